Source: an optimization exercise on an open RTL-to-GDS flow (aim: small area). Production flows keep margins and buffers that such runs may drop.
At most, simulation tests tie the RTL to the original design; equivalence was not proved.
Order is by start time. A run may have started before the one above it ended, and the first run may already hold edits.
Not every run is shown, and edits may drop behaviour that the tests do not exercise.
For runs 2 to 6 and 17, only the layout was checked, not whether the RTL still works.
The clock cells of run 19 come from the design's own scripts or RTL, not from TritonCTS.
The flow treats the clock pin as an ideal source. Dropping or thinning the clock tree relies on that and would not hold on a real chip.
Power and IR drop assume default switching activity.

<file path="flow/design.v">
module pjon_tx (
    input  wire        clk,
    input  wire        rst_n,           
    input  wire        start,
    input  wire        cfg_shared,
    input  wire        cfg_sender_info,
    input  wire        cfg_ack_request,
    input  wire        cfg_crc32,
    input  wire        tx_explicit,
    input  wire [15:0] tx_header,
    input  wire [7:0]  tx_dest,
    input  wire [31:0] tx_bus,
    input  wire [7:0]  device_id,
    input  wire [31:0] bus_id,
    input  wire [15:0] pay_len,
    input  wire        pay_valid,
    input  wire [7:0]  pay_data,
    output wire        pay_ready,
    output wire        out_valid,
    output wire [7:0]  out_data,
    output wire        out_last,
    input  wire        out_ready,
    input  wire        err_clr,
    output reg         busy,
    output reg         done,
    output reg  [2:0]  result_code,
    output reg  [31:0] result,
    output reg  [15:0] final_hdr,
    output reg  [31:0] err_ctx,
    output reg         ev_error
);
    localparam [16:0] MAX_LENGTH = 17'd1024;
    localparam [16:0] MIN_LENGTH = 17'd5;
    localparam [7:0]  BROADCAST  = 8'd255;
    localparam HB_MODE        = 0;
    localparam HB_SENDER_INFO = 1;
    localparam HB_ACK_REQUEST = 2;
    localparam HB_CRC_MODE    = 5;
    localparam HB_EXT_LENGTH  = 6;
    localparam HB_EXT_HEADER  = 7;
    localparam [2:0] R_NONE    = 3'd0;
    localparam [2:0] R_ACK     = 3'd1;
    localparam [2:0] R_FAIL    = 3'd3;
    localparam [2:0] R_TOOLONG = 3'd5;
    function [7:0] crc8_step;
        input [7:0] acc;
        input [7:0] b;
        integer k;
        reg [7:0] a;
        reg mix;
        begin
            a = acc;
            for (k = 0; k < 8; k = k + 1) begin
                mix = a[0] ^ b[k];
                a = a >> 1;
                if (mix) a = a ^ 8'h8C;
            end
            crc8_step = a;
        end
    endfunction
    function [31:0] crc32_step;
        input [31:0] acc;
        input [7:0]  b;
        integer k;
        reg [31:0] a;
        begin
            a = acc ^ {24'd0, b};
            for (k = 0; k < 8; k = k + 1)
                a = (a >> 1) ^ (a[0] ? 32'hEDB88320 : 32'h00000000);
            crc32_step = a;
        end
    endfunction
    function [16:0] overhead;
        input [15:0] h;
        begin
            overhead = 17'd1 + (h[HB_EXT_HEADER] ? 17'd2 : 17'd1)
                     + (h[HB_EXT_LENGTH] ? 17'd2 : 17'd1)
                     + (h[HB_MODE] ? 17'd4 : 17'd0)
                     + (h[HB_SENDER_INFO] ? (h[HB_MODE] ? 17'd5 : 17'd1) : 17'd0)
                     + (h[HB_CRC_MODE] ? 17'd4 : 17'd1);
        end
    endfunction
    wire [15:0] default_hdr = {10'd0, cfg_crc32, 2'b00, cfg_ack_request,
                               cfg_sender_info, cfg_shared};
    wire [15:0] req_hdr = tx_explicit ? tx_header : default_hdr;
    reg  [15:0] h1, h2;
    reg  [16:0] total1, total2;
    always @(*) begin
        h1 = req_hdr;
        if (tx_dest == BROADCAST) h1[HB_ACK_REQUEST] = 1'b0;
        if (h1 > 16'd255) h1[HB_EXT_HEADER] = 1'b1;
        total1 = {1'b0, pay_len} + overhead(h1);
        h2 = h1;
        total2 = total1;
        if (total1 > 17'd255) begin
            h2[HB_EXT_LENGTH] = 1'b1;
            h2[HB_CRC_MODE]   = 1'b1;
            total2 = {1'b0, pay_len} + overhead(h2);
        end
    end
    wire too_long  = total2 > MAX_LENGTH;
    wire too_short = total2 < MIN_LENGTH;
    reg [15:0] idx;           
    reg [15:0] h_q;           
    reg [15:0] total_q;       
    reg [7:0]  dest_q;
    reg [31:0] txbus_q;
    reg [7:0]  dev_q;
    reg [31:0] bus_q;
    reg [7:0]  crc8_q;
    reg [31:0] crc32_q;
    wire [15:0] hdr_len   = h_q[HB_EXT_HEADER] ? 16'd2 : 16'd1;
    wire [15:0] len_len   = h_q[HB_EXT_LENGTH] ? 16'd2 : 16'd1;
    wire [15:0] crc_len   = h_q[HB_CRC_MODE]   ? 16'd4 : 16'd1;
    wire [15:0] bus_len   = h_q[HB_MODE]       ? 16'd4 : 16'd0;
    wire [15:0] si_len    = h_q[HB_SENDER_INFO] ? (h_q[HB_MODE] ? 16'd5 : 16'd1) : 16'd0;
    wire [15:0] pos_len   = 16'd1 + hdr_len;
    wire [15:0] pos_rxbus = pos_len + len_len;
    wire [15:0] pos_si    = pos_rxbus + bus_len;
    wire [15:0] pos_pay   = pos_si + si_len;
    wire [15:0] pos_crc   = total_q - crc_len;
    wire in_pay = busy && (idx >= pos_pay) && (idx < pos_crc);
    wire [31:0] crc32_fin = crc32_q ^ 32'hFFFFFFFF;
    wire [15:0] crc_k     = idx - pos_crc;
    wire [15:0] bus_k     = idx - pos_rxbus;
    wire [15:0] si_k      = idx - pos_si;
    function [7:0] be_byte;
        input [31:0] v;
        input [1:0]  k;
        begin
            case (k)
                2'd0: be_byte = v[31:24];
                2'd1: be_byte = v[23:16];
                2'd2: be_byte = v[15:8];
                default: be_byte = v[7:0];
            endcase
        end
    endfunction
    reg [7:0] byte_out;
    always @(*) begin
        if (idx == 16'd0)
            byte_out = dest_q;
        else if (idx == 16'd1)
            byte_out = h_q[7:0];
        else if (idx == 16'd2 && h_q[HB_EXT_HEADER])
            byte_out = h_q[15:8];
        else if (idx == pos_len)
            byte_out = h_q[HB_EXT_LENGTH] ? total_q[15:8] : total_q[7:0];
        else if (idx == pos_len + 16'd1 && h_q[HB_EXT_LENGTH])
            byte_out = total_q[7:0];
        else if (h_q[HB_MODE] && idx >= pos_rxbus && idx < pos_rxbus + 16'd4)
            byte_out = be_byte(txbus_q, bus_k[1:0]);
        else if (h_q[HB_SENDER_INFO] && h_q[HB_MODE] && idx >= pos_si && idx < pos_si + 16'd4)
            byte_out = be_byte(bus_q, si_k[1:0]);
        else if (h_q[HB_SENDER_INFO] && idx == pos_pay - 16'd1)
            byte_out = dev_q;
        else if (idx >= pos_crc)
            byte_out = h_q[HB_CRC_MODE] ? be_byte(crc32_fin, crc_k[1:0]) : crc8_q;
        else
            byte_out = pay_data;
    end
    assign out_valid = busy && (in_pay ? pay_valid : 1'b1);
    assign out_data  = byte_out;
    assign out_last  = busy && (idx == total_q - 16'd1);
    assign pay_ready = in_pay && out_ready;
    wire fire = out_valid && out_ready;
    always @(posedge clk) begin
        if (!rst_n) begin
            busy        <= 1'b0;
            done        <= 1'b0;
            result_code <= R_NONE;
            result      <= 32'd0;
            final_hdr   <= 16'd0;
            err_ctx     <= 32'd0;
            ev_error    <= 1'b0;
            idx         <= 16'd0;
            h_q         <= 16'd0;
            total_q     <= 16'd0;
            dest_q      <= 8'd0;
            txbus_q     <= 32'd0;
            dev_q       <= 8'd0;
            bus_q       <= 32'd0;
            crc8_q      <= 8'd0;
            crc32_q     <= 32'hFFFFFFFF;
        end else begin
            done <= 1'b0;
            if (err_clr) ev_error <= 1'b0;
            if (!busy) begin
                if (start) begin
                    final_hdr <= h2;
                    if (too_long) begin
                        result      <= 32'd0;
                        err_ctx     <= {15'd0, total2};
                        ev_error    <= 1'b1;
                        result_code <= R_TOOLONG;
                        done        <= 1'b1;
                    end else if (too_short) begin
                        result      <= 32'd0;
                        result_code <= R_FAIL;
                        done        <= 1'b1;
                    end else begin
                        busy    <= 1'b1;
                        idx     <= 16'd0;
                        h_q     <= h2;
                        total_q <= total2[15:0];
                        dest_q  <= tx_dest;
                        txbus_q <= tx_bus;
                        dev_q   <= device_id;
                        bus_q   <= bus_id;
                        crc8_q  <= 8'h00;
                        crc32_q <= 32'hFFFFFFFF;
                    end
                end
            end else if (fire) begin
                if (idx < pos_crc) begin
                    crc8_q  <= crc8_step(crc8_q, byte_out);
                    crc32_q <= crc32_step(crc32_q, byte_out);
                end
                if (out_last) begin
                    busy        <= 1'b0;
                    done        <= 1'b1;
                    result      <= {16'd0, total_q};
                    result_code <= R_ACK;
                end else begin
                    idx <= idx + 16'd1;
                end
            end
        end
    end
endmodule
</file>
<file path="flow/run.sh">
#!/bin/bash
# synth_recipe.tcl (not shown) runs the flow's synth.tcl, then flattens the netlist and writes it again
# the make line also repeats each setting of config.mk as NAME=value (left out here)
make -C /OpenROAD-flow-scripts/flow DESIGN_CONFIG=/design/flow/config.mk WORK_HOME=/design/flow/orfs CLKGATE_MAP_FILE= SYNTH_SCRIPT=/design/flow/synth_recipe.tcl finish
</file>
<file path="flow/config.mk">
export PLATFORM = sky130hd
export DESIGN_NAME = pjon_tx
export DESIGN_NICKNAME = pjon_tx
export VERILOG_FILES = /design/flow/design.v
export SDC_FILE = /design/flow/constraint.sdc
export NUM_CORES = 4
export LEC_CHECK = 0
export CAP_MARGIN = 20
export CORE_MARGIN = 2
export CORE_UTILIZATION = 40
export SLEW_MARGIN = 20
</file>
<file path="flow/constraint.sdc">
create_clock -name core_clock -period 12.0 [get_ports {clk}]
set_input_delay 2.4000 -clock core_clock [delete_from_list [all_inputs] [get_ports {clk}]]
set_output_delay 2.4000 -clock core_clock [all_outputs]
set_load 0.01 [all_outputs]
</file>
==> results of run 1 <==
## worst paths after layout
| kind | startpoint | to | slack, ns | cells after the start |
|---|---|---|---|---|
| min reg2reg | result_code[0]$_SDFFE_PN0P_ | result_code[0]$_SDFFE_PN0P_ | 0.45 | 2 |
| max | tx_explicit | idx[13]$_SDFFE_PN0P_ | 2.93 | 24 |
| min | result_code[0]$_SDFFE_PN0P_ | result_code[0]$_SDFFE_PN0P_ | 0.45 | 2 |
| max reg2reg | h_q[5]$_SDFFE_PN0P_ | crc8_q[2]$_SDFFE_PN0P_ | 5.25 | 20 |
## layer usage
layer | up-vias | part of all wire [%]
li1 | 6254 | -
met1 | 6096 | 46
met2 | 396 | 46
met3 | 73 | 5.4
met4 | 0 | 2.4
met5 | - | 0
## power groups by stage
| stage | Sequential, µW | Combinational [µW] | Clock, µW |
|---|---|---|---|
| after detailed placement | 775 | 267 | 0 |
| after global placement | 775 | 266 | 0 |
| after floorplan | 777 | 162 | 0 |
| after CTS | 759 | 269 | 768 |
| after global routing | 760 | 296 | 795 |
| final | 759 | 269 | 749 |
## worst max-delay path, delay by kind of cell
family | cells | cell delay [ns]
buf+inv | 6 | 1.10
mux | 4 | 1.22
simple gates | 5 | 1.17
compound gates | 5 | 1.78
fa+ha+maj | 4 | 1.80
## per-stage QoR
stage	power [µW]	worst slack, ns	area, µm²	hold WS (ns)
global route	1850	2.49	17200	0.469
finish	1780	2.93	17200	0.448
detailed placement	1040	2.41	16400	0.439
floorplan	939	3.61	14400	0.431
global placement	1040	2.61	16400	0.438
CTS	1800	2.97	17200	0.450
## cells in the mapped netlist, types with 7 or more instances
cell type,number,share of area (%)
a21oi_1,191,6.7
nand4_1,16,0.70
o31ai_1,9,0.47
or2_2,23,1.0
mux2i_1,34,2.4
nand2_1,293,7.7
o221ai_1,7,0.43
ha_1,70,6.1
buf_1,10,0.26
a211oi_1,21,1.1
and2_1,9,0.39
and3_1,21,0.92
a31oi_1,7,0.31
fa_1,9,1.3
nor3_1,38,1.3
dfxtp_1,223,31
clkbuf_1,102,2.7
nand3_1,56,2.0
nor2b_1,11,0.48
nor2_1,127,3.3
or3_1,7,0.31
buf_4,31,1.6
a211o_1,8,0.49
xnor2_1,92,5.6
o21ai_0,29,1.0
xor2_1,47,2.9
a21o_1,9,0.47
inv_1,49,1.3
nor4_1,14,0.61
mux4_2,24,3.8
a2bb2oi_1,14,0.86
nand2b_1,11,0.48
mux2_2,9,0.71
## final cells by class
type                            instances  area (µm²)
Clock buffer                           38         714
Clock inverter                          8        71.3
Timing Repair Buffer                  210        2080
Multi-Input combinational cell       1350        9120
Tap cell                              461         577
Sequential cell                       223        4460
Fill cell                            3515       18200
Inverter                               51         196
## flip-flops by register name (all words and copies together), names as in the netlist
name and count:
dev_q 8, bus_q 32, ev_error 1, err_ctx 17, dest_q 8, txbus_q 32, result 16, h_q 16
crc8_q 8, done 1, result_code 3, idx 16, busy 1, total_q 16, crc32_q 32, final_hdr 16
## cells by family after synthesis
family	share of synthesized area (%)
and+or+nand+nor	21.0
adders and majority gates	7.38
other	0.0262
AOI/OAI and AO/OA	15.9
DFF	31.2
muxes	6.86
xor gates and xnor gates	11.6
buffers and inverters	6.09
==> results.py, run 1 <==
metrics = {
    "placement": {
        "place.gp.congestion": 0.897,
        "dpl.hpwl_um": 31700,
        "portBuffers": 196,
        "placedCellCount": 2295,
    },
    "detailed_routing": {
        "routed_via_density": 5.48,
        "drc": 0,
        "dr.pass1.iters": 8,
        "final_antenna_net_count": 0,
        "wl_per_cell_um": 18.6,
        "dr_total_vias": 12800,
        "wirelength_um": 43500,
        "drt_iter0_drc": 1129,
    },
    "global_route": {
        "grt_usage_pct": 22.9,
        "grt.overflow.total": 0,
        "grt_pass1_vias": 12200,
        "grtUsageMet1_pct": 32.2,
        "grt_pass1_wl_um": 67500,
        "antenna_found_initial": 0,
        "use_met2_pct": 37.3,
        "grt_max_degree": 115,
        "top_usage_layer": "met2",
        "met3_usage_pct": 2.66,
    },
    "worst_setup_path": {
        "crit_arrival_ns": 9.49,
        "path_max_fanout": 26,
        "endpoint_kind": "register",
        "critPathSlowestCell": "o41a_1",
        "crit_type": "input pin to register",
        "crit_chain": "clkdlybuf4s50_1 > buf_4 > mux2i_1 > or2_2 > inv_1 > fa_1 > inv_1 > fa_1 > inv_1 > ha_1 > fa_1 > a211oi_1 > o21bai_1 > nand4_1 > mux2i_1 > o211ai_1 > nor2_1 > buf_4 > mux2i_1 > o41a_1 > o21ai_1 > nand4_1 > nor3_1 > mux2_2",
        "start_kind": "input pin",
        "slowest_delay_ns": 0.58,
        "crit_required_ns": 12.42,
    },
    "power_and_ir_drop": {
        "p_int_uw": 1310,
        "p_leak_uw": 0.00650,
        "power.switching_uw": 468,
        "powerDensity_nw_per_um2": 103,
        "seqPwrFrac_pct": 42.7,
        "switching_share_pct": 26.3,
        "vdd_drop_max_mv": 0.0969,
        "p_clk_share_pct": 42.2,
        "pwr-share-comb_pct": 15.2,
    },
    "cts": {
        "cts_buffer_depth": 3,
        "cts_setup_buffers": 0,
        "clock_sinks": 223,
        "hold_buffers": 0,
        "tritoncts": "built",
        "cts_buffers": 25,
        "clock_latency_ns": 0.55,
        "htreeDepth": 1,
        "post_cts_resized": 0,
        "clkTransAtPathRegs_ns": 0.07,
        "clock-root-buffer": "clkbuf_16",
    },
    "timing": {
        "skew_ns": 0.0279,
        "fin_setup_tns_ns": 0,
        "min_period_ns": 9.07,
        "period_share_pct": 75.6,
        "worst_pin_slew_ns": 1.01,
        "relSlewSlack_pct": 32.5,
        "max_freq_ghz": 0.110,
        "setup_viol_count_final": 0,
        "drv_slew": 0,
        "rsz0062_at_grt": "false",
        "hold_violations": 0,
    },
    "synthesis": {
        "synth_cells": 1740,
        "yosysWarnings": 1,
        "synth-seq-area-share_pct": 31.2,
        "netlist_area_um2": 14300,
        "ys.flop_type": "dfxtp_1",
        "ys_ff_latch": 223,
        "async_flop_share_pct": 0,
        "syn_area_per_cell_um2": 8.23,
        "synth_cell_types": 89,
        "synth_edf_count": 0,
    },
    "outcome": {
        "outcome": "finished clean",
    },
    "final_layout": {
        "area_growth_pct": 20.3,
        "drive_gt1_share_pct": 7.45,
        "fin_nets": 2071,
        "layout_common_cells": "nand2_1, dfxtp_1, clkdlybuf4s50_1, a21oi_1, nor2_1",
        "final_util_pct": 48.6,
        "layout_commonest_cell": "nand2_1",
        "diodes": 0,
        "fin_cells": 2341,
    },
    "hold_path": {
        "hold_path_class": "register to register",
    },
    "floorplanning": {
        "die_h_um": 193,
        "fp.coreArea_um2": 35400,
        "start_util_pct": 40.4,
        "die_w_um": 193,
        "die-area_um2": 37300,
        "row_count": 69,
        "io_pins": 228,
    },
    "run": {
        "cap_violations": 0,
    },
}
==> run 2, diff against run 1 <==
==> flow/design.v (replaced) <==
module pjon_tx (
    input  wire        clk,
    input  wire        rst_n,           
    input  wire        start,
    input  wire        cfg_shared,
    input  wire        cfg_sender_info,
    input  wire        cfg_ack_request,
    input  wire        cfg_crc32,
    input  wire        tx_explicit,
    input  wire [15:0] tx_header,
    input  wire [7:0]  tx_dest,
    input  wire [31:0] tx_bus,
    input  wire [7:0]  device_id,
    input  wire [31:0] bus_id,
    input  wire [15:0] pay_len,
    input  wire        pay_valid,
    input  wire [7:0]  pay_data,
    output wire        pay_ready,
    output wire        out_valid,
    output wire [7:0]  out_data,
    output wire        out_last,
    input  wire        out_ready,
    input  wire        err_clr,
    output reg         busy,
    output reg         done,
    output reg  [2:0]  result_code,
    output wire [31:0] result,
    output reg  [15:0] final_hdr,
    output wire [31:0] err_ctx,
    output reg         ev_error
);
    function [31:0] t32;
        input [7:0] x;
        integer k;
        reg [31:0] a;
        begin
            a = {24'd0, x};
            for (k = 0; k < 8; k = k + 1)
                a = (a >> 1) ^ (a[0] ? 32'hEDB88320 : 32'h00000000);
            t32 = a;
        end
    endfunction
    function [7:0] t8;
        input [7:0] x;
        integer k;
        reg [7:0] a;
        begin
            a = x;
            for (k = 0; k < 8; k = k + 1)
                a = (a >> 1) ^ (a[0] ? 8'h8C : 8'h00);
            t8 = a;
        end
    endfunction
    wire [15:0] req_hdr = tx_explicit ? tx_header
                        : {10'd0, cfg_crc32, 2'b00, cfg_ack_request, cfg_sender_info, cfg_shared};
    wire        bcast   = &tx_dest;
    wire [15:0] h1 = {req_hdr[15:8], req_hdr[7] | (|req_hdr[15:8]), req_hdr[6:3],
                      req_hdr[2] & ~bcast, req_hdr[1:0]};
    wire [3:0] ob = 4'd3 + {3'd0, h1[7]} + (h1[0] ? 4'd4 : 4'd0)
                  + (h1[1] ? (h1[0] ? 4'd5 : 4'd1) : 4'd0);
    wire [4:0] o1 = {1'b0, ob} + {4'd0, h1[6]} + (h1[5] ? 5'd4 : 5'd1);
    wire [16:0] total1 = {1'b0, pay_len} + {12'd0, o1};
    wire        esc    = |total1[16:8];
    wire [15:0] h2     = esc ? (h1 | 16'h0060) : h1;
    wire [4:0]  o2     = esc ? ({1'b0, ob} + 5'd5) : o1;
    wire [16:0] total2 = {1'b0, pay_len} + {12'd0, o2};
    wire too_long  = total2 > 17'd1024;
    wire too_short = total2 < 17'd5;
    localparam [4:0] S_HLO  = 5'd0,  S_HHI = 5'd1,  S_LHI = 5'd2,  S_LLO = 5'd3;
    localparam [4:0] S_TB0  = 5'd4,  S_TB3 = 5'd7;
    localparam [4:0] S_SB0  = 5'd8,  S_SB3 = 5'd11;
    localparam [4:0] S_C0   = 5'd12, S_C3  = 5'd15;
    localparam [4:0] S_DEST = 5'd16, S_DEV = 5'd17, S_PAY = 5'd18;
    reg  [4:0]  st;
    reg  [9:0]  pc;          
    reg  [10:0] tot;         
    reg  [31:0] txb;
    reg  [31:0] bid;
    reg  [7:0]  dev;
    reg  [31:0] crc;         
    reg  [10:0] res_q;
    reg  [16:0] ectx_q;
    assign result  = {21'd0, res_q};
    assign err_ctx = {15'd0, ectx_q};
    wire [15:0] h = final_hdr;
    function [7:0] be_byte;
        input [31:0] v;
        input [1:0]  k;
        begin
            case (k)
                2'd0: be_byte = v[31:24];
                2'd1: be_byte = v[23:16];
                2'd2: be_byte = v[15:8];
                default: be_byte = v[7:0];
            endcase
        end
    endfunction
    reg [7:0] byte_out;
    always @(*) begin
        case (st[4:2])
            3'd0: byte_out = be_byte({h[7:0], h[15:8], 5'd0, tot}, st[1:0]);
            3'd1: byte_out = be_byte(txb, st[1:0]);
            3'd2: byte_out = be_byte(bid, st[1:0]);
            3'd3: byte_out = be_byte(crc, st[1:0]);
            default: byte_out = st[1] ? pay_data : (st[0] ? dev : crc[7:0]);
        endcase
    end
    wire in_pay  = busy && (st == S_PAY);
    wire is_last = (st == S_C3);
    wire is_crc  = (st[4:2] == 3'd3);
    assign out_valid = busy && (!in_pay || pay_valid);
    assign out_data  = byte_out;
    assign out_last  = busy && is_last;
    assign pay_ready = in_pay && out_ready;
    wire fire = out_valid && out_ready;
    wire [7:0]  cin  = (st == S_DEST) ? 8'd0 : byte_out;
    wire [7:0]  x    = crc[7:0] ^ cin;
    wire [31:0] tx32 = t32(x) ^ t32(8'hFF);
    wire [31:0] n32  = {8'hFF ^ tx32[31:24], crc[31:8] ^ tx32[23:0]};
    wire [31:0] crc_next = h[5] ? n32 : {n32[31:8], t8(x)};
    wire        pz    = (pc == 10'd0);
    wire        p1    = (pc == 10'd1);
    wire [4:0]  s_crc = h[5] ? S_C0 : S_C3;
    wire [4:0]  s_pay = pz ? s_crc : S_PAY;
    reg  [4:0]  st_nx;
    always @(*) begin
        st_nx = st + 5'd1;
        case (st)
            S_DEST: st_nx = S_HLO;
            S_HLO:  st_nx = h[7] ? S_HHI : (h[6] ? S_LHI : S_LLO);
            S_HHI:  st_nx = h[6] ? S_LHI : S_LLO;
            S_LLO:  st_nx = h[0] ? S_TB0 : (h[1] ? S_DEV : s_pay);
            S_TB3:  st_nx = h[1] ? S_SB0 : s_pay;
            S_SB3:  st_nx = S_DEV;
            S_DEV:  st_nx = s_pay;
            S_PAY:  st_nx = p1 ? s_crc : S_PAY;
            default: ;
        endcase
    end
    always @(posedge clk) begin
        if (!busy) begin
            st  <= S_DEST;
            pc  <= pay_len[9:0];
            tot <= total2[10:0];
            txb <= tx_bus;
            bid <= bus_id;
            dev <= device_id;
            crc <= {24'd0, tx_dest};
        end else if (fire) begin
            st <= st_nx;
            if (st == S_PAY) pc <= pc - 10'd1;
            if (!is_crc) crc <= crc_next;
        end
    end
    always @(posedge clk) begin
        if (!rst_n) begin
            busy        <= 1'b0;
            done        <= 1'b0;
            result_code <= 3'd0;
            res_q       <= 11'd0;
            final_hdr   <= 16'd0;
            ectx_q      <= 17'd0;
            ev_error    <= 1'b0;
        end else begin
            done <= 1'b0;
            if (err_clr) ev_error <= 1'b0;
            if (!busy) begin
                if (start) begin
                    final_hdr <= h2;
                    if (too_long) begin
                        res_q       <= 11'd0;
                        ectx_q      <= total2;
                        ev_error    <= 1'b1;
                        result_code <= 3'd5;
                        done        <= 1'b1;
                    end else if (too_short) begin
                        res_q       <= 11'd0;
                        result_code <= 3'd3;
                        done        <= 1'b1;
                    end else begin
                        busy <= 1'b1;
                    end
                end
            end else if (fire && is_last) begin
                busy        <= 1'b0;
                done        <= 1'b1;
                res_q       <= tot;
                result_code <= 3'd1;
            end
        end
    end
endmodule
==> results.py, run 2 <==
metrics = {
    "detailed_routing": {
        "drt_iter0_drc": 701,
        "drc": 0,
        "dr_total_vias": 8109,
        "dr.pass1.iters": 5,
        "wirelength_um": 30900,
        "final_antenna_net_count": 0,
        "wl_per_cell_um": 20.8,
        "routed_via_density": 5.47,
    },
    "timing": {
        "setup_ws_ns": 2.58,
        "max_freq_ghz": 0.106,
        "relSlewSlack_pct": 31.1,
        "worst_pin_slew_ns": 1.03,
        "holdWs_ns": 0.451,
        "drv_slew": 0,
        "period_share_pct": 78.5,
        "fin_setup_tns_ns": 0,
        "skew_ns": 0.0111,
        "min_period_ns": 9.42,
        "rsz0062_at_grt": "false",
        "hold_violations": 0,
        "setup_viol_count_final": 0,
    },
    "cts": {
        "cts_setup_buffers": 0,
        "hold_buffers": 0,
        "clock_sinks": 180,
        "clock_latency_ns": 0.44,
        "post_cts_resized": 0,
        "cts_buffers": 17,
        "htreeDepth": 4,
        "clkTransAtPathRegs_ns": 0.08,
        "tritoncts": "built",
        "clock-root-buffer": "clkbuf_16",
        "cts_buffer_depth": 2,
    },
    "power_and_ir_drop": {
        "p_int_uw": 1100,
        "p_clk_share_pct": 38.1,
        "p_leak_uw": 0.00475,
        "seqPwrFrac_pct": 46.1,
        "vdd_drop_max_mv": 0.0759,
        "power.switching_uw": 440,
        "pwr-share-comb_pct": 15.8,
        "powerDensity_nw_per_um2": 121,
        "switching_share_pct": 28.6,
    },
    "worst_setup_path": {
        "crit_type": "input pin to register",
        "crit_arrival_ns": 9.74,
        "path_max_fanout": 20,
        "endpoint_kind": "register",
        "crit_required_ns": 12.32,
        "start_kind": "input pin",
    },
    "synthesis": {
        "ys_ff_latch": 180,
        "syn_area_per_cell_um2": 10.3,
        "synth_top_area_cell": "edfxtp_1",
        "synth_edf_count": 101,
        "synth_cell_types": 79,
        "yosys-top-cells-count": "edfxtp_1, nor2_1, dfxtp_1",
        "ys_top_cells_by_area": "edfxtp_1, dfxtp_1, xnor2_1",
        "synth_cells": 980,
        "synth_top_area_share_pct": 30.0,
        "ys.flop_type": "edfxtp_1",
        "async_flop_share_pct": 0,
        "synth-seq-area-share_pct": 45.6,
        "yosysWarnings": 1,
        "netlist_area_um2": 10100,
        "yosysMostFrequentCell": "edfxtp_1",
    },
    "floorplanning": {
        "io_pins": 228,
        "row_count": 58,
        "die-area_um2": 26600,
        "die_w_um": 163,
        "die_h_um": 163,
        "fp.coreArea_um2": 25000,
        "start_util_pct": 40.4,
    },
    "final_layout": {
        "reg.largest.list": "bid x32, crc x32, txb x32",
        "area_growth_pct": 25.5,
        "multi_input_area_um2": 4910,
        "fill_cells": 2340,
        "layout_common_cells": "clkdlybuf4s50_1, edfxtp_1, nor2_1, dfxtp_1, nand2_1",
        "layout_commonest_cell": "clkdlybuf4s50_1",
        "fin_nets": 1294,
        "diodes": 0,
        "fin_area_um2": 12700,
        "seq_area_um2": 4620,
        "fin_cells": 1483,
        "drive_gt1_share_pct": 8.76,
    },
    "global_route": {
        "grt_max_degree": 69,
        "grt_usage_pct": 23.2,
        "grt_pass1_wl_um": 46500,
        "grt.overflow.total": 0,
        "antenna_found_initial": 0,
        "grt_pass1_vias": 7832,
    },
    "placement": {
        "place_ws_ns": 1.87,
        "placed_cell_area_um2": 12100,
        "place.gp.congestion": 0.907,
        "portBuffers": 191,
        "placedCellCount": 1451,
        "dpl.hpwl_um": 22200,
    },
    "hold_path": {
        "hold_path_class": "register to register",
    },
    "run": {
        "cap_violations": 0,
    },
    "outcome": {
        "outcome": "finished clean",
    },
}
run 2: area by class of cell:
type	count	share of cell area (%)
clock buffer	17	3.35
clock inverter	15	1.57
inverter	37	1.10
multi-input combinational	701	38.6
sequential	180	36.3
tap	330	3.25
timing repair buffer	203	15.8
run 2: cells by family (layout without fill, tap and decap cells):
group | count (synthesis) | in the layout | synth area share, %
AO/OA/AOI/OAI | 239 | 239 | 16.9
other | 1 | 36 | 0.0370
XOR/XNOR | 93 | 93 | 10.4
buffers and inverters | 134 | 272 | 7.35
multiplexers | 35 | 35 | 3.55
AND/OR/NAND/NOR | 275 | 275 | 13.1
flip-flops | 180 | 180 | 45.6
adder cells (fa/ha/maj) | 23 | 23 | 2.99
run 2: per-stage QoR:
stage | util, % | total power (µW)
floorplan | - | 861
global placement | 48.2 | 963
detailed placement | 48.2 | 964
CTS | 50.7 | 1550
global route | 50.7 | 1590
finish | 50.7 | 1540
run 2: worst paths after layout:
kind         cells after the start                        start  slack (ns)                           to
max                             26                  tx_explicit        2.58       ectx_q[7]$_SDFFE_PN0P_
min                              2  result_code[0]$_SDFFE_PN0P_        0.45  result_code[0]$_SDFFE_PN0P_
max reg2reg                     12           st[1]$_SDFFE_PN0P_        6.81             crc[2]$_DFFE_PP_
min reg2reg                      2  result_code[0]$_SDFFE_PN0P_        0.45  result_code[0]$_SDFFE_PN0P_
run 2: per-layer routing:
layer	part of all wire, %	global-route usage (%)	routed length [µm]
met1	41	29.6	12700
met4	2.1	6.56	659
met5	0	0	0
met3	6.1	4.27	1890
met2	51	40.3	15600
run 2: critical path, stage by stage:
cell and delay [ns]:
clkdlybuf4s50_1 0.95, inv_1 0.10, a31oi_1 0.30, inv_1 0.10
ha_1 0.31, inv_1 0.06, fa_1 0.42, ha_1 0.32
ha_1 0.28, a31o_2 0.23, a21o_1 0.16, a21o_1 0.16
a21oi_1 0.17, o2111ai_1 0.34, mux2_2 0.41, ha_1 0.21
fa_1 0.40, a21o_1 0.18, a21o_1 0.19, a21oi_1 0.28
o211ai_1 0.20, nor4b_1 0.35, a31oi_1 0.25, o21ai_4 0.63
mux2i_1 0.26, nor2_1 0.06
run 2: power groups by stage:
stage          registers [µW]  clock network, µW  logic [µW]
6_report                  708                585         243
5_1_grt                   712                617         264
4_1_cts                   708                594         244
3_5_place_dp              722                  0         242
3_3_place_gp              722                  0         240
2_1_floorplan             716                  0         145
==> run 3, diff against run 2 <==
--- a/flow/config.mk
+++ b/flow/config.mk
@@ -10,2 +10,3 @@
 export CORE_UTILIZATION = 40
+export CTS_BUF_LIST = sky130_fd_sc_hd__clkbuf_4 sky130_fd_sc_hd__clkbuf_8
 export SLEW_MARGIN = 20
==> results.py, run 3 <==
metrics = {
    "cts": {
        "clock-root-buffer": "clkbuf_8",
        "clock_latency_ns": 0.48,
        "cts_setup_buffers": 0,
        "post_cts_resized": 0,
        "clock_sinks": 180,
        "cts_buffer_depth": 2,
        "clkTransAtPathRegs_ns": 0.12,
        "htreeDepth": 4,
        "cts_buffers": 17,
        "hold_buffers": 0,
        "tritoncts": "built",
    },
    "detailed_routing": {
        "dr.pass1.iters": 7,
        "dr_total_vias": 8075,
        "routed_via_density": 5.45,
        "wl_per_cell_um": 20.6,
        "wirelength_um": 30600,
        "drt_iter0_drc": 604,
        "drc": 0,
        "final_antenna_net_count": 0,
    },
    "worst_setup_path": {
        "worstReg2RegStart": "st[0]$_SDFFE_PN0P_",
        "critPathSlowestCell": "clkdlybuf4s50_1",
        "crit_arrival_ns": 9.72,
        "r2r_end": "crc[2]$_DFFE_PP_",
        "crit_type": "input pin to register",
        "cp.depth": 26,
        "start_kind": "input pin",
        "endpoint_kind": "register",
        "cp-startpoint": "tx_explicit",
        "rr_worst_depth": 11,
        "crit_family": "compound AO/OA/AOI/OAI gates",
        "path_max_fanout": 20,
        "crit_required_ns": 12.36,
        "slowest_delay_ns": 0.95,
        "critPathBufInv": 4,
        "r2r_slack_ns": 6.84,
        "crit_end": "ectx_q[8]$_SDFFE_PN0P_",
    },
    "floorplanning": {
        "start_util_pct": 40.4,
        "die-area_um2": 26600,
        "fp.coreArea_um2": 25000,
        "die_h_um": 163,
        "die_w_um": 163,
        "io_pins": 228,
        "row_count": 58,
    },
    "placement": {
        "portBuffers": 191,
        "placedCellCount": 1451,
        "dpl.hpwl_um": 22200,
        "place_ws_ns": 1.87,
        "place.gp.congestion": 0.907,
    },
    "global_route": {
        "grt_max_degree": 69,
        "antenna_found_initial": 0,
        "grtUsageMet1_pct": 29.2,
        "top_usage_layer": "met2",
        "use_met2_pct": 38.8,
        "met3_usage_pct": 4.42,
        "grt_pass1_vias": 7828,
        "grt.overflow.total": 0,
        "grt_pass1_wl_um": 46100,
        "grt_usage_pct": 23.0,
    },
    "final_layout": {
        "layout_common_cells": "clkdlybuf4s50_1, edfxtp_1, nor2_1, dfxtp_1, nand2_1",
        "fill_cells": 2356,
        "fin_cells": 1483,
        "diodes": 0,
        "reg.largest.list": "bid x32, crc x32, txb x32",
        "area_growth_pct": 23.6,
        "layout_commonest_cell": "clkdlybuf4s50_1",
        "drive_gt1_share_pct": 8.76,
        "final_util_pct": 50.0,
        "fin_nets": 1294,
    },
    "synthesis": {
        "synth-seq-area-share_pct": 45.6,
        "yosysWarnings": 1,
        "ys_ff_latch": 180,
        "netlist_area_um2": 10100,
        "synth_top_area_cell": "edfxtp_1",
        "synth_cells": 980,
        "synth_top_area_share_pct": 30.0,
        "syn_area_per_cell_um2": 10.3,
        "synth_edf_count": 101,
        "synth_cell_types": 79,
        "yosys-top-cells-count": "edfxtp_1, nor2_1, dfxtp_1",
        "yosysMostFrequentCell": "edfxtp_1",
        "ys_top_cells_by_area": "edfxtp_1, dfxtp_1, xnor2_1",
        "ys.flop_type": "edfxtp_1",
        "async_flop_share_pct": 0,
    },
    "power_and_ir_drop": {
        "vdd_drop_max_mv": 0.0830,
        "power_uw": 1390,
        "p_leak_uw": 0.00466,
        "powerDensity_nw_per_um2": 111,
    },
    "timing": {
        "worst_pin_slew_ns": 1.02,
        "skew_ns": 0.0215,
        "setup_ws_ns": 2.64,
        "rsz0062_at_grt": "false",
        "fin_setup_tns_ns": 0,
        "min_period_ns": 9.36,
        "period_share_pct": 78.0,
        "max_freq_ghz": 0.107,
        "drv_slew": 0,
        "relSlewSlack_pct": 31.7,
        "setup_viol_count_final": 0,
        "hold_violations": 0,
    },
    "run": {
        "cap_violations": 0,
    },
    "hold_path": {
        "hold_path_class": "register to register",
    },
    "outcome": {
        "outcome": "finished clean",
    },
}
run 3: cell counts after synthesis:
Identical to the previous run, type by type.
run 3: cell families after synthesis:
| kind of cell | Yosys count | synth area share, % |
|---|---|---|
| flip-flops | 180 | 45.6 |
| AND/OR/NAND/NOR | 275 | 13.1 |
| XOR/XNOR | 93 | 10.4 |
| AO/OA/AOI/OAI | 239 | 16.9 |
| multiplexers | 35 | 3.55 |
| other | 1 | 0.0370 |
| buffers and inverters | 134 | 7.35 |
| adder cells (fa/ha/maj) | 23 | 2.99 |
run 3: worst min path at each step:
stage,startpoint,end,slack [ns],cells past startpoint
CTS,result_code[0]$_SDFFE_PN0P_,result_code[0]$_SDFFE_PN0P_,0.46,2
finish,result_code[0]$_SDFFE_PN0P_,result_code[0]$_SDFFE_PN0P_,0.46,2
global route,result_code[0]$_SDFFE_PN0P_,result_code[0]$_SDFFE_PN0P_,0.49,2
floorplan,crc[9]$_SDFFE_PN0P_,crc[9]$_SDFFE_PN0P_,0.44,2
detailed placement,result_code[0]$_SDFFE_PN0P_,result_code[0]$_SDFFE_PN0P_,0.44,2
global placement,result_code[0]$_SDFFE_PN0P_,result_code[0]$_SDFFE_PN0P_,0.44,2
run 3: metal layers:
metal	wire, µm	part of all wire (%)
met1	12500	41
met2	15200	50
met5	0	0
met3	1920	6.3
met4	1050	3.4
run 3: final cells by class:
class                           instances  area, µm²  area share (%)
Tap cell                              330        413            3.30
Sequential cell                       180       4620            36.9
Inverter                               37        140            1.12
Clock inverter                         15        199            1.59
Multi-Input combinational cell        701       4910            39.2
Timing Repair Buffer                  203       2000            16.0
Clock buffer                           17        234            1.87
run 3: stage by stage:
stage / hold slack (ns) / instance area, µm²
6_report: 0.456 / 12500
3_5_place_dp: 0.445 / 12100
2_1_floorplan: 0.442 / 10300
3_3_place_gp: 0.440 / 12100
4_1_cts: 0.463 / 12500
5_1_grt: 0.489 / 12500
run 3: tightest hold or removal path, cell delays in order, from the launching register on:
cell and delay (ns):
dfxtp_1 0.33, inv_1 0.05, a21oi_1 0.05
run 3: report_power, final:
group	internal (µW)	switching [µW]
combinational	124	119
sequential	685	23.5
clock	166	276
total	974	419
==> run 4, diff against run 3 <==
==> flow/flow/run.sh (new file) <==
#!/bin/bash
# Standard layout, but the port buffers use the smallest buffer cell.
set -euo pipefail
export BUFFER_PORTS_ARGS="-buffer_cell sky130_fd_sc_hd__buf_1"
bash standard.sh > standard.log 2>&1
==> flow/standard.sh (new file) <==
#!/bin/bash
# synth_recipe.tcl (not shown) runs the flow's synth.tcl, then flattens the netlist and writes it again
# the make line also repeats each setting of config.mk as NAME=value (left out here)
make -C /OpenROAD-flow-scripts/flow DESIGN_CONFIG=/design/flow/config.mk WORK_HOME=/design/flow/orfs CLKGATE_MAP_FILE= SYNTH_SCRIPT=/design/flow/synth_recipe.tcl "${@:-finish}"
removed: flow/run.sh
==> results.py, run 4 <==
metrics = {
    "run": {
        "cap_violations": 0,
    },
    "timing": {
        "drv_slew": 0,
        "setup_ws_ns": 2.98,
        "skew_ns": 0.0227,
        "holdWs_ns": 0.467,
        "period_share_pct": 75.2,
        "setup_viol_count_final": 0,
        "hold_violations": 0,
        "max_freq_ghz": 0.111,
        "relSlewSlack_pct": 25.9,
        "min_period_ns": 9.02,
        "worst_pin_slew_ns": 1.11,
        "rsz0062_at_grt": "false",
        "fin_setup_tns_ns": 0,
    },
    "synthesis": {
        "synth-seq-area-share_pct": 45.6,
        "synth_top_area_cell": "edfxtp_1",
        "ys_ff_latch": 180,
        "synth_top_area_share_pct": 30.0,
        "yosysMostFrequentCell": "edfxtp_1",
        "synth_cells": 980,
        "yosys-top-cells-count": "edfxtp_1, nor2_1, dfxtp_1",
        "ys_top_cells_by_area": "edfxtp_1, dfxtp_1, xnor2_1",
        "async_flop_share_pct": 0,
        "syn_area_per_cell_um2": 10.3,
        "netlist_area_um2": 10100,
        "synth_cell_types": 79,
        "yosysWarnings": 1,
        "synth_edf_count": 101,
        "ys.flop_type": "edfxtp_1",
    },
    "global_route": {
        "grt_max_degree": 53,
        "grt_usage_pct": 22.4,
        "grt_pass1_vias": 7825,
        "antenna_found_initial": 0,
        "grt.overflow.total": 0,
        "grt_pass1_wl_um": 45100,
    },
    "placement": {
        "portBuffers": 191,
        "placedCellCount": 1452,
        "dpl.hpwl_um": 21500,
        "place_ws_ns": 2.53,
        "place.gp.congestion": 0.889,
    },
    "hold_path": {
        "min-delay-start": "result_code[0]$_SDFFE_PN0P_",
        "hold_end": "result_code[0]$_SDFFE_PN0P_",
        "min_path_cells": 2,
        "hold_path_class": "register to register",
    },
    "floorplanning": {
        "row_count": 58,
        "die_w_um": 163,
        "die-area_um2": 26600,
        "fp.coreArea_um2": 25000,
        "die_h_um": 163,
        "io_pins": 228,
        "start_util_pct": 40.4,
    },
    "worst_setup_path": {
        "endpoint_kind": "register",
        "crit_required_ns": 12.35,
        "worstReg2RegStart": "st[1]$_SDFFE_PN0P_",
        "crit_type": "input pin to register",
        "critPathSlowestCell": "o21ai_2",
        "r2r_slack_ns": 6.88,
        "crit_arrival_ns": 9.37,
        "start_kind": "input pin",
        "slowest_delay_ns": 0.89,
        "path_max_fanout": 20,
        "rr_worst_depth": 12,
        "r2r_end": "crc[2]$_DFFE_PP_",
    },
    "cts": {
        "cts_setup_buffers": 0,
        "tritoncts": "built",
        "clock-root-buffer": "clkbuf_8",
        "clkTransAtPathRegs_ns": 0.12,
        "hold_buffers": 0,
        "clock_sinks": 180,
        "clock_latency_ns": 0.47,
        "post_cts_resized": 0,
        "htreeDepth": 4,
        "cts_buffer_depth": 2,
        "cts_buffers": 17,
    },
    "detailed_routing": {
        "dr_total_vias": 8057,
        "routed_via_density": 5.43,
        "dr.pass1.iters": 6,
        "drc": 0,
        "final_antenna_net_count": 0,
        "drt_iter0_drc": 592,
        "wl_per_cell_um": 19.9,
        "wirelength_um": 29500,
    },
    "power_and_ir_drop": {
        "p_leak_uw": 0.00416,
        "vdd_drop_max_mv": 0.0867,
        "powerDensity_nw_per_um2": 119,
    },
    "final_layout": {
        "area_growth_pct": 11.7,
        "layout_commonest_cell": "buf_1",
        "fin_cells": 1484,
        "fin_nets": 1295,
        "final_util_pct": 45.2,
        "diodes": 0,
        "reg.largest.list": "bid x32, crc x32, txb x32",
        "drive_gt1_share_pct": 8.84,
        "layout_common_cells": "buf_1, edfxtp_1, nor2_1, dfxtp_1, nand2_1",
    },
    "outcome": {
        "outcome": "finished clean",
    },
}
## run 4: worst max-delay path: cells and delay by family
family                   cells  cell delay [ns]
AO/OA/AOI/OAI               12             3.34
multiplexers                 2             0.68
AND/OR/NAND/NOR              3             0.93
buffers and inverters        3             0.25
adder cells (fa/ha/maj)      6             1.74
## run 4: cells by family (layout without fill, tap and decap cells)
family | count (synthesis) | count (layout) | share of synthesized area [%]
muxes | 35 | 35 | 3.55
buffers and inverters | 134 | 273 | 7.35
and+or+nand+nor | 275 | 275 | 13.1
AOI/OAI and AO/OA | 239 | 239 | 16.9
xor gates and xnor gates | 93 | 93 | 10.4
other | 1 | 36 | 0.0370
adders and majority gates | 23 | 23 | 2.99
DFF | 180 | 180 | 45.6
## run 4: per-layer routing
metal	global-route usage, %	vias up	wire length (µm)
met5	0	-	0
met4	7.56	0	847
met3	4.88	48	1750
met2	37.7	302	14400
met1	28.6	3868	12500
li1	-	3839	-
## run 4: final cells by class
class	count	area (µm²)
Fill cell	2465	13700
Inverter	37	141
Multi-Input combinational cell	701	4900
Clock inverter	14	173
Clock buffer	18	248
Tap cell	330	413
Timing Repair Buffer	204	815
Sequential cell	180	4620
## run 4: how the worst max path moves through the flow
stage | slack [ns] | cells past startpoint | endpoint | from
2_1_floorplan | 3.67 | 27 | res_q[10]$_SDFFE_PN0P_ | tx_explicit
3_3_place_gp | 2.75 | 27 | ectx_q[1]$_SDFFE_PN0P_ | tx_explicit
3_5_place_dp | 2.53 | 27 | ectx_q[4]$_SDFFE_PN0P_ | tx_explicit
4_1_cts | 3.06 | 27 | ectx_q[7]$_SDFFE_PN0P_ | tx_explicit
5_1_grt | 2.41 | 27 | ectx_q[15]$_SDFFE_PN0P_ | tx_explicit
6_report | 2.98 | 26 | ectx_q[8]$_SDFFE_PN0P_ | tx_header[12]
## run 4: metrics by stage
step / total power (µW) / instance area (µm²)
6_report: 1340 / 11300
5_1_grt: 1400 / 11300
4_1_cts: 1360 / 11300
3_5_place_dp: 922 / 10900
3_3_place_gp: 919 / 10900
2_1_floorplan: 861 / 10300
## run 4: report_power, final
group          internal [µW]  switching (µW)
logic                   84.1             117
registers                685            22.7
clock network            166             268
total                    934             408
==> run 5, diff against run 4 <==
--- a/flow/design.v
+++ b/flow/design.v
@@ -97,12 +97,17 @@
     endfunction
-    reg [7:0] byte_out;
-    always @(*) begin
-        case (st[4:2])
-            3'd0: byte_out = be_byte({h[7:0], h[15:8], 5'd0, tot}, st[1:0]);
-            3'd1: byte_out = be_byte(txb, st[1:0]);
-            3'd2: byte_out = be_byte(bid, st[1:0]);
-            3'd3: byte_out = be_byte(crc, st[1:0]);
-            default: byte_out = st[1] ? pay_data : (st[0] ? dev : crc[7:0]);
-        endcase
-    end
+    wire [3:0] kd = 4'b0001 << st[1:0];
+    wire [4:0] gd = 5'b00001 << st[4:2];
+    function [7:0] w4;
+        input [31:0] v;
+        input [3:0]  k;
+        begin
+            w4 = ({8{k[0]}} & v[31:24]) | ({8{k[1]}} & v[23:16])
+               | ({8{k[2]}} & v[15:8])  | ({8{k[3]}} & v[7:0]);
+        end
+    endfunction
+    wire [7:0] byte_out = ({8{gd[0]}} & w4({h[7:0], h[15:8], 5'd0, tot}, kd))
+                        | ({8{gd[1]}} & w4(txb, kd))
+                        | ({8{gd[2]}} & w4(bid, kd))
+                        | ({8{gd[3]}} & w4(crc, kd))
+                        | ({8{gd[4]}} & w4({crc[7:0], dev, pay_data, 8'd0}, kd));
     wire in_pay  = busy && (st == S_PAY);
==> flow/flow/run.sh (replaced) <==
#!/bin/bash
# Standard layout; port buffers use the smallest buffer, and CTS adds no dummy loads.
set -euo pipefail
export BUFFER_PORTS_ARGS="-buffer_cell sky130_fd_sc_hd__buf_1"
export CTS_ARGS="-sink_clustering_enable -repair_clock_nets -dont_use_dummy_load -buf_list {sky130_fd_sc_hd__clkbuf_8}"
bash standard.sh > standard.log 2>&1
--- a/flow/config.mk
+++ b/flow/config.mk
@@ -10,3 +10,2 @@
 export CORE_UTILIZATION = 40
-export CTS_BUF_LIST = sky130_fd_sc_hd__clkbuf_4 sky130_fd_sc_hd__clkbuf_8
 export SLEW_MARGIN = 20
==> results.py, run 5 <==
metrics = {
    "timing": {
        "max_freq_ghz": 0.107,
        "relSlewSlack_pct": 41.8,
        "holdWs_ns": 0.473,
        "worst_pin_slew_ns": 0.871,
        "rsz0062_at_grt": "false",
        "setup_ws_ns": 2.63,
        "skew_ns": 0.0400,
        "hold_violations": 0,
        "setup_viol_count_final": 0,
        "min_period_ns": 9.37,
        "fin_setup_tns_ns": 0,
        "drv_slew": 0,
        "period_share_pct": 78.1,
    },
    "floorplanning": {
        "fp.coreArea_um2": 24300,
        "die_w_um": 161,
        "start_util_pct": 40.7,
        "die-area_um2": 26000,
        "io_pins": 228,
        "die_h_um": 161,
        "row_count": 57,
    },
    "worst_setup_path": {
        "endpoint_kind": "register",
        "path_max_fanout": 16,
        "crit_required_ns": 12.37,
        "crit_type": "input pin to register",
        "r2r_slack_ns": 7.83,
        "crit_arrival_ns": 9.74,
        "worstReg2RegStart": "st[0]$_SDFFE_PN0P_",
        "critPathBufInv": 4,
        "cp.depth": 26,
        "start_kind": "input pin",
        "crit_family": "compound AO/OA/AOI/OAI gates",
        "r2r_end": "crc[2]$_DFFE_PP_",
        "slowest_delay_ns": 0.73,
        "critPathSlowestCell": "nor2b_1",
        "rr_worst_depth": 13,
    },
    "detailed_routing": {
        "drt_iter0_drc": 532,
        "final_antenna_net_count": 0,
        "wl_per_cell_um": 19.7,
        "wirelength_um": 28000,
        "dr_total_vias": 7657,
        "routed_via_density": 5.39,
        "dr.pass1.iters": 7,
        "drc": 0,
    },
    "cts": {
        "tritoncts": "built",
        "hold_buffers": 0,
        "cts_buffers": 17,
        "clock_sinks": 180,
        "clock_latency_ns": 0.46,
        "clock-root-buffer": "clkbuf_8",
        "post_cts_resized": 0,
        "cts_buffer_depth": 2,
        "clkTransAtPathRegs_ns": 0.06,
        "htreeDepth": 4,
        "cts_setup_buffers": 0,
    },
    "synthesis": {
        "netlist_area_um2": 9900,
        "yosysMostFrequentCell": "edfxtp_1",
        "ys_ff_latch": 180,
        "synth_edf_count": 101,
        "ys_top_cells_by_area": "edfxtp_1, dfxtp_1, xnor2_1",
        "synth_top_area_share_pct": 30.6,
        "synth-seq-area-share_pct": 46.6,
        "async_flop_share_pct": 0,
        "syn_area_per_cell_um2": 10.5,
        "synth_top_area_cell": "edfxtp_1",
        "yosys-top-cells-count": "edfxtp_1, dfxtp_1, a22oi_1",
        "yosysWarnings": 1,
        "ys.flop_type": "edfxtp_1",
        "synth_cell_types": 74,
        "synth_cells": 938,
    },
    "final_layout": {
        "drive_gt1_share_pct": 7.21,
        "fill_cells": 2387,
        "seq_area_um2": 4620,
        "area_growth_pct": 10.1,
        "layout_commonest_cell": "buf_1",
        "fin_nets": 1251,
        "multi_input_area_um2": 4760,
        "layout_common_cells": "buf_1, edfxtp_1, dfxtp_1, a22oi_1, a21oi_1",
        "reg.largest.list": "bid x32, crc x32, txb x32",
    },
    "hold_path": {
        "hold_path_class": "register to register",
        "hold_end": "res_q[1]$_SDFFE_PN0P_",
        "min_path_cells": 1,
        "min-delay-start": "res_q[1]$_SDFFE_PN0P_",
    },
    "placement": {
        "portBuffers": 191,
        "place_ws_ns": 2.14,
        "place.gp.congestion": 0.855,
        "dpl.hpwl_um": 20600,
    },
    "global_route": {
        "grt_pass1_wl_um": 42500,
        "grt_pass1_vias": 7429,
        "antenna_found_initial": 2,
        "grt_max_degree": 62,
        "grt_usage_pct": 21.4,
        "grt.overflow.total": 0,
    },
    "power_and_ir_drop": {
        "switching_share_pct": 27.0,
        "p_clk_share_pct": 26.0,
        "p_int_uw": 898,
        "p_leak_uw": 0.00390,
        "vdd_drop_max_mv": 0.0682,
        "powerDensity_nw_per_um2": 113,
        "power.switching_uw": 333,
        "pwr-share-comb_pct": 16.6,
        "seqPwrFrac_pct": 57.4,
    },
    "run": {
        "cap_violations": 0,
    },
    "outcome": {
        "outcome": "finished clean",
    },
}
run 5: changes by cell type after synthesis, sizes merged, moves of 12 or more:
| cell | change |
|---|---|
| a22o | +12 |
| a22oi | +27 |
| inv | -17 |
| a21boi | +12 |
| a211oi | -12 |
| a221oi | -13 |
| nor2 | -28 |
| o21ai | -14 |
| nand2 | -14 |
run 5: worst max-delay path by stage:
stage,from,endpoint
final,tx_explicit,res_q[1]$_SDFFE_PN0P_
after detailed placement,tx_explicit,result_code[2]$_SDFFE_PN0P_
after floorplan,tx_explicit,ectx_q[11]$_SDFFE_PN0P_
after global placement,tx_explicit,result_code[2]$_SDFFE_PN0P_
after CTS,tx_explicit,res_q[1]$_SDFFE_PN0P_
after global routing,tx_explicit,res_q[1]$_SDFFE_PN0P_
run 5: layout make-up:
type,instances,area share [%]
well taps,324,3.72
diodes,1,0.0230
multi-input cells,676,43.7
clock buffers,17,2.15
flip-flops and latches,180,42.4
repair buffers,202,7.34
inverters,20,0.701
run 5: power by group through the flow:
stage               combinational, µW  clock, µW  sequential, µW
floorplan                         149          0             717
global placement                  201          0             720
detailed placement                203          0             720
CTS                               205        328             706
global route                      226        345             710
finish                            205        320             707
run 5: per-stage QoR:
stage               instances  power [µW]  util (%)  instance area [µm²]
CTS                      1419        1240      44.8                10900
global route             1419        1280      44.8                10900
detailed placement       1402         923      43.8                10700
global placement         1402         921      43.8                10700
floorplan                 973         866         -                10000
finish                   1420        1230      44.8                10900
run 5: kinds of logic (layout without fill, tap and decap cells):
family                     Yosys count  in the layout  synth area share [%]
AOI/OAI and AO/OA                  257            257                  18.1
xor gates and xnor gates            93             93                  10.4
adders and majority gates           23             23                  3.06
buffers and inverters              117            239                  6.68
DFF                                180            180                  46.6
muxes                               28             28                  2.93
other                                1             37                0.0379
and+or+nand+nor                    239            239                  12.1
run 5: routing by layer:
metal / part of all wire [%] / wire, µm / up-vias / track usage, %
li1: - / - / 3675 / -
met1: 42 / 11900 / 3666 / 27.4
met2: 48 / 13500 / 279 / 35.5
met3: 7.3 / 2030 / 35 / 5.93
met4: 2.2 / 616 / 2 / 6.53
met5: 0.046 / 13 / - / 0
==> run 6, diff against run 5 <==
==> flow/flow/run.sh (replaced) <==
#!/bin/bash
# Standard layout; port buffers use the smallest buffer, and CTS adds no dummy loads.
set -euo pipefail
export BUFFER_PORTS_ARGS="-buffer_cell sky130_fd_sc_hd__buf_1"
export CTS_ARGS="-sink_clustering_enable -repair_clock_nets -dont_use_dummy_load -buf_list {sky130_fd_sc_hd__clkbuf_4 sky130_fd_sc_hd__clkbuf_8} -sink_clustering_size 10 -sink_clustering_max_diameter 60"
bash standard.sh > standard.log 2>&1
==> results.py, run 6 <==
metrics = {
    "outcome": {
        "outcome": "finished clean",
    },
    "synthesis": {
        "yosysWarnings": 1,
        "async_flop_share_pct": 0,
        "synth_cell_types": 74,
        "yosysMostFrequentCell": "edfxtp_1",
        "synth_cells": 938,
        "syn_area_per_cell_um2": 10.5,
        "synth_xor_area_share_pct": 10.4,
        "synth-seq-area-share_pct": 46.6,
        "synth_top_area_share_pct": 30.6,
        "synth_compound_area_share_pct": 18.1,
        "yosys-top-cells-count": "edfxtp_1, dfxtp_1, a22oi_1",
        "synth_fa_ha_area_share_pct": 3.06,
        "synth_top_area_cell": "edfxtp_1",
        "ys_ff_latch": 180,
        "synth_comb_area_leader": "compound AO/OA/AOI/OAI gates",
        "synth_edf_count": 101,
        "muxShareOfSynthArea_pct": 2.93,
        "ys_top_cells_by_area": "edfxtp_1, dfxtp_1, xnor2_1",
        "synth-simple-area-share_pct": 12.1,
        "ys.flop_type": "edfxtp_1",
        "netlist_area_um2": 9900,
    },
    "timing": {
        "skew_ns": 0.0400,
        "hold_violations": 0,
        "drv_slew": 0,
        "holdWs_ns": 0.473,
        "rsz0062_at_grt": "false",
        "setup_viol_count_final": 0,
        "relSlewSlack_pct": 41.8,
        "min_period_ns": 9.37,
        "max_freq_ghz": 0.107,
        "worst_pin_slew_ns": 0.871,
        "fin_setup_tns_ns": 0,
        "period_share_pct": 78.1,
    },
    "detailed_routing": {
        "drt_iter0_drc": 532,
        "dr.pass1.iters": 7,
        "wirelength_um": 28000,
        "drt-met1-wl_um": 11900,
        "route.met3.wl_um": 2030,
        "final_antenna_net_count": 0,
        "drc": 0,
        "wl_per_cell_um": 19.7,
        "dr_total_vias": 7657,
        "met2WireLength_um": 13500,
        "top_layer": "met5",
        "routed_via_density": 5.39,
    },
    "floorplanning": {
        "die_w_um": 161,
        "io_pins": 228,
        "die_h_um": 161,
        "row_count": 57,
        "start_util_pct": 40.7,
        "fp.coreArea_um2": 24300,
        "die-area_um2": 26000,
    },
    "global_route": {
        "grt_pass1_wl_um": 42500,
        "grt_usage_pct": 21.4,
        "grt_pass1_vias": 7429,
        "antenna_found_initial": 2,
        "grt_max_degree": 62,
        "grt.overflow.total": 0,
    },
    "final_layout": {
        "area_growth_pct": 10.1,
        "layout_common_cells": "buf_1, edfxtp_1, dfxtp_1, a22oi_1, a21oi_1",
        "reg.largest.list": "bid x32, crc x32, txb x32",
        "drive_gt1_share_pct": 7.21,
        "layout_commonest_cell": "buf_1",
        "fin_nets": 1251,
        "final_util_pct": 44.8,
    },
    "worst_setup_path": {
        "crit_required_ns": 12.37,
        "rr_worst_depth": 13,
        "crit_type": "input pin to register",
        "r2r_slack_ns": 7.83,
        "slowest_delay_ns": 0.73,
        "critPathSlowestCell": "nor2b_1",
        "r2r_end": "crc[2]$_DFFE_PP_",
        "path_max_fanout": 16,
        "worstReg2RegStart": "st[0]$_SDFFE_PN0P_",
        "crit_arrival_ns": 9.74,
        "start_kind": "input pin",
        "endpoint_kind": "register",
    },
    "run": {
        "cap_violations": 0,
    },
    "power_and_ir_drop": {
        "switching_share_pct": 27.0,
        "powerDensity_nw_per_um2": 113,
        "seqPwrFrac_pct": 57.4,
        "power.switching_uw": 333,
        "vdd_drop_max_mv": 0.0682,
        "pwr-share-comb_pct": 16.6,
        "p_int_uw": 898,
        "p_clk_share_pct": 26.0,
        "p_leak_uw": 0.00390,
    },
    "cts": {
        "htreeDepth": 4,
        "cts_setup_buffers": 0,
        "clkTransAtPathRegs_ns": 0.06,
        "clock_sinks": 180,
        "cts_buffers": 17,
        "tritoncts": "built",
        "cts_buffer_depth": 2,
        "hold_buffers": 0,
        "clock-root-buffer": "clkbuf_8",
        "post_cts_resized": 0,
        "clock_latency_ns": 0.46,
    },
    "hold_path": {
        "min_path_cells": 1,
        "min-delay-start": "res_q[1]$_SDFFE_PN0P_",
        "hold_end": "res_q[1]$_SDFFE_PN0P_",
        "hold_path_class": "register to register",
    },
    "placement": {
        "place.gp.congestion": 0.855,
        "dpl.hpwl_um": 20600,
        "portBuffers": 191,
    },
}
-- run 6: kinds of logic (layout without fill, tap and decap cells) --
family | count (synthesis) | after routing
fa+ha+maj | 23 | 23
compound gates | 257 | 257
other cells | 1 | 37
xor+xnor | 93 | 93
simple gates | 239 | 239
mux | 28 | 28
flops | 180 | 180
buf+inv | 117 | 239
-- run 6: worst max-delay path, delay by kind of cell --
kind            cells  cell delay [ns]
compound gates     12             2.96
fa+ha+maj           6             1.90
buf+inv             4             0.82
mux                 1             0.40
simple gates        3             1.25
-- run 6: per-stage QoR --
step / setup WS (ns) / total power (µW) / area [µm²] / instances
after floorplan: 3.52 / 866 / 10000 / 973
after global placement: 2.43 / 921 / 10700 / 1402
after detailed placement: 2.14 / 923 / 10700 / 1402
after CTS: 2.64 / 1240 / 10900 / 1419
after global routing: 2.16 / 1280 / 10900 / 1419
final: 2.63 / 1230 / 10900 / 1420
-- run 6: power groups by stage --
stage / Sequential (µW) / Clock [µW] / Combinational [µW]
detailed placement: 720 / 0 / 203
finish: 707 / 320 / 205
global placement: 720 / 0 / 201
CTS: 706 / 328 / 205
global route: 710 / 345 / 226
floorplan: 717 / 0 / 149
-- run 6: worst max path at each step --
stage / from / endpoint / cells past startpoint
6_report: tx_explicit / res_q[1]$_SDFFE_PN0P_ / 26
5_1_grt: tx_explicit / res_q[1]$_SDFFE_PN0P_ / 26
4_1_cts: tx_explicit / res_q[1]$_SDFFE_PN0P_ / 26
3_5_place_dp: tx_explicit / result_code[2]$_SDFFE_PN0P_ / 26
3_3_place_gp: tx_explicit / result_code[2]$_SDFFE_PN0P_ / 26
2_1_floorplan: tx_explicit / ectx_q[11]$_SDFFE_PN0P_ / 27
-- run 6: final cells by class --
cell class / instances / area, µm²
inverter: 20 / 76.3
sequential: 180 / 4620
timing repair buffer: 202 / 800
clock buffer: 17 / 234
antenna: 1 / 2.50
multi-input combinational: 676 / 4760
tap: 324 / 405
fill: 2387 / 13400
-- run 6: per-layer routing --
layer,vias up,GRT usage (%)
met1,3666,27.4
met3,35,5.93
li1,3675,-
met2,279,35.5
met5,-,0
met4,2,6.53
==> run 7, diff against run 6 <==
--- a/flow/design.v
+++ b/flow/design.v
@@ -61,14 +61,16 @@
     wire [4:0] o1 = {1'b0, ob} + {4'd0, h1[6]} + (h1[5] ? 5'd4 : 5'd1);
-    wire [16:0] total1 = {1'b0, pay_len} + {12'd0, o1};
-    wire        esc    = |total1[16:8];
-    wire [15:0] h2     = esc ? (h1 | 16'h0060) : h1;
+    wire [5:0]  a1     = {1'b0, pay_len[4:0]} + {1'b0, o1};
+    wire        esc    = (|pay_len[15:8]) | (&pay_len[7:5] & a1[5]);
+    wire [15:0] h2     = {h1[15:7], h1[6] | esc, h1[5] | esc, h1[4:0]};
     wire [4:0]  o2     = esc ? ({1'b0, ob} + 5'd5) : o1;
-    wire [16:0] total2 = {1'b0, pay_len} + {12'd0, o2};
-    wire too_long  = total2 > 17'd1024;
-    wire too_short = total2 < 17'd5;
-    localparam [4:0] S_HLO  = 5'd0,  S_HHI = 5'd1,  S_LHI = 5'd2,  S_LLO = 5'd3;
-    localparam [4:0] S_TB0  = 5'd4,  S_TB3 = 5'd7;
-    localparam [4:0] S_SB0  = 5'd8,  S_SB3 = 5'd11;
-    localparam [4:0] S_C0   = 5'd12, S_C3  = 5'd15;
-    localparam [4:0] S_DEST = 5'd16, S_DEV = 5'd17, S_PAY = 5'd18;
+    wire [5:0]  a2     = {1'b0, pay_len[4:0]} + {1'b0, o2};
+    wire [16:0] total2 = {{1'b0, pay_len[15:5]} + {11'd0, a2[5]}, a2[4:0]};
+    wire too_long  = (|pay_len[15:11]) | (total2[10] & |total2[9:0]) | total2[11];
+    wire too_short = (pay_len == 16'd0) & (o2 == 5'd4);
+    localparam [2:0] G_H = 3'd1, G_T = 3'd2, G_S = 3'd3, G_C = 3'd0, G_M = 3'd4;
+    localparam [4:0] S_HLO  = {G_H, 2'd0}, S_HHI = {G_H, 2'd1}, S_LHI = {G_H, 2'd2}, S_LLO = {G_H, 2'd3};
+    localparam [4:0] S_TB0  = {G_T, 2'd0}, S_TB3 = {G_T, 2'd3};
+    localparam [4:0] S_SB0  = {G_S, 2'd0}, S_SB3 = {G_S, 2'd3};
+    localparam [4:0] S_C0   = {G_C, 2'd0}, S_C3  = {G_C, 2'd3};
+    localparam [4:0] S_DEST = {G_M, 2'd0}, S_DEV = {G_M, 2'd1}, S_PAY = {G_M, 2'd2};
     reg  [4:0]  st;
@@ -98,3 +100,4 @@
     wire [3:0] kd = 4'b0001 << st[1:0];
-    wire [4:0] gd = 5'b00001 << st[4:2];
+    wire [7:0] gd8 = 8'b00000001 << st[4:2];
+    wire [4:0] gd = {gd8[G_M], gd8[G_C], gd8[G_S], gd8[G_T], gd8[G_H]};
     function [7:0] w4;
@@ -107,10 +110,11 @@
     endfunction
-    wire [7:0] byte_out = ({8{gd[0]}} & w4({h[7:0], h[15:8], 5'd0, tot}, kd))
-                        | ({8{gd[1]}} & w4(txb, kd))
-                        | ({8{gd[2]}} & w4(bid, kd))
-                        | ({8{gd[3]}} & w4(crc, kd))
-                        | ({8{gd[4]}} & w4({crc[7:0], dev, pay_data, 8'd0}, kd));
+    wire [7:0] cin = ({8{gd[0]}} & w4({h[7:0], h[15:8], 5'd0, tot}, kd))
+                   | ({8{gd[1]}} & w4(txb, kd))
+                   | ({8{gd[2]}} & w4(bid, kd))
+                   | ({8{gd[4]}} & w4({8'd0, dev, pay_data, 8'd0}, kd));
+    wire [7:0] byte_out = cin | ({8{gd[3]}} & w4(crc, kd))
+                        | ({8{gd[4] & kd[0]}} & crc[7:0]);
     wire in_pay  = busy && (st == S_PAY);
     wire is_last = (st == S_C3);
-    wire is_crc  = (st[4:2] == 3'd3);
+    wire is_crc  = (st[4:2] == G_C);
     assign out_valid = busy && (!in_pay || pay_valid);
@@ -120,3 +124,2 @@
     wire fire = out_valid && out_ready;
-    wire [7:0]  cin  = (st == S_DEST) ? 8'd0 : byte_out;
     wire [7:0]  x    = crc[7:0] ^ cin;
@@ -131,3 +134,3 @@
     always @(*) begin
-        st_nx = st + 5'd1;
+        st_nx = {st[4:2], st[1:0] + 2'd1};
         case (st)
==> flow/flow/run.sh (replaced) <==
#!/bin/bash
# Standard layout; port buffers use the smallest buffer, and CTS adds no dummy loads.
set -euo pipefail
export BUFFER_PORTS_ARGS="-buffer_cell sky130_fd_sc_hd__buf_1"
export CTS_ARGS="-sink_clustering_enable -repair_clock_nets -dont_use_dummy_load -buf_list {sky130_fd_sc_hd__clkbuf_8}"
bash standard.sh > standard.log 2>&1
==> results.py, run 7 <==
metrics = {
    "final_layout": {
        "fin_area_um2": 10400,
        "area_growth_pct": 11.4,
        "drive_gt1_share_pct": 5.69,
        "fill_cells": 2300,
        "fin_nets": 1213,
        "layout_common_cells": "buf_1, edfxtp_1, nor2_1, dfxtp_1, a21oi_1",
        "layout_commonest_cell": "buf_1",
        "diodes": 0,
        "reg.largest.list": "bid x32, crc x32, txb x32",
        "fin_cells": 1373,
    },
    "detailed_routing": {
        "dr_total_vias": 7368,
        "dr.pass1.iters": 7,
        "wl_per_cell_um": 19.7,
        "final_antenna_net_count": 0,
        "routed_via_density": 5.37,
        "drc": 0,
        "drt_iter0_drc": 602,
        "wirelength_um": 27000,
    },
    "hold_path": {
        "min-delay-start": "result_code[0]$_SDFFE_PN0P_",
        "min_path_cells": 2,
        "hold_path_class": "register to register",
    },
    "synthesis": {
        "ys.flop_type": "edfxtp_1",
        "ys_ff_latch": 180,
        "yosys-top-cells-count": "edfxtp_1, nor2_1, dfxtp_1",
        "yosysWarnings": 1,
        "yosysMostFrequentCell": "edfxtp_1",
        "async_flop_share_pct": 0,
        "synth_cell_types": 73,
        "netlist_area_um2": 9370,
        "synth_top_area_share_pct": 32.4,
        "syn_area_per_cell_um2": 10.6,
        "synth_edf_count": 101,
        "synth_top_area_cell": "edfxtp_1",
        "synth_cells": 888,
        "ys_top_cells_by_area": "edfxtp_1, dfxtp_1, xnor2_1",
        "synth-seq-area-share_pct": 49.3,
    },
    "worst_setup_path": {
        "crit_type": "input pin to register",
        "worstReg2RegStart": "st[0]$_SDFFE_PN0P_",
        "rr_worst_depth": 12,
        "crit_path_frequent_cell": "ha_1",
        "start_kind": "input pin",
        "crit_arrival_ns": 9.83,
        "crit_required_ns": 12.36,
        "path_max_fanout": 18,
        "cp-startpoint": "tx_explicit",
        "slowest_delay_ns": 0.65,
        "critPathSlowestCell": "buf_1",
        "endpoint_kind": "register",
    },
    "cts": {
        "tritoncts": "built",
        "htreeDepth": 4,
        "cts_buffers": 17,
        "cts_setup_buffers": 0,
        "clock_sinks": 180,
        "cts_buffer_depth": 2,
        "hold_buffers": 0,
        "post_cts_resized": 0,
        "clkTransAtPathRegs_ns": 0.10,
        "clock-root-buffer": "clkbuf_8",
        "clock_latency_ns": 0.46,
    },
    "timing": {
        "holdWs_ns": 0.464,
        "min_period_ns": 9.47,
        "fin_setup_tns_ns": 0,
        "hold_violations": 0,
        "setup_ws_ns": 2.53,
        "rsz0062_at_grt": "false",
        "drv_slew": 0,
        "period_share_pct": 78.9,
        "setup_viol_count_final": 0,
        "worst_pin_slew_ns": 1.06,
        "max_freq_ghz": 0.106,
        "relSlewSlack_pct": 28.8,
        "skew_ns": 0.0398,
    },
    "global_route": {
        "grt_pass1_wl_um": 40200,
        "grt_usage_pct": 21.7,
        "grt.overflow.total": 0,
        "grt_max_degree": 61,
        "grt_pass1_vias": 7078,
        "antenna_found_initial": 0,
    },
    "floorplanning": {
        "row_count": 56,
        "start_util_pct": 40.3,
        "die_w_um": 157,
        "fp.coreArea_um2": 23300,
        "die_h_um": 157,
        "die-area_um2": 24700,
        "io_pins": 228,
    },
    "placement": {
        "dpl.hpwl_um": 19500,
        "place.gp.congestion": 0.846,
        "portBuffers": 191,
        "place_ws_ns": 2.17,
        "placedCellCount": 1356,
        "placed_cell_area_um2": 10200,
    },
    "power_and_ir_drop": {
        "p_clk_share_pct": 25.6,
        "power.switching_uw": 337,
        "pwr-share-comb_pct": 16.8,
        "seqPwrFrac_pct": 57.6,
        "vdd_drop_max_mv": 0.0591,
        "p_leak_uw": 0.00381,
        "powerDensity_nw_per_um2": 119,
        "p_int_uw": 902,
        "switching_share_pct": 27.2,
    },
    "run": {
        "cap_violations": 0,
    },
    "outcome": {
        "outcome": "finished clean",
    },
}
[run 7: cell types whose count changed in the layout (fill, tap and decap cells not counted), sizes merged, moves of 6 or more]
cell / before / now
nor2: 54 / 90
a22oi: 57 / 43
nor2b: 18 / 4
a21boi: 12 / 2
nand3: 50 / 40
a211oi: 2 / 11
xnor2: 70 / 61
xor2: 22 / 31
o211a: 8 / 0
a22o: 13 / 6
o21a: 7 / 0
a221oi: 2 / 8
mux2: 8 / 2
nand2: 52 / 46
[run 7: area by class of cell]
class / instances / area (µm²) / share of cell area, %
flip-flops and latches: 180 / 4620 / 44.2
multi-input cells: 631 / 4300 / 41.2
repair buffers: 202 / 800 / 7.66
well taps: 319 / 399 / 3.82
clock buffers: 17 / 234 / 2.24
inverters: 24 / 92.6 / 0.887
[run 7: logic make-up (layout without fill, tap and decap cells)]
logic type	after synthesis	count (layout)	share of synthesized area [%]
flops	180	180	49.3
simple gates	231	231	11.7
fa+ha+maj	26	26	3.63
other cells	1	36	0.0400
mux	20	20	2.16
buf+inv	112	243	6.34
xor+xnor	96	96	10.8
compound gates	222	222	16.2
[run 7: worst paths after layout]
check                                end  slack, ns
min reg2reg  result_code[0]$_SDFFE_PN0P_       0.46
min          result_code[0]$_SDFFE_PN0P_       0.46
max                res_q[0]$_SDFFE_PN0P_       2.53
max reg2reg             crc[3]$_DFFE_PP_       7.77
[run 7: power groups by stage]
| stage | clock, µW | combinational (µW) | sequential, µW |
|---|---|---|---|
| 3_5_place_dp | 0 | 207 | 726 |
| 2_1_floorplan | 0 | 146 | 722 |
| 3_3_place_gp | 0 | 205 | 726 |
| 6_report | 317 | 208 | 713 |
| 5_1_grt | 347 | 229 | 717 |
| 4_1_cts | 324 | 208 | 713 |
[run 7: routing by layer]
layer | share of wire, % | global-route usage (%) | vias to the layer above
met5 | 0 | 0 | -
met4 | 1.4 | 5.41 | 0
met3 | 6.6 | 5.15 | 28
met2 | 48 | 37.2 | 274
met1 | 44 | 27.5 | 3571
li1 | - | - | 3495
[run 7: worst max-delay path: cells and delay by family]
kind / cells / cell delay, ns
muxes: 2 / 0.90
AOI/OAI and AO/OA: 11 / 2.73
xor gates and xnor gates: 1 / 0.18
buffers and inverters: 2 / 0.72
and+or+nand+nor: 6 / 1.13
adders and majority gates: 6 / 1.75
[run 7: stage by stage]
step | utilization (%) | power [µW]
6_report | 44.9 | 1240
5_1_grt | 44.9 | 1290
4_1_cts | 44.9 | 1240
3_5_place_dp | 43.9 | 933
3_3_place_gp | 43.9 | 931
2_1_floorplan | - | 869
==> run 8, diff against run 7 <==
==> flow/flow/run.sh (replaced) <==
#!/bin/bash
# Standard layout with three changes:
#  - ABC maps the logic with an area-oriented script (flow/area.abc);
#  - the port buffers use the smallest buffer cell;
#  - CTS uses clkbuf_8 and adds no dummy loads.
set -euo pipefail
W=$(pwd)
export AREA_ABC_SCRIPT=$W/flow/area.abc
export FLOW_SYNTH_TCL=$W/synth_recipe.tcl
export BUFFER_PORTS_ARGS="-buffer_cell sky130_fd_sc_hd__buf_1"
export CTS_ARGS="-sink_clustering_enable -repair_clock_nets -dont_use_dummy_load -buf_list {sky130_fd_sc_hd__clkbuf_8}"
sed "s#SYNTH_SCRIPT=[^ ]*#SYNTH_SCRIPT=$W/flow/synth_wrap.tcl#" standard.sh > area_standard.sh
bash area_standard.sh > standard.log 2>&1
==> flow/flow/area.abc (new file) <==
strash
dch
amap -F 20 -A 30
==> flow/flow/synth_wrap.tcl (new file) <==
# The standard synthesis (synth_recipe.tcl), with ABC's standard-cell
# mapping run from an area-oriented script instead of ORFS's speed script.
# ABC maps only the combinational logic: the registers are the same.
proc abc {args} {
  set i [lsearch -exact $args -script]
  if {$i >= 0} { lset args [expr {$i + 1}] $::env(AREA_ABC_SCRIPT) }
  yosys abc {*}$args
}
source $::env(FLOW_SYNTH_TCL)
==> results.py, run 8 <==
metrics = {
    "power_and_ir_drop": {
        "powerDensity_nw_per_um2": 119,
        "p_leak_uw": 0.00346,
        "pwr-share-comb_pct": 14.5,
        "p_clk_share_pct": 26.6,
        "seqPwrFrac_pct": 58.9,
        "switching_share_pct": 27.2,
        "vdd_drop_max_mv": 0.0632,
        "p_int_uw": 873,
        "power.switching_uw": 327,
    },
    "timing": {
        "min_period_ns": 10.26,
        "fin_setup_tns_ns": 0,
        "setup_viol_count_final": 0,
        "relSlewSlack_pct": 37.6,
        "max_freq_ghz": 0.0975,
        "setup_ws_ns": 1.74,
        "worst_pin_slew_ns": 0.923,
        "holdWs_ns": 0.465,
        "rsz0062_at_grt": "false",
        "skew_ns": 0.0365,
        "period_share_pct": 85.5,
        "drv_slew": 0,
        "hold_violations": 0,
    },
    "final_layout": {
        "layout_commonest_cell": "buf_1",
        "drive_gt1_share_pct": 2.65,
        "fill_cells": 2145,
        "reg.largest.list": "bid x32, crc x32, txb x32",
        "area_growth_pct": 14.2,
        "fin_nets": 1289,
        "diodes": 0,
        "layout_common_cells": "buf_1, nor2_1, clkinv_1, edfxtp_1, dfxtp_1",
    },
    "worst_setup_path": {
        "endpoint_kind": "register",
        "start_kind": "input pin",
        "crit_arrival_ns": 10.60,
        "worstReg2RegStart": "st[0]$_SDFFE_PN0P_",
        "crit_required_ns": 12.35,
        "critPathSlowestCell": "o41ai_1",
        "crit_type": "input pin to register",
        "slowest_delay_ns": 0.75,
        "cp-startpoint": "tx_explicit",
        "path_max_fanout": 19,
    },
    "cts": {
        "cts_buffers": 17,
        "clock_latency_ns": 0.47,
        "htreeDepth": 4,
        "clkTransAtPathRegs_ns": 0.10,
        "cts_buffer_depth": 2,
        "clock_sinks": 180,
        "clock-root-buffer": "clkbuf_8",
        "tritoncts": "built",
        "post_cts_resized": 0,
        "cts_setup_buffers": 0,
        "hold_buffers": 0,
    },
    "global_route": {
        "antenna_found_initial": 1,
        "grt_max_degree": 58,
        "grt_usage_pct": 23.4,
        "grt_pass1_wl_um": 42500,
        "grt_pass1_vias": 7655,
        "grt.overflow.total": 0,
    },
    "synthesis": {
        "synth_cell_types": 43,
        "ys_top_cells_by_area": "edfxtp_1, dfxtp_1, nor2_1",
        "yosysMostFrequentCell": "nor2_1",
        "synth_fa_ha_area_share_pct": 3.85,
        "synth_compound_area_share_pct": 24.8,
        "ys_ff_latch": 180,
        "synth-seq-area-share_pct": 52.2,
        "synth_comb_area_leader": "compound AO/OA/AOI/OAI gates",
        "yosysWarnings": 1,
        "syn_area_per_cell_um2": 9.70,
        "ys.flop_type": "edfxtp_1",
        "synth_top_area_cell": "edfxtp_1",
        "synth_xor_area_share_pct": 0.297,
        "synth-simple-area-share_pct": 11.3,
        "synth_edf_count": 101,
        "yosys-top-cells-count": "nor2_1, clkinv_1, edfxtp_1",
        "async_flop_share_pct": 0,
        "muxShareOfSynthArea_pct": 0,
        "synth_cells": 911,
        "synth_top_area_share_pct": 34.3,
        "netlist_area_um2": 8840,
    },
    "hold_path": {
        "hold_path_class": "register to register",
        "min-delay-start": "result_code[2]$_SDFFE_PN0P_",
    },
    "placement": {
        "portBuffers": 191,
        "place_ws_ns": 1.38,
        "place.gp.congestion": 0.941,
        "dpl.hpwl_um": 19700,
    },
    "floorplanning": {
        "die_h_um": 153,
        "fp.coreArea_um2": 21800,
        "io_pins": 228,
        "row_count": 54,
        "start_util_pct": 40.6,
        "die-area_um2": 23300,
        "die_w_um": 153,
    },
    "detailed_routing": {
        "met2WireLength_um": 12800,
        "wl_per_cell_um": 19.3,
        "top_layer": "met5",
        "route.met3.wl_um": 2130,
        "dr_total_vias": 7899,
        "drt_iter0_drc": 668,
        "drc": 0,
        "routed_via_density": 5.60,
        "final_antenna_net_count": 0,
        "wirelength_um": 27200,
        "dr.pass1.iters": 5,
        "drt-met1-wl_um": 11600,
    },
    "outcome": {
        "outcome": "finished clean",
    },
    "run": {
        "cap_violations": 0,
    },
}
[run 8: area by class of cell]
type / instances / area (µm²) / share of cell area (%)
timing repair buffer: 203 / 807 / 7.99
tap: 280 / 350 / 3.47
multi-input combinational: 624 / 3690 / 36.5
inverter: 106 / 400 / 3.97
clock buffer: 17 / 234 / 2.32
sequential: 180 / 4610 / 45.7
[run 8: cell families after synthesis]
| kind of cell | count (synthesis) |
|---|---|
| AO/OA/AOI/OAI | 317 |
| adder cells (fa/ha/maj) | 26 |
| XOR/XNOR | 3 |
| buffers and inverters | 142 |
| flip-flops | 180 |
| AND/OR/NAND/NOR | 242 |
| other | 1 |
[run 8: metrics by stage]
stage          util (%)  total power [µW]  std cells  area [µm²]
6_report           46.4              1200       1410       10100
3_5_place_dp       45.3               892       1393        9860
2_1_floorplan         -               831        946        8970
3_3_place_gp       45.3               891       1393        9860
4_1_cts            46.4              1210       1410       10100
5_1_grt            46.4              1260       1410       10100
[run 8: power groups by stage]
| stage | registers [µW] | clock network [µW] | logic, µW |
|---|---|---|---|
| detailed placement | 720 | 0 | 172 |
| CTS | 706 | 330 | 173 |
| finish | 706 | 319 | 175 |
| floorplan | 717 | 0 | 115 |
| global route | 710 | 351 | 196 |
| global placement | 720 | 0 | 171 |
[run 8: critical path, delay by kind of cell]
kind	cells	cell delay (ns)
fa+ha+maj	6	1.81
simple gates	11	1.61
buf+inv	8	1.81
compound gates	14	2.95
[run 8: routing by layer]
layer,track usage [%],vias to the layer above
li1,-,3833
met1,31.2,3671
met2,37.8,342
met3,4.55,51
met4,8.55,2
met5,0,-
[run 8: final timing paths]
path / end / slack (ns) / depth (start not counted)
worst max-delay path: res_q[9]$_SDFFE_PN0P_ / 1.74 / 39
worst min-delay path: result_code[2]$_SDFFE_PN0P_ / 0.47 / 2
worst max register to register: crc[20]$_SDFFE_PN0P_ / 6.20 / 15
worst min register to register: result_code[2]$_SDFFE_PN0P_ / 0.47 / 2
==> run 9, diff against run 8 <==
==> flow/flow/area.abc (replaced) <==
&get -n
&st
&dch -f
&nf -a -R 1000
&put
==> results.py, run 9 <==
metrics = {
    "timing": {
        "relSlewSlack_pct": 34.5,
        "drv_slew": 0,
        "hold_violations": 0,
        "max_freq_ghz": 0.103,
        "min_period_ns": 9.67,
        "holdWs_ns": 0.471,
        "fin_setup_tns_ns": 0,
        "period_share_pct": 80.6,
        "rsz0062_at_grt": "false",
        "skew_ns": 0.0292,
        "setup_viol_count_final": 0,
        "worst_pin_slew_ns": 0.982,
    },
    "cts": {
        "post_cts_resized": 0,
        "clkTransAtPathRegs_ns": 0.07,
        "cts_setup_buffers": 0,
        "tritoncts": "built",
        "clock_sinks": 180,
        "hold_buffers": 0,
        "cts_buffers": 17,
        "clock-root-buffer": "clkbuf_8",
        "clock_latency_ns": 0.45,
        "htreeDepth": 4,
        "cts_buffer_depth": 2,
    },
    "synthesis": {
        "async_flop_share_pct": 0,
        "yosys-top-cells-count": "edfxtp_1, a21oi_1, nor2_1",
        "synth_top_area_cell": "edfxtp_1",
        "yosysWarnings": 1,
        "synth_cells": 851,
        "ys_ff_latch": 180,
        "yosysMostFrequentCell": "edfxtp_1",
        "synth_top_area_share_pct": 34.2,
        "synth-seq-area-share_pct": 52.0,
        "synth_edf_count": 101,
        "netlist_area_um2": 8870,
        "synth_cell_types": 47,
        "ys.flop_type": "edfxtp_1",
        "ys_top_cells_by_area": "edfxtp_1, dfxtp_1, a21oi_1",
        "syn_area_per_cell_um2": 10.4,
    },
    "detailed_routing": {
        "top_layer": "met4",
        "route.met3.wl_um": 1810,
        "dr.pass1.iters": 5,
        "routed_via_density": 5.46,
        "drt-met1-wl_um": 11800,
        "drt_iter0_drc": 714,
        "wirelength_um": 26100,
        "drc": 0,
        "final_antenna_net_count": 0,
        "wl_per_cell_um": 19.3,
        "met2WireLength_um": 11900,
        "dr_total_vias": 7366,
    },
    "floorplanning": {
        "row_count": 54,
        "io_pins": 228,
        "die_w_um": 153,
        "fp.coreArea_um2": 21800,
        "die-area_um2": 23400,
        "die_h_um": 153,
        "start_util_pct": 40.6,
    },
    "global_route": {
        "antenna_found_initial": 0,
        "grt_usage_pct": 22.3,
        "grt_pass1_vias": 7134,
        "grt.overflow.total": 0,
        "grt_max_degree": 78,
        "grt_pass1_wl_um": 40900,
    },
    "worst_setup_path": {
        "crit_type": "input pin to register",
        "crit_path_frequent_cell": "ha_1",
        "path_max_fanout": 19,
        "worstReg2RegStart": "st[1]$_SDFFE_PN0P_",
        "endpoint_kind": "register",
        "slowest_delay_ns": 0.71,
        "critPathSlowestCell": "buf_1",
        "start_kind": "input pin",
        "r2r_slack_ns": 7.35,
        "cp-startpoint": "tx_explicit",
        "crit_required_ns": 12.34,
        "crit_arrival_ns": 10.01,
    },
    "power_and_ir_drop": {
        "p_leak_uw": 0.00370,
        "vdd_drop_max_mv": 0.0775,
        "powerDensity_nw_per_um2": 120,
    },
    "outcome": {
        "outcome": "finished clean",
    },
    "final_layout": {
        "layout_commonest_cell": "buf_1",
        "diodes": 0,
        "fin_cells": 1350,
        "area_growth_pct": 14.3,
        "fin_area_um2": 10100,
        "layout_common_cells": "buf_1, edfxtp_1, a21oi_1, nor2_1, dfxtp_1",
        "drive_gt1_share_pct": 3.08,
        "reg.largest.list": "bid x32, crc x32, txb x32",
        "fin_nets": 1229,
    },
    "run": {
        "cap_violations": 0,
    },
    "placement": {
        "place.gp.congestion": 0.841,
        "placed_cell_area_um2": 9900,
        "placedCellCount": 1333,
        "dpl.hpwl_um": 19100,
        "portBuffers": 191,
    },
    "hold_path": {
        "hold_path_class": "register to register",
        "min-delay-start": "result_code[0]$_SDFFE_PN0P_",
    },
}
## run 9: cell count changes in the layout (fill, tap and decap cells not counted), sizes merged, moves of 8 or more
cell    delta
nor2      -56
a21oi     +22
xor2      +40
nand2     +26
nor3b     +17
a22oi     -39
o22ai     -35
nand4      +8
o21ai     +20
xnor2     +53
o221ai     -9
clkinv    -90
a32oi     -19
a211o     +10
## run 9: stage by stage
step,utilization (%),total power [µW],setup WS (ns)
4_1_cts,46.4,1230,2.13
3_3_place_gp,45.4,916,1.93
5_1_grt,46.4,1280,1.53
2_1_floorplan,-,851,2.50
6_report,46.4,1220,2.33
3_5_place_dp,45.4,918,1.66
## run 9: layer usage
layer	vias up	track usage, %
li1	3519	-
met1	3494	31.0
met2	322	35.4
met3	31	4.48
met4	0	6.39
met5	-	0
## run 9: final cells by class
cell class | instances | area [µm²]
Clock buffer | 17 | 234
Fill cell | 2131 | 11700
Tap cell | 280 | 350
Multi-Input combinational cell | 654 | 4070
Inverter | 16 | 62.6
Sequential cell | 180 | 4620
Timing Repair Buffer | 203 | 808
## run 9: worst paths after layout
kind | endpoint | cells after the start
setup / recovery | res_q[7]$_SDFFE_PN0P_ | 31
setup reg to reg | crc[7]$_DFFE_PP_ | 13
hold / removal | result_code[0]$_SDFFE_PN0P_ | 1
hold reg to reg | result_code[0]$_SDFFE_PN0P_ | 1
## run 9: cell families after synthesis
group | share of synthesized area, %
compound gates | 17.1
xor+xnor | 9.48
fa+ha+maj | 3.84
buf+inv | 3.72
flops | 52.0
mux | 1.31
other cells | 0.0423
simple gates | 12.5
## run 9: power breakdown
group | internal (µW) | switching [µW]
Combinational | 77.2 | 116
Sequential | 690 | 23.3
Clock | 126 | 188
Total | 893 | 327
## run 9: critical path: cells and delay by family
family | cells | cell delay (ns)
AO/OA/AOI/OAI | 12 | 2.26
adder cells (fa/ha/maj) | 6 | 2.01
buffers and inverters | 4 | 1.14
multiplexers | 1 | 0.45
AND/OR/NAND/NOR | 8 | 1.78
==> run 10, diff against run 9 <==
--- a/flow/design.v
+++ b/flow/design.v
@@ -25,3 +25,3 @@
     output reg         done,
-    output reg  [2:0]  result_code,
+    output wire [2:0]  result_code,
     output wire [31:0] result,
@@ -84,2 +84,4 @@
     reg  [16:0] ectx_q;
+    reg rc_fail, rc_long;
+    assign result_code = {rc_long, rc_fail, rc_long | rc_fail | (|res_q)};
     assign result  = {21'd0, res_q};
@@ -166,3 +168,4 @@
             done        <= 1'b0;
-            result_code <= 3'd0;
+            rc_fail     <= 1'b0;
+            rc_long     <= 1'b0;
             res_q       <= 11'd0;
@@ -181,3 +184,4 @@
                         ev_error    <= 1'b1;
-                        result_code <= 3'd5;
+                        rc_fail     <= 1'b0;
+                        rc_long     <= 1'b1;
                         done        <= 1'b1;
@@ -185,3 +189,4 @@
                         res_q       <= 11'd0;
-                        result_code <= 3'd3;
+                        rc_fail     <= 1'b1;
+                        rc_long     <= 1'b0;
                         done        <= 1'b1;
@@ -195,3 +200,4 @@
                 res_q       <= tot;
-                result_code <= 3'd1;
+                rc_fail     <= 1'b0;
+                rc_long     <= 1'b0;
             end
==> flow/flow/area.abc (replaced) <==
strash
dch
amap -F 20 -A 30
--- a/flow/config.mk
+++ b/flow/config.mk
@@ -10,2 +10,3 @@
 export CORE_UTILIZATION = 40
+export GPL_TIMING_DRIVEN = 0
 export SLEW_MARGIN = 20
==> results.py, run 10 <==
metrics = {
    "outcome": {
        "outcome": "finished clean",
    },
    "timing": {
        "worst_pin_slew_ns": 0.873,
        "holdWs_ns": 0.472,
        "min_period_ns": 11.23,
        "drv_slew": 0,
        "period_share_pct": 93.6,
        "hold_violations": 0,
        "skew_ns": 0.0434,
        "rsz0062_at_grt": "false",
        "setup_viol_count_final": 0,
        "max_freq_ghz": 0.0890,
        "relSlewSlack_pct": 41.6,
        "setup_ws_ns": 0.765,
    },
    "cts": {
        "clock-root-buffer": "clkbuf_8",
        "htreeDepth": 4,
        "post_cts_resized": 0,
        "cts_buffer_depth": 2,
        "clkTransAtPathRegs_ns": 0.08,
        "cts_buffers": 17,
        "cts_setup_buffers": 0,
        "clock_sinks": 179,
        "tritoncts": "built",
        "hold_buffers": 0,
        "clock_latency_ns": 0.47,
    },
    "synthesis": {
        "yosysWarnings": 1,
        "ys.flop_type": "edfxtp_1",
        "ys_top_cells_by_area": "edfxtp_1, dfxtp_1, nor2_1",
        "synth_cells": 907,
        "netlist_area_um2": 8800,
        "ys_ff_latch": 179,
        "yosysMostFrequentCell": "nor2_1",
        "synth_cell_types": 44,
        "synth-seq-area-share_pct": 52.2,
        "synth_edf_count": 101,
        "async_flop_share_pct": 0,
        "yosys-top-cells-count": "nor2_1, clkinv_1, edfxtp_1",
        "synth_top_area_share_pct": 34.5,
        "synth_top_area_cell": "edfxtp_1",
        "syn_area_per_cell_um2": 9.71,
    },
    "final_layout": {
        "fin_nets": 1312,
        "layout_commonest_cell": "buf_1",
        "area_growth_pct": 18.1,
        "layout_common_cells": "buf_1, nor2_1, edfxtp_1, clkinv_1, dfxtp_1",
        "drive_gt1_share_pct": 6.15,
        "reg.largest.list": "bid x32, crc x32, txb x32",
    },
    "global_route": {
        "antenna_found_initial": 1,
        "grt_usage_pct": 23.0,
        "grt_pass1_vias": 7475,
        "grt_pass1_wl_um": 41900,
        "grt_max_degree": 88,
        "grt.overflow.total": 0,
    },
    "placement": {
        "place_ws_ns": -0.383,
        "portBuffers": 191,
        "dpl.hpwl_um": 19800,
        "place.gp.congestion": 0.924,
    },
    "worst_setup_path": {
        "slowest_delay_ns": 0.61,
        "endpoint_kind": "register",
        "critPathSlowestCell": "a21oi_2",
        "worstReg2RegStart": "st[0]$_SDFFE_PN0P_",
        "path_max_fanout": 15,
        "r2r_end": "crc[2]$_DFFE_PP_",
        "crit_arrival_ns": 11.56,
        "start_kind": "input pin",
        "cp-startpoint": "tx_explicit",
        "crit_required_ns": 12.32,
        "crit_type": "input pin to register",
        "rr_worst_depth": 17,
        "crit_end": "res_q[10]$_SDFFE_PN0P_",
        "r2r_slack_ns": 6.67,
    },
    "detailed_routing": {
        "final_antenna_net_count": 0,
        "routed_via_density": 5.49,
        "dr.pass1.iters": 9,
        "drt_iter0_drc": 810,
        "wl_per_cell_um": 18.7,
        "dr_total_vias": 7888,
        "drc": 0,
        "wirelength_um": 26900,
    },
    "run": {
        "cap_violations": 0,
    },
    "power_and_ir_drop": {
        "powerDensity_nw_per_um2": 114,
        "seqPwrFrac_pct": 59.0,
        "power.switching_uw": 315,
        "vdd_drop_max_mv": 0.0631,
        "p_int_uw": 871,
        "p_leak_uw": 0.00362,
        "switching_share_pct": 26.6,
        "pwr-share-comb_pct": 14.5,
        "p_clk_share_pct": 26.5,
    },
    "floorplanning": {
        "die-area_um2": 23200,
        "die_w_um": 152,
        "die_h_um": 152,
        "start_util_pct": 40.6,
        "row_count": 54,
        "fp.coreArea_um2": 21700,
        "io_pins": 228,
    },
    "hold_path": {
        "hold_path_class": "register to register",
    },
}
-- run 10: cell types whose count changed after synthesis, moves of 19 or more --
| cell | delta |
|---|---|
| nand2_1 | -19 |
| a22oi_1 | +43 |
| nor2_1 | +46 |
| clkinv_1 | +86 |
| xnor2_1 | -53 |
| xor2_1 | -41 |
| o22ai_1 | +32 |
| a21oi_1 | -28 |
-- run 10: worst max-delay path, delay by kind of cell --
family	cells	cell delay, ns
AO/OA/AOI/OAI	14	3.36
adder cells (fa/ha/maj)	6	1.85
buffers and inverters	6	1.97
AND/OR/NAND/NOR	12	1.95
-- run 10: worst min path at each step --
stage / endpoint / cells after the start / from / slack, ns
after detailed placement: ev_error$_SDFF_PN0_ / 2 / ev_error$_SDFF_PN0_ / 0.46
after CTS: rc_long$_SDFFE_PN0P_ / 2 / rc_long$_SDFFE_PN0P_ / 0.48
after global routing: crc[9]$_SDFFE_PN0P_ / 2 / crc[9]$_SDFFE_PN0P_ / 0.50
after global placement: ev_error$_SDFF_PN0_ / 2 / ev_error$_SDFF_PN0_ / 0.46
final: ev_error$_SDFF_PN0_ / 2 / ev_error$_SDFF_PN0_ / 0.47
after floorplan: crc[9]$_SDFFE_PN0P_ / 2 / crc[9]$_SDFFE_PN0P_ / 0.45
-- run 10: cell type report --
cell class | count | area [µm²]
diodes | 1 | 2.50
plain buffers | 38 | 285
clock buffers | 17 | 234
fillers | 2134 | 11300
inverters | 102 | 389
multi-input cells | 623 | 3700
flip-flops and latches | 179 | 4600
well taps | 280 | 350
repair buffers | 196 | 838
-- run 10: cell families after synthesis --
family / count (synthesis) / synth area share, %
adder cells (fa/ha/maj): 24 / 3.58
AO/OA/AOI/OAI: 316 / 24.8
AND/OR/NAND/NOR: 245 / 11.6
XOR/XNOR: 2 / 0.199
flip-flops: 179 / 52.2
other: 1 / 0.0426
buffers and inverters: 140 / 7.59
-- run 10: power groups by stage --
stage          sequential [µW]  clock, µW  combinational, µW
6_report                   700        314                172
5_1_grt                    704        340                194
4_1_cts                    700        323                170
3_5_place_dp               714          0                169
3_3_place_gp               714          0                167
2_1_floorplan              710          0                108
-- run 10: metrics by stage --
step / instances / utilization, % / total power (µW) / area, µm² / TNS, ns
after floorplan: 942 / - / 819 / 8930 / 0
after detailed placement: 1418 / 46.8 / 883 / 10100 / -4.43
after global placement: 1413 / 46.1 / 881 / 10000 / -6.59
after global routing: 1436 / 47.9 / 1240 / 10400 / 0
final: 1436 / 47.9 / 1190 / 10400 / 0
after CTS: 1435 / 47.8 / 1190 / 10400 / 0
-- run 10: layer usage --
metal	wire length, µm	part of all wire, %	vias to the layer above	track usage, %
li1	-	-	3866	-
met1	11300	42	3665	30.6
met2	12900	48	317	38.3
met3	1990	7.4	40	3.81
met4	679	2.5	0	7.88
met5	0	0	-	0
==> run 11, diff against run 10 <==
--- a/flow/flow/run.sh
+++ b/flow/flow/run.sh
@@ -9,2 +9,3 @@
 export FLOW_SYNTH_TCL=$W/synth_recipe.tcl
+export SKIP_REPAIR_TIE_FANOUT=1
 export BUFFER_PORTS_ARGS="-buffer_cell sky130_fd_sc_hd__buf_1"
==> results.py, run 11 <==
metrics = {
    "outcome": {
        "outcome": "finished clean",
    },
    "worst_setup_path": {
        "crit_required_ns": 12.30,
        "crit_end": "res_q[4]$_SDFFE_PN0P_",
        "critPathSlowestCell": "o41ai_2",
        "r2r_end": "crc[4]$_DFFE_PP_",
        "cp-startpoint": "tx_explicit",
        "r2r_slack_ns": 6.66,
        "rr_worst_depth": 17,
        "path_max_fanout": 15,
        "crit_type": "input pin to register",
        "worstReg2RegStart": "st[0]$_SDFFE_PN0P_",
        "endpoint_kind": "register",
        "slowest_delay_ns": 0.56,
        "start_kind": "input pin",
        "crit_arrival_ns": 11.43,
    },
    "synthesis": {
        "ys_top_cells_by_area": "edfxtp_1, dfxtp_1, nor2_1",
        "synth-seq-area-share_pct": 52.2,
        "synth_cell_types": 44,
        "netlist_area_um2": 8800,
        "yosysMostFrequentCell": "nor2_1",
        "ys.flop_type": "edfxtp_1",
        "ys_ff_latch": 179,
        "synth_cells": 907,
        "async_flop_share_pct": 0,
        "syn_area_per_cell_um2": 9.71,
        "yosys-top-cells-count": "nor2_1, clkinv_1, edfxtp_1",
        "synth_top_area_share_pct": 34.5,
        "synth_top_area_cell": "edfxtp_1",
        "yosysWarnings": 1,
        "synth_edf_count": 101,
    },
    "detailed_routing": {
        "final_antenna_net_count": 0,
        "wirelength_um": 27000,
        "met2WireLength_um": 12700,
        "route.met3.wl_um": 1940,
        "drt_iter0_drc": 717,
        "drt-met1-wl_um": 11700,
        "routed_via_density": 5.66,
        "top_layer": "met4",
        "dr.pass1.iters": 6,
        "wl_per_cell_um": 19.3,
        "dr_total_vias": 7917,
        "drc": 0,
    },
    "floorplanning": {
        "row_count": 54,
        "die-area_um2": 23200,
        "die_w_um": 152,
        "start_util_pct": 40.6,
        "die_h_um": 152,
        "fp.coreArea_um2": 21700,
        "io_pins": 228,
    },
    "placement": {
        "place.gp.congestion": 0.917,
        "placedCellCount": 1382,
        "place_ws_ns": -0.559,
        "placed_cell_area_um2": 10000,
        "dpl.hpwl_um": 19900,
        "portBuffers": 191,
    },
    "global_route": {
        "grt_pass1_wl_um": 41800,
        "grt_usage_pct": 22.9,
        "grt.overflow.total": 0,
        "grt_max_degree": 70,
        "grt_pass1_vias": 7534,
        "antenna_found_initial": 0,
    },
    "timing": {
        "relSlewSlack_pct": 37.7,
        "rsz0062_at_grt": "false",
        "hold_violations": 0,
        "min_period_ns": 11.14,
        "setup_ws_ns": 0.862,
        "max_freq_ghz": 0.0898,
        "drv_slew": 0,
        "period_share_pct": 92.8,
        "setup_viol_count_final": 0,
        "skew_ns": 0.0463,
        "worst_pin_slew_ns": 0.934,
    },
    "run": {
        "cap_violations": 0,
    },
    "final_layout": {
        "reg.largest.list": "bid x32, crc x32, txb x32",
        "diodes": 0,
        "area_growth_pct": 16.5,
        "drive_gt1_share_pct": 6.26,
        "fin_cells": 1399,
        "layout_common_cells": "buf_1, nor2_1, edfxtp_1, clkinv_1, dfxtp_1",
        "fill_cells": 2131,
        "layout_commonest_cell": "buf_1",
        "fin_nets": 1276,
        "fin_area_um2": 10300,
    },
    "cts": {
        "clock_sinks": 179,
        "clock_latency_ns": 0.47,
        "cts_buffers": 17,
        "tritoncts": "built",
        "htreeDepth": 4,
        "hold_buffers": 0,
        "clkTransAtPathRegs_ns": 0.07,
        "cts_buffer_depth": 2,
        "clock-root-buffer": "clkbuf_8",
    },
    "power_and_ir_drop": {
        "powerDensity_nw_per_um2": 116,
        "p_leak_uw": 0.00351,
        "vdd_drop_max_mv": 0.0686,
    },
    "hold_path": {
        "hold_path_class": "register to register",
        "min_path_cells": 2,
    },
}
## run 11: cell counts after synthesis
No cell type changed its count.
## run 11: cells by family after synthesis
group | Yosys count | share of synthesized area (%)
and+or+nand+nor | 245 | 11.6
adders and majority gates | 24 | 3.58
buffers and inverters | 140 | 7.59
other | 1 | 0.0426
xor gates and xnor gates | 2 | 0.199
AOI/OAI and AO/OA | 316 | 24.8
DFF | 179 | 52.2
## run 11: layout make-up
class	instances	area, µm²	share of cell area [%]
plain buffers	38	285	2.78
repair buffers	195	827	8.06
inverters	102	389	3.79
multi-input cells	588	3580	34.9
well taps	280	350	3.42
clock buffers	17	234	2.28
flip-flops and latches	179	4600	44.8
## run 11: per-layer routing
metal,vias up,GRT usage [%]
li1,3839,-
met1,3740,30.7
met2,302,37.3
met3,36,4.55
met4,0,7.65
met5,-,0
## run 11: worst min path at each step
stage,endpoint,slack [ns],start
floorplan,crc[9]$_SDFFE_PN0P_,0.45,crc[9]$_SDFFE_PN0P_
global placement,ev_error$_SDFF_PN0_,0.46,ev_error$_SDFF_PN0_
detailed placement,rc_long$_SDFFE_PN0P_,0.47,rc_long$_SDFFE_PN0P_
CTS,rc_long$_SDFFE_PN0P_,0.48,rc_long$_SDFFE_PN0P_
global route,crc[9]$_SDFFE_PN0P_,0.50,crc[9]$_SDFFE_PN0P_
finish,ev_error$_SDFF_PN0_,0.47,ev_error$_SDFF_PN0_
## run 11: worst max-delay path: cells and delay by family
| kind | cells | cell delay (ns) |
|---|---|---|
| adders and majority gates | 6 | 1.85 |
| AOI/OAI and AO/OA | 14 | 3.25 |
| buffers and inverters | 6 | 1.91 |
| and+or+nand+nor | 12 | 2.01 |
## run 11: where the power goes
part           switching [µW]  internal [µW]  leakage, µW
Combinational             106           65.7      0.00168
Clock                     188            125     0.000122
Sequential               21.1            680      0.00170
## run 11: stage by stage
| step | hold slack (ns) | util, % | TNS, ns | power [µW] |
|---|---|---|---|---|
| after CTS | 0.479 | 47.2 | 0 | 1190 |
| after global placement | 0.460 | 45.5 | -6.74 | 881 |
| after detailed placement | 0.469 | 46.1 | -6.50 | 884 |
| after global routing | 0.505 | 47.3 | 0 | 1240 |
| after floorplan | 0.449 | - | 0 | 819 |
| final | 0.474 | 47.3 | 0 | 1190 |
## run 11: timing repair
| action | in CTS | in global routing |
|---|---|---|
| setup buffers | 0 | 0 |
| cloned | 0 | 0 |
| gates resized for setup | 1 | 1 |
| pin swaps | 0 | 1 |
| endpoints found under the setup margin | 12 | 12 |
==> run 12, diff against run 11 <==
==> flow/flow/area.abc (replaced) <==
strash
dch
amap
strash
dch -f
amap -F 20 -A 30
strash
dch -f
amap -F 20 -A 30
strash
dch -f
amap -F 20 -A 30
strash
dch -f
amap -F 20 -A 30
strash
dch -f
amap -F 20 -A 30
strash
dch -f
amap -F 20 -A 30
strash
dch -f
amap -F 20 -A 30
--- a/flow/config.mk
+++ b/flow/config.mk
@@ -7,6 +7,5 @@
 export LEC_CHECK = 0
-export CAP_MARGIN = 20
+export CAP_MARGIN = 5
 export CORE_MARGIN = 2
 export CORE_UTILIZATION = 40
-export GPL_TIMING_DRIVEN = 0
-export SLEW_MARGIN = 20
+export SLEW_MARGIN = 5
==> results.py, run 12 <==
metrics = {
    "cts": {
        "clock-root-buffer": "clkbuf_8",
        "clock_sinks": 179,
        "post_cts_resized": 0,
        "clock_latency_ns": 0.47,
        "cts_setup_buffers": 0,
        "hold_buffers": 0,
        "cts_buffer_depth": 2,
        "cts_buffers": 17,
        "tritoncts": "built",
        "htreeDepth": 4,
        "clkTransAtPathRegs_ns": 0.08,
    },
    "synthesis": {
        "ys_ff_latch": 179,
        "synth_edf_count": 101,
        "synth_cell_types": 44,
        "synth-seq-area-share_pct": 53.1,
        "ys_top_cells_by_area": "edfxtp_1, dfxtp_1, o22ai_1",
        "syn_area_per_cell_um2": 9.94,
        "async_flop_share_pct": 0,
        "yosysMostFrequentCell": "clkinv_1",
        "yosysWarnings": 1,
        "synth_top_area_cell": "edfxtp_1",
        "synth_cells": 871,
        "ys.flop_type": "edfxtp_1",
        "netlist_area_um2": 8660,
        "yosys-top-cells-count": "clkinv_1, nor2_1, edfxtp_1",
        "synth_top_area_share_pct": 35.0,
    },
    "timing": {
        "worst_pin_slew_ns": 1.20,
        "max_freq_ghz": 0.0952,
        "period_share_pct": 87.5,
        "fin_setup_tns_ns": 0,
        "relSlewSlack_pct": 19.8,
        "skew_ns": 0.0488,
        "min_period_ns": 10.50,
        "hold_violations": 0,
        "setup_viol_count_final": 0,
        "drv_slew": 0,
        "rsz0062_at_grt": "false",
    },
    "placement": {
        "dpl.hpwl_um": 19400,
        "portBuffers": 191,
        "placedCellCount": 1309,
        "place.gp.congestion": 0.897,
    },
    "global_route": {
        "met3_usage_pct": 4.76,
        "use_met2_pct": 36.0,
        "grt_pass1_wl_um": 39800,
        "grt_max_degree": 83,
        "grt_pass1_vias": 7161,
        "grt_usage_pct": 23.0,
        "top_usage_layer": "met2",
        "grt.overflow.total": 0,
        "grtUsageMet1_pct": 32.1,
        "antenna_found_initial": 0,
    },
    "hold_path": {
        "min-delay-start": "ectx_q[15]$_SDFFE_PN0P_",
        "hold_path_class": "register to register",
    },
    "final_layout": {
        "reg.largest.list": "bid x32, crc x32, txb x32",
        "diodes": 0,
        "drive_gt1_share_pct": 2.66,
        "seq_area_um2": 4590,
        "layout_commonest_cell": "buf_1",
        "multi_input_area_um2": 3370,
        "fin_cells": 1326,
        "layout_common_cells": "buf_1, clkinv_1, nor2_1, edfxtp_1, dfxtp_1",
        "fill_cells": 2059,
        "fin_nets": 1208,
        "area_growth_pct": 12.6,
    },
    "floorplanning": {
        "fp.coreArea_um2": 21200,
        "die-area_um2": 22800,
        "die_w_um": 151,
        "io_pins": 228,
        "start_util_pct": 40.9,
        "row_count": 53,
        "die_h_um": 151,
    },
    "worst_setup_path": {
        "crit_required_ns": 12.37,
        "crit_type": "input pin to register",
        "slowest_delay_ns": 0.75,
        "critPathBufInv": 8,
        "crit_path_frequent_cell": "nor2_1",
        "start_kind": "input pin",
        "cp-startpoint": "tx_explicit",
        "crit_family": "compound AO/OA/AOI/OAI gates",
        "endpoint_kind": "register",
        "worstReg2RegStart": "st[1]$_SDFFE_PN0P_",
        "path_max_fanout": 15,
        "critPathSlowestCell": "nor2_1",
        "crit_arrival_ns": 10.87,
    },
    "detailed_routing": {
        "drc": 0,
        "dr_total_vias": 7559,
        "final_antenna_net_count": 0,
        "routed_via_density": 5.70,
        "drt_iter0_drc": 653,
        "wirelength_um": 26200,
        "dr.pass1.iters": 6,
        "wl_per_cell_um": 19.8,
    },
    "power_and_ir_drop": {
        "switching_share_pct": 26.4,
        "p_leak_uw": 0.00322,
        "p_int_uw": 864,
        "powerDensity_nw_per_um2": 120,
        "power.switching_uw": 310,
        "seqPwrFrac_pct": 59.4,
        "vdd_drop_max_mv": 0.0716,
        "pwr-share-comb_pct": 13.8,
        "p_clk_share_pct": 26.8,
    },
    "outcome": {
        "outcome": "finished clean",
    },
    "run": {
        "cap_violations": 0,
    },
}
==> run 12: changes by cell type in the layout (fill, tap and decap cells not counted), moves of 9 or more <==
cell / change
o21ai_0: -19
a22oi_1: -18
o22ai_1: +45
a21oi_1: -12
buf_4: -28
clkinv_1: +9
nor2_1: -28
==> run 12: metal layers <==
metal  vias up  share of wire, %
li1       3658                 -
met1      3554                44
met2       314                46
met3        33               8.3
met4         0               2.0
met5         -                 0
==> run 12: power by group through the flow <==
stage                     Sequential, µW  Clock (µW)  Combinational [µW]
after global routing                 700         345                 183
after detailed placement             711           0                 161
final                                697         315                 162
after CTS                            697         319                 161
after floorplan                      709           0                 107
after global placement               711           0                 160
==> run 12: layout make-up <==
type / instances / area share (%)
Clock buffer: 17 / 2.40
Inverter: 110 / 4.26
Multi-Input combinational cell: 544 / 34.5
Sequential cell: 179 / 47.1
Tap cell: 275 / 3.53
Timing Repair Buffer: 201 / 8.13
==> run 12: cell families (layout without fill, tap and decap cells) <==
logic type      count (synthesis)  in the layout  synth area share (%)
compound gates                312            312                  25.0
xor+xnor                        2              2                 0.202
simple gates                  205            205                  9.97
buf+inv                       148            328                  8.06
fa+ha+maj                      24             24                  3.64
flops                         179            179                  53.1
other cells                     1              1                0.0433
==> run 12: tightest hold or removal path: cells and delay by family, from the launching register on <==
kind,cells,cell delay [ns]
simple gates,1,0.05
compound gates,1,0.05
flops,1,0.32
==> run 12: per-stage QoR <==
step | worst slack, ns | utilization (%) | power (µW) | hold slack (ns) | area, µm²
3_3_place_gp | 1.55 | 45.0 | 871 | 0.449 | 9510
4_1_cts | 1.53 | 46.1 | 1180 | 0.467 | 9750
6_report | 1.50 | 46.1 | 1170 | 0.469 | 9750
3_5_place_dp | 1.08 | 45.0 | 871 | 0.452 | 9510
2_1_floorplan | 2.66 | - | 816 | 0.450 | 8660
5_1_grt | 0.456 | 46.1 | 1230 | 0.493 | 9750
==> run 12: path summary, 6_finish.rpt <==
check,end,slack (ns),cells past startpoint
max,res_q[0]$_SDFFE_PN0P_,1.50,38
max reg2reg,crc[3]$_DFFE_PP_,6.26,17
min reg2reg,ectx_q[15]$_SDFFE_PN0P_,0.47,2
min,ectx_q[15]$_SDFFE_PN0P_,0.47,2
==> run 13, diff against run 12 <==
--- a/flow/config.mk
+++ b/flow/config.mk
@@ -7,5 +7,5 @@
 export LEC_CHECK = 0
-export CAP_MARGIN = 5
+export CAP_MARGIN = 20
 export CORE_MARGIN = 2
 export CORE_UTILIZATION = 40
-export SLEW_MARGIN = 5
+export SLEW_MARGIN = 20
==> results.py, run 13 <==
metrics = {
    "detailed_routing": {
        "routed_via_density": 5.75,
        "drt_iter0_drc": 685,
        "dr.pass1.iters": 7,
        "final_antenna_net_count": 0,
        "drc": 0,
        "wirelength_um": 26500,
        "wl_per_cell_um": 20.0,
        "dr_total_vias": 7618,
    },
    "cts": {
        "cts_buffer_depth": 2,
        "hold_buffers": 0,
        "clock-root-buffer": "clkbuf_8",
        "cts_buffers": 17,
        "post_cts_resized": 0,
        "tritoncts": "built",
        "clock_latency_ns": 0.47,
        "clkTransAtPathRegs_ns": 0.07,
        "htreeDepth": 4,
        "clock_sinks": 179,
        "cts_setup_buffers": 0,
    },
    "floorplanning": {
        "io_pins": 228,
        "fp.coreArea_um2": 21200,
        "die-area_um2": 22800,
        "die_w_um": 151,
        "die_h_um": 151,
        "start_util_pct": 40.9,
        "row_count": 53,
    },
    "synthesis": {
        "syn_area_per_cell_um2": 9.94,
        "synth_top_area_share_pct": 35.0,
        "synth_cell_types": 44,
        "synth_top_area_cell": "edfxtp_1",
        "ys_ff_latch": 179,
        "async_flop_share_pct": 0,
        "yosysWarnings": 1,
        "yosys-top-cells-count": "clkinv_1, nor2_1, edfxtp_1",
        "ys.flop_type": "edfxtp_1",
        "netlist_area_um2": 8660,
        "ys_top_cells_by_area": "edfxtp_1, dfxtp_1, o22ai_1",
        "synth-seq-area-share_pct": 53.1,
        "yosysMostFrequentCell": "clkinv_1",
        "synth_cells": 871,
        "synth_edf_count": 101,
    },
    "final_layout": {
        "layout_commonest_cell": "buf_1",
        "drive_gt1_share_pct": 2.76,
        "reg.largest.list": "bid x32, crc x32, txb x32",
        "fill_cells": 2066,
        "area_growth_pct": 12.6,
        "fin_area_um2": 9750,
        "final_util_pct": 46.1,
        "seq_area_um2": 4590,
        "diodes": 0,
        "layout_common_cells": "buf_1, clkinv_1, nor2_1, edfxtp_1, dfxtp_1",
        "fin_cells": 1326,
        "fin_nets": 1208,
        "multi_input_area_um2": 3370,
    },
    "timing": {
        "setup_viol_count_final": 0,
        "min_period_ns": 10.54,
        "max_freq_ghz": 0.0949,
        "relSlewSlack_pct": 29.3,
        "drv_slew": 0,
        "fin_setup_tns_ns": 0,
        "skew_ns": 0.0461,
        "rsz0062_at_grt": "false",
        "worst_pin_slew_ns": 1.06,
        "period_share_pct": 87.8,
        "setup_ws_ns": 1.46,
        "hold_violations": 0,
    },
    "placement": {
        "dpl.hpwl_um": 19400,
        "placedCellCount": 1309,
        "placed_cell_area_um2": 9520,
        "portBuffers": 191,
        "place.gp.congestion": 0.897,
        "place_ws_ns": 1.10,
    },
    "hold_path": {
        "hold_path_class": "register to register",
        "min_path_cells": 2,
        "min-delay-start": "ectx_q[15]$_SDFFE_PN0P_",
    },
    "worst_setup_path": {
        "rr_worst_depth": 17,
        "cp-startpoint": "tx_explicit",
        "path_max_fanout": 15,
        "critPathSlowestCell": "nor2_1",
        "crit_type": "input pin to register",
        "worstReg2RegStart": "st[1]$_SDFFE_PN0P_",
        "crit_arrival_ns": 10.92,
        "slowest_delay_ns": 0.74,
        "crit_required_ns": 12.38,
        "endpoint_kind": "register",
        "crit_path_frequent_cell": "nor2_1",
        "r2r_slack_ns": 6.23,
        "start_kind": "input pin",
    },
    "power_and_ir_drop": {
        "switching_share_pct": 26.6,
        "seqPwrFrac_pct": 59.3,
        "p_int_uw": 864,
        "pwr-share-comb_pct": 13.8,
        "powerDensity_nw_per_um2": 121,
        "p_clk_share_pct": 26.9,
        "power.switching_uw": 313,
        "vdd_drop_max_mv": 0.0651,
        "p_leak_uw": 0.00322,
    },
    "outcome": {
        "outcome": "finished clean",
    },
    "global_route": {
        "grt_pass1_wl_um": 39800,
        "antenna_found_initial": 0,
        "grt.overflow.total": 0,
        "grt_max_degree": 83,
        "grt_usage_pct": 23.1,
        "grt_pass1_vias": 7122,
    },
    "run": {
        "cap_violations": 0,
    },
}
-- run 13: per-stage QoR --
stage / power [µW] / hold slack [ns]
4_1_cts: 1180 / 0.466
5_1_grt: 1230 / 0.492
3_5_place_dp: 871 / 0.452
2_1_floorplan: 816 / 0.450
3_3_place_gp: 871 / 0.449
6_report: 1180 / 0.468
-- run 13: power by group through the flow --
stage / combinational (µW) / sequential, µW / clock, µW
6_report: 163 / 698 / 317
2_1_floorplan: 107 / 709 / 0
3_5_place_dp: 160 / 711 / 0
4_1_cts: 161 / 697 / 323
3_3_place_gp: 160 / 711 / 0
5_1_grt: 183 / 700 / 349
-- run 13: per-layer routing --
layer | wire length, µm | GRT usage (%) | part of all wire (%) | vias to the layer above
met1 | 11700 | 32.7 | 44 | 3598
met4 | 461 | 6.50 | 1.7 | 0
met2 | 12100 | 36.2 | 46 | 339
met5 | 0 | 0 | 0 | -
met3 | 2210 | 4.46 | 8.3 | 30
li1 | - | - | - | 3651
-- run 13: path summary, 6_finish.rpt --
path,to
worst min-delay path,ectx_q[15]$_SDFFE_PN0P_
worst max-delay path,res_q[6]$_SDFFE_PN0P_
worst max register to register,crc[3]$_DFFE_PP_
worst min register to register,ectx_q[15]$_SDFFE_PN0P_
-- run 13: cells by family (layout without fill, tap and decap cells) --
logic type / Yosys count / in the layout / synth area share [%]
AOI/OAI and AO/OA: 312 / 312 / 25.0
and+or+nand+nor: 205 / 205 / 9.97
DFF: 179 / 179 / 53.1
buffers and inverters: 148 / 328 / 8.06
adders and majority gates: 24 / 24 / 3.64
xor gates and xnor gates: 2 / 2 / 0.202
other: 1 / 1 / 0.0433
-- run 13: critical path, delay by kind of cell --
kind / cells / cell delay [ns]
buffers and inverters: 6 / 1.60
AOI/OAI and AO/OA: 12 / 2.82
and+or+nand+nor: 13 / 2.29
adders and majority gates: 6 / 1.79
-- run 13: final cells by class --
cell class,count,share of cell area (%)
inverter,110,4.26
tap,275,3.53
sequential,179,47.1
multi-input combinational,544,34.6
clock buffer,17,2.40
timing repair buffer,201,8.12
==> run 14, diff against run 13 <==
--- a/flow/config.mk
+++ b/flow/config.mk
@@ -9,3 +9,3 @@
 export CORE_MARGIN = 2
-export CORE_UTILIZATION = 40
+export CORE_UTILIZATION = 65
 export SLEW_MARGIN = 20
==> results.py, run 14 <==
metrics = {
    "synthesis": {
        "netlist_area_um2": 8660,
        "yosys-top-cells-count": "clkinv_1, nor2_1, edfxtp_1",
        "synth_top_area_share_pct": 35.0,
        "async_flop_share_pct": 0,
        "synth_cell_types": 44,
        "synth_top_area_cell": "edfxtp_1",
        "ys_top_cells_by_area": "edfxtp_1, dfxtp_1, o22ai_1",
        "synth_edf_count": 101,
        "ys.flop_type": "edfxtp_1",
        "yosysMostFrequentCell": "clkinv_1",
        "ys_ff_latch": 179,
        "syn_area_per_cell_um2": 9.94,
        "synth-seq-area-share_pct": 53.1,
        "yosysWarnings": 1,
        "synth_cells": 871,
    },
    "detailed_routing": {
        "drc": 0,
        "dr.pass1.iters": 8,
        "final_antenna_net_count": 0,
        "drt_iter0_drc": 997,
        "wl_per_cell_um": 19.8,
        "routed_via_density": 6.38,
        "dr_total_vias": 7841,
        "wirelength_um": 24300,
    },
    "global_route": {
        "grt.overflow.total": 0,
        "grt_pass1_vias": 7175,
        "antenna_found_initial": 0,
        "grt_usage_pct": 34.3,
        "grt_max_degree": 67,
        "grt_pass1_wl_um": 37600,
    },
    "final_layout": {
        "fin_cells": 1229,
        "fin_area_um2": 9640,
        "layout_common_cells": "buf_1, clkinv_1, nor2_1, edfxtp_1, dfxtp_1",
        "layout_commonest_cell": "buf_1",
        "reg.largest.list": "bid x32, crc x32, txb x32",
        "drive_gt1_share_pct": 2.94,
        "area_growth_pct": 11.3,
        "diodes": 0,
        "fin_nets": 1210,
    },
    "placement": {
        "placedCellCount": 1212,
        "portBuffers": 191,
        "placed_cell_area_um2": 9400,
        "place.gp.congestion": 0.992,
        "dpl.hpwl_um": 17800,
    },
    "power_and_ir_drop": {
        "power.switching_uw": 301,
        "seqPwrFrac_pct": 60.0,
        "switching_share_pct": 25.9,
        "p_int_uw": 864,
        "vdd_drop_max_mv": 0.106,
        "p_leak_uw": 0.00323,
        "powerDensity_nw_per_um2": 121,
        "pwr-share-comb_pct": 13.8,
        "power_uw": 1170,
        "p_clk_share_pct": 26.2,
    },
    "timing": {
        "holdWs_ns": 0.456,
        "hold_violations": 0,
        "max_freq_ghz": 0.0936,
        "min_period_ns": 10.68,
        "rsz0062_at_grt": "false",
        "drv_slew": 0,
        "worst_pin_slew_ns": 0.991,
        "setup_viol_count_final": 0,
        "skew_ns": 0.0354,
        "period_share_pct": 89.0,
        "fin_setup_tns_ns": 0,
        "relSlewSlack_pct": 33.7,
    },
    "outcome": {
        "outcome": "finished clean",
    },
    "worst_setup_path": {
        "start_kind": "input pin",
        "crit_required_ns": 12.36,
        "path_max_fanout": 15,
        "crit_arrival_ns": 11.04,
        "crit_type": "input pin to register",
        "critPathSlowestCell": "o41ai_1",
        "slowest_delay_ns": 0.80,
        "crit_path_frequent_cell": "nor2_1",
        "endpoint_kind": "register",
    },
    "run": {
        "cap_violations": 0,
    },
    "floorplanning": {
        "die_w_um": 119,
        "io_pins": 228,
        "row_count": 42,
        "start_util_pct": 65.9,
        "die_h_um": 119,
        "fp.coreArea_um2": 13100,
        "die-area_um2": 14300,
    },
    "cts": {
        "htreeDepth": 4,
        "cts_buffer_depth": 2,
        "cts_setup_buffers": 0,
        "tritoncts": "built",
        "post_cts_resized": 0,
        "clkTransAtPathRegs_ns": 0.06,
        "clock-root-buffer": "clkbuf_8",
        "cts_buffers": 17,
        "clock_sinks": 179,
        "clock_latency_ns": 0.45,
        "hold_buffers": 0,
    },
    "hold_path": {
        "hold_path_class": "register to register",
    },
}
## run 14: worst max-delay path: cells and delay by family
kind	cells	cell delay [ns]
simple gates	13	2.35
fa+ha+maj	6	1.78
compound gates	12	2.89
buf+inv	6	1.59
## run 14: area by class of cell
| class | count | area, µm² |
|---|---|---|
| flip-flops and latches | 179 | 4590 |
| inverters | 110 | 415 |
| fillers | 1004 | 3500 |
| well taps | 176 | 220 |
| clock buffers | 17 | 234 |
| multi-input cells | 544 | 3370 |
| repair buffers | 203 | 807 |
## run 14: layer usage
metal | vias up | track usage, % | share of wire (%)
li1 | 3668 | - | -
met5 | - | 0 | 0
met1 | 3628 | 46.7 | 40
met2 | 494 | 55.7 | 47
met3 | 51 | 6.27 | 10
met4 | 0 | 11.7 | 2.9
## run 14: worst paths after layout
| path | from | to | slack [ns] | cells after the start |
|---|---|---|---|---|
| setup / recovery | tx_explicit | res_q[10]$_SDFFE_PN0P_ | 1.32 | 37 |
| hold / removal | ectx_q[15]$_SDFFE_PN0P_ | ectx_q[15]$_SDFFE_PN0P_ | 0.46 | 2 |
| setup reg to reg | st[0]$_SDFFE_PN0P_ | crc[18]$_SDFFE_PN0P_ | 6.53 | 17 |
| hold reg to reg | ectx_q[15]$_SDFFE_PN0P_ | ectx_q[15]$_SDFFE_PN0P_ | 0.46 | 2 |
## run 14: kinds of logic after synthesis
kind of cell | synth area share [%]
buf+inv | 8.06
flops | 53.1
fa+ha+maj | 3.64
compound gates | 25.0
other cells | 0.0433
xor+xnor | 0.202
simple gates | 9.97
## run 14: power groups by stage
stage / Clock (µW) / Combinational [µW] / Sequential (µW)
floorplan: 0 / 107 / 709
global placement: 0 / 155 / 711
detailed placement: 0 / 158 / 712
CTS: 307 / 158 / 698
global route: 327 / 178 / 701
finish: 305 / 161 / 699
## run 14: through the flow
step	util, %	setup slack, ns
final	73.4	1.32
after global routing	73.4	0.392
after global placement	71.6	1.66
after CTS	73.4	1.52
after floorplan	-	2.66
after detailed placement	71.6	1.11
==> run 15, diff against run 14 <==
--- a/flow/design.v
+++ b/flow/design.v
@@ -61,4 +61,9 @@
     wire [4:0] o1 = {1'b0, ob} + {4'd0, h1[6]} + (h1[5] ? 5'd4 : 5'd1);
-    wire [5:0]  a1     = {1'b0, pay_len[4:0]} + {1'b0, o1};
-    wire        esc    = (|pay_len[15:8]) | (&pay_len[7:5] & a1[5]);
+    wire [5:0] c1;
+    assign c1[0] = 1'b0;
+    genvar gi;
+    generate for (gi = 0; gi < 5; gi = gi + 1) begin : g_c1
+        assign c1[gi+1] = (pay_len[gi] & o1[gi]) | (c1[gi] & (pay_len[gi] | o1[gi]));
+    end endgenerate
+    wire        esc    = (|pay_len[15:8]) | (&pay_len[7:5] & c1[5]);
     wire [15:0] h2     = {h1[15:7], h1[6] | esc, h1[5] | esc, h1[4:0]};
@@ -67,4 +72,4 @@
     wire [16:0] total2 = {{1'b0, pay_len[15:5]} + {11'd0, a2[5]}, a2[4:0]};
-    wire too_long  = (|pay_len[15:11]) | (total2[10] & |total2[9:0]) | total2[11];
-    wire too_short = (pay_len == 16'd0) & (o2 == 5'd4);
+    wire too_long  = (|pay_len[15:10]) | (&pay_len[9:5] & a2[5] & (|a2[4:0]));
+    wire too_short = (pay_len == 16'd0) & ~h1[7] & ~h1[6] & ~h1[5] & ~h1[1] & ~h1[0];
     localparam [2:0] G_H = 3'd1, G_T = 3'd2, G_S = 3'd3, G_C = 3'd0, G_M = 3'd4;
--- a/flow/flow/run.sh
+++ b/flow/flow/run.sh
@@ -1,4 +1,5 @@
 #!/bin/bash
-# Standard layout with three changes:
+# Standard layout with four changes:
 #  - ABC maps the logic with an area-oriented script (flow/area.abc);
+#  - one tie cell drives all constant outputs (no tie fanout repair);
 #  - the port buffers use the smallest buffer cell;
--- a/flow/flow/area.abc
+++ b/flow/flow/area.abc
@@ -13,2 +13,6 @@
 strash
+&get -n
+&deepsyn -T 30
+&put
+strash
 dch -f
--- a/flow/config.mk
+++ b/flow/config.mk
@@ -9,3 +9,3 @@
 export CORE_MARGIN = 2
-export CORE_UTILIZATION = 65
+export CORE_UTILIZATION = 40
 export SLEW_MARGIN = 20
==> results.py, run 15 <==
metrics = {
    "outcome": {
        "outcome": "finished clean",
    },
    "global_route": {
        "grt_max_degree": 60,
        "grt_pass1_vias": 6677,
        "antenna_found_initial": 0,
        "grt_pass1_wl_um": 38900,
        "grt_usage_pct": 23.2,
        "grt.overflow.total": 0,
    },
    "timing": {
        "worst_pin_slew_ns": 1.01,
        "max_freq_ghz": 0.112,
        "setup_viol_count_final": 0,
        "fin_setup_tns_ns": 0,
        "drv_slew": 0,
        "hold_violations": 0,
        "skew_ns": 0.0390,
        "relSlewSlack_pct": 32.7,
        "rsz0062_at_grt": "false",
        "min_period_ns": 8.97,
        "period_share_pct": 74.7,
    },
    "placement": {
        "place.gp.congestion": 0.908,
        "dpl.hpwl_um": 19900,
        "portBuffers": 191,
        "placed_cell_area_um2": 9360,
        "placedCellCount": 1296,
    },
    "cts": {
        "cts_setup_buffers": 0,
        "hold_buffers": 0,
        "clock_latency_ns": 0.47,
        "clock_sinks": 179,
        "cts_buffers": 17,
        "clkTransAtPathRegs_ns": 0.08,
        "cts_buffer_depth": 2,
        "htreeDepth": 4,
        "clock-root-buffer": "clkbuf_8",
        "tritoncts": "built",
        "post_cts_resized": 0,
    },
    "final_layout": {
        "drive_gt1_share_pct": 2.60,
        "layout_commonest_cell": "buf_1",
        "area_growth_pct": 12.7,
        "layout_common_cells": "buf_1, clkinv_1, edfxtp_1, nor2_1",
        "reg.largest.list": "bid x32, crc x32, txb x32",
        "diodes": 0,
        "fin_nets": 1191,
        "fin_area_um2": 9600,
        "final_util_pct": 45.8,
        "fin_cells": 1313,
    },
    "worst_setup_path": {
        "crit_arrival_ns": 9.33,
        "slowest_delay_ns": 0.60,
        "r2r_slack_ns": 6.87,
        "path_max_fanout": 22,
        "r2r_end": "crc[4]$_DFFE_PP_",
        "endpoint_kind": "register",
        "crit_end": "res_q[0]$_SDFFE_PN0P_",
        "worstReg2RegStart": "st[0]$_SDFFE_PN0P_",
        "start_kind": "input pin",
        "critPathSlowestCell": "nor4_1",
        "crit_type": "input pin to register",
        "cp-startpoint": "tx_explicit",
        "rr_worst_depth": 19,
        "crit_required_ns": 12.36,
    },
    "synthesis": {
        "synth_xor_area_share_pct": 0,
        "yosys-top-cells-count": "clkinv_1, edfxtp_1, nor2_1",
        "ys_ff_latch": 179,
        "synth_top_area_share_pct": 35.6,
        "muxShareOfSynthArea_pct": 0,
        "synth_cell_types": 43,
        "synth_compound_area_share_pct": 23.4,
        "synth_cells": 859,
        "ys_top_cells_by_area": "edfxtp_1, dfxtp_1, clkinv_1",
        "synth_top_area_cell": "edfxtp_1",
        "yosysWarnings": 1,
        "synth_comb_area_leader": "compound AO/OA/AOI/OAI gates",
        "synth_edf_count": 101,
        "synth-simple-area-share_pct": 11.3,
        "yosysMostFrequentCell": "clkinv_1",
        "ys.flop_type": "edfxtp_1",
        "async_flop_share_pct": 0,
        "synth_fa_ha_area_share_pct": 3.11,
        "synth-seq-area-share_pct": 54.0,
        "syn_area_per_cell_um2": 9.91,
        "netlist_area_um2": 8520,
    },
    "hold_path": {
        "hold_path_class": "register to register",
    },
    "detailed_routing": {
        "dr_total_vias": 7448,
        "wl_per_cell_um": 20.0,
        "drt_iter0_drc": 716,
        "routed_via_density": 5.67,
        "final_antenna_net_count": 0,
        "drc": 0,
        "dr.pass1.iters": 5,
        "wirelength_um": 26200,
    },
    "floorplanning": {
        "io_pins": 228,
        "row_count": 53,
        "die_w_um": 150,
        "die_h_um": 150,
        "fp.coreArea_um2": 21000,
        "die-area_um2": 22500,
        "start_util_pct": 40.6,
    },
    "power_and_ir_drop": {
        "p_leak_uw": 0.00317,
        "power_uw": 1360,
        "vdd_drop_max_mv": 0.0633,
        "powerDensity_nw_per_um2": 141,
    },
    "run": {
        "cap_violations": 0,
    },
}
==> run 15: through the flow <==
stage | setup WS, ns | hold slack (ns)
floorplan | 2.56 | 0.436
detailed placement | 2.75 | 0.433
CTS | 3.17 | 0.445
global route | 2.43 | 0.465
finish | 3.03 | 0.441
global placement | 2.99 | 0.456
==> run 15: cell families (layout without fill, tap and decap cells) <==
| family | count (synthesis) | after routing |
|---|---|---|
| DFF | 179 | 179 |
| buffers and inverters | 148 | 327 |
| adders and majority gates | 20 | 20 |
| AOI/OAI and AO/OA | 287 | 287 |
| other | 1 | 1 |
| and+or+nand+nor | 224 | 224 |
==> run 15: layer usage <==
| metal | share of wire (%) | track usage, % |
|---|---|---|
| met1 | 44 | 33.5 |
| met2 | 47 | 36.1 |
| met3 | 7.9 | 4.12 |
| met4 | 1.3 | 5.90 |
| met5 | 0 | 0 |
==> run 15: critical path, delay by kind of cell <==
family                     cells  cell delay (ns)
AOI/OAI and AO/OA             12             2.07
adders and majority gates      4             1.50
buffers and inverters          7             1.84
and+or+nand+nor                7             1.53
==> run 15: how the worst min path moves through the flow <==
stage	cells after the start	endpoint	slack [ns]	start
2_1_floorplan	2	rc_long$_SDFFE_PN0P_	0.44	rc_long$_SDFFE_PN0P_
3_3_place_gp	2	ev_error$_SDFF_PN0_	0.46	ev_error$_SDFF_PN0_
3_5_place_dp	2	ev_error$_SDFF_PN0_	0.43	ev_error$_SDFF_PN0_
4_1_cts	2	ev_error$_SDFF_PN0_	0.45	ev_error$_SDFF_PN0_
5_1_grt	2	ev_error$_SDFF_PN0_	0.46	ev_error$_SDFF_PN0_
6_report	2	ev_error$_SDFF_PN0_	0.44	ev_error$_SDFF_PN0_
==> run 15: report_power, final <==
| part | internal (µW) | switching, µW | total [µW] |
|---|---|---|---|
| Combinational | 94.8 | 199 | 294 |
| Sequential | 710 | 36.8 | 747 |
| Clock | 125 | 190 | 316 |
| Total | 931 | 426 | 1360 |
==> run 15: final cells by class <==
type | instances | area (µm²)
fillers | 2109 | 11400
flip-flops and latches | 179 | 4590
multi-input cells | 532 | 3220
repair buffers | 200 | 785
inverters | 110 | 415
well taps | 275 | 344
clock buffers | 17 | 234
==> run 16, diff against run 15 <==
--- a/flow/flow/run.sh
+++ b/flow/flow/run.sh
@@ -1,4 +1,5 @@
 #!/bin/bash
-# Standard layout with four changes:
+# Standard layout with five changes:
 #  - ABC maps the logic with an area-oriented script (flow/area.abc);
+#  - adders are left to ABC (no ADDER_MAP_FILE half/full adder cells);
 #  - one tie cell drives all constant outputs (no tie fanout repair);
@@ -10,2 +11,3 @@
 export FLOW_SYNTH_TCL=$W/synth_recipe.tcl
+export ADDER_MAP_FILE=
 export SKIP_REPAIR_TIE_FANOUT=1
--- a/flow/flow/area.abc
+++ b/flow/flow/area.abc
@@ -14,3 +14,3 @@
 &get -n
-&deepsyn -T 30
+&deepsyn -T 90
 &put
==> results.py, run 16 <==
metrics = {
    "worst_setup_path": {
        "r2r_slack_ns": 6.42,
        "crit_required_ns": 12.39,
        "crit_type": "input pin to register",
        "path_max_fanout": 19,
        "slowest_delay_ns": 0.61,
        "crit_path_frequent_cell": "o21ai_0",
        "endpoint_kind": "register",
        "crit_arrival_ns": 9.22,
        "critPathSlowestCell": "o21ai_0",
        "start_kind": "input pin",
    },
    "outcome": {
        "outcome": "finished clean",
    },
    "synthesis": {
        "synth_top_area_cell": "edfxtp_1",
        "syn_area_per_cell_um2": 9.72,
        "ys_ff_latch": 179,
        "synth_edf_count": 101,
        "yosysWarnings": 1,
        "yosysMostFrequentCell": "clkinv_1",
        "synth_top_area_share_pct": 36.6,
        "async_flop_share_pct": 0,
        "ys.flop_type": "edfxtp_1",
        "yosys-top-cells-count": "clkinv_1, nor2_1, edfxtp_1",
        "synth_cells": 852,
        "synth_cell_types": 37,
        "netlist_area_um2": 8280,
        "synth-seq-area-share_pct": 55.5,
        "ys_top_cells_by_area": "edfxtp_1, dfxtp_1, o22ai_1",
    },
    "cts": {
        "tritoncts": "built",
        "cts_setup_buffers": 0,
        "post_cts_resized": 0,
        "clock_sinks": 179,
        "hold_buffers": 0,
        "cts_buffer_depth": 2,
        "clock_latency_ns": 0.47,
        "clkTransAtPathRegs_ns": 0.07,
        "cts_buffers": 17,
        "clock-root-buffer": "clkbuf_8",
        "htreeDepth": 4,
    },
    "timing": {
        "max_freq_ghz": 0.113,
        "min_period_ns": 8.83,
        "setup_ws_ns": 3.17,
        "drv_slew": 0,
        "hold_violations": 0,
        "skew_ns": 0.0409,
        "period_share_pct": 73.6,
        "worst_pin_slew_ns": 1.03,
        "relSlewSlack_pct": 30.9,
        "rsz0062_at_grt": "false",
        "holdWs_ns": 0.478,
        "fin_setup_tns_ns": 0,
        "setup_viol_count_final": 0,
    },
    "detailed_routing": {
        "drc": 0,
        "dr.pass1.iters": 8,
        "final_antenna_net_count": 0,
        "wirelength_um": 25800,
        "drt_iter0_drc": 709,
        "dr_total_vias": 7330,
        "wl_per_cell_um": 19.9,
        "routed_via_density": 5.64,
    },
    "power_and_ir_drop": {
        "p_leak_uw": 0.00301,
        "vdd_drop_max_mv": 0.0903,
        "powerDensity_nw_per_um2": 146,
    },
    "placement": {
        "dpl.hpwl_um": 19700,
        "place_ws_ns": 2.92,
        "portBuffers": 191,
        "place.gp.congestion": 0.876,
    },
    "global_route": {
        "grt_usage_pct": 23.5,
        "grt_max_degree": 69,
        "grt_pass1_wl_um": 38900,
        "grt.overflow.total": 0,
        "grt_pass1_vias": 6826,
        "antenna_found_initial": 0,
    },
    "final_layout": {
        "drive_gt1_share_pct": 2.52,
        "reg.largest.list": "bid x32, crc x32, txb x32",
        "area_growth_pct": 12.9,
        "fill_cells": 1993,
        "layout_common_cells": "buf_1, clkinv_1, nor2_1, edfxtp_1",
        "layout_commonest_cell": "buf_1",
        "diodes": 0,
        "fin_nets": 1163,
    },
    "floorplanning": {
        "io_pins": 228,
        "die_h_um": 148,
        "start_util_pct": 40.8,
        "fp.coreArea_um2": 20300,
        "row_count": 52,
        "die_w_um": 148,
        "die-area_um2": 21900,
    },
    "hold_path": {
        "hold_path_class": "register to register",
    },
    "run": {
        "cap_violations": 0,
    },
}
## run 16: changes by cell type after synthesis, sizes merged, moves of 4 or more
cell	change
a22oi	-17
o21ai	-11
nor2	+24
nor3	+11
a222oi	-7
o22a	+4
nor2b	-4
nand2	-19
a21oi	+10
o22ai	+28
ha	-18
nand3	-11
## run 16: logic make-up (layout without fill, tap and decap cells)
kind of cell / Yosys count / after routing / share of synthesized area [%]
flip-flops: 179 / 179 / 55.5
AND/OR/NAND/NOR: 223 / 223 / 11.3
AO/OA/AOI/OAI: 298 / 298 / 24.6
other: 1 / 1 / 0.0453
buffers and inverters: 151 / 329 / 8.57
## run 16: worst paths after layout
path                            depth (start not counted)                endpoint                start
worst max-delay path                                   33  res_q[10]$_SDFFE_PN0P_          tx_explicit
worst min register to register                          2     ev_error$_SDFF_PN0_  ev_error$_SDFF_PN0_
worst min-delay path                                    2     ev_error$_SDFF_PN0_  ev_error$_SDFF_PN0_
worst max register to register                         18        crc[3]$_DFFE_PP_   st[1]$_SDFFE_PN0P_
## run 16: area by class of cell
cell class                      count  area [µm²]  share of cell area [%]
Tap cell                          270         338                    3.61
Sequential cell                   179        4590                    49.2
Inverter                          113         427                    4.56
Clock buffer                       17         234                    2.50
Timing Repair Buffer              199         777                    8.31
Multi-Input combinational cell    522        2980                    31.9
## run 16: routing by layer
metal / share of wire, % / wire length (µm) / global-route usage [%]
met4: 2.7 / 686 / 7.57
met5: 0 / 0 / 0
met1: 43 / 11100 / 31.5
met2: 47 / 12000 / 38.1
met3: 7.8 / 2030 / 4.88
## run 16: critical path: cells and delay by family
family | cells | cell delay (ns)
AND/OR/NAND/NOR | 13 | 2.22
buffers and inverters | 6 | 1.68
AO/OA/AOI/OAI | 14 | 2.89
## run 16: report_power, final
group | switching (µW) | total, µW | internal, µW
logic | 207 | 301 | 94.1
clock network | 190 | 315 | 126
registers | 35.8 | 746 | 710
total | 432 | 1360 | 930
## run 16: metrics by stage
step                cell area, µm²  util [%]  total power (µW)  cells
finish                        9350      46.0              1360   1300
global route                  9350      46.0              1430   1300
CTS                           9350      46.0              1360   1300
detailed placement            9110      44.9              1060   1283
global placement              9110      44.9              1050   1283
floorplan                     8280         -               956    852
==> run 17, diff against run 16 <==
--- a/flow/design.v
+++ b/flow/design.v
@@ -74,3 +74,3 @@
     wire too_short = (pay_len == 16'd0) & ~h1[7] & ~h1[6] & ~h1[5] & ~h1[1] & ~h1[0];
-    localparam [2:0] G_H = 3'd1, G_T = 3'd2, G_S = 3'd3, G_C = 3'd0, G_M = 3'd4;
+    localparam [2:0] G_H = 3'd0, G_T = 3'd1, G_S = 3'd3, G_C = 3'd2, G_M = 3'd4;
     localparam [4:0] S_HLO  = {G_H, 2'd0}, S_HHI = {G_H, 2'd1}, S_LHI = {G_H, 2'd2}, S_LLO = {G_H, 2'd3};
==> results.py, run 17 <==
metrics = {
    "outcome": {
        "outcome": "finished clean",
    },
    "global_route": {
        "grt_usage_pct": 24.0,
        "antenna_found_initial": 0,
        "grt_pass1_wl_um": 39700,
        "grt.overflow.total": 0,
        "grt_max_degree": 53,
        "grt_pass1_vias": 6879,
    },
    "floorplanning": {
        "start_util_pct": 40.8,
        "io_pins": 228,
        "row_count": 52,
        "fp.coreArea_um2": 20200,
        "die_w_um": 148,
        "die_h_um": 148,
        "die-area_um2": 21800,
    },
    "final_layout": {
        "area_growth_pct": 13.5,
        "layout_common_cells": "buf_1, clkinv_1, nor2_1, edfxtp_1, o22ai_1",
        "reg.largest.list": "bid x32, crc x32, txb x32",
        "fin_nets": 1163,
        "fill_cells": 2005,
        "final_util_pct": 46.4,
        "fin_area_um2": 9380,
        "drive_gt1_share_pct": 3.30,
        "diodes": 0,
        "layout_commonest_cell": "buf_1",
    },
    "timing": {
        "period_share_pct": 69.0,
        "setup_viol_count_final": 0,
        "fin_setup_tns_ns": 0,
        "worst_pin_slew_ns": 0.964,
        "min_period_ns": 8.28,
        "hold_violations": 0,
        "skew_ns": 0.0410,
        "drv_slew": 0,
        "rsz0062_at_grt": "false",
        "max_freq_ghz": 0.121,
        "relSlewSlack_pct": 35.5,
    },
    "detailed_routing": {
        "dr_total_vias": 7416,
        "wl_per_cell_um": 20.2,
        "final_antenna_net_count": 0,
        "wirelength_um": 26300,
        "drt_iter0_drc": 681,
        "drc": 0,
        "routed_via_density": 5.70,
        "dr.pass1.iters": 7,
    },
    "synthesis": {
        "synth-seq-area-share_pct": 55.6,
        "synth_cells": 846,
        "synth_cell_types": 37,
        "yosysMostFrequentCell": "clkinv_1",
        "yosysWarnings": 1,
        "ys.flop_type": "edfxtp_1",
        "netlist_area_um2": 8260,
        "ys_ff_latch": 179,
        "ys_top_cells_by_area": "edfxtp_1, dfxtp_1, o22ai_1",
        "syn_area_per_cell_um2": 9.77,
        "synth_top_area_share_pct": 36.7,
        "yosys-top-cells-count": "clkinv_1, nor2_1, edfxtp_1",
        "async_flop_share_pct": 0,
        "synth_top_area_cell": "edfxtp_1",
        "synth_edf_count": 101,
    },
    "cts": {
        "post_cts_resized": 0,
        "clock_latency_ns": 0.47,
        "cts_buffers": 17,
        "cts_buffer_depth": 2,
        "htreeDepth": 4,
        "tritoncts": "built",
        "clkTransAtPathRegs_ns": 0.06,
        "clock_sinks": 179,
        "cts_setup_buffers": 0,
        "hold_buffers": 0,
        "clock-root-buffer": "clkbuf_8",
    },
    "placement": {
        "portBuffers": 191,
        "placed_cell_area_um2": 9140,
        "place.gp.congestion": 0.896,
        "dpl.hpwl_um": 19500,
    },
    "worst_setup_path": {
        "rr_worst_depth": 19,
        "r2r_slack_ns": 6.69,
        "r2r_end": "crc[23]$_SDFFE_PN0P_",
        "path_max_fanout": 23,
        "start_kind": "input pin",
        "crit_type": "input pin to register",
        "crit_path_frequent_cell": "nor2_1",
        "endpoint_kind": "register",
        "worstReg2RegStart": "st[2]$_SDFFE_PN0P_",
        "critPathSlowestCell": "buf_1",
        "slowest_delay_ns": 0.54,
        "crit_required_ns": 12.33,
        "crit_arrival_ns": 8.60,
    },
    "hold_path": {
        "hold_end": "ev_error$_SDFF_PN0_",
        "hold_path_class": "register to register",
        "min_path_cells": 2,
        "min-delay-start": "ev_error$_SDFF_PN0_",
    },
    "power_and_ir_drop": {
        "p_leak_uw": 0.00304,
        "vdd_drop_max_mv": 0.0639,
        "powerDensity_nw_per_um2": 150,
    },
    "run": {
        "cap_violations": 0,
    },
}
-- run 17: worst max-delay path, delay by kind of cell --
family | cells | cell delay, ns
compound gates | 14 | 2.70
simple gates | 12 | 1.94
buf+inv | 6 | 1.55
-- run 17: worst max-delay path by stage --
| stage | slack [ns] | to | cells past startpoint | start |
|---|---|---|---|---|
| after floorplan | 3.31 | res_q[0]$_SDFFE_PN0P_ | 30 | tx_header[7] |
| after global placement | 3.58 | res_q[10]$_SDFFE_PN0P_ | 32 | tx_explicit |
| after detailed placement | 3.43 | res_q[2]$_SDFFE_PN0P_ | 32 | tx_explicit |
| after CTS | 3.87 | res_q[0]$_SDFFE_PN0P_ | 31 | tx_explicit |
| after global routing | 2.76 | ectx_q[15]$_SDFFE_PN0P_ | 33 | tx_explicit |
| final | 3.72 | res_q[5]$_SDFFE_PN0P_ | 32 | tx_explicit |
-- run 17: stage by stage --
step | hold WS (ns) | cells | power [µW] | worst slack, ns
floorplan | 0.436 | 846 | 985 | 3.31
global placement | 0.445 | 1283 | 1100 | 3.58
detailed placement | 0.452 | 1283 | 1100 | 3.43
CTS | 0.461 | 1300 | 1410 | 3.87
global route | 0.491 | 1300 | 1480 | 2.76
finish | 0.462 | 1300 | 1410 | 3.72
-- run 17: kinds of logic after synthesis --
kind of cell    synth area share (%)
compound gates                  25.0
simple gates                    10.8
flops                           55.6
buf+inv                         8.54
other cells                   0.0454
-- run 17: cell type report --
cell class	count	area, µm²	share of cell area (%)
repair buffers	205	822	8.76
multi-input cells	517	2970	31.7
inverters	112	423	4.51
well taps	270	338	3.60
clock buffers	17	234	2.49
flip-flops and latches	179	4590	49.0
-- run 17: where the power goes --
group | switching [µW] | total, µW | leakage, µW | internal (µW)
combinational | 235 | 347 | 0.00126 | 112
clock | 191 | 316 | 0.000122 | 126
sequential | 35.9 | 746 | 0.00166 | 710
total | 462 | 1410 | 0.00304 | 947
-- run 17: metal layers --
metal	vias to the layer above	wire (µm)	global-route usage, %
li1	3547	-	-
met1	3472	11500	33.0
met2	358	12300	38.5
met3	39	1890	4.14
met4	0	626	7.98
met5	-	0	0
==> run 18, diff against run 17 <==
--- a/flow/design.v
+++ b/flow/design.v
@@ -74,3 +74,3 @@
     wire too_short = (pay_len == 16'd0) & ~h1[7] & ~h1[6] & ~h1[5] & ~h1[1] & ~h1[0];
-    localparam [2:0] G_H = 3'd0, G_T = 3'd1, G_S = 3'd3, G_C = 3'd2, G_M = 3'd4;
+    localparam [2:0] G_H = 3'd0, G_T = 3'd1, G_S = 3'd2, G_C = 3'd3, G_M = 3'd4;
     localparam [4:0] S_HLO  = {G_H, 2'd0}, S_HHI = {G_H, 2'd1}, S_LHI = {G_H, 2'd2}, S_LLO = {G_H, 2'd3};
==> results.py, run 18 <==
metrics = {
    "detailed_routing": {
        "routed_via_density": 5.58,
        "final_antenna_net_count": 0,
        "wl_per_cell_um": 20.0,
        "dr.pass1.iters": 8,
        "dr_total_vias": 7318,
        "drt_iter0_drc": 645,
        "wirelength_um": 26200,
        "drc": 0,
    },
    "synthesis": {
        "ys.flop_type": "edfxtp_1",
        "synth-seq-area-share_pct": 55.5,
        "syn_area_per_cell_um2": 9.57,
        "synth_top_area_cell": "edfxtp_1",
        "synth_top_area_share_pct": 36.6,
        "ys_ff_latch": 179,
        "netlist_area_um2": 8280,
        "yosysMostFrequentCell": "clkinv_1",
        "synth_cell_types": 38,
        "yosysWarnings": 1,
        "synth_cells": 865,
        "synth_edf_count": 101,
        "yosys-top-cells-count": "clkinv_1, edfxtp_1, o22ai_1",
        "ys_top_cells_by_area": "edfxtp_1, dfxtp_1, o22ai_1",
        "async_flop_share_pct": 0,
    },
    "final_layout": {
        "fin_area_um2": 9330,
        "fin_nets": 1174,
        "drive_gt1_share_pct": 2.40,
        "layout_common_cells": "buf_1, clkinv_1, edfxtp_1, o22ai_1, nor2_1",
        "fill_cells": 2061,
        "multi_input_area_um2": 2930,
        "area_growth_pct": 12.7,
        "reg.largest.list": "bid x32, crc x32, txb x32",
        "diodes": 0,
        "seq_area_um2": 4590,
        "layout_commonest_cell": "buf_1",
    },
    "worst_setup_path": {
        "endpoint_kind": "register",
        "r2r_end": "crc[20]$_SDFFE_PN0P_",
        "start_kind": "input pin",
        "crit_end": "res_q[3]$_SDFFE_PN0P_",
        "cp.depth": 38,
        "critPathBufInv": 6,
        "crit_arrival_ns": 10.15,
        "cp-startpoint": "tx_explicit",
        "slowest_delay_ns": 0.81,
        "rr_worst_depth": 16,
        "crit_family": "simple AND/OR/NAND/NOR gates",
        "crit_path_frequent_cell": "nor2_1",
        "crit_required_ns": 12.36,
        "r2r_slack_ns": 5.91,
        "worstReg2RegStart": "st[4]$_SDFFE_PN1P_",
        "critPathSlowestCell": "nor3_1",
        "path_max_fanout": 18,
        "crit_type": "input pin to register",
    },
    "hold_path": {
        "hold_path_class": "register to register",
    },
    "timing": {
        "skew_ns": 0.0394,
        "period_share_pct": 81.6,
        "drv_slew": 0,
        "relSlewSlack_pct": 24.7,
        "rsz0062_at_grt": "false",
        "max_freq_ghz": 0.102,
        "setup_ws_ns": 2.20,
        "worst_pin_slew_ns": 1.12,
        "holdWs_ns": 0.455,
        "min_period_ns": 9.80,
        "hold_violations": 0,
        "setup_viol_count_final": 0,
        "fin_setup_tns_ns": 0,
    },
    "cts": {
        "clock_latency_ns": 0.47,
        "post_cts_resized": 0,
        "cts_buffers": 17,
        "tritoncts": "built",
        "cts_buffer_depth": 2,
        "htreeDepth": 4,
        "clkTransAtPathRegs_ns": 0.11,
        "hold_buffers": 0,
        "clock_sinks": 179,
        "clock-root-buffer": "clkbuf_8",
        "cts_setup_buffers": 0,
    },
    "floorplanning": {
        "fp.coreArea_um2": 20300,
        "die_h_um": 148,
        "die-area_um2": 21900,
        "io_pins": 228,
        "row_count": 52,
        "die_w_um": 148,
        "start_util_pct": 40.8,
    },
    "placement": {
        "place.gp.congestion": 0.913,
        "placed_cell_area_um2": 9100,
        "portBuffers": 191,
        "dpl.hpwl_um": 19900,
        "place_ws_ns": 1.56,
    },
    "power_and_ir_drop": {
        "powerDensity_nw_per_um2": 148,
        "p_leak_uw": 0.00301,
        "vdd_drop_max_mv": 0.0642,
        "power_uw": 1380,
    },
    "global_route": {
        "grt_pass1_vias": 6921,
        "grt_max_degree": 72,
        "grt.overflow.total": 0,
        "grt_pass1_wl_um": 39600,
        "antenna_found_initial": 1,
        "grt_usage_pct": 23.9,
    },
    "run": {
        "cap_violations": 0,
    },
    "outcome": {
        "outcome": "finished clean",
    },
}
-- run 18: cell types whose count changed after synthesis, sizes merged, moves of 4 or more --
cell and delta:
o21ai +12, a32o -16, nor2 -21, a222oi +4
a31oi -4, clkinv +15, nor4 -5, nand2 +27
a22o +5
-- run 18: cell families after synthesis --
logic type,Yosys count,synth area share [%]
buffers and inverters,165,9.20
AOI/OAI and AO/OA,305,24.4
other,1,0.0453
and+or+nand+nor,215,10.9
DFF,179,55.5
-- run 18: worst register-to-register path: stages (launching register included) --
cell and delay, ns:
dfxtp_1 0.45, clkinv_1 0.17, nor3_1 0.92, clkinv_1 0.29, nor2_1 0.55, a222oi_1 0.26
o221a_1 0.20, a21oi_1 0.47, clkinv_1 0.30, o22ai_1 0.54, clkinv_1 0.27, o22ai_1 0.39
clkinv_1 0.23, o22ai_1 0.31, o21ai_0 0.26, o21ai_0 0.25, o22ai_1 0.10
-- run 18: report_power, final --
part / switching, µW / internal [µW]
Combinational: 224 / 103
Clock: 190 / 126
Sequential: 32.0 / 710
Total: 446 / 939
-- run 18: stage by stage --
stage / std cells / util (%)
2_1_floorplan: 865 / -
3_3_place_gp: 1294 / 44.8
3_5_place_dp: 1294 / 44.8
4_1_cts: 1311 / 46.0
5_1_grt: 1311 / 46.0
6_report: 1311 / 46.0
-- run 18: worst min path at each step --
stage                                       from                      to  cells after the start
after floorplan             rc_long$_SDFFE_PN0P_    rc_long$_SDFFE_PN0P_                      2
after global placement       ev_error$_SDFF_PN0_     ev_error$_SDFF_PN0_                      2
after detailed placement     ev_error$_SDFF_PN0_     ev_error$_SDFF_PN0_                      2
after CTS                    ev_error$_SDFF_PN0_     ev_error$_SDFF_PN0_                      2
after global routing      ectx_q[4]$_SDFFE_PN0P_  ectx_q[4]$_SDFFE_PN0P_                      2
final                        ev_error$_SDFF_PN0_     ev_error$_SDFF_PN0_                      2
-- run 18: final cells by class --
class | count | area share [%]
clock buffer | 17 | 2.51
inverter | 127 | 5.13
multi-input combinational | 521 | 31.3
sequential | 179 | 49.2
tap | 270 | 3.62
timing repair buffer | 197 | 8.16
-- run 18: routing by layer --
layer / global-route usage [%] / wire length, µm / vias up
met3: 5.86 / 2180 / 34
met4: 6.33 / 423 / 2
met2: 38.3 / 12200 / 328
met1: 32.5 / 11300 / 3396
met5: 0 / 10 / -
li1: - / - / 3558
==> run 19, diff against run 18 <==
--- a/flow/flow/run.sh
+++ b/flow/flow/run.sh
@@ -6,3 +6,4 @@
 #  - the port buffers use the smallest buffer cell;
-#  - CTS uses clkbuf_8 and adds no dummy loads.
+#  - the clock tree is a balanced two-level tree (flow/manual_cts.tcl):
+#    one clkbuf_16 root and twelve clkbuf_8 leaves.
 set -euo pipefail
@@ -14,3 +15,3 @@
 export BUFFER_PORTS_ARGS="-buffer_cell sky130_fd_sc_hd__buf_1"
-export CTS_ARGS="-sink_clustering_enable -repair_clock_nets -dont_use_dummy_load -buf_list {sky130_fd_sc_hd__clkbuf_8}"
+export PRE_CTS_TCL=$W/flow/manual_cts.tcl
 sed "s#SYNTH_SCRIPT=[^ ]*#SYNTH_SCRIPT=$W/flow/synth_wrap.tcl#" standard.sh > area_standard.sh
==> flow/flow/manual_cts.tcl (new file) <==
# PRE_CTS_TCL hook: a balanced two-level clock tree in place of TritonCTS's.
# The clock's sinks are split by recursive bisection of their locations into
# NLEAF groups of near-equal size; each group gets a leaf clock buffer at its
# centroid, and the leaves are split the same way among NMID root buffers,
# which the clock port drives. cts.tcl then legalizes, repairs timing and
# writes the result as usual.
proc mtree_split { items n axis } {
  # items: list of {payload x y}; returns n groups of near-equal size
  if { $n <= 1 } { return [list $items] }
  set idx [expr { $axis == 0 ? 1 : 2 }]
  set sorted [lsort -real -index $idx $items]
  set n1 [expr { $n / 2 }]
  set n2 [expr { $n - $n1 }]
  set cut [expr { int(round([llength $sorted] * double($n1) / $n)) }]
  set a [lrange $sorted 0 [expr { $cut - 1 }]]
  set b [lrange $sorted $cut end]
  # split along the longer side of each half next
  return [concat [mtree_split $a $n1 [mtree_axis $a]] [mtree_split $b $n2 [mtree_axis $b]]]
}
proc mtree_axis { items } {
  set xs {}; set ys {}
  foreach it $items { lappend xs [lindex $it 1]; lappend ys [lindex $it 2] }
  if { [llength $xs] == 0 } { return 0 }
  set xs [lsort -real $xs]; set ys [lsort -real $ys]
  set dx [expr { [lindex $xs end] - [lindex $xs 0] }]
  set dy [expr { [lindex $ys end] - [lindex $ys 0] }]
  return [expr { $dx >= $dy ? 0 : 1 }]
}
proc mtree_centroid { items } {
  set sx 0.0; set sy 0.0
  foreach it $items { set sx [expr { $sx + [lindex $it 1] }]; set sy [expr { $sy + [lindex $it 2] }] }
  set n [llength $items]
  return [list [expr { int($sx / $n) }] [expr { int($sy / $n) }]]
}
proc mtree_buffer { block master name in_net items } {
  set inst [odb::dbInst_create $block $master $name]
  set net [odb::dbNet_create $block "${name}_clk"]
  $net setSigType CLOCK
  [$inst findITerm A] connect $in_net
  [$inst findITerm X] connect $net
  set c [mtree_centroid $items]
  $inst setLocation [lindex $c 0] [lindex $c 1]
  $inst setPlacementStatus PLACED
  $inst setSourceType TIMING
  return [list $inst $net $c]
}
proc manual_clock_tree { clk_name nleaf nmid leaf_master mid_master } {
  set block [ord::get_db_block]
  set clknet [$block findNet $clk_name]
  $clknet setSigType CLOCK
  set lm [[ord::get_db] findMaster $leaf_master]
  set mm [[ord::get_db] findMaster $mid_master]
  set sinks {}
  foreach it [$clknet getITerms] {
    set inst [$it getInst]
    set bb [$inst getBBox]
    lappend sinks [list $it [expr { ([$bb xMin] + [$bb xMax]) / 2 }] [expr { ([$bb yMin] + [$bb yMax]) / 2 }]]
  }
  set groups [mtree_split $sinks $nleaf [mtree_axis $sinks]]
  set leaves {}
  set k 0
  foreach g $groups {
    foreach s $g { [lindex $s 0] disconnect }
    lassign [mtree_buffer $block $lm "mclkleaf_$k" $clknet $g] inst net c
    foreach s $g { [lindex $s 0] connect $net }
    puts "manual clock tree: leaf $k drives [llength $g] sinks"
    lappend leaves [list [$inst findITerm A] [lindex $c 0] [lindex $c 1]]
    incr k
  }
  set mgroups [mtree_split $leaves $nmid [mtree_axis $leaves]]
  set k 0
  foreach g $mgroups {
    foreach s $g { [lindex $s 0] disconnect }
    lassign [mtree_buffer $block $mm "mclkmid_$k" $clknet $g] inst net c
    foreach s $g { [lindex $s 0] connect $net }
    puts "manual clock tree: middle $k drives [llength $g] leaves"
    incr k
  }
}

proc clock_tree_synthesis { args } {
  puts "manual clock tree in place of: clock_tree_synthesis $args"
  manual_clock_tree clk 12 1 sky130_fd_sc_hd__clkbuf_8 sky130_fd_sc_hd__clkbuf_16
  set_propagated_clock [all_clocks]
}
==> results.py, run 19 <==
metrics = {
    "outcome": {
        "outcome": "finished clean",
    },
    "worst_setup_path": {
        "crit_arrival_ns": 10.13,
        "crit_required_ns": 12.31,
        "endpoint_kind": "register",
        "critPathSlowestCell": "nor3_1",
        "crit_path_frequent_cell": "nor2_1",
        "path_max_fanout": 18,
        "crit_family": "simple AND/OR/NAND/NOR gates",
        "slowest_delay_ns": 0.78,
        "start_kind": "input pin",
        "r2r_slack_ns": 5.95,
        "crit_type": "input pin to register",
        "worstReg2RegStart": "st[4]$_SDFFE_PN1P_",
        "critPathBufInv": 6,
        "cp-startpoint": "tx_explicit",
    },
    "synthesis": {
        "synth_top_area_share_pct": 36.6,
        "ys.flop_type": "edfxtp_1",
        "yosys-top-cells-count": "clkinv_1, edfxtp_1, o22ai_1",
        "synth-seq-area-share_pct": 55.5,
        "syn_area_per_cell_um2": 9.57,
        "async_flop_share_pct": 0,
        "netlist_area_um2": 8280,
        "synth_cell_types": 38,
        "synth_edf_count": 101,
        "synth_cells": 865,
        "yosysMostFrequentCell": "clkinv_1",
        "ys_ff_latch": 179,
        "yosysWarnings": 1,
        "synth_top_area_cell": "edfxtp_1",
        "ys_top_cells_by_area": "edfxtp_1, dfxtp_1, o22ai_1",
    },
    "timing": {
        "fin_setup_tns_ns": 0,
        "setup_viol_count_final": 0,
        "drv_slew": 0,
        "skew_ns": 0.0217,
        "period_share_pct": 81.8,
        "worst_pin_slew_ns": 1.07,
        "hold_violations": 0,
        "max_freq_ghz": 0.102,
        "relSlewSlack_pct": 28.3,
        "min_period_ns": 9.82,
        "rsz0062_at_grt": "false",
    },
    "detailed_routing": {
        "drc": 0,
        "dr.pass1.iters": 6,
        "wl_per_cell_um": 20.1,
        "wirelength_um": 26200,
        "routed_via_density": 5.62,
        "final_antenna_net_count": 0,
        "dr_total_vias": 7339,
        "drt_iter0_drc": 688,
    },
    "floorplanning": {
        "io_pins": 228,
        "die_h_um": 148,
        "fp.coreArea_um2": 20300,
        "die_w_um": 148,
        "start_util_pct": 40.8,
        "die-area_um2": 21900,
        "row_count": 52,
    },
    "final_layout": {
        "final_util_pct": 45.8,
        "fin_cells": 1307,
        "layout_common_cells": "buf_1, clkinv_1, edfxtp_1, o22ai_1, nor2_1",
        "reg.largest.list": "bid x32, crc x32, txb x32",
        "diodes": 0,
        "area_growth_pct": 12.2,
        "fin_area_um2": 9290,
        "fill_cells": 2048,
        "drive_gt1_share_pct": 2.03,
        "fin_nets": 1170,
        "layout_commonest_cell": "buf_1",
    },
    "power_and_ir_drop": {
        "vdd_drop_max_mv": 0.0751,
        "power_uw": 1360,
        "p_leak_uw": 0.00299,
        "powerDensity_nw_per_um2": 147,
    },
    "hold_path": {
        "min-delay-start": "ev_error$_SDFF_PN0_",
        "hold_path_class": "register to register",
    },
    "cts": {
        "post_cts_resized": 0,
        "clkTransAtPathRegs_ns": 0.09,
        "clock_latency_ns": 0.40,
        "hold_buffers": 0,
        "cts_setup_buffers": 0,
    },
    "placement": {
        "portBuffers": 191,
        "placed_cell_area_um2": 9100,
        "dpl.hpwl_um": 19900,
        "placedCellCount": 1294,
        "place.gp.congestion": 0.913,
    },
    "global_route": {
        "grt_usage_pct": 23.1,
        "grt_pass1_wl_um": 39500,
        "grt_pass1_vias": 6943,
        "antenna_found_initial": 0,
        "grt_max_degree": 72,
        "grt.overflow.total": 0,
    },
    "run": {
        "cap_violations": 0,
    },
}
run 19: cell counts after synthesis:
Identical to the previous run, type by type.
run 19: kinds of logic (layout without fill, tap and decap cells):
logic type | count (synthesis) | after routing | synth area share (%)
buffers and inverters | 165 | 337 | 9.20
AOI/OAI and AO/OA | 305 | 305 | 24.4
other | 1 | 1 | 0.0453
DFF | 179 | 179 | 55.5
and+or+nand+nor | 215 | 215 | 10.9
run 19: path summary, 6_finish.rpt:
kind                      endpoint  depth (start not counted)
max          res_q[3]$_SDFFE_PN0P_                         38
min            ev_error$_SDFF_PN0_                          2
max reg2reg   crc[20]$_SDFFE_PN0P_                         16
min reg2reg    ev_error$_SDFF_PN0_                          2
run 19: metal layers:
layer  vias to the layer above  GRT usage [%]  part of all wire, %
li1                       3555              -                    -
met1                      3428           32.0                   42
met2                       307           37.4                   46
met3                        49           4.57                  8.9
met4                         0           5.67                  2.9
met5                         -              0                    0
run 19: layout make-up, without the clock buffers:
cell class | count | area (µm²) | share of cell area (%)
multi-input combinational | 521 | 2930 | 31.5
timing repair buffer | 197 | 762 | 8.20
inverter | 127 | 479 | 5.16
sequential | 179 | 4590 | 49.5
tap | 270 | 338 | 3.64
run 19: power breakdown:
part           total, µW  switching (µW)  internal, µW
Clock                295             189           106
Combinational        326             223           103
Sequential           742            32.2           710
Total               1360             445           919
run 19: worst register-to-register path: stages (launching register included):
cell	delay, ns
dfxtp_1	0.46
clkinv_1	0.19
nor3_1	0.89
clkinv_1	0.29
nor2_1	0.54
a222oi_1	0.26
o221a_1	0.20
a21oi_1	0.47
clkinv_1	0.30
o22ai_1	0.52
clkinv_1	0.27
o22ai_1	0.39
clkinv_1	0.22
o22ai_1	0.32
o21ai_0	0.26
o21ai_0	0.25
o22ai_1	0.10
run 19: per-stage QoR:
step           setup slack, ns  hold slack (ns)
2_1_floorplan             3.25            0.436
3_3_place_gp              1.82            0.432
3_5_place_dp              1.56            0.432
4_1_cts                   1.93            0.452
5_1_grt                   1.13            0.496
6_report                  2.18            0.453

## separate check: timing with driven ports
No port has a modelled driver above. Below, the same layouts with a new extraction and two added sets of constraints. Step 1 assumes that a clkbuf_16 drives the clock port and a buf_2 every other input. Step 2 times the ports against the registers' clock, not the clock port: input delays grow and output delays shrink by t, the midpoint of the rising clock arrivals with the driver on. a / b / c = no drivers / after step 1 / after step 2; a / b = the first two.
run	t, ns	slack for setup (ns)	latest minus earliest clock arrival (ns)
run 1	0.589	2.930 / 2.962 / 2.373	0.029 / 0.029
run 2	0.484	2.581 / 2.602 / 2.117	0.013 / 0.013
run 3	0.512	2.638 / 2.653 / 2.141	0.026 / 0.027
run 4	0.507	2.977 / 2.998 / 2.491	0.024 / 0.024
run 5	0.485	2.626 / 2.643 / 2.158	0.040 / 0.040
run 6	0.485	2.626 / 2.643 / 2.158	0.040 / 0.040
run 7	0.491	2.528 / 2.545 / 2.054	0.040 / 0.040
run 8	0.492	1.744 / 1.764 / 1.272	0.038 / 0.038
run 9	0.476	2.328 / 2.327 / 1.851	0.030 / 0.030
run 10	0.491	0.765 / 0.785 / 0.294	0.043 / 0.044
run 11	0.495	0.862 / 0.882 / 0.386	0.048 / 0.049
run 12	0.488	1.501 / 1.518 / 1.030	0.050 / 0.050
run 13	0.493	1.459 / 1.475 / 0.982	0.046 / 0.046
run 14	0.472	1.318 / 1.330 / 0.859	0.036 / 0.035
run 15	0.492	3.034 / 3.054 / 2.562	0.041 / 0.041
run 16	0.487	3.172 / 3.179 / 2.692	0.046 / 0.046
run 17	0.487	3.722 / 3.737 / 3.250	0.041 / 0.041
run 18	0.489	2.204 / 2.216 / 1.728	0.040 / 0.041
run 19	0.431	2.181 / 2.194 / 1.763	0.025 / 0.026
After both steps setup and hold are still met in every run listed. For run 1, which loses most, drivers alone change the setup slack by +0.032 ns; drivers and shift together by -0.557 ns.
